Context: an optimization exercise on an open-source flow, tuned for small area, a short achievable clock period and few clock cycles. The choices shown serve that exercise and are no tape-out recipe.
At most, simulation tests tie the RTL to the original design; equivalence was not proved.
Runs are listed by start time; runs that overlapped did not see each other's results, and the first one shown may already differ from the original design.
Some runs may be left out. An edit can pass the tests and still lose a function that they never use.
The RTL of runs 3, 11 and 14 was laid out without a check of its function.
No activity file was given, so power comes from the tool's default toggle rates.

--- flow/config.mk ---
export PLATFORM = sky130hd
export DESIGN_NAME = rs485_core
export DESIGN_NICKNAME = rs485_core
export VERILOG_FILES = /design/flow/design.v
export SDC_FILE = /design/flow/constraint.sdc
export NUM_CORES = 4
export LEC_CHECK = 0
export CAP_MARGIN = 20
export CORE_MARGIN = 2
export CORE_UTILIZATION = 40
export SLEW_MARGIN = 20
--- flow/constraint.sdc ---
create_clock -name core_clock -period 8.0 [get_ports {clk}]
set_input_delay 1.6000 -clock core_clock [delete_from_list [all_inputs] [get_ports {clk}]]
set_output_delay 1.6000 -clock core_clock [all_outputs]
set_load 0.01 [all_outputs]
--- flow/design.v ---
module rs485_crc8_step (
    input  wire [7:0] acc,
    input  wire [7:0] din,
    output wire [7:0] acc_next
);
    reg [7:0] a;
    reg [7:0] w;
    integer   i;
    always @* begin
        a = acc;
        w = din;
        for (i = 0; i < 8; i = i + 1) begin
            if (a[0] ^ w[0])
                a = (a >> 1) ^ 8'h8C;
            else
                a = a >> 1;
            w = w >> 1;
        end
    end
    assign acc_next = a;
endmodule
module rs485_tx (
    input  wire       clk,
    input  wire       rst,
    input  wire       live,
    input  wire       tx_start,
    input  wire [7:0] tx_len,
    output wire       tx_start_ready,
    input  wire       tx_in_valid,
    input  wire [7:0] tx_in_data,
    output wire       tx_in_ready,
    output reg        tx_out_valid,
    output reg  [7:0] tx_out_data,
    input  wire       tx_out_ready
);
    localparam [7:0] STX = 8'h02;
    localparam [7:0] ETX = 8'h03;
    localparam [2:0] S_IDLE = 3'd0,
                     S_STX  = 3'd1,
                     S_LOAD = 3'd2,
                     S_HI   = 3'd3,
                     S_LO   = 3'd4,
                     S_ETX  = 3'd5,
                     S_CHI  = 3'd6,
                     S_CLO  = 3'd7;
    reg [2:0] state;
    reg [7:0] remaining;
    reg [7:0] data;
    reg [7:0] crc;
    wire [7:0] crc_next;
    rs485_crc8_step u_crc (
        .acc      (crc),
        .din      (tx_in_data),
        .acc_next (crc_next)
    );
    assign tx_start_ready = live && (state == S_IDLE);
    assign tx_in_ready    = (state == S_LOAD);
    always @* begin
        tx_out_valid = 1'b1;
        case (state)
            S_STX:   tx_out_data = STX;
            S_HI:    tx_out_data = {data[7:4], ~data[7:4]};
            S_LO:    tx_out_data = {data[3:0], ~data[3:0]};
            S_ETX:   tx_out_data = ETX;
            S_CHI:   tx_out_data = {crc[7:4], ~crc[7:4]};
            S_CLO:   tx_out_data = {crc[3:0], ~crc[3:0]};
            default: begin
                tx_out_valid = 1'b0;
                tx_out_data  = 8'h00;
            end
        endcase
    end
    always @(posedge clk) begin
        if (rst) begin
            state <= S_IDLE;
        end else begin
            case (state)
                S_IDLE:
                    if (tx_start && tx_start_ready) begin
                        remaining <= tx_len;
                        crc       <= 8'h00;
                        state     <= S_STX;
                    end
                S_STX:
                    if (tx_out_ready)
                        state <= (remaining == 8'd0) ? S_ETX : S_LOAD;
                S_LOAD:
                    if (tx_in_valid) begin
                        data      <= tx_in_data;
                        crc       <= crc_next;
                        remaining <= remaining - 8'd1;
                        state     <= S_HI;
                    end
                S_HI:
                    if (tx_out_ready)
                        state <= S_LO;
                S_LO:
                    if (tx_out_ready)
                        state <= (remaining == 8'd0) ? S_ETX : S_LOAD;
                S_ETX:
                    if (tx_out_ready)
                        state <= S_CHI;
                S_CHI:
                    if (tx_out_ready)
                        state <= S_CLO;
                S_CLO:
                    if (tx_out_ready)
                        state <= S_IDLE;
                default:
                    state <= S_IDLE;
            endcase
        end
    end
endmodule
module rs485_rx #(
    parameter DEPTH = 255
) (
    input  wire        clk,
    input  wire        rst,
    input  wire        init,
    input  wire [7:0]  init_cap,
    input  wire        shutdown,
    input  wire        rx_clear,
    input  wire [31:0] now,
    input  wire        rx_valid,
    input  wire [7:0]  rx_data,
    output wire        rx_ready,
    output wire        live,
    input  wire [7:0]  rd_addr,
    output wire [7:0]  rd_data,
    output wire        pkt_ready,
    output wire        pkt_started,
    output wire [7:0]  pkt_len,
    output wire [31:0] err_count,
    output wire [31:0] t_start
);
    localparam [7:0] STX = 8'h02;
    localparam [7:0] ETX = 8'h03;
    localparam [1:0] L_UNINIT = 2'd0,
                     L_LIVE   = 2'd1,
                     L_DOWN   = 2'd2;
    reg [1:0]  life;
    reg [7:0]  cap;
    reg [7:0]  pos;
    reg        started;
    reg        etx_seen;
    reg        hi_pend;
    reg [3:0]  hi_nib;
    reg        ready;
    reg [31:0] err_cnt;
    reg [31:0] t_start_r;
    reg [7:0]  crc;
    reg [7:0]  buffer [0:DEPTH-1];
    assign live     = (life == L_LIVE);
    assign rx_ready = live && !ready;
    wire       sym_valid = (rx_data[7:4] == ~rx_data[3:0]);
    wire [3:0] sym_nib   = rx_data[7:4];
    wire [7:0] assembled = {hi_nib, sym_nib};
    wire [7:0] crc_next;
    rs485_crc8_step u_crc (
        .acc      (crc),
        .din      (assembled),
        .acc_next (crc_next)
    );
    wire take = rx_valid && rx_ready;
    always @(posedge clk) begin
        if (rst) begin
            life <= L_UNINIT;
        end else if (life == L_UNINIT && init) begin
            life      <= L_LIVE;
            cap       <= init_cap;
            err_cnt   <= 32'd0;
            started   <= 1'b0;
            ready     <= 1'b0;
            etx_seen  <= 1'b0;
            hi_pend   <= 1'b0;
            hi_nib    <= 4'd0;
            pos       <= 8'd0;
            t_start_r <= 32'd0;
            crc       <= 8'd0;
        end else if (life == L_LIVE && shutdown) begin
            life <= L_DOWN;
        end else if (life == L_LIVE && rx_clear) begin
            started   <= 1'b0;
            ready     <= 1'b0;
            etx_seen  <= 1'b0;
            hi_pend   <= 1'b0;
            hi_nib    <= 4'd0;
            pos       <= 8'd0;
            t_start_r <= 32'd0;
            crc       <= 8'd0;
        end else if (take) begin
            if (rx_data == STX) begin
                started   <= 1'b1;
                etx_seen  <= 1'b0;
                pos       <= 8'd0;
                hi_pend   <= 1'b0;
                hi_nib    <= 4'd0;
                t_start_r <= now;
                crc       <= 8'd0;
            end else if (rx_data == ETX) begin
                etx_seen <= 1'b1;
            end else if (!started) begin
            end else if (!sym_valid) begin
                started   <= 1'b0;
                etx_seen  <= 1'b0;
                hi_pend   <= 1'b0;
                hi_nib    <= 4'd0;
                pos       <= 8'd0;
                t_start_r <= 32'd0;
                crc       <= 8'd0;
                err_cnt   <= err_cnt + 32'd1;
            end else if (!hi_pend) begin
                hi_nib  <= sym_nib;
                hi_pend <= 1'b1;
            end else begin
                hi_pend <= 1'b0;
                hi_nib  <= 4'd0;
                if (etx_seen) begin
                    if (assembled == crc) begin
                        ready <= 1'b1;
                    end else begin
                        started   <= 1'b0;
                        etx_seen  <= 1'b0;
                        pos       <= 8'd0;
                        t_start_r <= 32'd0;
                        crc       <= 8'd0;
                        err_cnt   <= err_cnt + 32'd1;
                    end
                end else if (pos < cap) begin
                    buffer[pos] <= assembled;
                    pos         <= pos + 8'd1;
                    crc         <= crc_next;
                end else begin
                    started   <= 1'b0;
                    etx_seen  <= 1'b0;
                    pos       <= 8'd0;
                    t_start_r <= 32'd0;
                    crc       <= 8'd0;
                    err_cnt   <= err_cnt + 32'd1;
                end
            end
        end
    end
    wire show = live && ready;
    assign pkt_ready   = show;
    assign pkt_started = live && started;
    assign pkt_len     = show ? pos : 8'd0;
    assign rd_data     = (show && rd_addr < pos) ? buffer[rd_addr] : 8'd0;
    assign err_count   = live ? err_cnt : 32'd0;
    assign t_start     = (live && started) ? t_start_r : 32'd0;
endmodule
module rs485_core (
    input  wire        clk,
    input  wire        rst,
    input  wire        init,
    input  wire [7:0]  init_cap,
    input  wire        shutdown,
    input  wire        rx_clear,
    input  wire [31:0] now,
    output wire        live,
    input  wire        rx_valid,
    input  wire [7:0]  rx_data,
    output wire        rx_ready,
    output wire        pkt_ready,
    output wire        pkt_started,
    output wire [7:0]  pkt_len,
    output wire [31:0] err_count,
    output wire [31:0] t_start,
    input  wire [7:0]  rd_addr,
    output wire [7:0]  rd_data,
    input  wire        tx_start,
    input  wire [7:0]  tx_len,
    output wire        tx_start_ready,
    input  wire        tx_in_valid,
    input  wire [7:0]  tx_in_data,
    output wire        tx_in_ready,
    output wire        tx_out_valid,
    output wire [7:0]  tx_out_data,
    input  wire        tx_out_ready
);
    rs485_rx u_rx (
        .clk         (clk),
        .rst         (rst),
        .init        (init),
        .init_cap    (init_cap),
        .shutdown    (shutdown),
        .rx_clear    (rx_clear),
        .now         (now),
        .rx_valid    (rx_valid),
        .rx_data     (rx_data),
        .rx_ready    (rx_ready),
        .live        (live),
        .rd_addr     (rd_addr),
        .rd_data     (rd_data),
        .pkt_ready   (pkt_ready),
        .pkt_started (pkt_started),
        .pkt_len     (pkt_len),
        .err_count   (err_count),
        .t_start     (t_start)
    );
    rs485_tx u_tx (
        .clk            (clk),
        .rst            (rst),
        .live           (live),
        .tx_start       (tx_start),
        .tx_len         (tx_len),
        .tx_start_ready (tx_start_ready),
        .tx_in_valid    (tx_in_valid),
        .tx_in_data     (tx_in_data),
        .tx_in_ready    (tx_in_ready),
        .tx_out_valid   (tx_out_valid),
        .tx_out_data    (tx_out_data),
        .tx_out_ready   (tx_out_ready)
    );
endmodule
--- flow/run.sh ---
#!/bin/bash
# synth_recipe.tcl (not shown) runs the flow's synth.tcl, then flattens the netlist and writes it again
# the make line also repeats each setting of config.mk as NAME=value (left out here)
make -C /OpenROAD-flow-scripts/flow DESIGN_CONFIG=/design/flow/config.mk WORK_HOME=/design/flow/orfs CLKGATE_MAP_FILE= SYNTH_SCRIPT=/design/flow/synth_recipe.tcl finish
==> results by group, run 1 <==
Run status
  – Status: complete, no violations

Detailed routing
  – Final WL: 227 mm
  – Vias/cell: 5.72
  – Top Layer Used: met5
  – Post-DRT Antenna Nets: 0
  – Routed length on met2: 108 mm
  – Met1 wire length: 94.2 mm
  – First DRT Iteration DRCs: 5089
  – Overall via count from detail_route: 44500
  – WL per Instance: 29.2 um
  – DRT Pass-1 Iters: 6
  – Met3 Routed Length: 18.5 mm
  – Final routed DRC violation total: 0

Power and ir drop
  – Leakage: 31.1 nW
  – Power Total: 0.0236 W
  – Worst vdd ir: 238 uV
  – Pwr dens: 239 nW/um2

STA
  – Worst Clk Skew: 0.0629 ns
  – Fin crit period: 7.47 ns
  – Final WS setup: 0.535 ns
  – Slew Limit Fails: 0
  – Final setup vio count: 0
  – Relative slew slack: 28.2%
  – Period utilization: 93.3%
  – Worst-margin pin slew: 1.08 ns
  – Setup_tns: 0 ns
  – RSZ-0062 raised after global routing: no
  – Fmax: 134 MHz
  – Final hold vios: 0

Worst setup path
  – Setup CP Type: in -> out
  – Data arrival time of the critical path: 5.87 ns
  – CP Capture Type: output port
  – Critical Path RT: 6.40 ns
  – Kind of cell adding the most delay to the critical path: buffers and inverters
  – Worst R2R Start: u_rx.life[0]
  – Max FO, Critical Path: 68
  – Crit path launch: rd_addr[1]
  – Buf/Inv on CP: 5
  – Crit path launch type: input port
  – Crit path max-delay cell type: a2111oi_1
  – Largest stage delay, worst path: 0.85 ns
  – CP Cell Sequence: buf_8 > buf_12 > buf_4 > mux4_2 > nor2b_1 > a211oi_1 > a21oi_1 > nor2_1 > a2111oi_1 > buf_4 > a32o_1 > clkdlybuf4s50_1
  – Top cell by count, worst path: buf_4

Floorplan
  – Top-level I/O count: 176
  – Die Ht: 469 um
  – Site row count: 170
  – Die area: 220000 um2
  – Initial core utilization: 40.2%
  – Die outline width: 469 um
  – Core Area: 215000 um2

Synth
  – Main synth FF type: edfxtp_1
  – Synthesized cell area: 86300 um2
  – Seq/Total Area, Yosys: 75.3%
  – Mapped Cells: 4463
  – Top-area cell type share of the netlist area: 75.1%
  – Yosys reg bits: 2165
  – Synth cell types: 77
  – Yosys warns: 3
  – Fraction of registers with async set/reset: 0%
  – Synth area leaders: edfxtp_1 (75%), mux4_2 (11%), mux2i_1 (2.5%), nor2_1 (1.6%), nand2_1 (0.56%)
  – Area leader, netlist: edfxtp_1
  – Syn_area_per_cell: 19.3 um2
  – Number of synthesized flops with an enable pin: 2160

Place
  – Hpwl dp: 142 mm
  – Port Buffers: 175
  – Pre-CTS WS: 0.533 ns
  – Routability cong.: 0.854
  – Dpl cells: 7387

Clock tree
  – Setup Buffers After CTS: 0
  – Sink Count: 2165
  – Clk slew on worst S/H paths: 0.06 ns
  – Post-cts sizing count: 0
  – Buffer depth of the longest clock path: 3
  – CTS tree: built
  – CTS Buf Count: 213
  – Clk Latency, worst-skew pair: 0.86 ns
  – CTS root buffer: clkbuf_16
  – H-tree Lvls: 4
  – CTS Hold Buffers Added: 0

Min path
  – Hold WC Path Type: reg -> reg
  – Hold_sp: u_rx.life[1]

GRT
  – Total global-route track usage: 20.5%
  – First-pass GRT wire length: 326 mm
  – Pin count of the biggest net entering global routing: 204
  – Total grt overflow: 0
  – Vias in the first global route: 44700
  – Initial antenna violation count: 10

Finish
  – Layout area overhead: 14.3%
  – Final instance count without filler cells: 7780
  – Share of layout cells above drive strength 1: 19.2%
  – Final Util: 46.0%
  – Fin nets: 4866

Flow run
  – Max cap viols: 0
## flip-flops by register name (all words and copies together), names as in the netlist
name and flops:
u_rx.cap 8, u_rx.started 1, u_tx.data 8, u_rx.buffer 2040
u_rx.ready 1, u_tx.state 3, u_rx.hi_nib 4, u_tx.remaining 8
u_rx.err_cnt 32, u_tx.crc 8, u_rx.life 2, u_rx.hi_pend 1
u_rx.pos 8, u_rx.etx_seen 1, u_rx.t_start_r 32, u_rx.crc 8
## per-stage QoR
stage / instance area [um2] / hold WS (ns)
3_3_place_gp: 91900 / 0.521
4_1_cts: 98600 / 0.554
3_5_place_dp: 91900 / 0.541
5_1_grt: 98600 / 0.601
2_1_floorplan: 86300 / 0.485
6_report: 98600 / 0.559
## cell usage after synthesis, drive strengths merged (4+ instances only)
cell and n:
a2111oi 5, a211o 5, a211oi 49, a21o 8, a21oi 65, a221oi 17, a22o 10, a22oi 60
a31oi 6, a32oi 4, and2 73, and3 54, buf 143, clkbuf 113, clkinv 5, dfxtp 5
edfxtp 2160, ha 20, inv 33, mux2 23, mux2i 213, mux4 437, nand2 128, nand2b 10
nand3 64, nand3b 5, nand4 29, nor2 372, nor2b 17, nor3 28, nor3b 7, nor4 6
o211ai 8, o21ai 62, o221ai 10, o22ai 67, o311ai 4, o32ai 5, or2 11, or3 5
xnor2 51, xor2 33
## cell usage in the layout (no fill, tap or decap), drive strengths merged, types with 29 or more instances in the layout
| cell type | count |
|---|---|
| a211oi | 49 |
| a21oi | 65 |
| a22oi | 60 |
| and2 | 73 |
| and3 | 54 |
| buf | 178 |
| clkbuf | 274 |
| clkdlybuf4s50 | 164 |
| clkinv | 103 |
| edfxtp | 2160 |
| inv | 39 |
| mux2i | 213 |
| mux4 | 437 |
| nand2 | 128 |
| nand3 | 64 |
| nand4 | 29 |
| nor2 | 372 |
| o21ai | 62 |
| o22ai | 67 |
| xnor2 | 51 |
| xor2 | 33 |
## worst min-delay path: cells and delay by family, from the launching register on
| kind | cells | cell delay (ns) |
|---|---|---|
| flip-flops | 1 | 0.35 |
| AO/OA/AOI/OAI | 1 | 0.12 |
| AND/OR/NAND/NOR | 1 | 0.05 |
## cell families (layout without fill, tap and decap cells)
logic type | count (synthesis) | in the layout | synth area share, %
other | 0 | 3 | 0
adder cells (fa/ha/maj) | 20 | 20 | 0.290
XOR/XNOR | 84 | 84 | 0.852
AO/OA/AOI/OAI | 410 | 410 | 3.24
multiplexers | 673 | 673 | 14.2
AND/OR/NAND/NOR | 817 | 817 | 4.47
flip-flops | 2165 | 2165 | 75.3
buffers and inverters | 294 | 770 | 1.71
## final timing paths
| kind | slack, ns | end | depth (start not counted) |
|---|---|---|---|
| worst max-delay path | 0.53 | rd_data[6] | 12 |
| worst min-delay path | 0.56 | u_rx.life[1] | 2 |
| worst max register to register | 3.37 | u_rx.buffer[142][0] | 8 |
| worst min register to register | 0.56 | u_rx.life[1] | 2 |
## power breakdown
| group | switching, W | internal, W | leakage, nW |
|---|---|---|---|
| clock | 0.00433 | 0.00536 | 3.25 |
| combinational | 0.000844 | 0.000490 | 8.35 |
| sequential | 0.0000311 | 0.0125 | 19.5 |
| total | 0.00520 | 0.0184 | 31.1 |
## final cells by class
| class | instances | area [um2] |
|---|---|---|
| fill | 18000 | 116000 |
| sequential | 2165 | 65000 |
| multi-input combinational | 2004 | 19900 |
| clock buffer | 273 | 5620 |
| tap | 2838 | 3550 |
| timing repair buffer | 343 | 3380 |
| clock inverter | 116 | 1050 |
| inverter | 38 | 145 |
| antenna | 3 | 7.51 |
## metal layers
layer | GRT usage, % | vias to the layer above
met2 | 32.6 | 1893
met5 | 0 | -
li1 | - | 18800
met4 | 6.38 | 8
met3 | 4.56 | 341
met1 | 28.4 | 23500
Testbench counts, summed over its fixed seeds: cycles 26,595.
==> inputs of run 2 (changes only) <==
--- a/flow/design.v
+++ b/flow/design.v
@@ -51,9 +51,11 @@
     rs485_crc8_step u_crc (
         .acc      (crc),
-        .din      (tx_in_data),
+        .din      (data),
         .acc_next (crc_next)
     );
-    assign tx_start_ready = live && (state == S_IDLE);
-    assign tx_in_ready    = (state == S_LOAD);
+    wire last_sym  = (state == S_CLO);
+    wire need_byte = ((state == S_STX) || (state == S_LO)) && (remaining != 8'd0);
+    assign tx_start_ready = live && ((state == S_IDLE) || (last_sym && tx_out_ready));
+    assign tx_in_ready    = (state == S_LOAD) || (need_byte && tx_out_ready);
     always @* begin
         tx_out_valid = 1'b1;
@@ -71,31 +73,39 @@
         endcase
     end
+    wire take_in    = tx_in_valid && tx_in_ready;
+    wire take_start = tx_start && tx_start_ready;
     always @(posedge clk) begin
         if (rst) begin
             state <= S_IDLE;
         end else begin
+            if (take_in) begin
+                data      <= tx_in_data;
+                remaining <= remaining - 8'd1;
+            end
+            if (take_start) begin
+                remaining <= tx_len;
+                crc       <= 8'h00;
+            end
             case (state)
                 S_IDLE:
-                    if (tx_start && tx_start_ready) begin
-                        remaining <= tx_len;
-                        crc       <= 8'h00;
-                        state     <= S_STX;
+                    if (take_start)
+                        state <= S_STX;
+                S_STX, S_LO:
+                    if (tx_out_ready) begin
+                        if (remaining == 8'd0)
+                            state <= S_ETX;
+                        else if (tx_in_valid)
+                            state <= S_HI;
+                        else
+                            state <= S_LOAD;
                     end
-                S_STX:
-                    if (tx_out_ready)
-                        state <= (remaining == 8'd0) ? S_ETX : S_LOAD;
                 S_LOAD:
-                    if (tx_in_valid) begin
-                        data      <= tx_in_data;
-                        crc       <= crc_next;
-                        remaining <= remaining - 8'd1;
-                        state     <= S_HI;
-                    end
+                    if (tx_in_valid)
+                        state <= S_HI;
                 S_HI:
-                    if (tx_out_ready)
+                    if (tx_out_ready) begin
+                        crc   <= crc_next;
                         state <= S_LO;
-                S_LO:
-                    if (tx_out_ready)
-                        state <= (remaining == 8'd0) ? S_ETX : S_LOAD;
+                    end
                 S_ETX:
                     if (tx_out_ready)
@@ -104,9 +114,7 @@
                     if (tx_out_ready)
                         state <= S_CLO;
-                S_CLO:
+                default:  
                     if (tx_out_ready)
-                        state <= S_IDLE;
-                default:
-                    state <= S_IDLE;
+                        state <= take_start ? S_STX : S_IDLE;
             endcase
         end
@@ -165,4 +173,8 @@
     wire take = rx_valid && rx_ready;
     always @(posedge clk) begin
+        if (pos != 8'd255)
+            buffer[pos] <= assembled;
+    end
+    always @(posedge clk) begin
         if (rst) begin
             life <= L_UNINIT;
@@ -173,10 +185,5 @@
             started   <= 1'b0;
             ready     <= 1'b0;
-            etx_seen  <= 1'b0;
-            hi_pend   <= 1'b0;
-            hi_nib    <= 4'd0;
             pos       <= 8'd0;
-            t_start_r <= 32'd0;
-            crc       <= 8'd0;
         end else if (life == L_LIVE && shutdown) begin
             life <= L_DOWN;
@@ -184,10 +191,5 @@
             started   <= 1'b0;
             ready     <= 1'b0;
-            etx_seen  <= 1'b0;
-            hi_pend   <= 1'b0;
-            hi_nib    <= 4'd0;
             pos       <= 8'd0;
-            t_start_r <= 32'd0;
-            crc       <= 8'd0;
         end else if (take) begin
             if (rx_data == STX) begin
@@ -196,5 +198,4 @@
                 pos       <= 8'd0;
                 hi_pend   <= 1'b0;
-                hi_nib    <= 4'd0;
                 t_start_r <= now;
                 crc       <= 8'd0;
@@ -204,10 +205,5 @@
             end else if (!sym_valid) begin
                 started   <= 1'b0;
-                etx_seen  <= 1'b0;
-                hi_pend   <= 1'b0;
-                hi_nib    <= 4'd0;
                 pos       <= 8'd0;
-                t_start_r <= 32'd0;
-                crc       <= 8'd0;
                 err_cnt   <= err_cnt + 32'd1;
             end else if (!hi_pend) begin
@@ -216,5 +212,4 @@
             end else begin
                 hi_pend <= 1'b0;
-                hi_nib  <= 4'd0;
                 if (etx_seen) begin
                     if (assembled == crc) begin
@@ -222,20 +217,13 @@
                     end else begin
                         started   <= 1'b0;
-                        etx_seen  <= 1'b0;
                         pos       <= 8'd0;
-                        t_start_r <= 32'd0;
-                        crc       <= 8'd0;
                         err_cnt   <= err_cnt + 32'd1;
                     end
                 end else if (pos < cap) begin
-                    buffer[pos] <= assembled;
                     pos         <= pos + 8'd1;
                     crc         <= crc_next;
                 end else begin
                     started   <= 1'b0;
-                    etx_seen  <= 1'b0;
                     pos       <= 8'd0;
-                    t_start_r <= 32'd0;
-                    crc       <= 8'd0;
                     err_cnt   <= err_cnt + 32'd1;
                 end
==> run 2 against run 1 <==
Against the previous run:
- clock-buffer cell count shrank 9
- sequential share of layout area increased by 0.40 points
- core utilization up 0.18 points
- first-iteration DRC count is 3.3% higher
- critical path type unchanged
- setup slack got worse by 0.059 ns
- die area decreased by 0.73%
- highest routed layer unchanged
- wire length is 0.71% lower
- clock power increased by 4%
==> results by group, run 2 <==
Run status
  – Status: complete, no violations

STA
  – Final hold vios: 0 (unchanged)
  – Fin crit period: 7.52 ns (+0.0592 ns)
  – Worst Clk Skew: 0.0330 ns (-0.0299 ns)
  – RSZ-0062 raised after global routing: no
  – Slew Limit Fails: 0 (unchanged)
  – Fmax: 133 MHz (-0.79%)
  – Period utilization: 94.1% (+0.74 points)
  – Final setup vio count: 0 (unchanged)
  – Setup_tns: 0 ns (unchanged)
  – Worst-margin pin slew: 1.11 ns (+0.0351 ns)
  – Relative slew slack: 25.8% (-2.4 points)

Floorplan
  – Site row count: 169 (-0.59%)
  – Die outline width: 467 um (-0.37%)
  – Initial core utilization: 40.3% (+0.098 points)
  – Top-level I/O count: 176 (unchanged)
  – Core Area: 213000 um2 (-0.98%)
  – Die Ht: 467 um (-0.37%)
  – Die area: 218000 um2 (-0.73%)

Worst setup path
  – Top cell by count, worst path: buf_4
  – Crit path max-delay cell type: nor4_1
  – Kind of cell adding the most delay to the critical path: simple AND/OR/NAND/NOR gates
  – Reg2Reg Depth: 5 (-3)
  – CP Cell Sequence: buf_4 > and2_4 > buf_4 > a22oi_1 > and3_1 > a21oi_1 > o21ai_1 > nor4_1 > a211o_1 > clkdlybuf4s50_1
  – Worst path depth: 10 (-2)
  – Max FO, Critical Path: 22 (-68%)
  – Critical Path RT: 6.40 ns (about the same)
  – CP Capture Type: output port
  – Crit path launch type: input port
  – Setup CP Type: in -> out
  – Buf/Inv on CP: 3 (-2)
  – Largest stage delay, worst path: 0.85 ns (about the same)
  – Data arrival time of the critical path: 5.92 ns (+0.05 ns)

Power and ir drop
  – Pwr dens: 245 nW/um2 (+2.6%)
  – Leakage: 30.5 nW (-1.8%)
  – Power Total: 0.0240 W (+2.0%)
  – Worst vdd ir: 183 uV (-23%)

Detailed routing
  – Final routed DRC violation total: 0 (unchanged)
  – Post-DRT Antenna Nets: 0 (unchanged)
  – DRT Pass-1 Iters: 5 (-1)
  – Overall via count from detail_route: 44100 (-0.89%)
  – Vias/cell: 5.80 (+1.4%)
  – Final WL: 226 mm (-0.71%)
  – WL per Instance: 29.7 um (+1.6%)
  – First DRT Iteration DRCs: 5255 (+3.3%)

Synth
  – Top-count cell post-synth: edfxtp_1
  – Area leader, netlist: edfxtp_1
  – Yosys warns: 3 (unchanged)
  – Top-area cell type share of the netlist area: 75.7% (+0.56 points)
  – Main synth FF type: edfxtp_1
  – Syn_area_per_cell: 19.9 um2 (+2.7%)
  – Synth area leaders: edfxtp_1 (76%), mux4_2 (13%), nor2_1 (1.6%), mux2i_1 (1.4%), a22oi_1 (1.0%)
  – Synthesized cell area: 85700 um2 (-0.74%)
  – Yosys reg bits: 2165 (unchanged)
  – Seq/Total Area, Yosys: 75.8% (+0.56 points)
  – Fraction of registers with async set/reset: 0% (unchanged)
  – Mapped Cells: 4315 (-3.3%)
  – Top post-synthesis cells by count: edfxtp_1 (2160), mux4_2 (479), nor2_1 (376)
  – Synth cell types: 67 (-13%)
  – Number of synthesized flops with an enable pin: 2160 (unchanged)

Place
  – Port Buffers: 175 (unchanged)
  – Dpl cells: 7201 (-2.5%)
  – Routability cong.: 0.877 (+2.8%)
  – Hpwl dp: 140 mm (-0.93%)

Clock tree
  – CTS Buf Count: 215 (+0.94%)
  – Sink Count: 2165 (unchanged)
  – Setup Buffers After CTS: 0 (unchanged)
  – CTS tree: built
  – CTS Hold Buffers Added: 0 (unchanged)
  – H-tree Lvls: 4 (unchanged)
  – Buffer depth of the longest clock path: 3 (unchanged)
  – Post-cts sizing count: 0 (unchanged)
  – Clk Latency, worst-skew pair: 0.85 ns (about the same)
  – CTS root buffer: clkbuf_16
  – Clk slew on worst S/H paths: 0.05 ns (about the same)

Finish
  – Most common cell after layout, fill and taps aside: edfxtp_1
  – Share of layout cells above drive strength 1: 20.0% (+0.72 points)
  – Most frequent cells in the layout: edfxtp_1 (2160), mux4_2 (479), nor2_1 (374)
  – Fin nets: 4700 (-3.4%)
  – Layout area overhead: 14.4%
  – Top flop regs: u_rx.buffer (2040), u_rx.err_cnt (32), u_rx.t_start_r (32)
  – Max reg flops: 2040 (unchanged)
  – Final instance count without filler cells: 7605 (-2.2%)
  – Biggest register: u_rx.buffer
  – Number of fill cells: 17700 (-1.6%)

GRT
  – Busiest grt layer: met2
  – Vias in the first global route: 44200 (-0.96%)
  – Total global-route track usage: 20.5% (-0.051 points)
  – First-pass GRT wire length: 323 mm (-0.70%)
  – Met1 Use GR: 29.1% (+0.70 points)
  – M3 GR Usage: 4.01% (-0.55 points)
  – Total grt overflow: 0 (unchanged)
  – Met2 usage: 31.9% (-0.75 points)
  – Initial antenna violation count: 11 (+1)
  – Pin count of the biggest net entering global routing: 164 (-20%)

Flow run
  – Max cap viols: 0 (unchanged)

Min path
  – Worst Hold Depth: 2 (unchanged)
  – Hold WC Path Type: reg -> reg
run 2: worst reg2reg max path: stages (launching register included):
cell and delay, ns:
edfxtp_1 0.57, inv_1 0.44, ha_1 0.32, nand3_1 0.37, nand2b_2 0.83, nor2_1 0.93
run 2: layout make-up:
class	instances	area [um2]	area share (%)
flip-flops and latches	2165	65000	66.3
multi-input cells	1863	19300	19.7
clock buffers	264	5560	5.67
well taps	2821	3530	3.60
repair buffers	314	3080	3.14
clock inverters	135	1480	1.51
inverters	40	151	0.154
diodes	3	7.51	0.00766
run 2: worst paths after layout:
check | from | slack (ns) | end
hold reg to reg | u_rx.life[1] | 0.54 | u_rx.life[1]
setup / recovery | rd_addr[2] | 0.48 | rd_data[2]
setup reg to reg | u_rx.pos[1] | 4.15 | u_rx.buffer[76][1]
hold / removal | u_rx.life[1] | 0.54 | u_rx.life[1]
run 2: cells by family (layout without fill, tap and decap cells):
logic type	Yosys count	after routing	synth area share [%]
flip-flops	2165	2165	75.8
AND/OR/NAND/NOR	757	757	4.01
multiplexers	604	604	14.1
AO/OA/AOI/OAI	398	398	3.22
buffers and inverters	287	753	1.74
XOR/XNOR	84	84	0.859
adder cells (fa/ha/maj)	20	20	0.292
other	0	3	0
run 2: layer usage:
metal	vias up	share of wire (%)
met5	-	0.027
met4	10	3.3
met3	372	8.0
met2	1979	47
met1	23500	42
li1	18300	-
run 2: per-stage QoR:
stage | utilization (%) | setup slack (ns) | hold slack, ns | area, um2
2_1_floorplan | - | 2.29 | 0.464 | 85700
3_5_place_dp | 42.8 | 0.506 | 0.527 | 91000
4_1_cts | 46.1 | 0.498 | 0.546 | 98000
6_report | 46.1 | 0.476 | 0.538 | 98000
5_1_grt | 46.1 | 0.590 | 0.574 | 98000
3_3_place_gp | 42.8 | 0.558 | 0.520 | 90900
run 2: power by group:
| part | switching (W) | internal, W | total (W) | leakage, nW |
|---|---|---|---|---|
| registers | 0.0000527 | 0.0125 | 0.0125 | 19.5 |
| logic | 0.000845 | 0.000532 | 0.00138 | 7.63 |
| clock network | 0.00438 | 0.00575 | 0.0101 | 3.42 |
Testbench counts for the RTL of run 2, summed over its fixed seeds: cycles 18,058.
==> inputs of run 3 (changes only) <==
--- a/flow/design.v
+++ b/flow/design.v
@@ -235,5 +235,12 @@
     assign pkt_started = live && started;
     assign pkt_len     = show ? pos : 8'd0;
-    assign rd_data     = (show && rd_addr < pos) ? buffer[rd_addr] : 8'd0;
+    reg [7:0] rd_word;
+    integer   k;
+    always @* begin
+        rd_word = 8'd0;
+        for (k = 0; k < DEPTH; k = k + 1)
+            rd_word = rd_word | (buffer[k] & {8{rd_addr == k}});
+    end
+    assign rd_data     = (show && rd_addr < pos) ? rd_word : 8'd0;
     assign err_count   = live ? err_cnt : 32'd0;
     assign t_start     = (live && started) ? t_start_r : 32'd0;
--- a/flow/config.mk
+++ b/flow/config.mk
@@ -8,4 +8,8 @@
 export CAP_MARGIN = 20
 export CORE_MARGIN = 2
-export CORE_UTILIZATION = 40
+export CORE_UTILIZATION = 65
+export CTS_BUF_LIST = sky130_fd_sc_hd__clkbuf_8
+export CTS_CLUSTER_SIZE = 30
+export PLACE_DENSITY = 0.75
+export SETUP_SLACK_MARGIN = 2
 export SLEW_MARGIN = 20
==> run 3 against run 2 <==
Against the previous run:
- the flow now stops in global routing
- synthesized area shrank 2.7%
- synthesized cell count grew 19%
==> results by group, run 3 <==
Synth
  – Top-count cell post-synth: edfxtp_1
  – Synthesized cell area: 83400 um2 (-2.7%)
  – Synth area leaders: edfxtp_1 (78%), a22oi_1 (4.2%), nor2_1 (2.3%), a32oi_1 (2.1%), nand3_1 (1.3%)
  – Synth cell types: 71 (+6.0%)
  – Main synth FF type: edfxtp_1
  – Syn_area_per_cell: 16.2 um2 (-18%)
  – Seq/Total Area, Yosys: 77.9% (+2.1 points)
  – Yosys warns: 3 (unchanged)
  – Top-area cell type share of the netlist area: 77.8% (+2.1 points)
  – Fraction of registers with async set/reset: 0% (unchanged)
  – Yosys reg bits: 2165 (unchanged)
  – Mapped Cells: 5147 (+19%)
  – Area leader, netlist: edfxtp_1
  – Number of synthesized flops with an enable pin: 2160 (unchanged)
  – Top post-synthesis cells by count: edfxtp_1 (2160), nor2_1 (505), a22oi_1 (464)

GRT
  – Total global-route track usage: 80.4%
  – Pin count of the biggest net entering global routing: 186
  – First-pass GRT wire length: 684 mm
  – Vias in the first global route: 71700
  – Total grt overflow: 5

Place
  – Routability cong.: 1.36 (+55%)
  – Port Buffers: 175 (unchanged)
  – Pre-CTS WS: -0.109 ns (-0.615 ns)
  – Hpwl dp: 320 mm (+130%)

Run status
  – Status: aborted with a tool error
  – Err: [ERROR GRT-0116] Global routing finished with congestion. Check the congestion regions in the DRC Viewer.
  – Fail Step: global routing

Clock tree
  – CTS root buffer: clkbuf_8
  – Sink Count: 2165 (unchanged)
  – H-tree Lvls: 5 (+1)
  – CTS Hold Buffers Added: 0 (unchanged)
  – Buffer depth of the longest clock path: 4 (+1)
  – CTS Buf Count: 346 (+61%)

Floorplan
  – Top-level I/O count: 176 (unchanged)
  – Site row count: 131 (-22%)
  – Initial core utilization: 65.4% (+25 points)
  – Die Ht: 362 um (-22%)
  – Die outline width: 362 um (-22%)
[run 3: changes by cell type after synthesis, sizes merged, moves of 26 or more]
cell    previous run  this run
nand3             85       219
mux4             479         0
nand4             15       112
mux2i            119         6
buf              122       148
and3              40        77
o22ai             37       148
a222oi             1        70
a22oi            114       466
nor4              13        72
a32oi              5       203
clkbuf           125       188
a22o              17        75
nor2             377       505
[run 3: metal layers]
layer,overflow,track usage (%)
met5,0,58.9
met4,4,72.0
met3,0,74.2
met2,1,89.2
met1,0,82.2
[run 3: kinds of logic after synthesis]
group | after synthesis | share of synthesized area (%)
multiplexers | 7 | 0.0855
adder cells (fa/ha/maj) | 21 | 0.315
flip-flops | 2165 | 77.9
AO/OA/AOI/OAI | 1213 | 11.2
XOR/XNOR | 78 | 0.819
buffers and inverters | 370 | 1.95
AND/OR/NAND/NOR | 1293 | 7.77
[run 3: power by group through the flow]
stage                     Combinational [W]  Clock (W)  Sequential, W
after floorplan                    0.000375          0         0.0127
after CTS                           0.00117    0.00837         0.0125
after global placement             0.000996          0         0.0127
after detailed placement            0.00101          0         0.0127
[run 3: worst max-delay path by stage]
stage / start / to / cells past startpoint
floorplan: u_rx.hi_nib[1] / u_rx.err_cnt[0] / 6
global placement: rd_addr[7] / rd_data[5] / 13
detailed placement: rd_addr[7] / rd_data[0] / 12
CTS: rd_addr[0] / rd_data[5] / 15
[run 3: timing repair]
| item | in CTS |
|---|---|
| gates resized for setup | 502 |
| setup buffers | 123 |
| endpoints found under the hold margin | 0 |
| endpoints found under the setup margin | 8 |
| cloned | 24 |
| pin swaps | 137 |
[run 3: stage by stage]
stage / instances / TNS (ns) / power [W] / instance area (um2) / utilization [%]
after CTS: 7965 / 0 / 0.0220 / 102000 / 79.8
after detailed placement: 7237 / -0.117 / 0.0137 / 91800 / 72.0
after global placement: 7227 / -1.70 / 0.0137 / 91500 / 71.8
after floorplan: 5147 / 0 / 0.0131 / 83400 / -
==> inputs of run 4 (changes only) <==
--- a/flow/design.v
+++ b/flow/design.v
@@ -235,12 +235,5 @@
     assign pkt_started = live && started;
     assign pkt_len     = show ? pos : 8'd0;
-    reg [7:0] rd_word;
-    integer   k;
-    always @* begin
-        rd_word = 8'd0;
-        for (k = 0; k < DEPTH; k = k + 1)
-            rd_word = rd_word | (buffer[k] & {8{rd_addr == k}});
-    end
-    assign rd_data     = (show && rd_addr < pos) ? rd_word : 8'd0;
+    assign rd_data     = (show && rd_addr < pos) ? buffer[rd_addr] : 8'd0;
     assign err_count   = live ? err_cnt : 32'd0;
     assign t_start     = (live && started) ? t_start_r : 32'd0;
--- a/flow/config.mk
+++ b/flow/config.mk
@@ -8,8 +8,8 @@
 export CAP_MARGIN = 20
 export CORE_MARGIN = 2
-export CORE_UTILIZATION = 65
+export CORE_UTILIZATION = 50
 export CTS_BUF_LIST = sky130_fd_sc_hd__clkbuf_8
 export CTS_CLUSTER_SIZE = 30
-export PLACE_DENSITY = 0.75
-export SETUP_SLACK_MARGIN = 2
+export PLACE_DENSITY = 0.65
+export SETUP_SLACK_MARGIN = 1.5
 export SLEW_MARGIN = 20
==> run 4 against run 3 <==
Against the previous run:
- the run now finishes clean
- synthesized cell count fell by 16%
- synthesized area rose by 2.7%
==> results by group, run 4 <==
Clock tree
  – CTS root buffer: clkbuf_8
  – CTS Hold Buffers Added: 0 (unchanged)
  – Clk slew on worst S/H paths: 0.06 ns
  – Sink Count: 2165 (unchanged)
  – Clk Latency, worst-skew pair: 1.05 ns
  – CTS Buf Count: 355 (+2.6%)
  – Buffer depth of the longest clock path: 4 (unchanged)
  – H-tree Lvls: 5 (unchanged)
  – CTS tree: built

Detailed routing
  – Final routed DRC violation total: 0
  – Overall via count from detail_route: 45100
  – WL per Instance: 30.6 um
  – DRT Pass-1 Iters: 7
  – Vias/cell: 6.23
  – Post-DRT Antenna Nets: 0
  – Final WL: 222 mm
  – First DRT Iteration DRCs: 5187

Synth
  – Top post-synthesis cells by count: edfxtp_1 (2160), mux4_2 (479), nor2_1 (376)
  – Mapped Cells: 4315 (-16%)
  – Number of synthesized flops with an enable pin: 2160 (unchanged)
  – Synthesized cell area: 85700 um2 (+2.7%)
  – Top-area cell type share of the netlist area: 75.7% (-2.1 points)
  – Yosys warns: 3 (unchanged)
  – Yosys reg bits: 2165 (unchanged)
  – Synth area leaders: edfxtp_1 (76%), mux4_2 (13%), nor2_1 (1.6%), mux2i_1 (1.4%), a22oi_1 (1.0%)
  – Syn_area_per_cell: 19.9 um2 (+23%)
  – Top-count cell post-synth: edfxtp_1
  – Fraction of registers with async set/reset: 0% (unchanged)
  – Seq/Total Area, Yosys: 75.8% (-2.1 points)
  – Area leader, netlist: edfxtp_1
  – Synth cell types: 67 (-5.6%)
  – Main synth FF type: edfxtp_1

Worst setup path
  – Critical Path RT: 6.40 ns
  – CP Cell Sequence: clkdlybuf4s50_1 > buf_4 > nand2b_1 > nor2_1 > and3_1 > nor4_1 > nand3_1 > o21ai_1 > a22o_1 > clkdlybuf4s50_1
  – Setup CP Type: in -> out
  – Max FO, Critical Path: 14
  – Reg2Reg Depth: 4
  – Largest stage delay, worst path: 0.67 ns
  – Data arrival time of the critical path: 4.96 ns
  – Top cell by count, worst path: clkdlybuf4s50_1
  – Crit path launch type: input port
  – CP Capture Type: output port
  – Crit path max-delay cell type: clkdlybuf4s50_1

Finish
  – Max reg flops: 2040
  – Fin nets: 4867
  – Most frequent cells in the layout: edfxtp_1 (2160), mux4_2 (479), nor2_1 (373)
  – Share of layout cells above drive strength 1: 22.4%
  – Most common cell after layout, fill and taps aside: edfxtp_1
  – Top flop regs: u_rx.buffer (2040), u_rx.err_cnt (32), u_rx.t_start_r (32)
  – Multi-input logic area: 19400 um2
  – Sequential cell area: 65000 um2
  – Layout area overhead: 13.5%
  – Number of fill cells: 12500
  – Final instance count without filler cells: 7245
  – Biggest register: u_rx.buffer

Power and ir drop
  – Pwr dens: 234 nW/um2
  – Worst vdd ir: 135 uV
  – Leakage: 31.1 nW

STA
  – Worst-margin pin slew: 1.30 ns
  – Period utilization: 82.1%
  – Slew Limit Fails: 0
  – Final hold vios: 0
  – Fin crit period: 6.56 ns
  – Worst Clk Skew: 0.0839 ns
  – Fmax: 152 MHz
  – Final WS setup: 1.44 ns
  – RSZ-0062 raised after global routing: yes
  – Relative slew slack: 13.7%
  – Final setup vio count: 0
  – Setup_tns: 0 ns

Place
  – Port Buffers: 175 (unchanged)
  – Dpl cells: 6593 (-8.9%)
  – Hpwl dp: 134 mm (-58%)
  – Routability cong.: 0.861 (-37%)
  – Pre-CTS WS: 0.748 ns (+0.857 ns)

Min path
  – Worst Hold Depth: 2
  – Hold WC Path Type: reg -> reg

Floorplan
  – Die outline width: 418 um (+15%)
  – Core Area: 170000 um2
  – Initial core utilization: 50.4% (-15 points)
  – Top-level I/O count: 176 (unchanged)
  – Site row count: 151 (+15%)
  – Die Ht: 418 um (+15%)
  – Die area: 175000 um2

Run status
  – Status: complete, no violations

GRT
  – Pin count of the biggest net entering global routing: 212
  – Total grt overflow: 0
  – Total global-route track usage: 25.5%
  – Vias in the first global route: 45400
  – First-pass GRT wire length: 319 mm
  – Initial antenna violation count: 4

Flow run
  – Max cap viols: 0
==> run 4: timing repair <==
item                                    CTS  global route
cloned                                    8             0
pin swaps                                 5             1
resized for setup                        50            17
setup buffers                            26             0
endpoints found under the setup margin    8             7
==> run 4: worst paths after layout <==
kind	from	end	slack, ns
hold reg to reg	u_rx.life[1]	u_rx.life[1]	0.56
setup / recovery	rd_addr[5]	rd_data[3]	1.44
setup reg to reg	u_rx.pos[6]	u_rx.buffer[237][6]	3.95
hold / removal	u_rx.life[1]	u_rx.life[1]	0.56
==> run 4: kinds of logic (layout without fill, tap and decap cells) <==
kind of cell / Yosys count / after routing / share of synthesized area [%]
AOI/OAI and AO/OA: 398 / 398 / 3.22
adders and majority gates: 20 / 20 / 0.292
xor gates and xnor gates: 84 / 84 / 0.859
other: 0 / 2 / 0
buffers and inverters: 287 / 996 / 1.74
muxes: 604 / 604 / 14.1
DFF: 2165 / 2165 / 75.8
and+or+nand+nor: 757 / 758 / 4.01
==> run 4: stage by stage <==
step	hold slack, ns	total power [W]	util, %	instance area, um2
floorplan	0.464	0.0135	-	85700
global placement	0.510	0.0141	53.1	90100
detailed placement	0.546	0.0141	53.1	90100
CTS	0.557	0.0229	57.2	97200
global route	0.603	0.0235	57.3	97300
finish	0.557	0.0228	57.3	97300
==> run 4: area by class of cell <==
cell class	count	area share [%]
Antenna cell	2	0.00515
Multi-Input combinational cell	1864	20.0
Sequential cell	2165	66.8
Inverter	40	0.163
Clock buffer	360	5.09
Timing Repair Buffer	340	3.69
Tap cell	2218	2.85
Clock inverter	256	1.42
==> run 4: per-layer routing <==
| metal | GRT usage [%] | up-vias | wire length, um |
|---|---|---|---|
| met4 | 10.2 | 0 | 8460 |
| met5 | 0 | - | 0 |
| li1 | - | 18700 | - |
| met1 | 35.5 | 23600 | 88100 |
| met3 | 5.47 | 387 | 20000 |
| met2 | 39.5 | 2438 | 105000 |
==> run 4: worst max-delay path, delay by kind of cell <==
| family | cells | cell delay (ns) |
|---|---|---|
| buffers and inverters | 3 | 1.57 |
| and+or+nand+nor | 5 | 1.10 |
| AOI/OAI and AO/OA | 2 | 0.69 |
==> run 4: power by group <==
group	internal, W	switching (W)	leakage [nW]
logic	0.000563	0.000845	7.94
clock network	0.00459	0.00429	3.64
registers	0.0125	0.0000512	19.5
total	0.0176	0.00518	31.1
Testbench counts for the RTL of run 4, summed over its fixed seeds: cycles 18,058.
==> inputs of run 5 (changes only) <==
--- a/flow/config.mk
+++ b/flow/config.mk
@@ -12,4 +12,4 @@
 export CTS_CLUSTER_SIZE = 30
 export PLACE_DENSITY = 0.65
-export SETUP_SLACK_MARGIN = 1.5
+export SETUP_SLACK_MARGIN = 3
 export SLEW_MARGIN = 20
==> run 5 against run 4 <==
Against the previous run:
- flip-flop and latch count did not move
- clock skew decreased by 0.012 ns
- first-iteration DRC count rose by 9.6%
- global-route usage is 0.40 points higher
- total power grew 0.21%
- core utilization increased by 1.0 points
- hold slack worse by 0.00081 ns
- synthesized area did not move
- non-clock buffer count is 82 higher
- largest cell class unchanged
==> results by group, run 5 <==
Synth
  – Yosys warns: 3 (unchanged)
  – Number of synthesized flops with an enable pin: 2160 (unchanged)
  – Synthesized cell area: 85700 um2 (unchanged)
  – Yosys reg bits: 2165 (unchanged)
  – Area leader, netlist: edfxtp_1
  – Top-count cell post-synth: edfxtp_1
  – Synth cell types: 67 (unchanged)
  – Top-area cell type share of the netlist area: 75.7% (unchanged)
  – Top post-synthesis cells by count: edfxtp_1 (2160), mux4_2 (479), nor2_1 (376)
  – Syn_area_per_cell: 19.9 um2 (unchanged)
  – Main synth FF type: edfxtp_1
  – Fraction of registers with async set/reset: 0% (unchanged)
  – Mapped Cells: 4315 (unchanged)
  – Synth area leaders: edfxtp_1 (76%), mux4_2 (13%), nor2_1 (1.6%), mux2i_1 (1.4%), a22oi_1 (1.0%)
  – Seq/Total Area, Yosys: 75.8% (unchanged)

Finish
  – Most frequent cells in the layout: edfxtp_1 (2160), mux4_2 (479), nor2_1 (372)
  – Fin area: 99000 um2 (+1.7%)
  – Fin nets: 4951 (+1.7%)
  – Sequential cell area: 65000 um2 (about the same)
  – Max reg flops: 2040 (unchanged)
  – Most common cell after layout, fill and taps aside: edfxtp_1
  – Layout area overhead: 15.5%
  – Number of fill cells: 12300 (-1.1%)
  – Share of layout cells above drive strength 1: 25.7% (+3.3 points)
  – Multi-input logic area: 20200 um2 (+3.7%)
  – Biggest register: u_rx.buffer
  – Top flop regs: u_rx.buffer (2040), u_rx.err_cnt (32), u_rx.t_start_r (32)

Worst setup path
  – CP Capture Type: output port
  – Data arrival time of the critical path: 4.34 ns (-0.62 ns)
  – Max FO, Critical Path: 7 (-7)
  – Worst R2R End: u_rx.buffer[238][7]
  – Critical Path RT: 6.40 ns (about the same)
  – Reg2Reg Depth: 4 (unchanged)
  – Setup CP Type: in -> out
  – Crit path launch type: input port
  – Worst R2R Start: u_rx.pos[6]
  – Reg2reg setup slack: 3.90 ns (-0.05 ns)

Power and ir drop
  – Clock share of power: 38.5% (-0.4 points)
  – Psw: 0.00520 W (+0.39%)
  – Pwr dens: 231 nW/um2 (-1.5%)
  – Worst vdd ir: 202 uV (+50%)
  – Power Total: 0.0228 W (+0.21%)
  – Sequential power share: 54.8% (about the same)
  – Leakage: 31.7 nW (+2.2%)
  – Comb power frac: 6.7% (+0.5 points)
  – Internal: 0.0176 W (+0.16%)
  – Sw frac: 22.8% (+0.039 points)

Floorplan
  – Core Area: 170000 um2 (unchanged)
  – Die Ht: 418 um (unchanged)
  – Site row count: 151 (unchanged)
  – Die area: 175000 um2 (unchanged)
  – Die outline width: 418 um (unchanged)
  – Top-level I/O count: 176 (unchanged)
  – Initial core utilization: 50.4% (unchanged)

STA
  – Period utilization: 74.2% (-7.8 points)
  – RSZ-0062 raised after global routing: yes
  – Worst-margin pin slew: 1.08 ns (-0.214 ns)
  – Setup_tns: 0 ns (unchanged)
  – Final hold vios: 0 (unchanged)
  – Fmax: 168 MHz (+11%)
  – Worst Clk Skew: 0.0723 ns (-0.0116 ns)
  – Fin crit period: 5.94 ns (-0.627 ns)
  – Relative slew slack: 27.9% (+14 points)
  – Final setup vio count: 0 (unchanged)
  – Slew Limit Fails: 0 (unchanged)

Flow run
  – Max cap viols: 0 (unchanged)

Clock tree
  – Clk slew on worst S/H paths: 0.06 ns (about the same)
  – CTS root buffer: clkbuf_8
  – Clk Latency, worst-skew pair: 1.08 ns (+0.03 ns)
  – CTS Buf Count: 357 (+0.56%)
  – Sink Count: 2165 (unchanged)
  – H-tree Lvls: 5 (unchanged)
  – CTS Hold Buffers Added: 0 (unchanged)
  – Buffer depth of the longest clock path: 4 (unchanged)
  – CTS tree: built

Place
  – Hpwl dp: 135 mm (+0.48%)
  – Placed instance area: 90300 um2 (+0.21%)
  – Routability cong.: 0.885 (+2.9%)
  – Port Buffers: 175 (unchanged)

Min path
  – Hold WC Path Type: reg -> reg
  – Worst Hold Depth: 2 (unchanged)
  – Worst hold endpoint: u_rx.life[1]
  – Hold_sp: u_rx.life[1]

Detailed routing
  – Vias/cell: 6.23 (+0.12%)
  – Overall via count from detail_route: 45600 (+1.0%)
  – Post-DRT Antenna Nets: 0 (unchanged)
  – DRT Pass-1 Iters: 6 (-1)
  – Final routed DRC violation total: 0 (unchanged)
  – WL per Instance: 30.9 um (+0.81%)
  – Final WL: 226 mm (+1.7%)
  – First DRT Iteration DRCs: 5683 (+9.6%)

GRT
  – Pin count of the biggest net entering global routing: 128 (-40%)
  – Total global-route track usage: 25.9% (+0.40 points)
  – Initial antenna violation count: 9 (+5)
  – Vias in the first global route: 45500 (+0.15%)
  – First-pass GRT wire length: 324 mm (+1.5%)
  – Total grt overflow: 0 (unchanged)

Run status
  – Status: complete, no violations
==> run 5: cell counts after synthesis <==
No cell type changed its count.
==> run 5: logic make-up after synthesis <==
| family | count (synthesis) | synth area share (%) |
|---|---|---|
| simple gates | 757 | 4.01 |
| compound gates | 398 | 3.22 |
| fa+ha+maj | 20 | 0.292 |
| buf+inv | 287 | 1.74 |
| mux | 604 | 14.1 |
| xor+xnor | 84 | 0.859 |
| flops | 2165 | 75.8 |
==> run 5: worst max-delay path, stage by stage <==
cell	delay, ns
bufbuf_16	0.31
buf_12	0.15
buf_16	0.14
buf_12	0.12
mux4_2	0.55
a2111oi_2	0.41
a21oi_1	0.12
nand4b_1	0.23
o211ai_1	0.13
and4_4	0.25
dlygate4sd2_1	0.29
==> run 5: worst max path at each step <==
| stage | startpoint | end | slack, ns | cells past startpoint |
|---|---|---|---|---|
| after floorplan | u_rx.hi_nib[2] | u_rx.err_cnt[0] | 2.88 | 6 |
| after global placement | rd_addr[0] | rd_data[6] | 0.64 | 10 |
| after detailed placement | rd_addr[0] | rd_data[6] | 0.65 | 10 |
| after CTS | rd_addr[0] | rd_data[6] | 2.03 | 10 |
| after global routing | u_rx.pos[5] | rd_data[7] | 2.08 | 9 |
| final | rd_addr[0] | rd_data[0] | 2.06 | 11 |
==> run 5: layout make-up <==
cell class	count	area share (%)
clock inverter	233	1.25
clock buffer	364	5.06
multi-input combinational	1864	20.4
inverter	40	0.157
sequential	2165	65.7
timing repair buffer	422	4.70
antenna	5	0.0126
tap	2218	2.80
==> run 5: per-layer routing <==
layer  GRT usage, %  wire length (um)
met5              0                50
met3           6.17             22100
met4           8.88              8010
met2           40.3            107000
met1           36.1             88300
==> run 5: repair_timing <==
item | in CTS | in global routing
setup endpoints to repair | 9 | 9
setup buffers | 66 | 17
resized for setup | 222 | 56
pin swaps | 43 | 24
gates cloned | 12 | 2
hold endpoints to repair | 0 | 0
==> run 5: through the flow <==
stage / cells / hold WS (ns) / util (%) / setup WS (ns)
3_5_place_dp: 6612 / 0.535 / 53.2 / 0.653
4_1_cts: 7287 / 0.557 / 58.0 / 2.03
5_1_grt: 7308 / 0.598 / 58.3 / 2.08
3_3_place_gp: 6612 / 0.517 / 53.2 / 0.643
2_1_floorplan: 4315 / 0.464 / - / 2.88
6_report: 7311 / 0.556 / 58.3 / 2.06
==> run 5: power groups by stage <==
stage                     registers, W  logic [W]  clock network, W
after floorplan                 0.0127   0.000807                 0
after detailed placement        0.0127    0.00136                 0
after CTS                       0.0125    0.00150           0.00892
after global placement          0.0127    0.00134                 0
final                           0.0125    0.00153           0.00880
after global routing            0.0125    0.00160           0.00941
==> inputs of run 6 (changes only) <==
==> flow/flow/run.sh (new file) <==
#!/bin/bash
# Standard layout with three changes to how it is made: ports are buffered
# with buf_2 instead of the delay buffer buffer_ports picks by default,
# the clock tree uses clkbuf_8 without dummy loads, and the resizer may
# change a cell's footprint.
set -euo pipefail
bash standard.sh finish \
  "BUFFER_PORTS_ARGS=-buffer_cell sky130_fd_sc_hd__buf_2" \
  "CTS_ARGS=-sink_clustering_enable -repair_clock_nets -dont_use_dummy_load -buf_list sky130_fd_sc_hd__clkbuf_8 -sink_clustering_size 30" \
  "MATCH_CELL_FOOTPRINT=0" > flow.log 2>&1
==> flow/standard.sh (new file) <==
#!/bin/bash
# synth_recipe.tcl (not shown) runs the flow's synth.tcl, then flattens the netlist and writes it again
# the make line also repeats each setting of config.mk as NAME=value (left out here)
make -C /OpenROAD-flow-scripts/flow DESIGN_CONFIG=/design/flow/config.mk WORK_HOME=/design/flow/orfs CLKGATE_MAP_FILE= SYNTH_SCRIPT=/design/flow/synth_recipe.tcl "${@:-finish}"
--- a/flow/config.mk
+++ b/flow/config.mk
@@ -9,6 +9,4 @@
 export CORE_MARGIN = 2
 export CORE_UTILIZATION = 50
-export CTS_BUF_LIST = sky130_fd_sc_hd__clkbuf_8
-export CTS_CLUSTER_SIZE = 30
 export PLACE_DENSITY = 0.65
 export SETUP_SLACK_MARGIN = 3
removed: flow/run.sh
==> run 6 against run 5 <==
Against the previous run:
- total power fell by 4.6%
- core utilization down 1.5 points
- flip-flop and latch count stayed put
- sequential share of layout area grew 1.7 points
- die area is the same
- critical endpoint is now rd_data[7]
- clock skew increased by 0.0030 ns
==> results by group, run 6 <==
Detailed routing
  – WL per Instance: 32.2 um (+4.4%)
  – DRT Pass-1 Iters: 5 (-1)
  – Final WL: 227 mm (+0.46%)
  – Final routed DRC violation total: 0 (unchanged)
  – Overall via count from detail_route: 45200 (-0.78%)
  – First DRT Iteration DRCs: 5820 (+2.4%)
  – Vias/cell: 6.43 (+3.1%)
  – Post-DRT Antenna Nets: 0 (unchanged)

Power and ir drop
  – Power Total: 0.0218 W (-4.6%)
  – Pwr dens: 226 nW/um2 (-2.1%)
  – Leakage: 30.7 nW (-3.3%)
  – Worst vdd ir: 190 uV (-5.8%)

Finish
  – Most common cell after layout, fill and taps aside: edfxtp_1
  – Top flop regs: u_rx.buffer (2040), u_rx.err_cnt (32), u_rx.t_start_r (32)
  – Layout area overhead: 12.5%
  – Most frequent cells in the layout: edfxtp_1 (2160), mux4_2 (479), nor2_1 (371)
  – Share of layout cells above drive strength 1: 28.0% (+2.2 points)
  – Fin nets: 4919 (-0.65%)
  – Biggest register: u_rx.buffer
  – Max reg flops: 2040 (unchanged)

STA
  – Period utilization: 73.9% (-0.36 points)
  – Fin crit period: 5.91 ns (-0.0284 ns)
  – Worst-margin pin slew: 1.19 ns (+0.109 ns)
  – Fmax: 169 MHz (+0.48%)
  – Worst Clk Skew: 0.0753 ns (+0.00301 ns)
  – Slew Limit Fails: 0 (unchanged)
  – Final setup vio count: 0 (unchanged)
  – Relative slew slack: 20.5% (-7.5 points)
  – Final WS setup: 2.09 ns (+0.0284 ns)
  – Setup_tns: 0 ns (unchanged)
  – Final hold vios: 0 (unchanged)
  – RSZ-0062 raised after global routing: yes
  – WHS: 0.545 ns (-0.0118 ns)

Floorplan
  – Die area: 175000 um2 (unchanged)
  – Site row count: 151 (unchanged)
  – Die Ht: 418 um (unchanged)
  – Die outline width: 418 um (unchanged)
  – Core Area: 170000 um2 (unchanged)
  – Top-level I/O count: 176 (unchanged)
  – Initial core utilization: 50.4% (unchanged)

Worst setup path
  – Data arrival time of the critical path: 4.31 ns (-0.03 ns)
  – Max FO, Critical Path: 7 (unchanged)
  – Worst R2R Start: u_rx.pos[1]
  – Crit path launch type: input port
  – Crit path launch: rd_addr[0]
  – Critical Path RT: 6.40 ns (about the same)
  – CP Capture Type: output port
  – Reg2reg setup slack: 4.37 ns (+0.47 ns)
  – Setup CP Type: in -> out

Synth
  – Synth area leaders: edfxtp_1 (76%), mux4_2 (13%), nor2_1 (1.6%), mux2i_1 (1.4%), a22oi_1 (1.0%)
  – Top-count cell post-synth: edfxtp_1
  – Area leader, netlist: edfxtp_1
  – Yosys warns: 3 (unchanged)
  – Syn_area_per_cell: 19.9 um2 (unchanged)
  – Main synth FF type: edfxtp_1
  – Top post-synthesis cells by count: edfxtp_1 (2160), mux4_2 (479), nor2_1 (376)
  – Fraction of registers with async set/reset: 0% (unchanged)
  – Mapped Cells: 4315 (unchanged)
  – Number of synthesized flops with an enable pin: 2160 (unchanged)
  – Yosys reg bits: 2165 (unchanged)
  – Synthesized cell area: 85700 um2 (unchanged)
  – Top-area cell type share of the netlist area: 75.7% (unchanged)
  – Synth cell types: 67 (unchanged)
  – Seq/Total Area, Yosys: 75.8% (unchanged)

GRT
  – First-pass GRT wire length: 324 mm (about the same)
  – Total global-route track usage: 26.0% (+0.10 points)
  – Total grt overflow: 0 (unchanged)
  – Pin count of the biggest net entering global routing: 189 (+48%)
  – Vias in the first global route: 45700 (+0.45%)
  – Initial antenna violation count: 7 (-2)

Clock tree
  – CTS Buf Count: 358 (+0.28%)
  – CTS tree: built
  – Buffer depth of the longest clock path: 4 (unchanged)
  – CTS Hold Buffers Added: 0 (unchanged)
  – H-tree Lvls: 5 (unchanged)
  – Sink Count: 2165 (unchanged)
  – CTS root buffer: clkbuf_8
  – Clk Latency, worst-skew pair: 1.03 ns (-0.05 ns)
  – Clk slew on worst S/H paths: 0.05 ns (about the same)

Place
  – Pre-CTS WS: 1.18 ns (+0.528 ns)
  – Hpwl dp: 133 mm (-1.1%)
  – Routability cong.: 0.862 (-2.7%)
  – Port Buffers: 175 (unchanged)

Min path
  – Hold WC Path Type: reg -> reg
  – Hold_sp: u_rx.life[1]

Run status
  – Status: complete, no violations

Flow run
  – Max cap viols: 0 (unchanged)
==> run 6: cell count changes in the layout (fill, tap and decap cells not counted), moves of 19 or more <==
cell,change
buf_2,+159
buf_4,-32
clkbuf_16,+19
clkdlybuf4s50_1,-155
clkinv_1,-78
clkinv_2,-29
inv_1,-107
==> run 6: what timing repair did <==
item | 4_1_cts | 5_1_grt
setup buffers | 52 | 24
gates cloned | 23 | 2
endpoints found under the setup margin | 8 | 8
endpoints found under the hold margin | 0 | 0
pin swaps | 33 | 25
gates resized for setup | 157 | 31
==> run 6: final cells by class <==
type / count / area (um2)
tap: 2218 / 2780
fill: 12500 / 73400
clock buffer: 358 / 4930
sequential: 2165 / 65000
inverter: 40 / 151
timing repair buffer: 388 / 3690
antenna: 2 / 5.00
multi-input combinational: 1865 / 19900
==> run 6: path summary, 6_finish.rpt <==
check | end | cells past startpoint
hold reg to reg | u_rx.life[1] | 2
setup reg to reg | u_rx.buffer[220][2] | 6
setup / recovery | rd_data[7] | 10
hold / removal | u_rx.life[1] | 2
==> run 6: where the power goes <==
group	switching (W)	leakage, nW	internal, W	total, W
registers	0.0000471	19.5	0.0125	0.0125
logic	0.000889	8.64	0.000570	0.00146
clock network	0.00389	2.57	0.00394	0.00783
==> run 6: kinds of logic after synthesis <==
kind of cell | count (synthesis) | synth area share, %
and+or+nand+nor | 757 | 4.01
adders and majority gates | 20 | 0.292
buffers and inverters | 287 | 1.74
xor gates and xnor gates | 84 | 0.859
DFF | 2165 | 75.8
muxes | 604 | 14.1
AOI/OAI and AO/OA | 398 | 3.22
==> run 6: worst max-delay path: stages <==
cell and delay (ns):
buf_16 0.17, buf_16 0.20, buf_12 0.17, mux4_2 0.56, a221oi_2 0.34, o21ai_1 0.14, o211a_4 0.28, o211ai_1 0.19
o211ai_1 0.38, buf_2 0.26
==> run 6: metrics by stage <==
stage               cell area [um2]  utilization [%]  instances
CTS                           96000             56.5       7007
detailed placement            89300             52.6       6574
finish                        96400             56.8       7036
global placement              89300             52.6       6574
global route                  96400             56.8       7035
floorplan                     86100                -       4315
==> run 6: routing by layer <==
metal | up-vias | routed length [um] | track usage, %
met1 | 23800 | 88900 | 35.9
met2 | 2481 | 108000 | 40.3
met5 | - | 48 | 0
met3 | 467 | 20600 | 5.65
li1 | 18500 | - | -
met4 | 8 | 9390 | 10.9
==> inputs of run 7 (changes only) <==
--- a/flow/config.mk
+++ b/flow/config.mk
@@ -10,4 +10,4 @@
 export CORE_UTILIZATION = 50
 export PLACE_DENSITY = 0.65
-export SETUP_SLACK_MARGIN = 3
+export SETUP_SLACK_MARGIN = 4
 export SLEW_MARGIN = 20
==> run 7 against run 6 <==
Against the previous run:
- synthesized cell count unchanged
- die area unchanged
- register-to-register slack got worse by 0.18 ns
- clock power is essentially flat
- fmax up 1.1%
- clock skew up 0.0018 ns
- combinational power increased by 5%
- first-iteration DRC count fell by 0.76%
- largest power group unchanged
==> results by group, run 7 <==
Run status
  – Status: complete, no violations

Clock tree
  – CTS tree: built
  – Clk slew on worst S/H paths: 0.05 ns (about the same)
  – CTS Buf Count: 359 (+0.28%)
  – CTS root buffer: clkbuf_8
  – Clk Latency, worst-skew pair: 1.06 ns (+0.03 ns)
  – H-tree Lvls: 5 (unchanged)
  – CTS Hold Buffers Added: 0 (unchanged)
  – Sink Count: 2165 (unchanged)
  – Buffer depth of the longest clock path: 4 (unchanged)

STA
  – RSZ-0062 raised after global routing: yes
  – Worst-margin pin slew: 1.27 ns (+0.0769 ns)
  – Period utilization: 73.1% (-0.80 points)
  – Fin crit period: 5.84 ns (-0.0642 ns)
  – Relative slew slack: 15.6% (-4.9 points)
  – Worst Clk Skew: 0.0771 ns (+0.00181 ns)
  – Final setup vio count: 0 (unchanged)
  – Slew Limit Fails: 0 (unchanged)
  – Fmax: 171 MHz (+1.1%)
  – Final WS setup: 2.16 ns (+0.0642 ns)
  – Setup_tns: 0 ns (unchanged)
  – WHS: 0.539 ns (-0.00523 ns)
  – Final hold vios: 0 (unchanged)

GRT
  – Met2 usage: 40.3% (-0.056 points)
  – Total global-route track usage: 26.0% (+0.033 points)
  – Initial antenna violation count: 13 (+6)
  – Busiest grt layer: met2
  – Vias in the first global route: 45500 (-0.42%)
  – Met1 Use GR: 36.4% (+0.49 points)
  – First-pass GRT wire length: 324 mm (+0.12%)
  – Total grt overflow: 0 (unchanged)
  – Pin count of the biggest net entering global routing: 193 (+2.1%)
  – M3 GR Usage: 5.70% (+0.044 points)

Synth
  – Seq/Total Area, Yosys: 75.8% (unchanged)
  – Synth cell types: 67 (unchanged)
  – Number of synthesized flops with an enable pin: 2160 (unchanged)
  – Top post-synthesis cells by count: edfxtp_1 (2160), mux4_2 (479), nor2_1 (376)
  – Top-area cell type share of the netlist area: 75.7% (unchanged)
  – Main synth FF type: edfxtp_1
  – Fraction of registers with async set/reset: 0% (unchanged)
  – Synthesized cell area: 85700 um2 (unchanged)
  – Yosys reg bits: 2165 (unchanged)
  – Top-count cell post-synth: edfxtp_1
  – Syn_area_per_cell: 19.9 um2 (unchanged)
  – Area leader, netlist: edfxtp_1
  – Yosys warns: 3 (unchanged)
  – Mapped Cells: 4315 (unchanged)
  – Synth area leaders: edfxtp_1 (76%), mux4_2 (13%), nor2_1 (1.6%), mux2i_1 (1.4%), a22oi_1 (1.0%)

Floorplan
  – Die outline width: 418 um (unchanged)
  – Core Area: 170000 um2 (unchanged)
  – Top-level I/O count: 176 (unchanged)
  – Die Ht: 418 um (unchanged)
  – Site row count: 151 (unchanged)
  – Die area: 175000 um2 (unchanged)
  – Initial core utilization: 50.4% (unchanged)

Place
  – Hpwl dp: 135 mm (+1.5%)
  – Pre-CTS WS: 1.14 ns (-0.0432 ns)
  – Port Buffers: 175 (unchanged)
  – Routability cong.: 0.886 (+2.8%)

Detailed routing
  – Final WL: 228 mm (+0.72%)
  – Post-DRT Antenna Nets: 0 (unchanged)
  – First DRT Iteration DRCs: 5776 (-0.76%)
  – WL per Instance: 32.1 um (-0.38%)
  – Overall via count from detail_route: 45500 (+0.52%)
  – Final routed DRC violation total: 0 (unchanged)
  – DRT Pass-1 Iters: 6 (+1)
  – Vias/cell: 6.39 (-0.58%)

Worst setup path
  – Reg2Reg Depth: 5 (-1)
  – CP Cell Sequence: buf_16 > buf_16 > buf_6 > mux2i_1 > a22oi_1 > a21oi_1 > a221o_1 > nor3_4 > o211ai_1 > o211ai_1 > buf_2
  – Setup CP Type: in -> out
  – Buf/Inv on CP: 4 (unchanged)
  – Largest stage delay, worst path: 0.39 ns (-0.17 ns)
  – Kind of cell adding the most delay to the critical path: compound AO/OA/AOI/OAI gates
  – Data arrival time of the critical path: 4.24 ns (-0.07 ns)
  – Critical Path RT: 6.40 ns (about the same)
  – CP Capture Type: output port
  – Worst path depth: 11 (+1)
  – Crit path max-delay cell type: o211ai_1
  – Crit path launch type: input port
  – Max FO, Critical Path: 18 (+11)

Finish
  – Layout area overhead: 13.6%
  – Share of layout cells above drive strength 1: 29.5% (+1.5 points)
  – Most common cell after layout, fill and taps aside: edfxtp_1
  – Sequential cell area: 65000 um2 (about the same)
  – Most frequent cells in the layout: edfxtp_1 (2160), mux4_2 (479), nor2_1 (365)
  – Number of fill cells: 12400 (-0.75%)
  – Top flop regs: u_rx.buffer (2040), u_rx.err_cnt (32), u_rx.t_start_r (32)
  – Max reg flops: 2040 (unchanged)
  – Fin nets: 4995 (+1.5%)
  – Biggest register: u_rx.buffer
  – Multi-input logic area: 20000 um2 (+0.75%)

Flow run
  – Max cap viols: 0 (unchanged)

Min path
  – Hold WC Path Type: reg -> reg
  – Worst Hold Depth: 1 (-1)

Power and ir drop
  – Worst vdd ir: 167 uV (-12%)
  – Leakage: 31.2 nW (+1.5%)
  – Pwr dens: 225 nW/um2 (-0.53%)
run 7: cell count changes in the layout (fill, tap and decap cells not counted), sizes merged, moves of 2 or more:
cell / previous run / this run
diode: 2 / 4
clkbuf: 383 / 389
clkinvlp: 0 / 2
buf: 363 / 434
run 7: routing by layer:
metal / part of all wire (%) / up-vias / routed length (um)
met1: 39 / 23900 / 90200
li1: - / 18600 / -
met5: 0.021 / - / 49
met3: 9.3 / 471 / 21300
met2: 47 / 2426 / 108000
met4: 4.1 / 10 / 9300
run 7: per-stage QoR:
step           cell area (um2)  cells  util (%)  power (W)
6_report                 97400   7114      57.3     0.0219
5_1_grt                  97400   7113      57.3     0.0225
4_1_cts                  96700   7064      56.9     0.0220
3_5_place_dp             89600   6616      52.8     0.0141
3_3_place_gp             89600   6614      52.7     0.0140
2_1_floorplan            86100   4315         -     0.0135
run 7: cells by family (layout without fill, tap and decap cells):
logic type | count (synthesis) | after routing | synth area share [%]
flip-flops | 2165 | 2165 | 75.8
buffers and inverters | 287 | 863 | 1.74
AND/OR/NAND/NOR | 757 | 758 | 4.01
other | 0 | 4 | 0
AO/OA/AOI/OAI | 398 | 398 | 3.22
XOR/XNOR | 84 | 84 | 0.859
adder cells (fa/ha/maj) | 20 | 20 | 0.292
multiplexers | 604 | 604 | 14.1
run 7: final timing paths:
path / slack, ns / startpoint / to
max: 2.16 / rd_addr[1] / rd_data[7]
min: 0.54 / u_rx.life[0] / u_rx.life[0]
max reg2reg: 4.19 / u_rx.pos[1] / u_rx.buffer[237][2]
min reg2reg: 0.54 / u_rx.life[0] / u_rx.life[0]
run 7: what timing repair did:
item / in CTS / in global routing
pin swaps: 27 / 17
cloned: 24 / 1
endpoints found under the hold margin: 0 / 0
setup buffers: 65 / 42
endpoints found under the setup margin: 89 / 21
resized for setup: 208 / 39
run 7: area by class of cell:
type / instances / area share (%)
Antenna cell: 4 / 0.0103
Clock buffer: 359 / 5.08
Inverter: 40 / 0.170
Multi-Input combinational cell: 1864 / 20.6
Sequential cell: 2165 / 66.7
Tap cell: 2218 / 2.85
Timing Repair Buffer: 464 / 4.56
run 7: worst reg2reg max path: stages, from the launching register on:
cell and delay (ns):
edfxtp_1 0.57, inv_1 0.27, ha_1 0.26, nand3_1 0.49
nand2b_2 0.88, nor2_1 0.93
run 7: power breakdown:
part | internal [W] | switching (W)
sequential | 0.0125 | 0.0000420
combinational | 0.000617 | 0.000922
clock | 0.00395 | 0.00390
==> inputs of run 8 (changes only) <==
==> flow/flow/run.sh (replaced) <==
#!/bin/bash
# Standard layout with three changes to how it is made: ports are buffered
# with buf_2 instead of the delay buffer buffer_ports picks by default,
# the clock tree uses clkbuf_16 in clusters of up to 24 flip-flops without dummy loads, and the resizer may
# change a cell's footprint.
set -euo pipefail
bash standard.sh finish \
  "BUFFER_PORTS_ARGS=-buffer_cell sky130_fd_sc_hd__buf_2" \
  "CTS_ARGS=-sink_clustering_enable -repair_clock_nets -dont_use_dummy_load -buf_list sky130_fd_sc_hd__clkbuf_16 -sink_clustering_size 24 -sink_clustering_max_diameter 80" \
  "MATCH_CELL_FOOTPRINT=0" > flow.log 2>&1
--- a/flow/config.mk
+++ b/flow/config.mk
@@ -8,6 +8,6 @@
 export CAP_MARGIN = 20
 export CORE_MARGIN = 2
-export CORE_UTILIZATION = 50
-export PLACE_DENSITY = 0.65
-export SETUP_SLACK_MARGIN = 4
+export CORE_UTILIZATION = 56
+export PLACE_DENSITY = 0.7
+export SETUP_SLACK_MARGIN = 3
 export SLEW_MARGIN = 20
==> run 8 against run 7 <==
Against the previous run:
- clock power is 29% lower
- still clean on timing, DRC and antenna
- sequential share of layout area is 2.2 points higher
- non-clock buffer count is 63 lower
- wire length decreased by 2.7%
- synthesized area unchanged
- clock skew shrank 0.025 ns
- flip-flop and latch count did not move
- setup slack better by 0.036 ns
- first-iteration DRC count is 15% higher
- global-route usage rose by 2.2 points
- clock-buffer cell count shrank 256
==> results by group, run 8 <==
Power and ir drop
  – Sw frac: 21.7% (-0.48 points)
  – Psw: 0.00425 W (-13%)
  – Clock share of power: 28.6% (-7.2 points)
  – Worst vdd ir: 189 uV (+13%)
  – Sequential power share: 63.8% (+6.7 points)
  – Leakage: 29.6 nW (-5.0%)
  – Internal: 0.0153 W (-10%)
  – Pwr dens: 208 nW/um2 (-7.7%)
  – Comb power frac: 7.6% (+0.6 points)

STA
  – Relative slew slack: 24.7% (+9.2 points)
  – RSZ-0062 raised after global routing: yes
  – Worst Clk Skew: 0.0520 ns (-0.0252 ns)
  – Slew Limit Fails: 0 (unchanged)
  – Final WS setup: 2.19 ns (+0.0364 ns)
  – Fmax: 172 MHz (+0.63%)
  – Setup_tns: 0 ns (unchanged)
  – Fin crit period: 5.81 ns (-0.0364 ns)
  – Worst-margin pin slew: 1.13 ns (-0.140 ns)
  – Final setup vio count: 0 (unchanged)
  – Final hold vios: 0 (unchanged)
  – Period utilization: 72.6% (-0.45 points)

Worst setup path
  – CP Cell Sequence: buf_16 > buf_12 > clkbuf_16 > mux4_2 > mux4_2 > a22oi_2 > nand4_1 > a21o_1 > buf_2
  – Buf/Inv on CP: 4 (unchanged)
  – Setup CP Type: in -> out
  – Crit path max-delay cell type: mux4_2
  – Top cell by count, worst path: mux4_2
  – Critical Path RT: 6.40 ns (about the same)
  – Max FO, Critical Path: 7 (-11)
  – Crit path launch type: input port
  – Largest stage delay, worst path: 0.59 ns (+0.20 ns)
  – Data arrival time of the critical path: 4.21 ns (-0.03 ns)
  – Kind of cell adding the most delay to the critical path: multiplexers
  – CP Capture Type: output port

Run status
  – Status: complete, no violations

Finish
  – Fin nets: 4676 (-6.4%)
  – Final instance count without filler cells: 6605 (-7.2%)
  – Sequential cell area: 65000 um2 (about the same)
  – Layout area overhead: 10.0%
  – Most common cell after layout, fill and taps aside: edfxtp_1
  – Top flop regs: u_rx.buffer (2040), u_rx.err_cnt (32), u_rx.t_start_r (32)
  – Share of layout cells above drive strength 1: 24.7% (-4.8 points)
  – Multi-input logic area: 20000 um2 (about the same)
  – Final Util: 62.1% (+4.7 points)
  – Biggest register: u_rx.buffer
  – Max reg flops: 2040 (unchanged)
  – Most frequent cells in the layout: edfxtp_1 (2160), mux4_2 (479), nor2_1 (372)
  – Number of fill cells: 10400 (-16%)
  – Fin area: 94300 um2 (-3.2%)

Floorplan
  – Die outline width: 395 um (-5.5%)
  – Die Ht: 395 um (-5.5%)
  – Core Area: 152000 um2 (-11%)
  – Die area: 156000 um2 (-11%)
  – Initial core utilization: 56.4% (+6.0 points)
  – Site row count: 143 (-5.3%)
  – Top-level I/O count: 176 (unchanged)

Clock tree
  – Buffer depth of the longest clock path: 3 (-1)
  – CTS root buffer: clkbuf_16
  – CTS tree: built
  – Clk slew on worst S/H paths: 0.08 ns (+0.03 ns)
  – CTS Hold Buffers Added: 0 (unchanged)
  – H-tree Lvls: 3 (-2)
  – Clk Latency, worst-skew pair: 0.75 ns (-0.31 ns)
  – CTS Buf Count: 103 (-71%)
  – Sink Count: 2165 (unchanged)

Place
  – Hpwl dp: 129 mm (-4.3%)
  – Placed instance area: 89000 um2 (-0.69%)
  – Pre-CTS WS: 0.975 ns (-0.163 ns)
  – Dpl cells: 6376 (-3.6%)
  – Port Buffers: 175 (unchanged)
  – Routability cong.: 0.875 (-1.2%)

Detailed routing
  – Vias/cell: 6.76 (+5.8%)
  – Overall via count from detail_route: 44600 (-1.8%)
  – Final WL: 222 mm (-2.7%)
  – Final routed DRC violation total: 0 (unchanged)
  – Post-DRT Antenna Nets: 0 (unchanged)
  – DRT Pass-1 Iters: 9 (+3)
  – WL per Instance: 33.6 um (+4.8%)
  – First DRT Iteration DRCs: 6657 (+15%)

Synth
  – Yosys warns: 3 (unchanged)
  – Area leader, netlist: edfxtp_1
  – Synth area leaders: edfxtp_1 (76%), mux4_2 (13%), nor2_1 (1.6%), mux2i_1 (1.4%), a22oi_1 (1.0%)
  – Mapped Cells: 4315 (unchanged)
  – Yosys reg bits: 2165 (unchanged)
  – Main synth FF type: edfxtp_1
  – Seq/Total Area, Yosys: 75.8% (unchanged)
  – Top post-synthesis cells by count: edfxtp_1 (2160), mux4_2 (479), nor2_1 (376)
  – Synth cell types: 67 (unchanged)
  – Syn_area_per_cell: 19.9 um2 (unchanged)
  – Fraction of registers with async set/reset: 0% (unchanged)
  – Number of synthesized flops with an enable pin: 2160 (unchanged)
  – Top-area cell type share of the netlist area: 75.7% (unchanged)
  – Synthesized cell area: 85700 um2 (unchanged)
  – Top-count cell post-synth: edfxtp_1

GRT
  – Initial antenna violation count: 7 (-6)
  – Total global-route track usage: 28.2% (+2.2 points)
  – Total grt overflow: 0 (unchanged)
  – First-pass GRT wire length: 314 mm (-3.0%)
  – Vias in the first global route: 43400 (-4.5%)
  – Pin count of the biggest net entering global routing: 197 (+2.1%)

Flow run
  – Max cap viols: 0 (unchanged)

Min path
  – Hold WC Path Type: reg -> reg
-- run 8: worst min-delay path, stage by stage, from the launching register on --
cell and delay (ns):
dfxtp_1 0.34, a21oi_1 0.12, nor2_1 0.05
-- run 8: path summary, 6_finish.rpt --
| kind | from | to | slack, ns | cells past startpoint |
|---|---|---|---|---|
| hold reg to reg | u_rx.life[1] | u_rx.life[1] | 0.54 | 2 |
| setup reg to reg | u_rx.pos[5] | u_rx.buffer[113][1] | 4.11 | 4 |
| setup / recovery | rd_addr[0] | rd_data[6] | 2.19 | 9 |
| hold / removal | u_rx.life[1] | u_rx.life[1] | 0.54 | 2 |
-- run 8: cell families after synthesis --
kind of cell / synth area share, %
DFF: 75.8
and+or+nand+nor: 4.01
muxes: 14.1
AOI/OAI and AO/OA: 3.22
buffers and inverters: 1.74
xor gates and xnor gates: 0.859
adders and majority gates: 0.292
-- run 8: through the flow --
stage | power (W) | hold slack (ns)
after floorplan | 0.0135 | 0.464
after global placement | 0.0140 | 0.500
after detailed placement | 0.0140 | 0.524
after CTS | 0.0195 | 0.539
after global routing | 0.0200 | 0.564
final | 0.0196 | 0.542
-- run 8: power by group through the flow --
stage | Clock (W) | Sequential, W | Combinational (W)
final | 0.00560 | 0.0125 | 0.00148
after global placement | 0 | 0.0127 | 0.00126
after CTS | 0.00563 | 0.0125 | 0.00142
after floorplan | 0 | 0.0127 | 0.000807
after detailed placement | 0 | 0.0127 | 0.00128
after global routing | 0.00599 | 0.0125 | 0.00155
-- run 8: area by class of cell --
cell class	instances	share of cell area [%]
tap	2030	2.69
multi-input combinational	1864	21.3
inverter	40	0.165
timing repair buffer	401	4.24
antenna	2	0.00531
sequential	2165	68.9
clock buffer	103	2.73
-- run 8: metal layers --
metal | share of wire, % | track usage, % | up-vias
met3 | 11 | 5.26 | 360
met5 | 0.0050 | 0 | -
met1 | 38 | 41.3 | 23500
met4 | 3.2 | 8.47 | 2
met2 | 47 | 43.9 | 2711
li1 | - | - | 18000
-- run 8: what timing repair did --
item	4_1_cts	5_1_grt
resized for setup	147	63
setup buffers	39	49
cloned	30	4
pin swaps	30	31
setup endpoints to repair	8	8
==> inputs of run 9 (changes only) <==
--- a/flow/config.mk
+++ b/flow/config.mk
@@ -10,4 +10,4 @@
 export CORE_UTILIZATION = 56
 export PLACE_DENSITY = 0.7
-export SETUP_SLACK_MARGIN = 3
+export SETUP_SLACK_MARGIN = 2.2
 export SLEW_MARGIN = 20
==> run 9 against run 8 <==
Against the previous run:
- final area grew 0.28%
- flip-flop and latch count is the same
- cell count grew 0.44%
- sequential share of layout area shrank 0.19 points
- largest cell class unchanged
- highest routed layer unchanged
- critical endpoint is now rd_data[1]
- die area is the same
- critical path type unchanged
==> results by group, run 9 <==
Finish
  – Number of fill cells: 10300 (-1.1%)
  – Top flop regs: u_rx.buffer (2040), u_rx.err_cnt (32), u_rx.t_start_r (32)
  – Fin area: 94500 um2 (+0.28%)
  – Biggest register: u_rx.buffer
  – Sequential cell area: 65000 um2 (unchanged)
  – Fin nets: 4704 (+0.60%)
  – Max reg flops: 2040 (unchanged)
  – Share of layout cells above drive strength 1: 24.9% (+0.24 points)
  – Multi-input logic area: 20000 um2 (-0.14%)
  – Layout area overhead: 10.3%
  – Most common cell after layout, fill and taps aside: edfxtp_1
  – Final Util: 62.2% (+0.17 points)
  – Most frequent cells in the layout: edfxtp_1 (2160), mux4_2 (479), nor2_1 (373)

Worst setup path
  – Reg2Reg Depth: 5 (+1)
  – Crit path max-delay cell type: o211ai_1
  – Worst R2R Start: u_rx.pos[0]
  – Crit path launch type: input port
  – Setup CP Type: in -> out
  – Largest stage delay, worst path: 0.98 ns (+0.39 ns)
  – Crit path launch: rd_addr[1]
  – CP Cell Sequence: buf_16 > buf_16 > buf_16 > mux2i_1 > o221ai_1 > a21oi_1 > o21ai_2 > nand4_1 > o211ai_1 > buf_2
  – Max FO, Critical Path: 14 (+7)
  – Critical Path RT: 6.40 ns (about the same)
  – Top cell by count, worst path: buf_16
  – Data arrival time of the critical path: 4.44 ns (+0.23 ns)
  – CP Capture Type: output port

Place
  – Port Buffers: 175 (unchanged)
  – Placed instance area: 88900 um2 (about the same)
  – Hpwl dp: 129 mm (-0.40%)
  – Routability cong.: 0.888 (+1.5%)

STA
  – Worst Clk Skew: 0.0898 ns (+0.0378 ns)
  – Slew Limit Fails: 0 (unchanged)
  – WHS: 0.543 ns (+0.000223 ns)
  – Setup_tns: 0 ns (unchanged)
  – Fmax: 166 MHz (-3.8%)
  – Final setup vio count: 0 (unchanged)
  – Final hold vios: 0 (unchanged)
  – RSZ-0062 raised after global routing: yes
  – Relative slew slack: 17.9% (-6.8 points)
  – Period utilization: 75.4% (+2.8 points)
  – Worst-margin pin slew: 1.23 ns (+0.101 ns)
  – Fin crit period: 6.04 ns (+0.227 ns)

Power and ir drop
  – Leakage: 29.7 nW (+0.42%)
  – Worst vdd ir: 184 uV (-2.8%)
  – Clock share of power: 29.0% (+0.4 points)
  – Psw: 0.00426 W (+0.17%)
  – Pwr dens: 208 nW/um2 (+0.31%)
  – Sw frac: 21.6% (-0.092 points)
  – Comb power frac: 7.6% (about the same)
  – Internal: 0.0154 W (+0.71%)
  – Sequential power share: 63.4% (-0.4 points)

Run status
  – Status: complete, no violations

Synth
  – Top-count cell post-synth: edfxtp_1
  – Area leader, netlist: edfxtp_1
  – Main synth FF type: edfxtp_1
  – Yosys warns: 3 (unchanged)
  – Synthesized cell area: 85700 um2 (unchanged)
  – Synth cell types: 67 (unchanged)
  – Top-area cell type share of the netlist area: 75.7% (unchanged)
  – Top post-synthesis cells by count: edfxtp_1 (2160), mux4_2 (479), nor2_1 (376)
  – Mapped Cells: 4315 (unchanged)
  – Syn_area_per_cell: 19.9 um2 (unchanged)
  – Number of synthesized flops with an enable pin: 2160 (unchanged)
  – Synth area leaders: edfxtp_1 (76%), mux4_2 (13%), nor2_1 (1.6%), mux2i_1 (1.4%), a22oi_1 (1.0%)
  – Yosys reg bits: 2165 (unchanged)
  – Fraction of registers with async set/reset: 0% (unchanged)
  – Seq/Total Area, Yosys: 75.8% (unchanged)

Floorplan
  – Initial core utilization: 56.4% (unchanged)
  – Die area: 156000 um2 (unchanged)
  – Die outline width: 395 um (unchanged)
  – Site row count: 143 (unchanged)
  – Top-level I/O count: 176 (unchanged)
  – Die Ht: 395 um (unchanged)
  – Core Area: 152000 um2 (unchanged)

Detailed routing
  – First DRT Iteration DRCs: 5808 (-13%)
  – Vias/cell: 6.75 (about the same)
  – WL per Instance: 33.2 um (-1.3%)
  – Final routed DRC violation total: 0 (unchanged)
  – Final WL: 220 mm (-0.85%)
  – Post-DRT Antenna Nets: 0 (unchanged)
  – DRT Pass-1 Iters: 7 (-2)
  – Overall via count from detail_route: 44800 (+0.35%)

Clock tree
  – Buffer depth of the longest clock path: 3 (unchanged)
  – CTS tree: built
  – H-tree Lvls: 3 (unchanged)
  – CTS Buf Count: 108 (+4.9%)
  – Sink Count: 2165 (unchanged)
  – Clk slew on worst S/H paths: 0.09 ns (about the same)
  – Clk Latency, worst-skew pair: 0.77 ns (+0.02 ns)
  – CTS root buffer: clkbuf_16

Min path
  – Hold WC Path Type: reg -> reg
  – Hold_sp: u_rx.life[1]
  – Worst Hold Depth: 2 (unchanged)

GRT
  – Vias in the first global route: 43500 (+0.23%)
  – First-pass GRT wire length: 313 mm (-0.54%)
  – Pin count of the biggest net entering global routing: 216 (+9.6%)
  – Total grt overflow: 0 (unchanged)
  – Initial antenna violation count: 7 (unchanged)
  – Total global-route track usage: 27.9% (-0.31 points)

Flow run
  – Max cap viols: 0 (unchanged)
[run 9: changes by cell type in the layout (fill, tap and decap cells not counted), sizes merged]
cell,previous run,this run
buf,366,391
clkbuf,138,140
clkinv,1,0
clkinvlp,1,0
diode,2,3
inv,38,40
nor2b,12,13
[run 9: cell families (layout without fill, tap and decap cells)]
family | after synthesis | in the layout | share of synthesized area [%]
compound gates | 398 | 398 | 3.22
xor+xnor | 84 | 84 | 0.859
fa+ha+maj | 20 | 20 | 0.292
buf+inv | 287 | 571 | 1.74
flops | 2165 | 2165 | 75.8
mux | 604 | 604 | 14.1
other cells | 0 | 3 | 0
simple gates | 757 | 759 | 4.01
[run 9: worst paths after layout]
check | to | slack (ns)
worst max-delay path | rd_data[1] | 1.96
worst min-delay path | u_rx.life[1] | 0.54
worst max register to register | u_rx.buffer[237][4] | 4.04
worst min register to register | u_rx.life[1] | 0.54
[run 9: final cells by class]
type / instances / share of cell area, %
Sequential cell: 2165 / 68.7
Multi-Input combinational cell: 1865 / 21.2
Inverter: 40 / 0.161
Timing Repair Buffer: 423 / 4.40
Tap cell: 2030 / 2.69
Clock buffer: 108 / 2.86
Antenna cell: 3 / 0.00794
[run 9: power groups by stage]
stage / clock [W] / combinational [W] / sequential [W]
final: 0.00570 / 0.00150 / 0.0125
after global routing: 0.00610 / 0.00156 / 0.0125
after CTS: 0.00574 / 0.00143 / 0.0125
after detailed placement: 0 / 0.00128 / 0.0127
after global placement: 0 / 0.00127 / 0.0127
after floorplan: 0 / 0.000779 / 0.0127
[run 9: routing by layer]
metal | wire (um) | track usage [%] | vias to the layer above
met5 | 7 | 0 | -
met4 | 7100 | 8.81 | 2
met3 | 25000 | 6.24 | 399
met2 | 104000 | 43.1 | 2850
met1 | 84000 | 40.2 | 23500
li1 | - | - | 18100
[run 9: critical path, delay by kind of cell]
| family | cells | cell delay (ns) |
|---|---|---|
| AO/OA/AOI/OAI | 4 | 1.40 |
| buffers and inverters | 4 | 0.84 |
| AND/OR/NAND/NOR | 1 | 0.42 |
| multiplexers | 1 | 0.10 |
[run 9: timing repair]
item / CTS / global route
gates resized for setup: 173 / 65
cloned: 26 / 4
setup buffers: 52 / 62
hold buffers: 0 / 0
setup endpoints to repair: 8 / 8
pin swaps: 23 / 25
[run 9: stage by stage]
step                setup slack, ns  std cells  total power, W
floorplan                      2.29       4315          0.0135
global placement              0.886       6377          0.0140
detailed placement            0.927       6377          0.0140
CTS                            2.10       6563          0.0197
global route                   2.01       6631          0.0202
finish                         1.96       6634          0.0197
==> inputs of run 10 (changes only) <==
--- a/flow/config.mk
+++ b/flow/config.mk
@@ -8,6 +8,6 @@
 export CAP_MARGIN = 20
 export CORE_MARGIN = 2
-export CORE_UTILIZATION = 56
-export PLACE_DENSITY = 0.7
-export SETUP_SLACK_MARGIN = 2.2
+export CORE_UTILIZATION = 50
+export PLACE_DENSITY = 0.65
+export SETUP_SLACK_MARGIN = 3
 export SLEW_MARGIN = 20
==> run 10 against run 9 <==
Against the previous run:
- still clean on timing, DRC and antenna
- setup slack better by 0.14 ns
- clock-buffer cell count is 3 higher
- via count is 1.8% lower
- critical path depth is 1 lower
- fmax is 2.5% higher
- clock skew is 0.024 ns lower
- synthesized area stayed put
- flip-flop and latch count stayed put
- wire length is 1.4% higher
- clock power is 2% higher
- global-route usage is 2.3 points lower
- critical path type unchanged
- critical endpoint is now rd_data[7]
- largest power group unchanged
==> results by group, run 10 <==
Run status
  – Status: complete, no violations

Synth
  – Main synth FF type: edfxtp_1
  – Top-count cell post-synth: edfxtp_1
  – Fraction of registers with async set/reset: 0% (unchanged)
  – Mapped Cells: 4315 (unchanged)
  – Yosys warns: 3 (unchanged)
  – Synth area leaders: edfxtp_1 (76%), mux4_2 (13%), nor2_1 (1.6%), mux2i_1 (1.4%), a22oi_1 (1.0%)
  – Top-area cell type share of the netlist area: 75.7% (unchanged)
  – Top post-synthesis cells by count: edfxtp_1 (2160), mux4_2 (479), nor2_1 (376)
  – Seq/Total Area, Yosys: 75.8% (unchanged)
  – Syn_area_per_cell: 19.9 um2 (unchanged)
  – Area leader, netlist: edfxtp_1
  – Synthesized cell area: 85700 um2 (unchanged)
  – Number of synthesized flops with an enable pin: 2160 (unchanged)
  – Yosys reg bits: 2165 (unchanged)
  – Synth cell types: 67 (unchanged)

Clock tree
  – CTS tree: built
  – CTS root buffer: clkbuf_16
  – H-tree Lvls: 3 (unchanged)
  – Clk slew on worst S/H paths: 0.06 ns (-0.03 ns)
  – Sink Count: 2165 (unchanged)
  – Buffer depth of the longest clock path: 3 (unchanged)
  – CTS Hold Buffers Added: 0 (unchanged)
  – CTS Buf Count: 111 (+2.8%)
  – Clk Latency, worst-skew pair: 0.77 ns (about the same)

STA
  – Worst Clk Skew: 0.0661 ns (-0.0237 ns)
  – Relative slew slack: 20.8% (+2.9 points)
  – Final setup vio count: 0 (unchanged)
  – Final WS setup: 2.11 ns (+0.144 ns)
  – Setup_tns: 0 ns (unchanged)
  – Fin crit period: 5.89 ns (-0.144 ns)
  – Worst-margin pin slew: 1.18 ns (-0.0429 ns)
  – Fmax: 170 MHz (+2.5%)
  – Period utilization: 73.6% (-1.8 points)
  – RSZ-0062 raised after global routing: yes
  – Slew Limit Fails: 0 (unchanged)
  – Final hold vios: 0 (unchanged)

Power and ir drop
  – Sequential power share: 63.1% (-0.3 points)
  – Psw: 0.00432 W (+1.4%)
  – Sw frac: 21.8% (+0.18 points)
  – Leakage: 29.6 nW (-0.35%)
  – Clock share of power: 29.5% (+0.5 points)
  – Comb power frac: 7.5% (about the same)
  – Worst vdd ir: 169 uV (-8.2%)
  – Internal: 0.0155 W (+0.35%)
  – Pwr dens: 209 nW/um2 (+0.50%)

GRT
  – First-pass GRT wire length: 320 mm (+2.2%)
  – Vias in the first global route: 43700 (+0.33%)
  – Pin count of the biggest net entering global routing: 189 (-13%)
  – Total grt overflow: 0 (unchanged)
  – Initial antenna violation count: 9 (+2)
  – Total global-route track usage: 25.6% (-2.3 points)

Finish
  – Most common cell after layout, fill and taps aside: edfxtp_1
  – Most frequent cells in the layout: edfxtp_1 (2160), mux4_2 (479), nor2_1 (370)
  – Ant diodes: 0 (-3)
  – Number of fill cells: 12600 (+23%)
  – Max reg flops: 2040 (unchanged)
  – Fin nets: 4680 (-0.51%)
  – Multi-input logic area: 20000 um2 (about the same)
  – Top flop regs: u_rx.buffer (2040), u_rx.err_cnt (32), u_rx.t_start_r (32)
  – Sequential cell area: 65000 um2 (unchanged)
  – Biggest register: u_rx.buffer
  – Layout area overhead: 10.4% (about the same)
  – Share of layout cells above drive strength 1: 24.5% (-0.37 points)

Worst setup path
  – Buf/Inv on CP: 3 (-1)
  – Top cell by count, worst path: o211ai_1
  – Crit path max-delay cell type: o211ai_1
  – Kind of cell adding the most delay to the critical path: compound AO/OA/AOI/OAI gates
  – Crit path launch type: input port
  – Largest stage delay, worst path: 0.39 ns (-0.59 ns)
  – Critical Path RT: 6.40 ns (about the same)
  – Data arrival time of the critical path: 4.29 ns (-0.15 ns)
  – CP Capture Type: output port
  – Setup CP Type: in -> out
  – Max FO, Critical Path: 20 (+6)
  – CP Cell Sequence: buf_6 > buf_4 > and2_4 > o221ai_1 > a211oi_2 > nor3_2 > o211ai_1 > o211ai_1 > buf_2

Floorplan
  – Die outline width: 418 um (+5.8%)
  – Die area: 175000 um2 (+12%)
  – Site row count: 151 (+5.6%)
  – Top-level I/O count: 176 (unchanged)
  – Core Area: 170000 um2 (+12%)
  – Initial core utilization: 50.4% (-6.0 points)
  – Die Ht: 418 um (+5.8%)

Min path
  – Hold WC Path Type: reg -> reg

Detailed routing
  – DRT Pass-1 Iters: 5 (-2)
  – Vias/cell: 6.48 (-4.1%)
  – Overall via count from detail_route: 44000 (-1.8%)
  – Post-DRT Antenna Nets: 0 (unchanged)
  – Final WL: 223 mm (+1.4%)
  – First DRT Iteration DRCs: 5829 (+0.36%)
  – Final routed DRC violation total: 0 (unchanged)
  – WL per Instance: 32.9 um (-1.0%)

Place
  – Routability cong.: 0.862 (-3.0%)
  – Port Buffers: 175 (unchanged)
  – Hpwl dp: 133 mm (+3.4%)
  – Pre-CTS WS: 1.18 ns (+0.254 ns)

Flow run
  – Max cap viols: 0 (unchanged)
## run 10: cell types whose count changed in the layout (fill, tap and decap cells not counted), sizes merged
cell	before	now
clkinv	0	1
diode	3	0
nor2	377	378
clkbuf	140	139
inv	40	39
buf	391	368
nor2b	13	12
## run 10: stage by stage
| step | cell area, um2 | utilization (%) | cells | hold slack, ns | total power, W |
|---|---|---|---|---|---|
| global route | 94600 | 55.7 | 6795 | 0.613 | 0.0203 |
| detailed placement | 89300 | 52.6 | 6574 | 0.522 | 0.0140 |
| floorplan | 86100 | - | 4315 | 0.464 | 0.0135 |
| CTS | 94100 | 55.4 | 6774 | 0.540 | 0.0198 |
| finish | 94600 | 55.7 | 6795 | 0.546 | 0.0198 |
| global placement | 89300 | 52.6 | 6574 | 0.519 | 0.0140 |
## run 10: kinds of logic after synthesis
logic type / Yosys count / share of synthesized area, %
flops: 2165 / 75.8
simple gates: 757 / 4.01
mux: 604 / 14.1
compound gates: 398 / 3.22
buf+inv: 287 / 1.74
xor+xnor: 84 / 0.859
fa+ha+maj: 20 / 0.292
## run 10: worst register-to-register path: cells and delay by family (launching register included)
kind	cells	cell delay, ns
flops	1	0.68
simple gates	3	2.31
buf+inv	1	0.35
## run 10: worst paths after layout
| path | startpoint | to | slack [ns] | cells past startpoint |
|---|---|---|---|---|
| max | rd_addr[3] | rd_data[7] | 2.11 | 9 |
| min | u_rx.life[1] | u_rx.life[1] | 0.55 | 2 |
| max reg2reg | u_rx.pos[4] | u_rx.buffer[179][7] | 4.26 | 4 |
| min reg2reg | u_rx.life[1] | u_rx.life[1] | 0.55 | 2 |
## run 10: power by group through the flow
| stage | sequential (W) | combinational, W | clock, W |
|---|---|---|---|
| after floorplan | 0.0127 | 0.000807 | 0 |
| after CTS | 0.0125 | 0.00145 | 0.00589 |
| final | 0.0125 | 0.00148 | 0.00583 |
| after global routing | 0.0125 | 0.00155 | 0.00625 |
| after detailed placement | 0.0127 | 0.00130 | 0 |
| after global placement | 0.0127 | 0.00128 | 0 |
## run 10: layout make-up
type | instances | share of cell area (%)
flip-flops and latches | 2165 | 68.7
inverters | 40 | 0.160
well taps | 2218 | 2.93
clock buffers | 111 | 2.94
repair buffers | 396 | 4.13
multi-input cells | 1865 | 21.2
## run 10: repair_timing
item | 4_1_cts | 5_1_grt
gates resized for setup | 172 | 49
hold endpoints to repair | 0 | 0
cloned | 28 | 1
setup endpoints to repair | 8 | 8
setup buffers | 61 | 20
pin swaps | 41 | 37
## run 10: metal layers
layer,vias to the layer above,wire (um),share of wire (%),global-route usage (%)
met1,23300,88800,40,36.5
met3,388,18200,8.1,4.06
met5,-,48,0.021,0
met4,8,9040,4.0,9.21
met2,2260,107000,48,40.5
li1,18100,-,-,-
==> inputs of run 11 (changes only) <==
--- a/flow/design.v
+++ b/flow/design.v
@@ -235,8 +235,45 @@
     assign pkt_started = live && started;
     assign pkt_len     = show ? pos : 8'd0;
-    assign rd_data     = (show && rd_addr < pos) ? buffer[rd_addr] : 8'd0;
+    wire [3:0] dec0 = 4'd1 << rd_addr[1:0];
+    wire [3:0] dec1 = 4'd1 << rd_addr[3:2];
+    wire [3:0] dec2 = 4'd1 << rd_addr[5:4];
+    wire [3:0] dec3 = 4'd1 << rd_addr[7:6];
+    wire [2047:0] lv0;
+    wire [511:0]  lv1;
+    wire [127:0]  lv2;
+    wire [31:0]   lv3;
+    wire [7:0]    rd_word;
+    genvar w;
+    generate
+        for (w = 0; w < 256; w = w + 1) begin : g_lv0
+            if (w < DEPTH) begin : g_used
+                assign lv0[w*8 +: 8] = buffer[w];
+            end else begin : g_unused
+                assign lv0[w*8 +: 8] = 8'd0;
+            end
+        end
+        for (w = 0; w < 64; w = w + 1) begin : g_lv1
+            rs485_sel4 u_sel (.words(lv0[w*32 +: 32]), .sel(dec0), .out(lv1[w*8 +: 8]));
+        end
+        for (w = 0; w < 16; w = w + 1) begin : g_lv2
+            rs485_sel4 u_sel (.words(lv1[w*32 +: 32]), .sel(dec1), .out(lv2[w*8 +: 8]));
+        end
+        for (w = 0; w < 4; w = w + 1) begin : g_lv3
+            rs485_sel4 u_sel (.words(lv2[w*32 +: 32]), .sel(dec2), .out(lv3[w*8 +: 8]));
+        end
+    endgenerate
+    rs485_sel4 u_sel_top (.words(lv3), .sel(dec3), .out(rd_word));
+    assign rd_data     = (show && rd_addr < pos) ? rd_word : 8'd0;
     assign err_count   = live ? err_cnt : 32'd0;
     assign t_start     = (live && started) ? t_start_r : 32'd0;
 endmodule
+module rs485_sel4 (
+    input  wire [31:0] words,
+    input  wire [3:0]  sel,
+    output wire [7:0]  out
+);
+    assign out = (words[7:0]   & {8{sel[0]}}) | (words[15:8]  & {8{sel[1]}}) |
+                 (words[23:16] & {8{sel[2]}}) | (words[31:24] & {8{sel[3]}});
+endmodule
 module rs485_core (
     input  wire        clk,
--- a/flow/config.mk
+++ b/flow/config.mk
@@ -12,2 +12,4 @@
 export SETUP_SLACK_MARGIN = 3
 export SLEW_MARGIN = 20
+export SYNTH_HIERARCHICAL = 1
+export SYNTH_MINIMUM_KEEP_SIZE = 0
==> run 11 against run 10 <==
Against the previous run:
- clock power decreased by 2%
- via count increased by 15%
- cell count increased by 14%
- core utilization increased by 0.35 points
- fmax decreased by 0.34%
- final area decreased by 0.81%
- synthesized cell count increased by 27%
- largest power group unchanged
- critical path depth increased by 5
- synthesized area decreased by 1.5%
- wire length increased by 8.3%
==> results by group, run 11 <==
Run status
  – Status: complete, no violations

Worst setup path
  – Largest stage delay, worst path: 0.36 ns (-0.03 ns)
  – Reg2Reg Depth: 7 (+3)
  – Max FO, Critical Path: 9 (-55%)
  – Crit path launch type: input port
  – Worst R2R Start: u_rx.pos[5]
  – CP Capture Type: output port
  – Data arrival time of the critical path: 4.31 ns (+0.02 ns)
  – Crit path max-delay cell type: a22oi_2
  – Top cell by count, worst path: a22oi_2
  – CP Cell Sequence: buf_12 > nor2b_4 > buf_12 > buf_16 > a22oi_1 > nand2_1 > a22oi_2 > nand2_1 > a22oi_2 > nand2_2 > a22oi_2 > nand2_2 > and2_4 > buf_2
  – Critical Path RT: 6.40 ns (about the same)
  – Worst R2R End: u_rx.buffer[142][0]
  – Reg2reg setup slack: 3.56 ns (-0.70 ns)
  – Setup CP Type: in -> out

Synth
  – Yosys warns: 9 (+6)
  – Fraction of registers with async set/reset: 0% (unchanged)
  – Area leader, netlist: edfxtp_1
  – Synth cell types: 64 (-4.5%)
  – Yosys reg bits: 2165 (unchanged)
  – Synth area leaders: edfxtp_1 (77%), a22oi_1 (12%), nand2_1 (3.4%), buf_2 (1.5%), nor2_1 (1.5%)
  – Number of synthesized flops with an enable pin: 2160 (unchanged)
  – Synthesized cell area: 84400 um2 (-1.5%)
  – Top-count cell post-synth: edfxtp_1
  – Top post-synthesis cells by count: edfxtp_1 (2160), a22oi_1 (1360), nand2_1 (757)
  – Main synth FF type: edfxtp_1
  – Syn_area_per_cell: 15.5 um2 (-22%)
  – Seq/Total Area, Yosys: 77.0% (+1.2 points)
  – Mapped Cells: 5460 (+27%)
  – Top-area cell type share of the netlist area: 76.9% (+1.2 points)

Clock tree
  – CTS Hold Buffers Added: 0 (unchanged)
  – CTS Buf Count: 107 (-3.6%)
  – CTS tree: built
  – Buffer depth of the longest clock path: 3 (unchanged)
  – Sink Count: 2165 (unchanged)
  – CTS root buffer: clkbuf_16
  – Clk Latency, worst-skew pair: 0.78 ns (about the same)
  – H-tree Lvls: 3 (unchanged)
  – Clk slew on worst S/H paths: 0.09 ns (+0.03 ns)

STA
  – Worst Clk Skew: 0.123 ns (+0.0566 ns)
  – Worst-margin pin slew: 1.25 ns (+0.0701 ns)
  – Setup_tns: 0 ns (unchanged)
  – RSZ-0062 raised after global routing: yes
  – Final hold vios: 0 (unchanged)
  – Final setup vio count: 0 (unchanged)
  – Slew Limit Fails: 0 (unchanged)
  – Relative slew slack: 16.0% (-4.8 points)
  – Period utilization: 73.9% (+0.25 points)
  – Fin crit period: 5.91 ns (+0.0201 ns)
  – Fmax: 169 MHz (-0.34%)

Finish
  – Top flop regs: u_rx.buffer (2040), u_rx.err_cnt (32), u_rx.t_start_r (32)
  – Max reg flops: 2040 (unchanged)
  – Most common cell after layout, fill and taps aside: edfxtp_1
  – Fin nets: 5662 (+21%)
  – Share of layout cells above drive strength 1: 16.3% (-8.2 points)
  – Layout area overhead: 11.2%
  – Most frequent cells in the layout: edfxtp_1 (2160), a22oi_1 (1059), nand2_1 (691)
  – Biggest register: u_rx.buffer

Min path
  – Worst Hold Depth: 2 (unchanged)
  – Hold_sp: u_rx.life[1]
  – Worst hold endpoint: u_rx.life[1]
  – Hold WC Path Type: reg -> reg

GRT
  – Vias in the first global route: 48000 (+9.8%)
  – Total grt overflow: 0 (unchanged)
  – First-pass GRT wire length: 340 mm (+6.4%)
  – Initial antenna violation count: 6 (-3)
  – Total global-route track usage: 26.8% (+1.3 points)
  – Pin count of the biggest net entering global routing: 175 (-7.4%)

Power and ir drop
  – Pwr dens: 212 nW/um2 (+1.1%)
  – Worst vdd ir: 176 uV (+4.1%)
  – Internal: 0.0153 W (-0.88%)
  – Clock share of power: 28.8% (-0.7 points)
  – Power Total: 0.0199 W (+0.33%)
  – Comb power frac: 8.4% (+0.9 points)
  – Sequential power share: 62.8% (-0.3 points)
  – Leakage: 30.6 nW (+3.4%)
  – Sw frac: 22.7% (+0.94 points)
  – Psw: 0.00452 W (+4.7%)

Place
  – Routability cong.: 0.873 (+1.3%)
  – Port Buffers: 175 (unchanged)
  – Hpwl dp: 126 mm (-5.8%)

Floorplan
  – Die Ht: 415 um (-0.75%)
  – Die area: 172000 um2 (-1.5%)
  – Die outline width: 415 um (-0.75%)
  – Initial core utilization: 50.4% (about the same)
  – Core Area: 167000 um2 (-1.4%)
  – Site row count: 150 (-0.66%)
  – Top-level I/O count: 176 (unchanged)

Detailed routing
  – WL per Instance: 31.2 um (-5.2%)
  – Routed length on met2: 113 mm (+5.6%)
  – Met1 wire length: 93.7 mm (+5.5%)
  – First DRT Iteration DRCs: 6831 (+17%)
  – Final routed DRC violation total: 0 (unchanged)
  – Met3 Routed Length: 23.6 mm (+30%)
  – Post-DRT Antenna Nets: 0 (unchanged)
  – Top Layer Used: met5
  – Overall via count from detail_route: 50600 (+15%)
  – DRT Pass-1 Iters: 6 (+1)
  – Vias/cell: 6.52 (+0.64%)
  – Final WL: 242 mm (+8.3%)

Flow run
  – Max cap viols: 0 (unchanged)
[run 11: changes by cell type in the layout (fill, tap and decap cells not counted), sizes merged, moves of 15 or more]
| cell | before | now |
|---|---|---|
| a22oi | 114 | 1360 |
| nand2 | 112 | 757 |
| mux4 | 479 | 0 |
| mux2i | 119 | 6 |
| nand3 | 85 | 29 |
| a21oi | 68 | 25 |
| nor2 | 378 | 339 |
| o22ai | 37 | 3 |
| buf | 368 | 337 |
| o21ai | 52 | 30 |
| and2 | 40 | 60 |
| o221ai | 18 | 1 |
| a221oi | 15 | 0 |
[run 11: stage by stage]
stage	std cells	cell area [um2]	hold slack [ns]	setup slack (ns)	util, %
2_1_floorplan	5467	84500	0.482	2.54	-
3_3_place_gp	7537	87300	0.553	1.28	52.1
3_5_place_dp	7537	87300	0.562	1.32	52.1
4_1_cts	7736	92800	0.579	2.28	55.4
5_1_grt	7766	93800	0.614	2.18	56.0
6_report	7766	93800	0.580	2.09	56.0
[run 11: logic make-up (layout without fill, tap and decap cells)]
kind of cell    after synthesis  after routing  synth area share [%]
buf+inv                     437            521                  2.48
flops                      2165           2165                  77.0
xor+xnor                     93             93                  1.07
fa+ha+maj                    21             21                 0.311
compound gates             1448           1448                  12.7
simple gates               1289           1296                  6.34
other cells                   1             12               0.00444
mux                           6              6                0.0712
[run 11: worst max path at each step]
| stage | slack, ns | endpoint | depth (start not counted) | from |
|---|---|---|---|---|
| floorplan | 2.54 | u_rx.err_cnt[0] | 6 | u_rx.hi_nib[0] |
| global placement | 1.28 | rd_data[5] | 15 | rd_addr[0] |
| detailed placement | 1.32 | rd_data[5] | 15 | rd_addr[1] |
| CTS | 2.28 | rd_data[0] | 15 | rd_addr[0] |
| global route | 2.18 | rd_data[6] | 15 | rd_addr[0] |
| finish | 2.09 | rd_data[6] | 14 | rd_addr[0] |
[run 11: per-layer routing]
| layer | up-vias | track usage (%) |
|---|---|---|
| met5 | - | 0 |
| met4 | 2 | 10.7 |
| met3 | 436 | 4.59 |
| met2 | 2877 | 42.2 |
| met1 | 25800 | 37.5 |
| li1 | 21500 | - |
[run 11: timing repair]
action,4_1_cts,5_1_grt
setup buffers,33,7
pin swaps,113,88
resized for setup,319,137
endpoints found under the hold margin,0,0
setup endpoints to repair,8,8
cloned,59,16
[run 11: critical path: cells and delay by family]
family                 cells  cell delay (ns)
buffers and inverters      4             0.61
AOI/OAI and AO/OA          4             1.05
and+or+nand+nor            6             1.00
[run 11: final cells by class]
type / instances / area [um2]
tap: 2204 / 2760
clock buffer: 107 / 2680
antenna: 4 / 10.0
inverter: 32 / 120
fill: 12900 / 73600
sequential: 2165 / 65000
timing repair buffer: 382 / 4110
multi-input combinational: 2872 / 19200
[run 11: power groups by stage]
stage	registers [W]	logic, W	clock network, W
after floorplan	0.0127	0.000778	0
after global placement	0.0127	0.00130	0
after detailed placement	0.0127	0.00132	0
after CTS	0.0125	0.00156	0.00576
after global routing	0.0125	0.00173	0.00612
final	0.0125	0.00166	0.00573
[run 11: modules after synthesis, one instance, submodules excluded, a selection]
module	flops+latches	copies in the design	cells inside	cell area, um2
rs485_sel4	0	85	28	170
rs485_rx	2138	1	2855	67800
rs485_crc8_step	0	2	22	238
rs485_tx	27	1	181	1640
==> inputs of run 12 (changes only) <==
--- a/flow/design.v
+++ b/flow/design.v
@@ -235,8 +235,11 @@
     assign pkt_started = live && started;
     assign pkt_len     = show ? pos : 8'd0;
+    assign err_count   = live ? err_cnt : 32'd0;
+    assign t_start     = (live && started) ? t_start_r : 32'd0;
     wire [3:0] dec0 = 4'd1 << rd_addr[1:0];
     wire [3:0] dec1 = 4'd1 << rd_addr[3:2];
     wire [3:0] dec2 = 4'd1 << rd_addr[5:4];
-    wire [3:0] dec3 = 4'd1 << rd_addr[7:6];
+    wire       rd_ok = show && rd_addr < pos;
+    wire [3:0] dec3 = {4{rd_ok}} & (4'd1 << rd_addr[7:6]);
     wire [2047:0] lv0;
     wire [511:0]  lv1;
@@ -264,7 +267,5 @@
     endgenerate
     rs485_sel4 u_sel_top (.words(lv3), .sel(dec3), .out(rd_word));
-    assign rd_data     = (show && rd_addr < pos) ? rd_word : 8'd0;
-    assign err_count   = live ? err_cnt : 32'd0;
-    assign t_start     = (live && started) ? t_start_r : 32'd0;
+    assign rd_data = rd_word;
 endmodule
 module rs485_sel4 (
--- a/flow/config.mk
+++ b/flow/config.mk
@@ -8,6 +8,6 @@
 export CAP_MARGIN = 20
 export CORE_MARGIN = 2
-export CORE_UTILIZATION = 50
-export PLACE_DENSITY = 0.65
+export CORE_UTILIZATION = 56
+export PLACE_DENSITY = 0.7
 export SETUP_SLACK_MARGIN = 3
 export SLEW_MARGIN = 20
==> run 12 against run 11 <==
Against the previous run:
- still clean
- register-to-register slack worse by 0.04 ns
- synthesized cell count grew 0.18%
- final area decreased by 1.0%
- clock power shrank 3%
- sequential power about the same
- wire length fell by 5.5%
- flip-flop and latch count unchanged
- sequential share of layout area grew 0.72 points
- hold slack got worse by 0.040 ns
- synthesized area grew 0.18%
- largest power group unchanged
==> results by group, run 12 <==
Clock tree
  – H-tree Lvls: 3 (unchanged)
  – CTS root buffer: clkbuf_16
  – Clk Latency, worst-skew pair: 0.76 ns (-0.02 ns)
  – Sink Count: 2165 (unchanged)
  – Clk slew on worst S/H paths: 0.09 ns (about the same)
  – Buffer depth of the longest clock path: 3 (unchanged)
  – CTS tree: built
  – CTS Buf Count: 103 (-3.7%)

Finish
  – Top flop regs: u_rx.buffer (2040), u_rx.err_cnt (32), u_rx.t_start_r (32)
  – Most frequent cells in the layout: edfxtp_1 (2160), a22oi_1 (1116), nand2_1 (707)
  – Fin nets: 5636 (-0.46%)
  – Share of layout cells above drive strength 1: 14.6% (-1.7 points)
  – Biggest register: u_rx.buffer
  – Max reg flops: 2040 (unchanged)
  – Most common cell after layout, fill and taps aside: edfxtp_1
  – Layout area overhead: 9.84%
  – Final Util: 61.9% (+5.9 points)

STA
  – Setup_tns: 0 ns (unchanged)
  – Final setup vio count: 0 (unchanged)
  – Period utilization: 74.0% (+0.14 points)
  – Fin crit period: 5.92 ns (+0.0109 ns)
  – Relative slew slack: 14.9% (-1.1 points)
  – Final hold vios: 0 (unchanged)
  – Fmax: 169 MHz (-0.19%)
  – RSZ-0062 raised after global routing: yes
  – Worst Clk Skew: 0.0661 ns (-0.0566 ns)
  – Slew Limit Fails: 0 (unchanged)
  – Final WS setup: 2.08 ns (-0.0109 ns)
  – Worst-margin pin slew: 1.27 ns (+0.0172 ns)

Worst setup path
  – Worst R2R Start: u_rx.pos[2]
  – Crit path launch: rd_addr[0]
  – Reg2Reg Depth: 5 (-2)
  – Data arrival time of the critical path: 4.32 ns (about the same)
  – Max FO, Critical Path: 7 (-2)
  – Worst R2R End: u_rx.buffer[222][3]
  – Reg2reg setup slack: 3.52 ns (-0.04 ns)
  – Crit path launch type: input port
  – Setup CP Type: in -> out
  – CP Capture Type: output port
  – Critical Path RT: 6.40 ns (about the same)

Detailed routing
  – Overall via count from detail_route: 50800 (+0.36%)
  – Final routed DRC violation total: 0 (unchanged)
  – WL per Instance: 30.3 um (-2.8%)
  – Post-DRT Antenna Nets: 0 (unchanged)
  – Vias/cell: 6.73 (+3.2%)
  – First DRT Iteration DRCs: 7575 (+11%)
  – DRT Pass-1 Iters: 8 (+2)
  – Final WL: 229 mm (-5.5%)

Place
  – Routability cong.: 0.859 (-1.6%)
  – Port Buffers: 175 (unchanged)
  – Hpwl dp: 124 mm (-1.5%)
  – Pre-CTS WS: 1.23 ns (-0.0898 ns)

Min path
  – Hold_sp: u_rx.life[1]
  – Worst hold endpoint: u_rx.life[1]
  – Worst Hold Depth: 2 (unchanged)
  – Hold WC Path Type: reg -> reg

Flow run
  – Max cap viols: 0 (unchanged)

Synth
  – Top-count cell post-synth: edfxtp_1
  – Synthesized cell area: 84500 um2 (+0.18%)
  – Number of synthesized flops with an enable pin: 2160 (unchanged)
  – Synth cell types: 64 (unchanged)
  – Main synth FF type: edfxtp_1
  – Yosys warns: 9 (unchanged)
  – Area leader, netlist: edfxtp_1
  – Synth area leaders: edfxtp_1 (77%), a22oi_1 (12%), nand2_1 (3.4%), buf_2 (1.5%), nor2_1 (1.5%)
  – Mapped Cells: 5470 (+0.18%)
  – Top post-synthesis cells by count: edfxtp_1 (2160), a22oi_1 (1360), nand2_1 (758)
  – Yosys reg bits: 2165 (unchanged)
  – Seq/Total Area, Yosys: 76.8% (-0.14 points)
  – Top-area cell type share of the netlist area: 76.7% (-0.14 points)
  – Fraction of registers with async set/reset: 0% (unchanged)
  – Syn_area_per_cell: 15.5 um2 (about the same)

GRT
  – Initial antenna violation count: 7 (+1)
  – Pin count of the biggest net entering global routing: 241 (+38%)
  – Total grt overflow: 0 (unchanged)
  – First-pass GRT wire length: 331 mm (-2.8%)
  – Total global-route track usage: 29.3% (+2.5 points)
  – Vias in the first global route: 48800 (+1.6%)

Floorplan
  – Core Area: 150000 um2 (-10%)
  – Die area: 154000 um2 (-10%)
  – Top-level I/O count: 176 (unchanged)
  – Site row count: 142 (-5.3%)
  – Die Ht: 393 um (-5.4%)
  – Initial core utilization: 56.4% (+6.0 points)
  – Die outline width: 393 um (-5.4%)

Power and ir drop
  – Sw frac: 22.4% (-0.37 points)
  – Leakage: 30.3 nW (-1.2%)
  – Sequential power share: 63.7% (+0.9 points)
  – Internal: 0.0152 W (-0.79%)
  – Pwr dens: 211 nW/um2 (-0.23%)
  – Worst vdd ir: 218 uV (+24%)
  – Comb power frac: 7.9% (-0.5 points)
  – Psw: 0.00439 W (-2.9%)
  – Clock share of power: 28.5% (-0.3 points)

Run status
  – Status: complete, no violations
==> run 12: cell types whose count changed after synthesis, moves of 3 or more <==
cell	before	now
nor2_1	334	331
xor2_1	32	25
xnor2_1	53	62
nor4_2	0	9
a211oi_1	2	5
nand2b_1	5	8
nand3_1	29	24
nor2b_1	15	10
or3_1	8	5
and3_1	38	42
nor2_2	4	0
==> run 12: layout make-up <==
cell class | count | area, um2
fillers | 10700 | 57100
repair buffers | 356 | 3640
diodes | 2 | 5.00
multi-input cells | 2874 | 19000
inverters | 34 | 128
well taps | 2016 | 2520
flip-flops and latches | 2165 | 65000
clock buffers | 103 | 2580
==> run 12: cells by family (layout without fill, tap and decap cells) <==
group | Yosys count | in the layout | share of synthesized area (%)
DFF | 2165 | 2165 | 76.8
buffers and inverters | 442 | 493 | 2.50
and+or+nand+nor | 1291 | 1295 | 6.46
adders and majority gates | 21 | 21 | 0.311
other | 1 | 10 | 0.00444
xor gates and xnor gates | 95 | 95 | 1.09
AOI/OAI and AO/OA | 1449 | 1449 | 12.7
muxes | 6 | 6 | 0.0710
==> run 12: repair_timing <==
item                                    CTS  global route
hold buffers                              0             0
endpoints found under the setup margin    8             8
setup buffers                            32             8
pin swaps                                98            37
gates cloned                             43             2
resized for setup                       343            50
==> run 12: per-stage QoR <==
step	cells	hold slack (ns)	total power [W]	instance area (um2)
after floorplan	5477	0.475	0.0135	84600
after global placement	7356	0.491	0.0140	87200
after detailed placement	7356	0.512	0.0140	87200
after CTS	7534	0.535	0.0196	92400
after global routing	7548	0.571	0.0201	92900
final	7550	0.539	0.0196	92900
==> run 12: Yosys stat by module (local to each module, per instance), a selection <==
module,copies in the design,cell area [um2],cells
rs485_sel4,85,170,28
rs485_crc8_step,2,238,22
rs485_tx,1,1640,181
rs485_rx,1,68000,2865
==> run 12: per-layer routing <==
layer,routed length [um],GRT usage (%),vias up
met4,8840,10.7,8
met5,300,1.28,-
li1,-,-,21400
met2,104000,44.7,3271
met1,87600,41.6,25600
met3,27500,6.75,450
==> run 12: critical path, stage by stage <==
cell       delay [ns]
buf_12           0.12
nor2b_4          0.16
buf_12           0.17
clkbuf_16        0.18
a22oi_2          0.17
nand2_1          0.12
a22oi_2          0.27
nand2_1          0.10
a22oi_2          0.25
nand2_2          0.20
a22oi_2          0.52
nand2_2          0.23
buf_6            0.19
==> run 12: power groups by stage <==
stage | clock (W) | sequential (W) | combinational, W
after floorplan | 0 | 0.0127 | 0.000778
after global placement | 0 | 0.0127 | 0.00127
after detailed placement | 0 | 0.0127 | 0.00129
after CTS | 0.00560 | 0.0125 | 0.00148
after global routing | 0.00594 | 0.0125 | 0.00163
final | 0.00558 | 0.0125 | 0.00155
==> run 12: worst max path at each step <==
stage	endpoint	cells after the start	slack (ns)
floorplan	u_rx.err_cnt[0]	5	3.00
global placement	rd_data[7]	13	1.26
detailed placement	rd_data[1]	13	1.23
CTS	rd_data[4]	14	2.27
global route	rd_data[1]	13	2.13
finish	rd_data[5]	13	2.08
Testbench counts for the RTL of run 12, summed over its fixed seeds: cycles 18,058.
==> inputs of run 13 (changes only) <==
--- a/flow/config.mk
+++ b/flow/config.mk
@@ -8,6 +8,6 @@
 export CAP_MARGIN = 20
 export CORE_MARGIN = 2
-export CORE_UTILIZATION = 56
-export PLACE_DENSITY = 0.7
+export CORE_UTILIZATION = 50
+export PLACE_DENSITY = 0.65
 export SETUP_SLACK_MARGIN = 3
 export SLEW_MARGIN = 20
==> run 13 against run 12 <==
Against the previous run:
- register-to-register slack got worse by 0.15 ns
- wire length increased by 0.82%
- critical path depth decreased by 1
- core utilization decreased by 6.7 points
- cell count increased by 2.4%
- total power increased by 0.76%
- critical path type unchanged
- largest power group unchanged
==> results by group, run 13 <==
Run status
  – Status: complete, no violations

Power and ir drop
  – Pwr dens: 214 nW/um2 (+1.1%)
  – Leakage: 30.2 nW (-0.26%)
  – Worst vdd ir: 179 uV (-18%)

Worst setup path
  – Top cell by count, worst path: a22oi_2
  – Crit path launch type: input port
  – Largest stage delay, worst path: 0.51 ns (about the same)
  – Critical Path RT: 6.40 ns (about the same)
  – Max FO, Critical Path: 42 (+35)
  – CP Capture Type: output port
  – Data arrival time of the critical path: 4.14 ns (-0.18 ns)
  – CP Cell Sequence: buf_8 > and2_4 > buf_16 > a22oi_1 > nand2_1 > a22oi_2 > nand2_2 > a22oi_2 > nand2_1 > a22oi_2 > nand2_2 > buf_6
  – Setup CP Type: in -> out
  – Crit path max-delay cell type: a22oi_2

GRT
  – Pin count of the biggest net entering global routing: 190 (-21%)
  – First-pass GRT wire length: 334 mm (+0.98%)
  – Total grt overflow: 0 (unchanged)
  – Vias in the first global route: 48600 (-0.29%)
  – Initial antenna violation count: 14 (+7)
  – Total global-route track usage: 26.1% (-3.2 points)

Flow run
  – Max cap viols: 0 (unchanged)

Synth
  – Top-area cell type share of the netlist area: 76.7% (unchanged)
  – Main synth FF type: edfxtp_1
  – Largest family of logic cells by synthesized area: compound AO/OA/AOI/OAI gates
  – Area leader, netlist: edfxtp_1
  – Synthesized cell area: 84500 um2 (unchanged)
  – Mapped Cells: 5470 (unchanged)
  – Yosys reg bits: 2165 (unchanged)
  – Fraction of the mapped netlist area in simple logic gates: 6.46% (unchanged)
  – Synth cell types: 64 (unchanged)
  – Fraction of registers with async set/reset: 0% (unchanged)
  – Seq/Total Area, Yosys: 76.8% (unchanged)
  – Top-count cell post-synth: edfxtp_1
  – Number of synthesized flops with an enable pin: 2160 (unchanged)
  – Fraction of the mapped netlist area in adder cells: 0.311% (unchanged)
  – Syn_area_per_cell: 15.5 um2 (unchanged)
  – Yosys warns: 9 (unchanged)
  – Synth area leaders: edfxtp_1 (77%), a22oi_1 (12%), nand2_1 (3.4%), buf_2 (1.5%), nor2_1 (1.5%)
  – Post-synthesis mux area share: 0.0710% (unchanged)
  – Top post-synthesis cells by count: edfxtp_1 (2160), a22oi_1 (1360), nand2_1 (758)
  – Compound-Gate Fraction of Synth Area: 12.7% (unchanged)
  – XOR/XNOR share of the synthesized area: 1.09% (unchanged)

Detailed routing
  – Vias/cell: 6.51 (-3.2%)
  – First DRT Iteration DRCs: 7129 (-5.9%)
  – Final routed DRC violation total: 0 (unchanged)
  – Post-DRT Antenna Nets: 0 (unchanged)
  – WL per Instance: 29.8 um (-1.5%)
  – DRT Pass-1 Iters: 6 (-2)
  – Final WL: 231 mm (+0.82%)
  – Overall via count from detail_route: 50300 (-0.91%)

STA
  – Worst-margin pin slew: 1.23 ns (-0.0445 ns)
  – Final hold vios: 0 (unchanged)
  – Setup_tns: 0 ns (unchanged)
  – Relative slew slack: 17.9% (+3.0 points)
  – RSZ-0062 raised after global routing: yes
  – Fin crit period: 5.74 ns (-0.185 ns)
  – Slew Limit Fails: 0 (unchanged)
  – Final setup vio count: 0 (unchanged)
  – Final WS setup: 2.26 ns (+0.185 ns)
  – Worst Clk Skew: 0.101 ns (+0.0346 ns)
  – Period utilization: 71.7% (-2.3 points)
  – Fmax: 174 MHz (+3.2%)

Place
  – Hpwl dp: 124 mm (+0.45%)
  – Pre-CTS WS: 1.55 ns (+0.320 ns)
  – Routability cong.: 0.846 (-1.5%)
  – Port Buffers: 175 (unchanged)

Clock tree
  – Clk slew on worst S/H paths: 0.08 ns (about the same)
  – Clk Latency, worst-skew pair: 0.77 ns (about the same)
  – CTS Hold Buffers Added: 0 (unchanged)
  – H-tree Lvls: 3 (unchanged)
  – Buffer depth of the longest clock path: 3 (unchanged)
  – CTS Buf Count: 109 (+5.8%)
  – CTS root buffer: clkbuf_16
  – Sink Count: 2165 (unchanged)
  – CTS tree: built

Finish
  – Top flop regs: u_rx.buffer (2040), u_rx.err_cnt (32), u_rx.t_start_r (32)
  – Most common cell after layout, fill and taps aside: edfxtp_1
  – Most frequent cells in the layout: edfxtp_1 (2160), a22oi_1 (1179), nand2_1 (719)
  – Share of layout cells above drive strength 1: 13.1% (-1.5 points)
  – Fin nets: 5625 (-0.20%)
  – Sequential cell area: 65000 um2 (unchanged)
  – Biggest register: u_rx.buffer
  – Max reg flops: 2040 (unchanged)
  – Multi-input logic area: 18700 um2 (-1.7%)
  – Layout area overhead: 9.49%
  – Number of fill cells: 13000 (+21%)

Min path
  – Hold WC Path Type: reg -> reg

Floorplan
  – Core Area: 168000 um2 (+12%)
  – Site row count: 150 (+5.6%)
  – Die area: 172000 um2 (+12%)
  – Die Ht: 415 um (+5.8%)
  – Die outline width: 415 um (+5.8%)
  – Top-level I/O count: 176 (unchanged)
  – Initial core utilization: 50.4% (-5.9 points)
==> run 13: final timing paths <==
check / from / depth (start not counted) / end / slack (ns)
max reg2reg: u_rx.pos[0] / 6 / u_rx.buffer[238][7] / 3.37
min: u_rx.life[1] / 2 / u_rx.life[1] / 0.55
max: rd_addr[0] / 12 / rd_data[2] / 2.26
min reg2reg: u_rx.life[1] / 2 / u_rx.life[1] / 0.55
==> run 13: cell type report <==
cell class	instances	share of cell area, %
sequential	2165	70.2
multi-input combinational	2878	20.2
timing repair buffer	335	3.53
tap	2204	2.98
clock buffer	109	2.95
inverter	34	0.138
antenna	5	0.0135
==> run 13: per-module statistics from Yosys (local to each module, per instance), a selection <==
module	cells inside	flops+latches
rs485_tx	181	27
rs485_sel4	28	0
rs485_crc8_step	22	0
rs485_rx	2865	2138
==> run 13: cell families after synthesis <==
logic type,count (synthesis)
xor+xnor,95
mux,6
buf+inv,442
fa+ha+maj,21
other cells,1
flops,2165
compound gates,1449
simple gates,1291
==> run 13: critical path: cells and delay by family <==
kind                   cells  cell delay, ns
AO/OA/AOI/OAI              4            1.14
AND/OR/NAND/NOR            5            0.79
buffers and inverters      3            0.53
==> run 13: power breakdown <==
part / internal (W) / switching [W]
Combinational: 0.000479 / 0.00104
Sequential: 0.0124 / 0.0000495
Clock: 0.00242 / 0.00334
Total: 0.0153 / 0.00443
==> run 13: metrics by stage <==
| step | hold WS (ns) | instances | utilization (%) | cell area, um2 | total power [W] |
|---|---|---|---|---|---|
| global route | 0.566 | 7727 | 55.2 | 92600 | 0.0203 |
| global placement | 0.492 | 7540 | 52.1 | 87400 | 0.0140 |
| floorplan | 0.475 | 5477 | - | 84600 | 0.0135 |
| finish | 0.553 | 7730 | 55.2 | 92600 | 0.0198 |
| detailed placement | 0.526 | 7540 | 52.1 | 87400 | 0.0140 |
| CTS | 0.547 | 7719 | 55.0 | 92200 | 0.0198 |
==> run 13: per-layer routing <==
metal  share of wire [%]  routed length (um)  up-vias  global-route usage, %
met1                  40               93300    25600                   37.8
li1                    -                   -    21400                      -
met5               0.035                  81        -                      0
met2                  45              104000     2898                   39.4
met3                  11               24800      384                   5.57
met4                 3.5                8140       12                   8.91
==> run 13: what timing repair did <==
item	in CTS	in global routing
endpoints found under the setup margin	8	8
cloned	38	3
setup buffers	32	1
pin swaps	81	47
gates resized for setup	254	38
==> inputs of run 14 (changes only) <==
--- a/flow/design.v
+++ b/flow/design.v
@@ -239,11 +239,9 @@
     wire [3:0] dec0 = 4'd1 << rd_addr[1:0];
     wire [3:0] dec1 = 4'd1 << rd_addr[3:2];
-    wire [3:0] dec2 = 4'd1 << rd_addr[5:4];
-    wire       rd_ok = show && rd_addr < pos;
-    wire [3:0] dec3 = {4{rd_ok}} & (4'd1 << rd_addr[7:6]);
+    wire        rd_ok = show && rd_addr < pos;
+    wire [15:0] dec2  = {16{rd_ok}} & (16'd1 << rd_addr[7:4]);
     wire [2047:0] lv0;
     wire [511:0]  lv1;
     wire [127:0]  lv2;
-    wire [31:0]   lv3;
     wire [7:0]    rd_word;
     genvar w;
@@ -262,9 +260,6 @@
             rs485_sel4 u_sel (.words(lv1[w*32 +: 32]), .sel(dec1), .out(lv2[w*8 +: 8]));
         end
-        for (w = 0; w < 4; w = w + 1) begin : g_lv3
-            rs485_sel4 u_sel (.words(lv2[w*32 +: 32]), .sel(dec2), .out(lv3[w*8 +: 8]));
-        end
     endgenerate
-    rs485_sel4 u_sel_top (.words(lv3), .sel(dec3), .out(rd_word));
+    rs485_sel16 u_sel_top (.words(lv2), .sel(dec2), .out(rd_word));
     assign rd_data = rd_word;
 endmodule
@@ -277,4 +272,16 @@
                  (words[23:16] & {8{sel[2]}}) | (words[31:24] & {8{sel[3]}});
 endmodule
+module rs485_sel16 (
+    input  wire [127:0] words,
+    input  wire [15:0]  sel,
+    output reg  [7:0]   out
+);
+    integer i;
+    always @* begin
+        out = 8'd0;
+        for (i = 0; i < 16; i = i + 1)
+            out = out | (words[i*8 +: 8] & {8{sel[i]}});
+    end
+endmodule
 module rs485_core (
     input  wire        clk,
==> run 14 against run 13 <==
Against the previous run:
- still clean on timing, DRC and antenna
- clock-buffer cell count is the same
- synthesized area barely moved
- setup slack lost 0.12 ns
- hold slack improved by 0.0048 ns
- non-clock buffer count grew 20
==> results by group, run 14 <==
Run status
  – Status: complete, no violations

Worst setup path
  – Largest stage delay, worst path: 0.37 ns (-0.14 ns)
  – Crit path launch type: input port
  – Worst R2R Start: u_rx.pos[0]
  – Setup CP Type: in -> out
  – Top cell by count, worst path: buf_12
  – Critical Path RT: 6.40 ns (about the same)
  – Max FO, Critical Path: 8 (-81%)
  – Crit path launch: rd_addr[0]
  – Crit path max-delay cell type: nand4_1
  – Data arrival time of the critical path: 4.26 ns (+0.12 ns)
  – CP Cell Sequence: buf_12 > nor2_4 > buf_12 > buf_16 > buf_6 > a22oi_1 > nand2_1 > a22oi_2 > nand2_2 > a22o_1 > a221oi_2 > nand4_1 > buf_2
  – CP Capture Type: output port

STA
  – Period utilization: 73.3% (+1.6 points)
  – Final hold vios: 0 (unchanged)
  – Worst-margin pin slew: 1.23 ns (+0.000635 ns)
  – Fmax: 171 MHz (-2.1%)
  – Slew Limit Fails: 0 (unchanged)
  – Worst Clk Skew: 0.0816 ns (-0.0190 ns)
  – Relative slew slack: 17.8% (-0.042 points)
  – WHS: 0.558 ns (+0.00475 ns)
  – RSZ-0062 raised after global routing: yes
  – Setup_tns: 0 ns (unchanged)
  – Fin crit period: 5.86 ns (+0.125 ns)
  – Final setup vio count: 0 (unchanged)

Finish
  – Share of layout cells above drive strength 1: 13.7% (+0.66 points)
  – Layout area overhead: 10.4%
  – Top flop regs: u_rx.buffer (2040), u_rx.err_cnt (32), u_rx.t_start_r (32)
  – Fin nets: 5616 (-0.16%)
  – Most frequent cells in the layout: edfxtp_1 (2160), a22oi_1 (1164), nand2_1 (658)
  – Most common cell after layout, fill and taps aside: edfxtp_1
  – Max reg flops: 2040 (unchanged)
  – Biggest register: u_rx.buffer

Clock tree
  – Buffer depth of the longest clock path: 3 (unchanged)
  – Clk Latency, worst-skew pair: 0.80 ns (+0.03 ns)
  – Sink Count: 2165 (unchanged)
  – Clk slew on worst S/H paths: 0.06 ns (-0.02 ns)
  – CTS root buffer: clkbuf_16
  – CTS Buf Count: 109 (unchanged)
  – H-tree Lvls: 3 (unchanged)
  – CTS tree: built

GRT
  – Total grt overflow: 0 (unchanged)
  – Total global-route track usage: 27.4% (+1.3 points)
  – Initial antenna violation count: 20 (+6)
  – First-pass GRT wire length: 346 mm (+3.6%)
  – Pin count of the biggest net entering global routing: 183 (-3.7%)
  – Vias in the first global route: 48500 (-0.20%)

Floorplan
  – Core Area: 167000 um2 (-0.11%)
  – Site row count: 150 (unchanged)
  – Die Ht: 415 um (about the same)
  – Die area: 172000 um2 (about the same)
  – Top-level I/O count: 176 (unchanged)
  – Initial core utilization: 50.4% (about the same)
  – Die outline width: 415 um (about the same)

Synth
  – Synth area leaders: edfxtp_1 (77%), a22oi_1 (11%), nand2_1 (3.2%), buf_2 (1.5%), nor2_1 (1.5%)
  – Fraction of registers with async set/reset: 0% (unchanged)
  – Yosys warns: 10 (+1)
  – Top-area cell type share of the netlist area: 76.8% (about the same)
  – Yosys reg bits: 2165 (unchanged)
  – Number of synthesized flops with an enable pin: 2160 (unchanged)
  – Synthesized cell area: 84500 um2 (about the same)
  – Synth cell types: 67 (+4.7%)
  – Main synth FF type: edfxtp_1
  – Top-count cell post-synth: edfxtp_1
  – Mapped Cells: 5441 (-0.53%)
  – Area leader, netlist: edfxtp_1
  – Syn_area_per_cell: 15.5 um2 (+0.43%)
  – Top post-synthesis cells by count: edfxtp_1 (2160), a22oi_1 (1280), nand2_1 (725)
  – Seq/Total Area, Yosys: 76.9% (about the same)

Min path
  – Hold WC Path Type: reg -> reg
  – Hold_sp: u_rx.life[0]

Power and ir drop
  – Worst vdd ir: 179 uV (-0.45%)
  – Psw: 0.00449 W (+1.3%)
  – Comb power frac: 7.9% (+0.2 points)
  – Internal: 0.0153 W (about the same)
  – Pwr dens: 213 nW/um2 (-0.43%)
  – Power Total: 0.0198 W (+0.31%)
  – Clock share of power: 29.1% (about the same)
  – Sw frac: 22.7% (+0.22 points)
  – Leakage: 30.4 nW (+0.56%)
  – Sequential power share: 63.0% (-0.2 points)

Detailed routing
  – Final WL: 242 mm (+4.8%)
  – DRT Pass-1 Iters: 8 (+2)
  – Overall via count from detail_route: 50600 (+0.51%)
  – Vias/cell: 6.55 (+0.58%)
  – Post-DRT Antenna Nets: 0 (unchanged)
  – First DRT Iteration DRCs: 7525 (+5.6%)
  – Final routed DRC violation total: 0 (unchanged)
  – WL per Instance: 31.3 um (+4.9%)

Place
  – Hpwl dp: 132 mm (+6.0%)
  – Routability cong.: 0.886 (+4.8%)
  – Port Buffers: 175 (unchanged)

Flow run
  – Max cap viols: 0 (unchanged)
-- run 14: cell types whose count changed after synthesis, moves of 10 or more --
| cell | previous run | this run |
|---|---|---|
| a21oi_1 | 23 | 33 |
| nand2_1 | 758 | 725 |
| a22o_1 | 3 | 34 |
| nand4_1 | 11 | 21 |
| a22oi_1 | 1360 | 1280 |
| a221oi_1 | 0 | 27 |
-- run 14: through the flow --
| stage | std cells | utilization [%] | setup WS (ns) | instance area (um2) |
|---|---|---|---|---|
| after CTS | 7706 | 55.4 | 2.23 | 92800 |
| after global placement | 7513 | 52.2 | 1.18 | 87300 |
| after floorplan | 5448 | - | 3.00 | 84500 |
| after detailed placement | 7513 | 52.2 | 1.13 | 87300 |
| after global routing | 7719 | 55.7 | 2.18 | 93200 |
| final | 7724 | 55.7 | 2.14 | 93300 |
-- run 14: area by class of cell --
| type | count | area, um2 |
|---|---|---|
| Inverter | 34 | 128 |
| Clock buffer | 109 | 2730 |
| Antenna cell | 8 | 20.0 |
| Fill cell | 13000 | 74200 |
| Sequential cell | 2165 | 65000 |
| Multi-Input combinational cell | 2849 | 19000 |
| Tap cell | 2204 | 2760 |
| Timing Repair Buffer | 355 | 3660 |
-- run 14: power groups by stage --
stage	Combinational [W]	Clock, W	Sequential [W]
floorplan	0.000746	0	0.0127
global placement	0.00128	0	0.0127
detailed placement	0.00130	0	0.0127
CTS	0.00151	0.00582	0.0125
global route	0.00164	0.00616	0.0125
finish	0.00157	0.00578	0.0125
-- run 14: routing by layer --
| metal | part of all wire, % | vias to the layer above | wire length [um] | GRT usage, % |
|---|---|---|---|---|
| li1 | - | 21400 | - | - |
| met5 | 0.043 | - | 103 | 0 |
| met2 | 47 | 2775 | 113000 | 43.2 |
| met4 | 5.2 | 16 | 12600 | 12.2 |
| met1 | 38 | 25900 | 92600 | 37.2 |
| met3 | 9.4 | 494 | 22700 | 5.35 |
-- run 14: final timing paths --
| kind | end | slack [ns] | cells after the start |
|---|---|---|---|
| hold / removal | u_rx.life[0] | 0.56 | 1 |
| hold reg to reg | u_rx.life[0] | 0.56 | 1 |
| setup / recovery | rd_data[2] | 2.14 | 13 |
| setup reg to reg | u_rx.buffer[222][5] | 3.61 | 6 |
-- run 14: cells by family after synthesis --
logic type | share of synthesized area, %
DFF | 76.9
and+or+nand+nor | 6.25
xor gates and xnor gates | 1.07
other | 0.00444
muxes | 0.0711
buffers and inverters | 2.52
adders and majority gates | 0.311
AOI/OAI and AO/OA | 12.9
-- run 14: what timing repair did --
item                       CTS  global route
hold buffers                 0             0
pin swaps                   85            35
setup endpoints to repair    8             8
setup buffers               35             6
gates resized for setup    316            48
gates cloned                49             3
-- run 14: critical path: cells and delay by family --
kind	cells	cell delay, ns
compound gates	4	0.94
buf+inv	5	0.93
simple gates	4	0.75
-- run 14: Yosys stat by module, one instance, submodules excluded, a selection --
module,flops+latches,cells inside
rs485_crc8_step,0,22
rs485_tx,27,181
rs485_sel16,0,88
rs485_sel4,0,28
rs485_rx,2138,2888
==> inputs of run 15 (changes only) <==
--- a/flow/design.v
+++ b/flow/design.v
@@ -239,9 +239,11 @@
     wire [3:0] dec0 = 4'd1 << rd_addr[1:0];
     wire [3:0] dec1 = 4'd1 << rd_addr[3:2];
-    wire        rd_ok = show && rd_addr < pos;
-    wire [15:0] dec2  = {16{rd_ok}} & (16'd1 << rd_addr[7:4]);
+    wire [3:0] dec2 = 4'd1 << rd_addr[5:4];
+    wire       rd_ok = show && rd_addr < pos;
+    wire [3:0] dec3 = {4{rd_ok}} & (4'd1 << rd_addr[7:6]);
     wire [2047:0] lv0;
     wire [511:0]  lv1;
     wire [127:0]  lv2;
+    wire [31:0]   lv3;
     wire [7:0]    rd_word;
     genvar w;
@@ -260,6 +262,9 @@
             rs485_sel4 u_sel (.words(lv1[w*32 +: 32]), .sel(dec1), .out(lv2[w*8 +: 8]));
         end
+        for (w = 0; w < 4; w = w + 1) begin : g_lv3
+            rs485_sel4 u_sel (.words(lv2[w*32 +: 32]), .sel(dec2), .out(lv3[w*8 +: 8]));
+        end
     endgenerate
-    rs485_sel16 u_sel_top (.words(lv2), .sel(dec2), .out(rd_word));
+    rs485_sel4 u_sel_top (.words(lv3), .sel(dec3), .out(rd_word));
     assign rd_data = rd_word;
 endmodule
@@ -272,16 +277,4 @@
                  (words[23:16] & {8{sel[2]}}) | (words[31:24] & {8{sel[3]}});
 endmodule
-module rs485_sel16 (
-    input  wire [127:0] words,
-    input  wire [15:0]  sel,
-    output reg  [7:0]   out
-);
-    integer i;
-    always @* begin
-        out = 8'd0;
-        for (i = 0; i < 16; i = i + 1)
-            out = out | (words[i*8 +: 8] & {8{sel[i]}});
-    end
-endmodule
 module rs485_core (
     input  wire        clk,
--- a/flow/config.mk
+++ b/flow/config.mk
@@ -10,5 +10,5 @@
 export CORE_UTILIZATION = 50
 export PLACE_DENSITY = 0.65
-export SETUP_SLACK_MARGIN = 3
+export SETUP_SLACK_MARGIN = 3.5
 export SLEW_MARGIN = 20
 export SYNTH_HIERARCHICAL = 1
==> run 15 against run 14 <==
Against the previous run:
- register-to-register slack better by 0.02 ns
- wire length down 2.1%
- global-route usage down 0.90 points
- synthesized area about the same
- critical path depth up 1
- first-iteration DRC count down 2.0%
- critical path type unchanged
- largest cell class unchanged
==> results by group, run 15 <==
Finish
  – Layout area overhead: 10.4% (about the same)
  – Multi-input logic area: 19200 um2 (+1.4%)
  – Most frequent cells in the layout: edfxtp_1 (2160), a22oi_1 (1088), nand2_1 (684)
  – Fin nets: 5632 (+0.28%)
  – Biggest register: u_rx.buffer
  – Sequential cell area: 65000 um2 (unchanged)
  – Number of fill cells: 13000 (-0.14%)
  – Top flop regs: u_rx.buffer (2040), u_rx.err_cnt (32), u_rx.t_start_r (32)
  – Fin area: 93300 um2 (about the same)
  – Share of layout cells above drive strength 1: 15.4% (+1.7 points)
  – Max reg flops: 2040 (unchanged)
  – Most common cell after layout, fill and taps aside: edfxtp_1

Power and ir drop
  – Leakage: 30.3 nW (-0.30%)
  – Sequential power share: 63.2% (+0.2 points)
  – Sw frac: 22.6% (-0.083 points)
  – Worst vdd ir: 201 uV (+13%)
  – Clock share of power: 28.8% (-0.3 points)
  – Comb power frac: 8.0% (about the same)
  – Internal: 0.0153 W (-0.27%)
  – Pwr dens: 212 nW/um2 (-0.43%)
  – Psw: 0.00446 W (-0.74%)

Worst setup path
  – CP Cell Sequence: buf_12 > nor2b_4 > buf_12 > buf_16 > buf_16 > a22oi_1 > nand2_1 > a22oi_1 > nand2_1 > a22oi_2 > nand2_1 > a22oi_2 > nand2_2 > buf_6
  – Worst R2R End: u_rx.buffer[126][6]
  – Crit path launch: rd_addr[0]
  – Reg2reg setup slack: 3.63 ns (+0.02 ns)
  – Largest stage delay, worst path: 0.33 ns (-0.04 ns)
  – Reg2Reg Depth: 6 (unchanged)
  – Crit path launch type: input port
  – Worst R2R Start: u_rx.pos[0]
  – Top cell by count, worst path: nand2_1
  – Max FO, Critical Path: 14 (+6)
  – Setup CP Type: in -> out
  – Data arrival time of the critical path: 4.14 ns (-0.12 ns)
  – Critical path endpoint: rd_data[6]
  – CP Capture Type: output port
  – Crit path max-delay cell type: a22oi_2
  – Critical Path RT: 6.40 ns (about the same)

GRT
  – Vias in the first global route: 48300 (-0.46%)
  – Total global-route track usage: 26.5% (-0.90 points)
  – Pin count of the biggest net entering global routing: 185 (+1.1%)
  – Total grt overflow: 0 (unchanged)
  – Initial antenna violation count: 13 (-35%)
  – First-pass GRT wire length: 337 mm (-2.4%)

Synth
  – Syn_area_per_cell: 15.5 um2 (-0.43%)
  – Seq/Total Area, Yosys: 76.8% (about the same)
  – Synthesized cell area: 84500 um2 (about the same)
  – Synth cell types: 64 (-4.5%)
  – Mapped Cells: 5470 (+0.53%)
  – Area leader, netlist: edfxtp_1
  – Number of synthesized flops with an enable pin: 2160 (unchanged)
  – Top-area cell type share of the netlist area: 76.7% (about the same)
  – Main synth FF type: edfxtp_1
  – Yosys warns: 9 (-1)
  – Yosys reg bits: 2165 (unchanged)
  – Top post-synthesis cells by count: edfxtp_1 (2160), a22oi_1 (1360), nand2_1 (758)
  – Synth area leaders: edfxtp_1 (77%), a22oi_1 (12%), nand2_1 (3.4%), buf_2 (1.5%), nor2_1 (1.5%)
  – Fraction of registers with async set/reset: 0% (unchanged)
  – Top-count cell post-synth: edfxtp_1

Floorplan
  – Die area: 172000 um2 (about the same)
  – Site row count: 150 (unchanged)
  – Top-level I/O count: 176 (unchanged)
  – Die outline width: 415 um (about the same)
  – Initial core utilization: 50.4% (about the same)
  – Core Area: 168000 um2 (+0.11%)
  – Die Ht: 415 um (about the same)

Place
  – Port Buffers: 175 (unchanged)
  – Placed instance area: 87400 um2 (about the same)
  – Hpwl dp: 125 mm (-5.1%)
  – Routability cong.: 0.857 (-3.3%)

STA
  – Worst-margin pin slew: 1.25 ns (+0.0200 ns)
  – Fmax: 174 MHz (+2.0%)
  – Fin crit period: 5.74 ns (-0.117 ns)
  – Period utilization: 71.8% (-1.5 points)
  – Worst Clk Skew: 0.0603 ns (-0.0213 ns)
  – Final setup vio count: 0 (unchanged)
  – Setup_tns: 0 ns (unchanged)
  – RSZ-0062 raised after global routing: yes
  – Final hold vios: 0 (unchanged)
  – Relative slew slack: 16.5% (-1.3 points)
  – Slew Limit Fails: 0 (unchanged)

Clock tree
  – Buffer depth of the longest clock path: 3 (unchanged)
  – CTS root buffer: clkbuf_16
  – Clk Latency, worst-skew pair: 0.76 ns (-0.04 ns)
  – CTS Buf Count: 106 (-2.8%)
  – Clk slew on worst S/H paths: 0.09 ns (+0.03 ns)
  – H-tree Lvls: 3 (unchanged)
  – CTS tree: built
  – Sink Count: 2165 (unchanged)

Min path
  – Hold WC Path Type: reg -> reg
  – Worst Hold Depth: 2 (+1)

Detailed routing
  – Overall via count from detail_route: 50700 (+0.32%)
  – Vias/cell: 6.56 (+0.16%)
  – WL per Instance: 30.6 um (-2.3%)
  – Post-DRT Antenna Nets: 0 (unchanged)
  – Final routed DRC violation total: 0 (unchanged)
  – Final WL: 237 mm (-2.1%)
  – First DRT Iteration DRCs: 7378 (-2.0%)
  – DRT Pass-1 Iters: 7 (-1)

Run status
  – Status: complete, no violations

Flow run
  – Max cap viols: 0 (unchanged)
==> run 15: cell types whose count changed in the layout (fill, tap and decap cells not counted), sizes merged, moves of 5 or more <==
cell	before	now
clkbuf	143	138
or3	10	5
nand4	22	12
xnor2	57	66
nand2	726	758
a22oi	1280	1360
a221oi	32	0
a2111oi	6	0
xor2	32	25
a22o	35	3
a21oi	33	24
and3	36	42
buf	321	313
==> run 15: power by group through the flow <==
stage | logic [W] | registers, W | clock network [W]
after floorplan | 0.000782 | 0.0127 | 0
after global placement | 0.00129 | 0.0127 | 0
after detailed placement | 0.00130 | 0.0127 | 0
after CTS | 0.00150 | 0.0125 | 0.00571
after global routing | 0.00166 | 0.0125 | 0.00607
final | 0.00158 | 0.0125 | 0.00568
==> run 15: layout make-up <==
| class | count | share of cell area (%) |
|---|---|---|
| tap | 2204 | 2.96 |
| multi-input combinational | 2878 | 20.6 |
| sequential | 2165 | 69.6 |
| clock buffer | 106 | 2.84 |
| timing repair buffer | 345 | 3.80 |
| inverter | 34 | 0.137 |
| antenna | 4 | 0.0107 |
==> run 15: what timing repair did <==
| item | in CTS | in global routing |
|---|---|---|
| pin swaps | 152 | 85 |
| hold buffers | 0 | 0 |
| setup buffers | 23 | 0 |
| setup endpoints to repair | 8 | 8 |
| gates cloned | 47 | 10 |
| gates resized for setup | 325 | 97 |
==> run 15: worst min path at each step <==
| stage | slack (ns) | to | start |
|---|---|---|---|
| floorplan | 0.47 | u_rx.life[1] | u_rx.life[1] |
| finish | 0.55 | u_rx.life[1] | u_rx.life[0] |
| CTS | 0.54 | u_rx.life[1] | u_rx.life[0] |
| detailed placement | 0.54 | u_rx.life[1] | u_rx.life[1] |
| global route | 0.55 | u_rx.life[1] | u_rx.life[0] |
| global placement | 0.49 | u_rx.life[1] | u_rx.life[1] |
==> run 15: metal layers <==
layer	up-vias	GRT usage [%]	wire length [um]
li1	21400	-	-
met3	406	5.46	27200
met4	16	8.59	7340
met2	3092	40.5	109000
met5	-	0	81
met1	25800	38.3	93200
==> run 15: critical path, delay by kind of cell <==
kind                   cells  cell delay (ns)
AO/OA/AOI/OAI              4             1.01
buffers and inverters      5             0.81
AND/OR/NAND/NOR            5             0.70
==> run 15: cell families (layout without fill, tap and decap cells) <==
logic type      count (synthesis)  count (layout)  share of synthesized area [%]
flops                        2165            2165                           76.8
compound gates               1449            1449                           12.7
simple gates                 1291            1299                           6.46
buf+inv                       442             485                           2.50
xor+xnor                       95              95                           1.09
fa+ha+maj                      21              21                          0.311
mux                             6               6                         0.0710
other cells                     1              12                        0.00444
==> run 15: modules after synthesis, one instance, submodules excluded, a selection <==
module           times used  cells inside  flops+latches  cell area (um2)
rs485_crc8_step           2            22              0              238
rs485_rx                  1          2865           2138            68000
rs485_tx                  1           181             27             1640
rs485_sel4               85            28              0              170
==> run 15: metrics by stage <==
| step | util [%] | worst slack [ns] | power, W | hold WS [ns] | std cells |
|---|---|---|---|---|---|
| after detailed placement | 52.1 | 1.48 | 0.0140 | 0.537 | 7542 |
| after global placement | 52.1 | 1.52 | 0.0140 | 0.490 | 7542 |
| final | 55.7 | 2.26 | 0.0198 | 0.549 | 7736 |
| after CTS | 55.2 | 2.36 | 0.0197 | 0.543 | 7718 |
| after global routing | 55.7 | 2.28 | 0.0202 | 0.551 | 7733 |
| after floorplan | - | 3.00 | 0.0135 | 0.475 | 5477 |
Testbench counts for the RTL of run 15, summed over its fixed seeds: cycles 18,058.
==> inputs of run 16 (changes only) <==
==> flow/flow/run.sh (replaced) <==
#!/bin/bash
# Standard layout with three changes to how it is made: ports are buffered
# with buf_2 instead of the delay buffer buffer_ports picks by default,
# the clock tree uses clkbuf_16 in clusters of up to 28 flip-flops without dummy loads, and the resizer may
# change a cell's footprint.
set -euo pipefail
bash standard.sh finish \
  "BUFFER_PORTS_ARGS=-buffer_cell sky130_fd_sc_hd__buf_2" \
  "CTS_ARGS=-sink_clustering_enable -repair_clock_nets -dont_use_dummy_load -buf_list sky130_fd_sc_hd__clkbuf_16 -sink_clustering_size 28 -sink_clustering_max_diameter 90" \
  "MATCH_CELL_FOOTPRINT=0" > flow.log 2>&1
--- a/flow/config.mk
+++ b/flow/config.mk
@@ -10,5 +10,5 @@
 export CORE_UTILIZATION = 50
 export PLACE_DENSITY = 0.65
-export SETUP_SLACK_MARGIN = 3.5
+export SETUP_SLACK_MARGIN = 3
 export SLEW_MARGIN = 20
 export SYNTH_HIERARCHICAL = 1
==> run 16 against run 15 <==
Against the previous run:
- critical path type unchanged
- clock power fell by 7.9%
- sequential power barely moved
- hold slack improved by 0.0072 ns
- still clean on timing, DRC and antenna
- flip-flop and latch count did not move
==> results by group, run 16 <==
Clock tree
  – CTS root buffer: clkbuf_16
  – Buffer depth of the longest clock path: 3 (unchanged)
  – CTS Hold Buffers Added: 0 (unchanged)
  – CTS Buf Count: 88 (-17%)
  – H-tree Lvls: 3 (unchanged)
  – Clk slew on worst S/H paths: 0.10 ns (about the same)
  – Sink Count: 2165 (unchanged)
  – CTS tree: built
  – Clk Latency, worst-skew pair: 0.76 ns (about the same)

Finish
  – Top flop regs: u_rx.buffer (2040), u_rx.err_cnt (32), u_rx.t_start_r (32)
  – Layout area overhead: 8.52%
  – Biggest register: u_rx.buffer
  – Fin nets: 5594 (-0.67%)
  – Most common cell after layout, fill and taps aside: edfxtp_1
  – Max reg flops: 2040 (unchanged)
  – Most frequent cells in the layout: edfxtp_1 (2160), a22oi_1 (1200), nand2_1 (714)
  – Share of layout cells above drive strength 1: 12.3% (-3.2 points)

Synth
  – Number of synthesized flops with an enable pin: 2160 (unchanged)
  – Top post-synthesis cells by count: edfxtp_1 (2160), a22oi_1 (1360), nand2_1 (758)
  – Yosys reg bits: 2165 (unchanged)
  – Top-area cell type share of the netlist area: 76.7% (unchanged)
  – Synthesized cell area: 84500 um2 (unchanged)
  – Synth cell types: 64 (unchanged)
  – Synth area leaders: edfxtp_1 (77%), a22oi_1 (12%), nand2_1 (3.4%), buf_2 (1.5%), nor2_1 (1.5%)
  – Fraction of registers with async set/reset: 0% (unchanged)
  – Syn_area_per_cell: 15.5 um2 (unchanged)
  – Mapped Cells: 5470 (unchanged)
  – Yosys warns: 9 (unchanged)
  – Area leader, netlist: edfxtp_1
  – Main synth FF type: edfxtp_1
  – Top-count cell post-synth: edfxtp_1
  – Seq/Total Area, Yosys: 76.8% (unchanged)

STA
  – Period utilization: 73.4% (+1.6 points)
  – WHS: 0.556 ns (+0.00720 ns)
  – Setup_tns: 0 ns (unchanged)
  – Final setup vio count: 0 (unchanged)
  – Fin crit period: 5.87 ns (+0.126 ns)
  – Worst-margin pin slew: 1.24 ns (-0.00864 ns)
  – RSZ-0062 raised after global routing: yes
  – Fmax: 170 MHz (-2.1%)
  – Slew Limit Fails: 0 (unchanged)
  – Relative slew slack: 17.1% (+0.58 points)
  – Final hold vios: 0 (unchanged)
  – Worst Clk Skew: 0.0896 ns (+0.0293 ns)

Flow run
  – Max cap viols: 0 (unchanged)

Detailed routing
  – Final routed DRC violation total: 0 (unchanged)
  – DRT Pass-1 Iters: 8 (+1)
  – WL per Instance: 29.6 um (-3.3%)
  – Post-DRT Antenna Nets: 0 (unchanged)
  – Final WL: 228 mm (-3.7%)
  – First DRT Iteration DRCs: 7075 (-4.1%)
  – Overall via count from detail_route: 49900 (-1.6%)
  – Vias/cell: 6.49 (-1.1%)

Min path
  – Hold WC Path Type: reg -> reg

GRT
  – Vias in the first global route: 48200 (-0.19%)
  – Initial antenna violation count: 11 (-2)
  – Total grt overflow: 0 (unchanged)
  – Total global-route track usage: 25.9% (-0.61 points)
  – First-pass GRT wire length: 332 mm (-1.7%)
  – Pin count of the biggest net entering global routing: 190 (+2.7%)

Power and ir drop
  – Worst vdd ir: 184 uV (-8.9%)
  – Leakage: 29.8 nW (-1.4%)
  – Pwr dens: 209 nW/um2 (-1.1%)

Worst setup path
  – Setup CP Type: in -> out
  – Top cell by count, worst path: a22oi_2
  – Critical Path RT: 6.40 ns (about the same)
  – Largest stage delay, worst path: 0.55 ns (+0.22 ns)
  – Kind of cell adding the most delay to the critical path: compound AO/OA/AOI/OAI gates
  – Buf/Inv on CP: 5 (unchanged)
  – Data arrival time of the critical path: 4.27 ns (+0.13 ns)
  – Crit path max-delay cell type: a22oi_2
  – CP Capture Type: output port
  – CP Cell Sequence: buf_16 > nor2b_4 > buf_12 > buf_12 > buf_16 > a22oi_2 > nand2_2 > a22oi_2 > nand2_2 > a22oi_2 > nand2_1 > a22oi_2 > nand2_2 > buf_6
  – Crit path launch type: input port
  – Max FO, Critical Path: 6 (-8)

Floorplan
  – Die Ht: 415 um (unchanged)
  – Core Area: 168000 um2 (unchanged)
  – Die area: 172000 um2 (unchanged)
  – Die outline width: 415 um (unchanged)
  – Site row count: 150 (unchanged)
  – Initial core utilization: 50.4% (unchanged)
  – Top-level I/O count: 176 (unchanged)

Place
  – Routability cong.: 0.846 (-1.3%)
  – Hpwl dp: 124 mm (-0.60%)
  – Port Buffers: 175 (unchanged)

Run status
  – Status: complete, no violations
run 16: metrics by stage:
stage / util, % / total power [W] / area, um2 / setup slack, ns / cells
2_1_floorplan: - / 0.0135 / 84600 / 3.00 / 5477
3_3_place_gp: 52.1 / 0.0140 / 87400 / 1.57 / 7540
3_5_place_dp: 52.1 / 0.0140 / 87400 / 1.55 / 7540
4_1_cts: 54.6 / 0.0192 / 91500 / 2.34 / 7690
5_1_grt: 54.7 / 0.0197 / 91700 / 2.21 / 7696
6_report: 54.7 / 0.0192 / 91700 / 2.13 / 7697
run 16: worst paths after layout:
path | start | endpoint | slack, ns | depth (start not counted)
min reg2reg | u_rx.life[1] | u_rx.life[1] | 0.56 | 2
min | u_rx.life[1] | u_rx.life[1] | 0.56 | 2
max reg2reg | u_rx.pos[0] | u_rx.buffer[238][7] | 3.35 | 6
max | rd_addr[1] | rd_data[2] | 2.13 | 14
run 16: final cells by class:
cell class,instances,area [um2]
Fill cell,13200,75900
Sequential cell,2165,65000
Multi-Input combinational cell,2878,18600
Timing Repair Buffer,325,3090
Tap cell,2204,2760
Clock buffer,88,2200
Inverter,34,128
Antenna cell,3,7.51
run 16: layer usage:
layer  up-vias  part of all wire [%]  global-route usage [%]  wire length, um
li1      21300                     -                       -                -
met2      2812                    45                    39.2           103000
met4         4                   3.5                    8.69             8000
met5         -                0.0092                       0               21
met3       350                    11                    5.45            24800
met1     25400                    40                    37.6            91800
run 16: cells by family after synthesis:
kind of cell	synth area share, %
xor gates and xnor gates	1.09
adders and majority gates	0.311
buffers and inverters	2.50
muxes	0.0710
other	0.00444
AOI/OAI and AO/OA	12.7
and+or+nand+nor	6.46
DFF	76.8
run 16: repair_timing:
item | CTS | global route
endpoints found under the setup margin | 8 | 8
pin swaps | 73 | 34
gates resized for setup | 231 | 34
setup buffers | 26 | 1
cloned | 36 | 0
run 16: power by group:
part | leakage (nW) | internal [W] | switching (W)
registers | 19.5 | 0.0124 | 0.0000492
clock network | 1.08 | 0.00198 | 0.00324
logic | 9.26 | 0.000467 | 0.00102
run 16: tightest hold or removal path: cells and delay by family (launching register included):
kind	cells	cell delay, ns
AO/OA/AOI/OAI	1	0.06
flip-flops	1	0.39
AND/OR/NAND/NOR	1	0.08
run 16: Yosys stat by module (local to each module, per instance), excerpt:
module	copies in the design	flip-flops and latches
rs485_crc8_step	2	0
rs485_rx	1	2138
rs485_sel4	85	0
rs485_tx	1	27

==> afterwards: timing with drivers on the ports <==
Ports are ideal in the flow. The routed layouts listed here were re-timed in OpenROAD. Step 1 sets driving cells, clkbuf_16 on the clock port and buf_2 on the other inputs (assumed; they add their load-dependent delay and slew). Step 2 also shifts input and output timing later by t, the mid clock arrival at the registers, as if the neighbouring blocks saw the same clock. a / b / c = ideal / step 1 / step 2; a / b = the first two.
run | t, ns | setup slack, ns | slew at the worst register clock pin (ns)
run 1 | 0.926 | 0.535 / 0.485 / 0.485 | 0.07 / 0.07
run 2 | 0.925 | 0.476 / 0.452 / 0.452 | 0.07 / 0.07
run 4 | 1.088 | 1.435 / 1.150 / 1.150 | 0.07 / 0.07
run 5 | 1.108 | 2.063 / 1.664 / 1.664 | 0.07 / 0.07
run 6 | 1.079 | 2.091 / 1.736 / 1.736 | 0.07 / 0.07
run 7 | 1.077 | 2.156 / 1.678 / 1.678 | 0.07 / 0.07
run 8 | 0.826 | 2.192 / 1.763 / 1.763 | 0.10 / 0.10
run 9 | 0.821 | 1.965 / 1.565 / 1.565 | 0.10 / 0.10
run 10 | 0.832 | 2.109 / 1.777 / 1.777 | 0.10 / 0.10
run 11 | 0.802 | 2.089 / 2.019 / 2.019 | 0.10 / 0.10
run 12 | 0.814 | 2.078 / 1.989 / 1.989 | 0.10 / 0.10
run 13 | 0.804 | 2.263 / 2.201 / 2.201 | 0.10 / 0.10
run 14 | 0.839 | 2.138 / 2.022 / 2.022 | 0.10 / 0.10
run 15 | 0.820 | 2.255 / 2.167 / 2.167 | 0.10 / 0.10
run 16 | 0.801 | 2.129 / 2.030 / 2.030 | 0.11 / 0.11
After both steps setup and hold are still met in every run listed. The setup slack of run 7, which loses most, moves by -0.478 ns with the drivers and by -0.478 ns with both steps.
